This is an optimization exercise on Yosys and OpenROAD, whose aim is small area, a short achievable clock period and few clock cycles, not a production implementation. RTL that was checked went through simulation tests only; none was proved equivalent to the original. The runs stand in the order in which they began. Some may have run side by side, so a run need not build on the results above it, and the first need not be the original design. Not every run is shown, and edits may drop behaviour that the tests do not exercise. For runs 2 to 4, 6, 8 to 11 and 16 to 18, only the layout was checked, not whether the RTL still works. Power is estimated from default activity; no workload was simulated.

<file path="config.mk">
export PLATFORM = sky130hd
export DESIGN_NAME = irpc_decode
export DESIGN_NICKNAME = irpc_decode
export VERILOG_FILES = /design/flow/design.v
export SDC_FILE = /design/flow/constraint.sdc
export NUM_CORES = 4
export LEC_CHECK = 0
export CAP_MARGIN = 20
export CORE_MARGIN = 2
export CORE_UTILIZATION = 40
export SLEW_MARGIN = 20
</file>
<file path="constraint.sdc">
create_clock -name core_clock -period 8.0 [get_ports {clk}]
set_input_delay 1.6000 -clock core_clock [delete_from_list [all_inputs] [get_ports {clk}]]
set_output_delay 1.6000 -clock core_clock [all_outputs]
set_load 0.01 [all_outputs]
</file>
<file path="design.v">
module dec_classify (
    input  wire        clk,
    input  wire        rst,       
    input  wire        start,     
    input  wire [1:0]  len,       
    input  wire [15:0] k0,        
    input  wire [15:0] k1,        
    output wire        ready,
    output reg         done,
    output reg  [2:0]  family,    
    output reg  [10:0] t2         
);
    localparam [9:0] T_FIRST = 10'd300;
    localparam [9:0] T_LAST  = 10'd795;
    localparam [9:0] T_STEP  = 10'd5;
    localparam [1:0] S_IDLE = 2'd0, S_SCAN = 2'd1, S_RES = 2'd2;
    reg [1:0]  state;
    reg [9:0]  t;
    reg [15:0] a, b;
    reg        has0, has1;
    reg        f_aeha, f_nec, f_sony, f_iris;
    reg [9:0]  lo_aeha, hi_aeha, lo_nec, hi_nec;
    reg [9:0]  lo_sony, hi_sony, lo_iris, hi_iris;
    assign ready = (state == S_IDLE);
    function automatic is_mult;
        input [15:0] x;
        input [16:0] lower;   
        input [16:0] upper;   
        begin
            is_mult = ({1'b0, x} >= lower) && ({1'b0, x} < upper);
        end
    endfunction
    wire [16:0] w7  = t * 17'd7;
    wire [16:0] w9  = t * 17'd9;
    wire [16:0] w15 = t * 17'd15;
    wire [16:0] w17 = t * 17'd17;
    wire [16:0] w19 = t * 17'd19;
    wire [16:0] w31 = t * 17'd31;
    wire [16:0] w33 = t * 17'd33;
    wire a_m4  = has0 && is_mult(a, w7,  w9);
    wire a_m8  = has0 && is_mult(a, w15, w17);
    wire a_m9  = has0 && is_mult(a, w17, w19);
    wire a_m16 = has0 && is_mult(a, w31, w33);
    wire b_m4  = has1 && is_mult(b, w7,  w9);
    wire b_m8  = has1 && is_mult(b, w15, w17);
    wire b_m9  = has1 && is_mult(b, w17, w19);
    wire hit_aeha = a_m8  && b_m4;
    wire hit_nec  = a_m16 && b_m8;
    wire hit_sony = a_m4;
    wire hit_iris = a_m9  && b_m9;
    reg [2:0]  sel_family;
    reg [10:0] sel_t2;        
    always @(*) begin
        if (f_aeha) begin
            sel_family = 3'd1;
            sel_t2     = {1'b0, lo_aeha} + {1'b0, hi_aeha};
        end else if (f_nec) begin
            sel_family = 3'd2;
            sel_t2     = {1'b0, lo_nec} + {1'b0, hi_nec};
        end else if (f_sony) begin
            sel_family = 3'd3;
            sel_t2     = {1'b0, lo_sony} + {1'b0, hi_sony};
        end else if (f_iris) begin
            sel_family = 3'd4;
            sel_t2     = {1'b0, lo_iris} + {1'b0, hi_iris};
        end else begin
            sel_family = 3'd0;
            sel_t2     = 11'd0;
        end
    end
    always @(posedge clk) begin
        if (rst) begin
            state  <= S_IDLE;
            done   <= 1'b0;
            family <= 3'd0;
            t2     <= 11'd0;
        end else begin
            done <= 1'b0;
            case (state)
                S_IDLE: begin
                    if (start) begin
                        a      <= k0;
                        b      <= k1;
                        has0   <= (len != 2'd0);
                        has1   <= len[1];
                        t      <= T_FIRST;
                        f_aeha <= 1'b0;
                        f_nec  <= 1'b0;
                        f_sony <= 1'b0;
                        f_iris <= 1'b0;
                        state  <= S_SCAN;
                    end
                end
                S_SCAN: begin
                    if (hit_aeha) begin
                        if (!f_aeha) lo_aeha <= t;
                        hi_aeha <= t;
                        f_aeha  <= 1'b1;
                    end
                    if (hit_nec) begin
                        if (!f_nec) lo_nec <= t;
                        hi_nec <= t;
                        f_nec  <= 1'b1;
                    end
                    if (hit_sony) begin
                        if (!f_sony) lo_sony <= t;
                        hi_sony <= t;
                        f_sony  <= 1'b1;
                    end
                    if (hit_iris) begin
                        if (!f_iris) lo_iris <= t;
                        hi_iris <= t;
                        f_iris  <= 1'b1;
                    end
                    if (t == T_LAST)
                        state <= S_RES;
                    else
                        t <= t + T_STEP;
                end
                default: begin  
                    family <= sel_family;
                    t2     <= sel_t2;
                    done   <= 1'b1;
                    state  <= S_IDLE;
                end
            endcase
        end
    end
endmodule
module irpc_decode (
    input  wire        clk,
    input  wire        rst,         
    input  wire        in_valid,
    input  wire [15:0] in_tick,
    input  wire        in_last,
    output wire        in_ready,
    output reg         out_valid,
    output reg  [2:0]  out_kind,
    output reg  [15:0] out_data
);
    localparam [2:0] K_HEAD = 3'd1, K_SYM = 3'd2, K_END = 3'd3,
                     K_REPEAT = 3'd4, K_DONE = 3'd5;
    localparam [2:0] F_UNKNOWN = 3'd0, F_AEHA = 3'd1, F_NEC = 3'd2,
                     F_SONY = 3'd3, F_IRIS = 3'd4;
    localparam [19:0] NEC_FRAME_TICKS = 20'd216000;
    localparam [2:0] S_K0    = 3'd0,    
                     S_K1    = 3'd1,    
                     S_CLS   = 3'd2,    
                     S_HEAD  = 3'd3,    
                     S_BODY  = 3'd4;    
    localparam [1:0] P_NEC_BITS = 2'd0, P_NEC_RPT = 2'd1,
                     P_AEHA = 2'd2, P_DRAIN = 2'd3;
    reg [2:0]  state;
    reg [1:0]  phase;
    reg [15:0] k0, k1;
    reg [1:0]  len;
    reg        eoi;                     
    reg        cls_start;
    reg [2:0]  fam;
    reg [10:0] t2;
    reg [15:0] w [0:3];
    reg [2:0]  wc;                      
    reg [19:0] acc;                     
    reg [15:0] nsym;                    
    reg [15:0] pend;                    
    wire        cls_ready, cls_done;
    wire [2:0]  cls_family;
    wire [10:0] cls_t2;
    dec_classify u_cls (
        .clk(clk), .rst(rst), .start(cls_start), .len(len), .k0(k0), .k1(k1),
        .ready(cls_ready), .done(cls_done), .family(cls_family), .t2(cls_t2)
    );
    function automatic ge;
        input [15:0] x;
        input [5:0]  c;
        input [10:0] tt;
        reg   [16:0] p;
        begin
            p  = c * tt;
            ge = ({x, 1'b0} >= p);
        end
    endfunction
    function automatic is_m;
        input [15:0] x;
        input [4:0]  m;
        input [10:0] tt;
        begin
            is_m = ge(x, {m, 1'b0} - 6'd1, tt) && !ge(x, {m, 1'b0} + 6'd1, tt);
        end
    endfunction
    wire win_full  = (wc == 3'd4);
    wire step_ok   = (state == S_BODY) && (win_full || eoi);
    assign in_ready = ((state == S_K0) || (state == S_K1) ||
                       (state == S_BODY && !win_full)) && !eoi;
    wire take = in_valid && in_ready;
    wire       p_is1   = is_m(w[0], 5'd1, t2);
    wire       s_is1   = is_m(w[1], 5'd1, t2);
    wire       s_is3   = is_m(w[1], 5'd3, t2);
    wire [1:0] nec_sym = (p_is1 && s_is1) ? 2'd0 : (p_is1 && s_is3) ? 2'd1 : 2'd2;
    wire       nec_rpt = is_m(w[0], 5'd16, t2) && is_m(w[1], 5'd4, t2);
    wire       s_tracer = ge(w[1], 6'd7, t2);        
    wire [1:0] aeha_sym = s_is3 ? 2'd1 : s_is1 ? 2'd0 : 2'd2;
    wire       aeha_ldr = (wc == 3'd4) && is_m(w[2], 5'd8, t2) && is_m(w[3], 5'd4, t2);
    integer n;
    always @(posedge clk) begin
        if (rst) begin
            state     <= S_K0;
            eoi       <= 1'b0;
            wc        <= 3'd0;
            cls_start <= 1'b0;
            out_valid <= 1'b0;
            out_kind  <= 3'd0;
            out_data  <= 16'd0;
        end else begin
            out_valid <= 1'b0;
            cls_start <= 1'b0;
            if (take && state == S_BODY) begin
                w[wc] <= in_tick;
                wc    <= wc + 3'd1;
                if (in_last) eoi <= 1'b1;
            end
            case (state)
                S_K0: if (take) begin
                    k0 <= in_tick;
                    if (in_last) begin
                        len       <= 2'd1;
                        eoi       <= 1'b1;
                        cls_start <= 1'b1;
                        state     <= S_CLS;
                    end else
                        state <= S_K1;
                end
                S_K1: if (take) begin
                    k1        <= in_tick;
                    len       <= 2'd2;
                    if (in_last) eoi <= 1'b1;
                    cls_start <= 1'b1;
                    state     <= S_CLS;
                end
                S_CLS: if (cls_done) begin
                    fam   <= cls_family;
                    t2    <= cls_t2;
                    acc   <= {4'd0, k0} + {4'd0, k1};
                    nsym  <= 16'd0;
                    pend  <= 16'd0;
                    wc    <= 3'd0;
                    state <= S_HEAD;
                end
                S_HEAD: begin
                    if (fam != F_SONY) begin
                        out_valid <= 1'b1;
                        out_kind  <= K_HEAD;
                        out_data  <= {fam, 2'b00, t2};
                    end
                    case (fam)
                        F_NEC:   phase <= P_NEC_BITS;
                        F_AEHA:  phase <= P_AEHA;
                        default: phase <= P_DRAIN;
                    endcase
                    state <= S_BODY;
                end
                S_BODY: if (step_ok) begin
                    case (phase)
                        P_NEC_BITS: begin
                            if (wc < 3'd2 || acc >= NEC_FRAME_TICKS) begin
                                out_valid <= 1'b1;
                                out_kind  <= K_END;
                                out_data  <= nsym;
                                phase     <= P_NEC_RPT;
                            end else if (nec_sym == 2'd2) begin
                                pend <= pend + 16'd1;
                                acc  <= acc + {4'd0, w[0]} + {4'd0, w[1]};
                                for (n = 0; n < 2; n = n + 1) w[n] <= w[n + 2];
                                wc   <= wc - 3'd2;
                            end else if (pend != 16'd0) begin
                                out_valid <= 1'b1;
                                out_kind  <= K_SYM;
                                out_data  <= 16'd2;
                                pend      <= pend - 16'd1;
                                nsym      <= nsym + 16'd1;
                            end else begin
                                out_valid <= 1'b1;
                                out_kind  <= K_SYM;
                                out_data  <= {14'd0, nec_sym};
                                nsym      <= nsym + 16'd1;
                                acc  <= acc + {4'd0, w[0]} + {4'd0, w[1]};
                                for (n = 0; n < 2; n = n + 1) w[n] <= w[n + 2];
                                wc   <= wc - 3'd2;
                            end
                        end
                        P_NEC_RPT: begin
                            if (wc < 3'd2) begin
                                out_valid <= 1'b1;
                                out_kind  <= K_DONE;
                                out_data  <= 16'd0;
                                eoi       <= 1'b0;
                                wc        <= 3'd0;
                                state     <= S_K0;
                            end else begin
                                if (nec_rpt) begin
                                    out_valid <= 1'b1;
                                    out_kind  <= K_REPEAT;
                                    out_data  <= 16'd0;
                                end
                                for (n = 0; n < 2; n = n + 1) w[n] <= w[n + 2];
                                wc <= wc - 3'd2;
                            end
                        end
                        P_AEHA: begin
                            if (wc < 3'd2) begin
                                out_valid <= 1'b1;
                                if (nsym != 16'd0) begin
                                    out_kind <= K_END;
                                    out_data <= nsym;
                                    nsym     <= 16'd0;
                                end else begin
                                    out_kind <= K_DONE;
                                    out_data <= 16'd0;
                                    eoi      <= 1'b0;
                                    wc       <= 3'd0;
                                    state    <= S_K0;
                                end
                            end else if (s_tracer) begin
                                if (aeha_ldr) begin
                                    out_valid <= 1'b1;
                                    out_kind  <= K_END;
                                    out_data  <= nsym;
                                    nsym      <= 16'd0;
                                    wc        <= 3'd0;
                                end else begin
                                    for (n = 0; n < 3; n = n + 1) w[n] <= w[n + 1];
                                    wc <= wc - 3'd1;
                                end
                            end else begin
                                out_valid <= 1'b1;
                                out_kind  <= K_SYM;
                                out_data  <= {14'd0, aeha_sym};
                                nsym      <= nsym + 16'd1;
                                for (n = 0; n < 2; n = n + 1) w[n] <= w[n + 2];
                                wc <= wc - 3'd2;
                            end
                        end
                        default: begin  
                            if (eoi && wc == 3'd0) begin
                                out_valid <= 1'b1;
                                out_kind  <= K_DONE;
                                out_data  <= (fam == F_SONY) ? 16'd5 : 16'd0;
                                eoi       <= 1'b0;
                                state     <= S_K0;
                            end else
                                wc <= 3'd0;
                        end
                    endcase
                end
                default: state <= S_K0;
            endcase
        end
    end
endmodule
</file>
<file path="run.sh">
#!/bin/bash
# synth_recipe.tcl (not shown) runs the flow's synth.tcl, then flattens the netlist and writes it again
# the make line also repeats each setting of config.mk as NAME=value (left out here)
make -C /OpenROAD-flow-scripts/flow DESIGN_CONFIG=/design/flow/config.mk WORK_HOME=/design/flow/orfs CLKGATE_MAP_FILE= SYNTH_SCRIPT=/design/flow/synth_recipe.tcl finish
</file>
==> impl_metrics.tcl, run 1 <==
set metrics [dict create \
    hpwl_um 71310 \
    seq_power_share 0.348 \
    ir_worst_vdd_mv 0.1662 \
    globalplace.congestion 0.9495 \
    die_y_um 286.4 \
    io_pins 41 \
    max_clock_freq_mhz 136.4 \
    synth_area_mm2 0.03191 \
    setup_viol 0 \
    p_leak_nw 14.80 \
    cp-end-kind "flop" \
    status "timing/DRC/antenna clean" \
    fill_cells 7521 \
    dieWidth_um 286.4 \
    cap_violations 0 \
    wl_per_cell_um 20.94 \
    ys_warn_count 2 \
    drt_iter0_markers 1784 \
    skew_ns 0.05672 \
    syn_inst 3131 \
    yosysSeqAreaShare 0.3049 \
    p_comb_frac 0.340 \
    grt_overflow 0 \
    ff2ff_path_depth 30 \
    clkPwrFrac 0.312 \
    routedLengthMet1_um 40770 \
    r2r_setup_slack_ns 0.67 \
    power.internal_mw 3.963 \
    slowest_delay_ns 0.56 \
    r2r_end "pend[15]" \
    drt_first_pass_iters 5 \
    numCtsBuffers 40 \
    clock-sinks 339 \
    finalCriticalPeriod_ns 7.330 \
    critPathArrivalTime_ns 7.60 \
    synth_edf_count 294 \
    cts_hold_buf 0 \
    fin_crit_sh 0.9162 \
    cts.clk_slew.worst_paths_ns 0.06 \
    antenna_found_initial 2 \
    wl_met2_um 41620 \
    rows 103 \
    h-tree-depth 2 \
    syn_to_final_growth_pct 10.16 \
    nets 3951 \
    path_max_fanout 14 \
    setup_tns_ns 0 \
    worst_slack_ns 0.6704 \
    hp-class "flop to flop" \
    slowest_stage "a2111oi_2" \
    ys_seq_elements 339 \
    io_buffers 40 \
    start_util 0.4039 \
    finalHoldViolCount 0 \
    ant_nets 0 \
    num_vias 24346 \
    final_core_utilization 0.4449 \
    holdPathEnd "fam[1]" \
    cts_root_buf "clkbuf_16" \
    die-area_mm2 0.08204 \
    slew_headroom 0.3038 \
    totalWireLength_um 89940 \
    worstPathRequired_ns 8.27 \
    worst_slew_pin_slew_ns 1.033 \
    critical_path_class "flop to flop" \
    cts_tree "built" \
    drv_slew 0 \
    grt_util_all_layers 0.2202 \
    start_kind "flop" \
    drcViolationCount 0 \
    crit_top_cell "nor2_1" \
    rsz0062_at_grt "false" \
    wl_met3_um 4115 \
    swShare 0.3329 \
    synth.distinct_cells 86 \
    min_from "u_cls.family[1]" \
    switchingPower_mw 1.977 \
    n_antenna_cell 0 \
    whs_path_depth 0 \
    core_area_mm2 0.07900 \
    cts_buffer_depth 3 \
    grt_pass1_wl_um 140600 \
    ys.flop_type "edfxtp_1" \
    cellPowerDensity_mw_per_mm2 169.0 \
    via_per_inst 5.668 \
    final_layout_size_suffix_gt1_frac 0.05424 \
    first_global_vias 24287 \
    grt_max_degree 61 \
    async_flop_share 0 \
    clkLatencyLatePin_ns 0.60 \
    highest_layer "met5" \
    timing.rr.start "t2[2]" \
    post-place-ws_ns 0.5979 \
    syn_avg_cell_area_um2 10.19 \
]
==> power groups by stage <==
stage / sequential [mW] / clock, mW / combinational (mW)
floorplan: 2.08 / 0 / 1.50
global placement: 2.10 / 0 / 1.98
detailed placement: 2.10 / 0 / 2.00
global route: 2.07 / 1.96 / 2.30
CTS: 2.07 / 1.89 / 2.02
finish: 2.07 / 1.85 / 2.02
==> worst max-delay path by stage <==
stage                     cells after the start   from        to
after floorplan                              28  t2[0]  pend[15]
after global placement                       30  t2[2]  pend[15]
after detailed placement                     30  t2[2]  pend[15]
after CTS                                    30  t2[2]  pend[15]
after global routing                         30  t2[2]  pend[15]
final                                        30  t2[2]  pend[15]
==> flip-flops by register name, summed over array words and instances, names as in the netlist, 11 cells and up <==
register and cells:
k0 16, k1 16, u_cls.a 16, out_data 16, nsym 16, pend 16
acc 20, u_cls.t2 11, u_cls.b 16, t2 11, w 64
==> cell usage in the layout (no fill, tap or decap), types with 19 or more instances in the layout <==
cell type          n
a31oi_1           23
xor2_1            71
a21oi_1          219
o21a_1            35
ha_1             620
nor4_1            20
nor2_1           172
nand4_1           27
buf_4             54
a211oi_1          32
a21o_1            87
dfxtp_1           45
inv_1            255
fa_1              97
nor3_1            61
nor2b_1           56
a221o_1           35
and2_1            38
o211ai_1          23
o21bai_1          38
xnor2_1          142
clkbuf_16         42
nand3_1           79
clkdlybuf4s50_1   39
o21ai_0          137
nand2_1          149
a2111oi_0         19
edfxtp_1         294
a221oi_1          21
nand2b_1          45
==> logic make-up after synthesis <==
| kind of cell | after synthesis | synth area share |
|---|---|---|
| buffers and inverters | 312 | 0.03847 |
| AND/OR/NAND/NOR | 722 | 0.1130 |
| multiplexers | 26 | 0.008824 |
| AO/OA/AOI/OAI | 802 | 0.1723 |
| adder cells (fa/ha/maj) | 717 | 0.3040 |
| flip-flops | 339 | 0.3049 |
| XOR/XNOR | 213 | 0.05847 |
==> final cells by class <==
class | count | area, um2 | share of cell area
inverters | 258 | 968.4 | 0.02755
repair buffers | 95 | 820.8 | 0.02335
well taps | 1050 | 1314 | 0.03738
clock inverters | 17 | 203.9 | 0.005803
multi-input cells | 2480 | 20990 | 0.5971
clock buffers | 56 | 1124 | 0.03197
flip-flops and latches | 339 | 9729 | 0.2768
==> stage by stage <==
step	hold slack, ns	cell area (um2)	total power, mW	cells
after global placement	0.4135	33770	4.080	4217
after detailed placement	0.4198	33770	4.105	4217
final	0.4289	35150	5.940	4295
after CTS	0.4326	35090	5.977	4290
after global routing	0.4414	35150	6.331	4295
after floorplan	0.4002	31910	3.576	3131
==> Yosys cell counts (all sizes together) (7+ instances only) <==
| cell | count | area [um2] |
|---|---|---|
| and2 | 41 | 256.5 |
| or2 | 8 | 50.05 |
| a21boi | 13 | 97.59 |
| buf | 16 | 116.4 |
| o41ai | 12 | 120.1 |
| o21bai | 38 | 285.3 |
| and3 | 17 | 106.4 |
| nor2b | 56 | 350.3 |
| mux2i | 9 | 90.09 |
| o31ai | 15 | 126.4 |
| a2111oi | 24 | 260.3 |
| dfxtp | 45 | 900.9 |
| mux2 | 17 | 191.4 |
| a21o | 88 | 660.6 |
| o211ai | 23 | 172.7 |
| a31o | 7 | 61.31 |
| a211oi | 32 | 240.2 |
| o21ai | 139 | 695.7 |
| clkbuf | 38 | 142.6 |
| nor2 | 173 | 649.4 |
| nor4 | 20 | 125.1 |
| nand2 | 149 | 559.3 |
| edfxtp | 294 | 8828 |
| ha | 620 | 7757 |
| a21oi | 220 | 1112 |
| xnor2 | 142 | 1244 |
| nand4 | 27 | 168.9 |
| xor2 | 71 | 621.9 |
| or3 | 15 | 98.84 |
| a221o | 35 | 350.3 |
| nand2b | 45 | 281.5 |
| o21a | 35 | 262.8 |
| fa | 97 | 1942 |
| nand3 | 80 | 400.4 |
| a221oi | 21 | 183.9 |
| a31oi | 23 | 143.9 |
| nor3 | 64 | 325.3 |
| inv | 258 | 968.4 |
| o2111ai | 12 | 105.1 |
==> layer usage <==
| layer | track usage | vias to the layer above |
|---|---|---|
| met5 | 0 | - |
| met4 | 0.08194 | 2 |
| met3 | 0.02417 | 163 |
| met2 | 0.3639 | 591 |
| met1 | 0.2969 | 11780 |
| li1 | - | 11810 |
==> worst max-delay path: cells and delay by family (launching register included) <==
family                     cells  cell delay (ns)
AOI/OAI and AO/OA             14             2.80
adders and majority gates      5             1.79
and+or+nand+nor                7             1.09
DFF                            1             0.50
buffers and inverters          2             0.48
xor gates and xnor gates       2             0.39
==> repair_timing <==
item	CTS	global route
setup endpoints to repair	0	1
gates resized for setup	0	1
endpoints found under the hold margin	0	0
setup buffers	0	5
Testbench counts, summed over its fixed seeds: cycles 42,842.
==> run 2, diff against run 1 <==
==> design.v (replaced) <==
module dec_classify (
    input  wire [16:0] x1,
    input  wire [16:0] x2,
    input  wire [12:0] op,
    input  wire        sub1,      
    input  wire        sub2,      
    input  wire [11:0] r,
    input  wire        s1,        
    input  wire        s2,        
    output wire [17:0] sum1,      
    output wire        p1_3,
    output wire        p1_h,
    output wire        m2_0,
    output wire        m2_1,
    output wire        m2_2,
    output wire        m2_3,
    output wire        m2_h
);
    wire [18:0] a1 = sub1 ? ({2'b00, x1} - {6'd0, op}) : ({2'b00, x1} + {6'd0, op});
    wire [18:0] a2 = sub2 ? ({2'b00, x2} - {6'd0, op}) : ({2'b00, x2} + {6'd0, op});
    assign sum1 = a1[17:0];
    wire n1 = a1[18];
    wire n2 = a2[18];
    wire [17:0] u1 = a1[17:0];
    wire [17:0] u2 = a2[17:0];
    assign p1_3 = !n1 && ({3'd0, u1[17:3]} >= {6'd0, r});
    assign p1_h = !n1 && (s1 ? ({5'd0, u1[17:5]} >= {6'd0, r}) : ({4'd0, u1[17:4]} >= {6'd0, r}));
    assign m2_0 = !n2;
    assign m2_1 = !n2 && ({1'b0, u2[17:1]} >= {6'd0, r});
    assign m2_2 = !n2 && ({2'd0, u2[17:2]} >= {6'd0, r});
    assign m2_3 = !n2 && ({3'd0, u2[17:3]} >= {6'd0, r});
    assign m2_h = !n2 && (s2 ? ({5'd0, u2[17:5]} >= {6'd0, r}) : ({4'd0, u2[17:4]} >= {6'd0, r}));
endmodule
module irpc_decode (
    input  wire        clk,
    input  wire        rst,         
    input  wire        in_valid,
    input  wire [15:0] in_tick,
    input  wire        in_last,
    output wire        in_ready,
    output reg         out_valid,
    output reg  [2:0]  out_kind,
    output wire [15:0] out_data
);
    localparam [2:0] K_HEAD = 3'd1, K_SYM = 3'd2, K_END = 3'd3,
                     K_REPEAT = 3'd4, K_DONE = 3'd5;
    localparam [2:0] F_UNKNOWN = 3'd0, F_AEHA = 3'd1, F_NEC = 3'd2,
                     F_SONY = 3'd3, F_IRIS = 3'd4;
    localparam [1:0] S_K0 = 2'd0, S_CL = 2'd1, S_BODY = 2'd2;
    localparam [1:0] C_LO = 2'd0, C_CHK = 2'd1, C_HI = 2'd2, C_FIN = 2'd3;
    localparam [1:0] CF_AEHA = 2'd0, CF_NEC = 2'd1, CF_SONY = 2'd2, CF_IRIS = 2'd3;
    reg        rdy;
    assign in_ready = rdy;
    reg        xv, xl;
    reg [15:0] x;
    reg [1:0]  st;
    reg [1:0]  tk_pos;                  
    reg        tk_par;                  
    reg        len2;                    
    reg [1:0]  cf;
    reg [1:0]  cph;
    reg [2:0]  cb;
    reg [10:0] tc;                      
    reg [9:0]  tlo;
    reg        cempty;                  
    reg [2:0]  fam;
    reg [10:0] t2;
    reg [18:0] acc;                     
    reg        nrep;                    
    reg        par;                     
    reg [1:0]  ao;                      
    reg [2:0]  sv;                      
    reg [10:0] nsym;
    reg [10:0] pend;
    reg        owe_end, owe_done;
    reg [13:0] od;                      
    assign out_data = {od[13:11], 2'b00, od[10:0]};
    wire cl = (st == S_CL);
    wire cl_lo   = (cph == C_LO);
    wire cl_iris = (cf == CF_IRIS);
    wire cl_nec  = (cf == CF_NEC);
    wire cl_sony = (cf == CF_SONY);
    wire [16:0] tx1 = cl ? ((cph == C_FIN) ? {7'd0, tlo} : {acc[15:0], 1'b0}) : {x, 1'b0};
    wire [16:0] tx2 = {x, 1'b0};
    wire [12:0] top = cl ? ((cph == C_FIN) ? {2'd0, tc} :
                           (cl_lo && cl_iris) ? ({1'b0, tc, 1'b0} + {tc, 2'b00}) : {1'b0, tc, 1'b0})
                         : {2'd0, t2};
    wire        tsub1 = cl ? ((cph != C_FIN) && (cl_lo || cl_iris)) : 1'b0;
    wire        tsub2 = cl ? (cl_lo || cl_iris) : 1'b1;
    wire [11:0] tr  = cl ? {tc, 1'b0} : {1'b0, t2};
    wire        ts1 = cl ? cl_nec : (fam == F_NEC);
    wire        ts2 = cl ? 1'b0 : (fam == F_NEC);
    wire [17:0] tsum;
    wire p1_3, p1_h, m2_0, m2_1, m2_2, m2_3, m2_h;
    dec_classify u_t (
        .x1(tx1), .x2(tx2), .op(top), .sub1(tsub1), .sub2(tsub2), .r(tr),
        .s1(ts1), .s2(ts2), .sum1(tsum),
        .p1_3(p1_3), .p1_h(p1_h), .m2_0(m2_0), .m2_1(m2_1), .m2_2(m2_2),
        .m2_3(m2_3), .m2_h(m2_h)
    );
    wire t0 = cl_sony ? p1_3 : p1_h;
    wire t1 = (cf == CF_AEHA) ? m2_3 : m2_h;
    wire p_hi  = t0 && (cl_sony || t1);               
    wire q_lo  = t0 || (!cl_sony && t1);              
    wire tc_ok = (tc <= 11'd795);
    reg [10:0] dstep;
    always @(*) begin
        case (cb)
            3'd6:    dstep = 11'd160;
            3'd5:    dstep = 11'd80;
            3'd4:    dstep = 11'd40;
            3'd3:    dstep = 11'd20;
            3'd2:    dstep = 11'd10;
            default: dstep = 11'd5;
        endcase
    end
    wire [10:0] tc_up = tc + dstep;
    wire [10:0] tc_dn = tc - dstep;
    reg [2:0]  hw;         
    reg [10:0] hstep;      
    always @(*) begin
        case (cf)
            CF_NEC:  begin hw = 3'd3; hstep = 11'd40;  end
            CF_SONY: begin hw = 3'd5; hstep = 11'd160; end
            default: begin hw = 3'd4; hstep = 11'd80;  end
        endcase
    end
    wire ge1 = m2_0, ge2 = m2_1, ge3 = m2_2, ge4 = p1_3, ge5 = m2_3;
    wire is1  = ge1 && !ge2;
    wire is3  = ge3 && !ge4;
    wire is4  = ge4 && !ge5;
    wire isH  = p1_h && !m2_h;                        
    wire [1:0] asym = is3 ? 2'd1 : is1 ? 2'd0 : 2'd2;
    wire nec_cmp = (acc >= 19'd216000);
    wire take = in_valid && rdy;
    reg        consume;
    reg        hold_next;
    reg        fin_now;
    reg [1:0]  st_n;
    reg        xv_n;
    wire       bubble = tk_par && fam == F_NEC && !nrep && pend != 11'd0;
    always @(posedge clk) begin
        consume   = 1'b0;
        hold_next = 1'b0;
        fin_now   = 1'b0;
        st_n      = st;
        xv_n      = 1'b0;
        if (rst) begin
            rdy       <= 1'b1;
            xv        <= 1'b0;
            st        <= S_K0;
            tk_pos    <= 2'd0;
            tk_par    <= 1'b0;
            owe_end   <= 1'b0;
            owe_done  <= 1'b0;
            out_valid <= 1'b0;
        end else begin
            out_valid <= 1'b0;
            if (owe_end) begin
                out_valid <= 1'b1;
                out_kind  <= K_END;
                od        <= {3'd0, nsym};
                owe_end   <= 1'b0;
            end else if (owe_done) begin
                out_valid <= 1'b1;
                out_kind  <= K_DONE;
                od        <= (fam == F_SONY) ? 14'd5 : 14'd0;
                owe_done  <= 1'b0;
            end
            case (st)
                S_K0: if (xv) begin
                    consume = 1'b1;
                    acc  <= {3'd0, x};
                    len2 <= !xl;
                    st_n = S_CL;
                    cf   <= xl ? CF_SONY : CF_AEHA;
                    cph  <= C_LO;
                    cb   <= 3'd6;
                    tc   <= 11'd615;
                    cempty <= 1'b0;
                end
                S_CL: if (!len2 || xv) begin
                    case (cph)
                        C_LO: begin
                            if (q_lo && tc >= 11'd795) begin
                                if (cf == CF_IRIS || (!len2 && cf == CF_SONY)) begin
                                    cempty <= 1'b1;
                                    cph    <= C_FIN;
                                end else begin
                                    cf  <= cf + 2'd1;
                                    cb  <= 3'd6;
                                    tc  <= 11'd615;
                                end
                            end else if (cb != 3'd0) begin
                                tc <= q_lo ? tc_up : tc_dn;
                                cb <= cb - 3'd1;
                            end else begin
                                tc  <= q_lo ? tc_up : tc;
                                cph <= C_CHK;
                            end
                        end
                        C_CHK: begin
                            if (tc_ok && p_hi) begin
                                tlo <= tc[9:0];
                                tc  <= tc + hstep;
                                cb  <= hw;
                                cph <= C_HI;
                            end else if (cf == CF_IRIS || (!len2 && cf == CF_SONY)) begin
                                cempty <= 1'b1;
                                cph    <= C_FIN;
                            end else begin
                                cf  <= cf + 2'd1;
                                cb  <= 3'd6;
                                tc  <= 11'd615;
                                cph <= C_LO;
                            end
                        end
                        C_HI: begin
                            if (cb != 3'd0) begin
                                tc <= (tc_ok && p_hi) ? tc_up : tc_dn;
                                cb <= cb - 3'd1;
                            end else begin
                                tc  <= (tc_ok && p_hi) ? tc : tc_dn;
                                cph <= C_FIN;
                            end
                        end
                        default: if (!owe_end && !owe_done) begin  
                            fin_now = 1'b1;
                            consume = len2;
                            if (cempty) begin
                                fam <= F_UNKNOWN;
                                t2  <= 11'd0;
                            end else begin
                                fam <= {1'b0, cf} + 3'd1;
                                t2  <= tsum[10:0];
                            end
                            out_valid <= 1'b1;
                            if (!cempty && cf == CF_SONY) begin
                                if (!len2 || xl) begin
                                    out_kind <= K_DONE;
                                    od       <= 14'd5;
                                end else
                                    out_valid <= 1'b0;
                            end else begin
                                out_kind <= K_HEAD;
                                od       <= cempty ? 14'd0 : {{1'b0, cf} + 3'd1, tsum[10:0]};
                            end
                            acc   <= acc + {3'd0, x};
                            nrep  <= 1'b0;
                            par   <= 1'b0;
                            ao    <= 2'd0;
                            nsym  <= 11'd0;
                            pend  <= 11'd0;
                            if (!len2 || xl) begin
                                st_n = S_K0;
                                if (!cempty && cf == CF_NEC) owe_end <= 1'b1;
                                if (cempty || cf != CF_SONY) owe_done <= 1'b1;
                            end else
                                st_n = S_BODY;
                        end
                    endcase
                end
                default: if (xv) begin  
                    consume = 1'b1;
                    if (fam == F_NEC) begin
                        if (!nrep) begin
                            if (!par) begin
                                if (nec_cmp) begin
                                    out_valid <= 1'b1;
                                    out_kind  <= K_END;
                                    od        <= {3'd0, nsym};
                                    nrep      <= 1'b1;
                                    sv[0]     <= isH;
                                    if (xl) owe_done <= 1'b1;
                                end else begin
                                    sv[0] <= is1;
                                    acc   <= acc + {3'd0, x};
                                    if (xl) begin
                                        owe_end  <= 1'b1;
                                        owe_done <= 1'b1;
                                    end
                                end
                                par <= 1'b1;
                            end else begin
                                if (!(sv[0] && (is1 || is3))) begin
                                    pend <= pend + 11'd1;
                                    acc  <= acc + {3'd0, x};
                                    par  <= 1'b0;
                                    if (xl) begin
                                        owe_end  <= 1'b1;
                                        owe_done <= 1'b1;
                                    end
                                end else if (pend != 11'd0) begin
                                    consume   = 1'b0;
                                    hold_next = (pend != 11'd1);
                                    out_valid <= 1'b1;
                                    out_kind  <= K_SYM;
                                    od        <= 14'd2;
                                    pend      <= pend - 11'd1;
                                    nsym      <= nsym + 11'd1;
                                end else begin
                                    out_valid <= 1'b1;
                                    out_kind  <= K_SYM;
                                    od        <= is1 ? 14'd0 : 14'd1;
                                    nsym      <= nsym + 11'd1;
                                    acc       <= acc + {3'd0, x};
                                    par       <= 1'b0;
                                    if (xl) begin
                                        owe_end  <= 1'b1;
                                        owe_done <= 1'b1;
                                    end
                                end
                            end
                        end else begin
                            if (!par) begin
                                sv[0] <= isH;
                                par   <= 1'b1;
                                if (xl) owe_done <= 1'b1;
                            end else begin
                                if (sv[0] && is4) begin
                                    out_valid <= 1'b1;
                                    out_kind  <= K_REPEAT;
                                    od        <= 14'd0;
                                end
                                par <= 1'b0;
                                if (xl) owe_done <= 1'b1;
                            end
                        end
                    end else if (fam == F_AEHA) begin
                        case (ao)
                            2'd0: begin
                                ao <= 2'd1;
                                if (xl) begin
                                    owe_end  <= (nsym != 11'd0);
                                    owe_done <= 1'b1;
                                end
                            end
                            2'd1: begin
                                if (!ge4) begin
                                    out_valid <= 1'b1;
                                    out_kind  <= K_SYM;
                                    od        <= {12'd0, asym};
                                    nsym      <= nsym + 11'd1;
                                    ao        <= 2'd0;
                                end else
                                    ao <= 2'd2;
                                if (xl) begin
                                    owe_end  <= (nsym != 11'd0) || !ge4;
                                    owe_done <= 1'b1;
                                end
                            end
                            2'd2: begin
                                sv <= ge4 ? {1'b1, 1'b0, isH} : {1'b0, asym};
                                ao <= 2'd3;
                                if (xl) begin
                                    if (!ge4) begin
                                        out_valid <= 1'b1;
                                        out_kind  <= K_SYM;
                                        od        <= {12'd0, asym};
                                        nsym      <= nsym + 11'd1;
                                    end
                                    owe_end  <= (nsym != 11'd0) || !ge4;
                                    owe_done <= 1'b1;
                                end
                            end
                            default: begin  
                                if (sv[2] && sv[0] && is4) begin
                                    out_valid <= 1'b1;
                                    out_kind  <= K_END;
                                    od        <= {3'd0, nsym};
                                    nsym      <= 11'd0;
                                    ao        <= 2'd0;
                                    if (xl) owe_done <= 1'b1;
                                end else if (!sv[2]) begin
                                    out_valid <= 1'b1;
                                    out_kind  <= K_SYM;
                                    od        <= {12'd0, sv[1:0]};
                                    nsym      <= nsym + 11'd1;
                                    ao        <= 2'd1;
                                    if (xl) begin
                                        owe_end  <= 1'b1;
                                        owe_done <= 1'b1;
                                    end
                                end else begin
                                    sv <= ge4 ? {1'b1, 1'b0, isH} : {1'b0, asym};
                                    ao <= 2'd3;
                                    if (xl) begin
                                        if (!ge4) begin
                                            out_valid <= 1'b1;
                                            out_kind  <= K_SYM;
                                            od        <= {12'd0, asym};
                                            nsym      <= nsym + 11'd1;
                                        end
                                        owe_end  <= (nsym != 11'd0) || !ge4;
                                        owe_done <= 1'b1;
                                    end
                                end
                            end
                        endcase
                    end else begin
                        if (xl) owe_done <= 1'b1;
                    end
                    if (xl && consume) st_n = S_K0;
                end
            endcase
            if (take) begin
                x  <= in_tick;
                xl <= in_last;
                xv <= 1'b1;
            end else if (consume)
                xv <= 1'b0;
            if (take) begin
                case (tk_pos)
                    2'd0: tk_pos <= in_last ? 2'd0 : 2'd1;
                    2'd1: begin
                        tk_pos <= in_last ? 2'd0 : 2'd2;
                        tk_par <= 1'b0;
                    end
                    default: begin
                        tk_pos <= in_last ? 2'd0 : 2'd2;
                        tk_par <= !tk_par;
                    end
                endcase
            end
            st   <= st_n;
            xv_n = take || (xv && !consume);
            rdy  <= !(xv_n && ((st_n == S_CL) || (take && tk_pos == 2'd2 && bubble) ||
                               (!take && hold_next)));
        end
    end
endmodule
==> impl_metrics.tcl, run 2 <==
set metrics [dict create \
    status "timing/DRC/antenna clean" \
    ir_worst_vdd_mv 0.09962 \
    largest_reg_flops 19 \
    top_regs "acc: 19 flops, x: 16 flops, od: 14 flops" \
    cellPowerDensity_mw_per_mm2 154.1 \
    finalHoldViolCount 0 \
    layout_common_cells "ha_1 (223), a21oi_1 (181), nand2_1 (168), nor2_1 (157), o21ai_0 (146)" \
    synth_top_area_cell "edfxtp_1" \
    via_per_inst 6.186 \
    synthSimpleGateAreaFrac 0.1870 \
    drt_iter0_markers 1683 \
    synth_edf_count 126 \
    async_flop_share 0 \
    hp-class "flop to flop" \
    place_area_mm2 0.01828 \
    cp-end-kind "flop" \
    synth_area_mm2 0.01697 \
    io_pins 41 \
    power.internal_mw 1.767 \
    fin_area_mm2 0.01911 \
    clock-sinks 136 \
    ys_seq_elements 136 \
    antenna_found_initial 0 \
    switchingPower_mw 1.178 \
    synthMuxAreaShare 0.02882 \
    die_y_um 210.0 \
    drv_slew 0 \
    p_total_mw 2.945 \
    final_core_utilization 0.4557 \
    skew_ns 0.01947 \
    core_area_mm2 0.04195 \
    netlist_top_cells_area "edfxtp_1 (22%), ha_1 (17%), a21oi_1 (5.4%)" \
    synth_most_common_cell "ha_1" \
    fill_cells 4126 \
    syn_inst 2060 \
    dp_cells 2616 \
    start_kind "flop" \
    clkLatencyLatePin_ns 0.48 \
    worst_slew_pin_slew_ns 1.192 \
    swShare 0.4000 \
    hpwl_um 45970 \
    wl_per_cell_um 22.45 \
    ys.flop_type "edfxtp_1" \
    regMostFlops "acc" \
    synthAdderAreaFrac 0.1779 \
    slowest_stage "fa_1" \
    io_buffers 38 \
    worst_slack_ns 0.3171 \
    cts_buffer_depth 2 \
    cap_violations 0 \
    setup_tns_ns 0 \
    num_vias 16437 \
    worstPathRequired_ns 8.24 \
    fin_crit_sh 0.9604 \
    dieWidth_um 210.0 \
    slowest_delay_ns 0.48 \
    start_util 0.4047 \
    syn_to_final_growth_pct 12.61 \
    final_layout_size_suffix_gt1_frac 0.09962 \
    clkPwrFrac 0.280 \
    n_antenna_cell 0 \
    crit_top_cell "a21oi_1" \
    layout_commonest_cell "ha_1" \
    drcViolationCount 0 \
    grt_overflow 0 \
    numCtsBuffers 17 \
    rows 75 \
    grt_util_all_layers 0.2706 \
    setup_viol 0 \
    nets 2361 \
    whs_ns 0.4854 \
    ant_nets 0 \
    slew_headroom 0.2033 \
    stdcell_count 2657 \
    synthTopCellsByCount "ha_1 (227), a21oi_1 (182), nand2_1 (168)" \
    synth_comb_area_leader "compound AO/OA/AOI/OAI gates" \
    cts_root_buf "clkbuf_16" \
    h-tree-depth 4 \
    syn_avg_cell_area_um2 8.240 \
    critPathArrivalTime_ns 7.93 \
    globalplace.congestion 0.9567 \
    finalCriticalPeriod_ns 7.683 \
    yosysTopAreaCellShare 0.2229 \
    p_comb_frac 0.431 \
    totalWireLength_um 59660 \
    post-place-ws_ns -0.1984 \
    synth_xor_area_frac 0.03973 \
    synth.distinct_cells 107 \
    cts_tree "built" \
    drt_first_pass_iters 6 \
    first_global_vias 15658 \
    ys_warn_count 1 \
    die-area_mm2 0.04410 \
    max_clock_freq_mhz 130.2 \
    seq_power_share 0.289 \
    path_max_fanout 11 \
    critical_path_class "flop to flop" \
    yosysSeqAreaShare 0.2347 \
    grt_pass1_wl_um 92270 \
    synth_compound_area_frac 0.2766 \
    cts.clk_slew.worst_paths_ns 0.08 \
    grt_max_degree 58 \
    p_leak_nw 7.764 \
]
-- run 2: area by class of cell --
class                      count  area [um2]  area share
clock buffer                  18       439.2     0.02298
clock inverter                14       157.7    0.008248
inverter                     122       457.9     0.02396
multi-input combinational   1694       12250      0.6409
sequential                   136        3984      0.2084
tap                          539       674.4     0.03528
timing repair buffer         134        1151     0.06022
-- run 2: kinds of logic after synthesis --
family / Yosys count
AO/OA/AOI/OAI: 702
AND/OR/NAND/NOR: 629
adder cells (fa/ha/maj): 236
buffers and inverters: 231
flip-flops: 136
XOR/XNOR: 77
multiplexers: 48
other: 1
-- run 2: timing repair --
item / CTS / global route
gates resized for setup: 2 / 39
endpoints found under the setup margin: 49 / 133
hold buffers: 0 / 0
setup buffers: 2 / 7
pin swaps: 1 / 4
-- run 2: power groups by stage --
stage | registers [mW] | logic [mW] | clock network (mW)
after CTS | 0.852 | 1.22 | 0.839
after global placement | 0.866 | 1.19 | 0
after detailed placement | 0.867 | 1.21 | 0
after global routing | 0.855 | 1.40 | 0.863
after floorplan | 0.852 | 0.827 | 0
final | 0.852 | 1.27 | 0.825
-- run 2: layer usage --
metal | wire (um) | share of wire | track usage | vias up
li1 | - | - | - | 7789
met1 | 27020 | 0.45 | 0.3777 | 7937
met2 | 27270 | 0.46 | 0.4345 | 636
met3 | 3875 | 0.065 | 0.03561 | 75
met4 | 1492 | 0.025 | 0.08584 | 0
met5 | 0 | 0 | 0 | -
-- run 2: worst paths after layout --
path	from	endpoint	slack, ns	cells past startpoint
setup / recovery	tc[1]	tc[7]	0.32	34
hold / removal	tk_par	tk_par	0.49	1
setup reg to reg	tc[1]	tc[7]	0.32	34
hold reg to reg	tk_par	tk_par	0.49	1
-- run 2: critical path, delay by kind of cell (launching register included) --
family          cells  cell delay, ns
mux                 1            0.11
fa+ha+maj           3            1.20
buf+inv             3            0.56
flops               1            0.39
compound gates     22            4.16
xor+xnor            2            0.52
simple gates        3            0.49
==> run 3, diff against run 2 <==
--- a/design.v
+++ b/design.v
@@ -4,7 +4,7 @@
     input  wire [12:0] op,
     input  wire        sub1,      
     input  wire        sub2,      
-    input  wire [11:0] r,
+    input  wire [10:0] r,
     input  wire        s1,        
     input  wire        s2,        
     output wire [17:0] sum1,      
@@ -16,20 +16,22 @@
     output wire        m2_3,
     output wire        m2_h
 );
-    wire [18:0] a1 = sub1 ? ({2'b00, x1} - {6'd0, op}) : ({2'b00, x1} + {6'd0, op});
-    wire [18:0] a2 = sub2 ? ({2'b00, x2} - {6'd0, op}) : ({2'b00, x2} + {6'd0, op});
+    wire [19:0] w1 = {2'b00, x1, 1'b1} + {({6'd0, op} ^ {19{sub1}}), sub1};
+    wire [19:0] w2 = {2'b00, x2, 1'b1} + {({6'd0, op} ^ {19{sub2}}), sub2};
+    wire [18:0] a1 = w1[19:1];
+    wire [18:0] a2 = w2[19:1];
     assign sum1 = a1[17:0];
     wire n1 = a1[18];
     wire n2 = a2[18];
-    wire [17:0] u1 = a1[17:0];
-    wire [17:0] u2 = a2[17:0];
-    assign p1_3 = !n1 && ({3'd0, u1[17:3]} >= {6'd0, r});
-    assign p1_h = !n1 && (s1 ? ({5'd0, u1[17:5]} >= {6'd0, r}) : ({4'd0, u1[17:4]} >= {6'd0, r}));
+    wire [13:0] h1 = s1 ? {1'b0, a1[17:5]} : a1[17:4];
+    wire [13:0] h2 = s2 ? {1'b0, a2[17:5]} : a2[17:4];
+    assign p1_3 = !n1 && (a1[17:3] >= {4'd0, r});
+    assign p1_h = !n1 && (h1 >= {3'd0, r});
     assign m2_0 = !n2;
-    assign m2_1 = !n2 && ({1'b0, u2[17:1]} >= {6'd0, r});
-    assign m2_2 = !n2 && ({2'd0, u2[17:2]} >= {6'd0, r});
-    assign m2_3 = !n2 && ({3'd0, u2[17:3]} >= {6'd0, r});
-    assign m2_h = !n2 && (s2 ? ({5'd0, u2[17:5]} >= {6'd0, r}) : ({4'd0, u2[17:4]} >= {6'd0, r}));
+    assign m2_1 = !n2 && (a2[17:1] >= {6'd0, r});
+    assign m2_2 = !n2 && (a2[17:2] >= {5'd0, r});
+    assign m2_3 = !n2 && (a2[17:3] >= {4'd0, r});
+    assign m2_h = !n2 && (h2 >= {3'd0, r});
 endmodule
 module irpc_decode (
     input  wire        clk,
@@ -61,17 +63,15 @@
     reg [1:0]  cph;
     reg [2:0]  cb;
     reg [10:0] tc;                      
-    reg [9:0]  tlo;
+    reg [10:0] tlo;                     
     reg        cempty;                  
     reg [2:0]  fam;
-    reg [10:0] t2;
     reg [18:0] acc;                     
     reg        nrep;                    
     reg        par;                     
     reg [1:0]  ao;                      
     reg [2:0]  sv;                      
     reg [10:0] nsym;
-    reg [10:0] pend;
     reg        owe_end, owe_done;
     reg [13:0] od;                      
     assign out_data = {od[13:11], 2'b00, od[10:0]};
@@ -80,14 +80,15 @@
     wire cl_iris = (cf == CF_IRIS);
     wire cl_nec  = (cf == CF_NEC);
     wire cl_sony = (cf == CF_SONY);
-    wire [16:0] tx1 = cl ? ((cph == C_FIN) ? {7'd0, tlo} : {acc[15:0], 1'b0}) : {x, 1'b0};
+    wire [16:0] tx1 = cl ? ((cph == C_FIN) ? {7'd0, tlo[9:0]} : {acc[15:0], 1'b0}) : {x, 1'b0};
     wire [16:0] tx2 = {x, 1'b0};
     wire [12:0] top = cl ? ((cph == C_FIN) ? {2'd0, tc} :
-                           (cl_lo && cl_iris) ? ({1'b0, tc, 1'b0} + {tc, 2'b00}) : {1'b0, tc, 1'b0})
-                         : {2'd0, t2};
+                           (cl_lo && cl_iris) ? ({2'b0, tc[9:0], 1'b0} + {1'b0, tc[9:0], 2'b00}) :
+                           {2'b0, tc[9:0], 1'b0})
+                         : {2'd0, tc};
     wire        tsub1 = cl ? ((cph != C_FIN) && (cl_lo || cl_iris)) : 1'b0;
     wire        tsub2 = cl ? (cl_lo || cl_iris) : 1'b1;
-    wire [11:0] tr  = cl ? {tc, 1'b0} : {1'b0, t2};
+    wire [10:0] tr  = cl ? {tc[9:0], 1'b0} : tc;
     wire        ts1 = cl ? cl_nec : (fam == F_NEC);
     wire        ts2 = cl ? 1'b0 : (fam == F_NEC);
     wire [17:0] tsum;
@@ -103,28 +104,30 @@
     wire p_hi  = t0 && (cl_sony || t1);               
     wire q_lo  = t0 || (!cl_sony && t1);              
     wire tc_ok = (tc <= 11'd795);
-    reg [10:0] dstep;
+    reg [2:0]  hw;         
+    reg [7:0]  hstep;      
     always @(*) begin
-        case (cb)
-            3'd6:    dstep = 11'd160;
-            3'd5:    dstep = 11'd80;
-            3'd4:    dstep = 11'd40;
-            3'd3:    dstep = 11'd20;
-            3'd2:    dstep = 11'd10;
-            default: dstep = 11'd5;
+        case (cf)
+            CF_NEC:  begin hw = 3'd3; hstep = 8'd40;  end
+            CF_SONY: begin hw = 3'd5; hstep = 8'd160; end
+            default: begin hw = 3'd4; hstep = 8'd80;  end
         endcase
     end
-    wire [10:0] tc_up = tc + dstep;
-    wire [10:0] tc_dn = tc - dstep;
-    reg [2:0]  hw;         
-    reg [10:0] hstep;      
+    reg [7:0] dstep;
     always @(*) begin
-        case (cf)
-            CF_NEC:  begin hw = 3'd3; hstep = 11'd40;  end
-            CF_SONY: begin hw = 3'd5; hstep = 11'd160; end
-            default: begin hw = 3'd4; hstep = 11'd80;  end
+        if (cph == C_CHK)
+            dstep = hstep;
+        else case (cb)
+            3'd6:    dstep = 8'd160;
+            3'd5:    dstep = 8'd80;
+            3'd4:    dstep = 8'd40;
+            3'd3:    dstep = 8'd20;
+            3'd2:    dstep = 8'd10;
+            default: dstep = 8'd5;
         endcase
     end
+    wire [10:0] tc_up = tc + {3'd0, dstep};
+    wire [10:0] tc_dn = tc - {3'd0, dstep};
     wire ge1 = m2_0, ge2 = m2_1, ge3 = m2_2, ge4 = p1_3, ge5 = m2_3;
     wire is1  = ge1 && !ge2;
     wire is3  = ge3 && !ge4;
@@ -132,13 +135,15 @@
     wire isH  = p1_h && !m2_h;                        
     wire [1:0] asym = is3 ? 2'd1 : is1 ? 2'd0 : 2'd2;
     wire nec_cmp = (acc >= 19'd216000);
+    wire        pend_dec = par && sv[0] && (is1 || is3);
+    wire [10:0] pend_nx  = tlo + {{10{pend_dec}}, 1'b1};
     wire take = in_valid && rdy;
     reg        consume;
     reg        hold_next;
     reg        fin_now;
     reg [1:0]  st_n;
     reg        xv_n;
-    wire       bubble = tk_par && fam == F_NEC && !nrep && pend != 11'd0;
+    wire       bubble = tk_par && fam == F_NEC && !nrep && tlo != 11'd0;
     always @(posedge clk) begin
         consume   = 1'b0;
         hold_next = 1'b0;
@@ -201,8 +206,8 @@
                         end
                         C_CHK: begin
                             if (tc_ok && p_hi) begin
-                                tlo <= tc[9:0];
-                                tc  <= tc + hstep;
+                                tlo <= tc;
+                                tc  <= tc_up;
                                 cb  <= hw;
                                 cph <= C_HI;
                             end else if (cf == CF_IRIS || (!len2 && cf == CF_SONY)) begin
@@ -229,10 +234,10 @@
                             consume = len2;
                             if (cempty) begin
                                 fam <= F_UNKNOWN;
-                                t2  <= 11'd0;
+                                tc  <= 11'd0;
                             end else begin
                                 fam <= {1'b0, cf} + 3'd1;
-                                t2  <= tsum[10:0];
+                                tc  <= tsum[10:0];
                             end
                             out_valid <= 1'b1;
                             if (!cempty && cf == CF_SONY) begin
@@ -250,7 +255,7 @@
                             par   <= 1'b0;
                             ao    <= 2'd0;
                             nsym  <= 11'd0;
-                            pend  <= 11'd0;
+                            tlo   <= 11'd0;
                             if (!len2 || xl) begin
                                 st_n = S_K0;
                                 if (!cempty && cf == CF_NEC) owe_end <= 1'b1;
@@ -283,20 +288,20 @@
                                 par <= 1'b1;
                             end else begin
                                 if (!(sv[0] && (is1 || is3))) begin
-                                    pend <= pend + 11'd1;
+                                    tlo  <= pend_nx;
                                     acc  <= acc + {3'd0, x};
                                     par  <= 1'b0;
                                     if (xl) begin
                                         owe_end  <= 1'b1;
                                         owe_done <= 1'b1;
                                     end
-                                end else if (pend != 11'd0) begin
+                                end else if (tlo != 11'd0) begin
                                     consume   = 1'b0;
-                                    hold_next = (pend != 11'd1);
+                                    hold_next = (tlo != 11'd1);
                                     out_valid <= 1'b1;
                                     out_kind  <= K_SYM;
                                     od        <= 14'd2;
-                                    pend      <= pend - 11'd1;
+                                    tlo       <= pend_nx;
                                     nsym      <= nsym + 11'd1;
                                 end else begin
                                     out_valid <= 1'b1;
@@ -403,11 +408,13 @@
                     if (xl && consume) st_n = S_K0;
                 end
             endcase
-            if (take) begin
+            if (rdy) begin
                 x  <= in_tick;
                 xl <= in_last;
+            end
+            if (take)
                 xv <= 1'b1;
-            end else if (consume)
+            else if (consume)
                 xv <= 1'b0;
             if (take) begin
                 case (tk_pos)
==> impl_metrics.tcl, run 3 <==
set metrics [dict create \
    status "timing/DRC/antenna clean" \
    netlist_top_cells_area "edfxtp_1 (20%), ha_1 (15%), a21oi_1 (6.3%)" \
    stdcell_count 2693 \
    synth_most_common_cell "nand2_1" \
    use_met2 0.4384 \
    cts_hold_buf 0 \
    synthMuxAreaShare 0.03106 \
    grt_util_all_layers 0.2829 \
    synth_area_mm2 0.01575 \
    slowest_stage "edfxtp_1" \
    ir_worst_vdd_mv 0.1484 \
    setup_viol 0 \
    fin_area_mm2 0.01861 \
    core_area_mm2 0.03874 \
    ant_nets 0 \
    cellPowerDensity_mw_per_mm2 172.7 \
    hp-class "flop to flop" \
    path_max_fanout 4 \
    critPathArrivalTime_ns 7.83 \
    yosysSeqAreaShare 0.2129 \
    drt_iter0_markers 1678 \
    rsz0062_at_grt "true" \
    synth_edf_count 105 \
    worst_slack_ns 0.3322 \
    critical_path_class "flop to flop" \
    dieWidth_um 202.4 \
    h-tree-depth 4 \
    whs_ns 0.5604 \
    numCtsBuffers 17 \
    dp_cells 2650 \
    skew_ns 0.007831 \
    largest_reg_flops 19 \
    syn_inst 2044 \
    worstPathRequired_ns 8.16 \
    cts_tree "built" \
    n_antenna_cell 0 \
    synth_compound_area_frac 0.2977 \
    hpwl_um 44550 \
    syn_avg_cell_area_um2 7.706 \
    nets 2370 \
    cts_buffer_depth 2 \
    totalWireLength_um 58520 \
    top_regs "acc: 19 flops, x: 16 flops, od: 14 flops" \
    final_layout_size_suffix_gt1_frac 0.1513 \
    yosysTopAreaCellShare 0.2002 \
    synthAdderAreaFrac 0.1524 \
    first_global_vias 15827 \
    via_per_inst 6.133 \
    p_total_mw 3.213 \
    wl_per_cell_um 21.73 \
    crit_top_cell "a21oi_2" \
    max_clock_freq_mhz 130.4 \
    drcViolationCount 0 \
    io_buffers 38 \
    io_pins 41 \
    die-area_mm2 0.04098 \
    synthTopCellsByCount "nand2_1 (212), a21oi_1 (199), o21ai_0 (185)" \
    grt_overflow 0 \
    antenna_found_initial 0 \
    clkLatencyLatePin_ns 0.46 \
    worst_slew_pin_slew_ns 1.136 \
    grtUsageMet3 0.04402 \
    grt_max_degree 71 \
    use_met1 0.3911 \
    synthSimpleGateAreaFrac 0.1880 \
    cts_root_buf "clkbuf_16" \
    synth_xor_area_frac 0.06069 \
    layout_commonest_cell "nand2_1" \
    num_vias 16517 \
    ys_warn_count 1 \
    start_util 0.4066 \
    fin_crit_sh 0.9585 \
    layout_common_cells "nand2_1 (207), a21oi_1 (185), buf_4 (183), ha_1 (175), nor2_1 (169)" \
    drt_first_pass_iters 7 \
    finalCriticalPeriod_ns 7.668 \
    p_leak_nw 7.776 \
    place_area_mm2 0.01764 \
    cp-end-kind "flop" \
    clock-sinks 115 \
    synth.distinct_cells 105 \
    slowest_delay_ns 0.47 \
    syn_to_final_growth_pct 18.13 \
    cap_violations 0 \
    start_kind "flop" \
    grt_pass1_wl_um 90740 \
    async_flop_share 0 \
    regMostFlops "acc" \
    grt_busiest_layer "met2" \
    ys.flop_type "edfxtp_1" \
    globalplace.congestion 0.9618 \
    drv_slew 0 \
    cts.clk_slew.worst_paths_ns 0.06 \
    synth_top_area_cell "edfxtp_1" \
    post-place-ws_ns -0.04988 \
    synth_comb_area_leader "compound AO/OA/AOI/OAI gates" \
    rows 72 \
    slew_headroom 0.2408 \
    ys_seq_elements 115 \
    die_y_um 202.4 \
    finalHoldViolCount 0 \
]
## run 3: changes by cell type after synthesis, sizes merged, moves of 13 or more
cell	change
a211oi	-23
a21boi	-13
a21oi	+15
a31oi	+18
clkbuf	+30
edfxtp	-21
ha	-44
inv	-25
nand2	+43
nand2b	-13
o21ai	+33
xnor2	+19
## run 3: logic make-up after synthesis
kind of cell             Yosys count
AO/OA/AOI/OAI                    727
XOR/XNOR                         107
adder cells (fa/ha/maj)          189
buffers and inverters            226
flip-flops                       115
multiplexers                      48
other                              1
AND/OR/NAND/NOR                  631
## run 3: worst max-delay path: cells and delay by family, from the launching register on
family          cells  cell delay (ns)
compound gates     22             3.42
fa+ha+maj           6             1.70
simple gates        8             0.99
xor+xnor            4             0.57
flops               1             0.47
buf+inv             2             0.22
## run 3: stage by stage
stage | utilization | TNS [ns]
2_1_floorplan | - | 0
3_3_place_gp | 0.4554 | 0
3_5_place_dp | 0.4554 | -0.04988
4_1_cts | 0.4712 | 0
5_1_grt | 0.4803 | -0.1202
6_report | 0.4803 | 0
## run 3: worst paths after layout
| check | slack [ns] | end | startpoint | depth (start not counted) |
|---|---|---|---|---|
| worst max-delay path | 0.33 | tlo[9] | tc[1] | 42 |
| worst min-delay path | 0.56 | tk_par | tk_par | 2 |
| worst max register to register | 0.33 | tlo[9] | tc[1] | 42 |
| worst min register to register | 0.56 | tk_par | tk_par | 2 |
## run 3: final cells by class
cell class / count / area (um2)
clock buffer: 22 / 474.2
inverter: 99 / 374.1
fill: 3845 / 20130
tap: 518 / 648.1
sequential: 115 / 3353
multi-input combinational: 1704 / 11820
clock inverter: 10 / 130.1
timing repair buffer: 225 / 1808
## run 3: timing repair
action                     in CTS  in global routing
pin swaps                       2                 52
setup buffers                   0                 11
resized for setup               4                 72
setup endpoints to repair       1                  6
## run 3: metal layers
metal  part of all wire  wire length (um)
met1               0.45             26370
met2               0.44             25960
met3              0.070              4083
met4              0.036              2115
met5                  0                 0
## run 3: where the power goes
group / total [mW] / switching [mW] / internal [mW]
sequential: 0.731 / 0.0353 / 0.696
combinational: 1.67 / 0.951 / 0.717
clock: 0.814 / 0.304 / 0.510
==> run 4, diff against run 3 <==
--- a/config.mk
+++ b/config.mk
@@ -8,4 +8,5 @@
 export CAP_MARGIN = 20
 export CORE_MARGIN = 2
 export CORE_UTILIZATION = 40
+export SETUP_SLACK_MARGIN = 4.5
 export SLEW_MARGIN = 20
==> impl_metrics.tcl, run 4 <==
set metrics [dict create \
    grt_util_all_layers 0.2889 \
    numCtsBuffers 17 \
    slowest_delay_ns 0.50 \
    dieWidth_um 202.4 \
    critical_path_class "flop to flop" \
    via_per_inst 6.215 \
    skew_ns 0.01243 \
    grt_overflow 0 \
    layout_common_cells "nand2_1 (200), buf_4 (172), nor2_1 (168), ha_1 (168), a21oi_1 (167)" \
    drv_slew 0 \
    path_max_fanout 5 \
    synthTopCellsByCount "nand2_1 (212), a21oi_1 (199), o21ai_0 (185)" \
    regMostFlops "acc" \
    hp-class "flop to flop" \
    rows 72 \
    slew_headroom 0.3208 \
    netlist_top_cells_area "edfxtp_1 (20%), ha_1 (15%), a21oi_1 (6.3%)" \
    synth_edf_count 105 \
    slowest_stage "edfxtp_1" \
    wl_per_cell_um 21.98 \
    clkLatencyLatePin_ns 0.46 \
    async_flop_share 0 \
    synth_most_common_cell "nand2_1" \
    clock-sinks 115 \
    totalWireLength_um 59980 \
    syn_to_final_growth_pct 26.85 \
    cellPowerDensity_mw_per_mm2 174.1 \
    grt_max_degree 71 \
    critPathArrivalTime_ns 7.85 \
    rsz0062_at_grt "true" \
    ant_nets 0 \
    finalHoldViolCount 0 \
    max_clock_freq_mhz 130.3 \
    place_area_mm2 0.01731 \
    grt_pass1_wl_um 92230 \
    post-place-ws_ns 0.05451 \
    p_total_mw 3.479 \
    fin_crit_sh 0.9592 \
    whs_ns 0.5475 \
    critPathTopFamily "compound AO/OA/AOI/OAI gates" \
    synth.distinct_cells 105 \
    yosysTopAreaCellShare 0.2002 \
    io_pins 41 \
    p_leak_nw 8.184 \
    worst_slack_ns 0.3262 \
    fin_area_mm2 0.01998 \
    ir_worst_vdd_mv 0.1643 \
    die-area_mm2 0.04098 \
    finalCriticalPeriod_ns 7.674 \
    start_kind "flop" \
    layout_commonest_cell "nand2_1" \
    final_layout_size_suffix_gt1_frac 0.2081 \
    stdcell_count 2729 \
    setup_viol 0 \
    synth_area_mm2 0.01575 \
    drt_iter0_markers 1630 \
    hpwl_um 43460 \
    critical_path_buf_inv_count 1 \
    cts_buffer_depth 2 \
    ys.flop_type "edfxtp_1" \
    cts.clk_slew.worst_paths_ns 0.06 \
    h-tree-depth 4 \
    n_antenna_cell 0 \
    globalplace.congestion 0.9502 \
    die_y_um 202.4 \
    syn_avg_cell_area_um2 7.706 \
    largest_reg_flops 19 \
    yosysSeqAreaShare 0.2129 \
    num_vias 16960 \
    start_util 0.4066 \
    cts_root_buf "clkbuf_16" \
    fill_cells 3687 \
    drcViolationCount 0 \
    top_regs "acc: 19 flops, x: 16 flops, od: 14 flops" \
    io_buffers 38 \
    syn_inst 2044 \
    cp-end-kind "flop" \
    crit_top_cell "a21oi_2" \
    cts_tree "built" \
    worst_slew_pin_slew_ns 1.019 \
    dp_cells 2571 \
    nets 2406 \
    ys_warn_count 1 \
    ys_seq_elements 115 \
    synth_top_area_cell "edfxtp_1" \
    worstPathRequired_ns 8.18 \
    drt_first_pass_iters 5 \
    antenna_found_initial 0 \
    cap_violations 0 \
    core_area_mm2 0.03874 \
    status "timing/DRC/antenna clean" \
    first_global_vias 16323 \
]
-- run 4: cell counts after synthesis --
No cell type changed its count.
-- run 4: power breakdown --
group          switching (mW)  internal, mW  total [mW]  leakage, nW
Combinational            1.04         0.856        1.89         6.83
Sequential             0.0366         0.696       0.732         1.05
Clock                   0.304         0.548       0.852        0.298
Total                    1.38          2.10        3.48         8.18
-- run 4: timing repair --
item / in CTS / in global routing
cloned: 5 / 0
endpoints found under the setup margin: 132 / 132
gates resized for setup: 160 / 64
pin swaps: 97 / 41
hold buffers: 0 / 0
setup buffers: 104 / 17
-- run 4: worst register-to-register path, delay by kind of cell, from the launching register on --
kind                       cells  cell delay (ns)
AOI/OAI and AO/OA             21             3.15
adders and majority gates      6             1.70
and+or+nand+nor               10             1.20
xor gates and xnor gates       5             0.78
DFF                            1             0.50
buffers and inverters          1             0.06
-- run 4: path summary, 6_finish.rpt --
| kind | slack [ns] | depth (start not counted) | end | start |
|---|---|---|---|---|
| max | 0.33 | 43 | tlo[10] | tc[1] |
| min reg2reg | 0.55 | 2 | tk_par | tk_par |
| max reg2reg | 0.33 | 43 | tlo[10] | tc[1] |
| min | 0.55 | 2 | tk_par | tk_par |
-- run 4: layer usage --
| metal | global-route usage | vias up | share of wire |
|---|---|---|---|
| met2 | 0.4518 | 776 | 0.44 |
| met5 | 0 | - | 0 |
| met1 | 0.3882 | 8136 | 0.44 |
| met4 | 0.1379 | 0 | 0.045 |
| met3 | 0.04692 | 153 | 0.076 |
| li1 | - | 7895 | - |
-- run 4: final cells by class --
cell class / count / area (um2) / share of cell area
Clock buffer: 21 / 440.4 / 0.02204
Clock inverter: 11 / 182.7 / 0.009143
Inverter: 99 / 382.9 / 0.01916
Multi-Input combinational cell: 1704 / 12590 / 0.6304
Sequential cell: 115 / 3353 / 0.1678
Tap cell: 518 / 648.1 / 0.03244
Timing Repair Buffer: 261 / 2377 / 0.1190
-- run 4: cells by family after synthesis --
family	Yosys count	share of synthesized area
flops	115	0.2129
xor+xnor	107	0.06069
other cells	1	0.0002381
mux	48	0.03106
buf+inv	226	0.05696
simple gates	631	0.1880
fa+ha+maj	189	0.1524
compound gates	727	0.2977
-- run 4: stage by stage --
stage          utilization  TNS [ns]
6_report            0.5158         0
3_5_place_dp        0.4468         0
2_1_floorplan            -         0
5_1_grt             0.5158   -0.1202
3_3_place_gp        0.4468         0
4_1_cts             0.5061         0
==> run 5, diff against run 4 <==
==> design.v (replaced) <==
module dec_classify (
    input  wire [16:0] x1,
    input  wire [16:0] x2,
    input  wire [12:0] op,
    input  wire        sub1,      
    input  wire        sub2,      
    input  wire [10:0] r,
    input  wire        s1,        
    input  wire        s2,        
    output wire [17:0] sum1,      
    output wire        p1_3,
    output wire        p1_h,
    output wire        m2_0,
    output wire        m2_1,
    output wire        m2_2,
    output wire        m2_3,
    output wire        m2_h
);
    wire [19:0] w1 = {2'b00, x1, 1'b1} + {({6'd0, op} ^ {19{sub1}}), sub1};
    wire [19:0] w2 = {2'b00, x2, 1'b1} + {({6'd0, op} ^ {19{sub2}}), sub2};
    wire [18:0] a1 = w1[19:1];
    wire [18:0] a2 = w2[19:1];
    assign sum1 = a1[17:0];
    wire n1 = a1[18];
    wire n2 = a2[18];
    wire [13:0] h1 = s1 ? {1'b0, a1[17:5]} : a1[17:4];
    wire [13:0] h2 = s2 ? {1'b0, a2[17:5]} : a2[17:4];
    assign p1_3 = !n1 && (a1[17:3] >= {4'd0, r});
    assign p1_h = !n1 && (h1 >= {3'd0, r});
    assign m2_0 = !n2;
    assign m2_1 = !n2 && (a2[17:1] >= {6'd0, r});
    assign m2_2 = !n2 && (a2[17:2] >= {5'd0, r});
    assign m2_3 = !n2 && (a2[17:3] >= {4'd0, r});
    assign m2_h = !n2 && (h2 >= {3'd0, r});
endmodule
module irpc_decode (
    input  wire        clk,
    input  wire        rst,         
    input  wire        in_valid,
    input  wire [15:0] in_tick,
    input  wire        in_last,
    output wire        in_ready,
    output reg         out_valid,
    output reg  [2:0]  out_kind,
    output wire [15:0] out_data
);
    localparam [2:0] K_HEAD = 3'd1, K_SYM = 3'd2, K_END = 3'd3,
                     K_REPEAT = 3'd4, K_DONE = 3'd5;
    localparam [2:0] F_UNKNOWN = 3'd0, F_AEHA = 3'd1, F_NEC = 3'd2,
                     F_SONY = 3'd3, F_IRIS = 3'd4;
    localparam [1:0] S_K0 = 2'd0, S_CL = 2'd1, S_BODY = 2'd2;
    localparam [1:0] CF_AEHA = 2'd0, CF_NEC = 2'd1, CF_SONY = 2'd2, CF_IRIS = 2'd3;
    reg        rdy;
    assign in_ready = rdy;
    reg        xv, xl;
    reg [15:0] x;
    reg [1:0]  st;
    reg        xs;                      
    reg        len2;                    
    reg [1:0]  cf;
    reg [4:0]  cc;                      
    reg [10:0] tcl;                     
    reg [10:0] tch;                     
    reg [11:0] tcl3;                    
    reg        cempty;
    reg [6:0]  fg;
    reg        fv, fl, fchk;
    reg [2:0]  fam;
    reg [18:0] acc;                     
    reg        nrep;                    
    reg        par;                     
    reg [1:0]  ao;                      
    reg [2:0]  sv;                      
    reg [10:0] nsym;
    reg        owe_end, owe_done;
    reg [13:0] od;                      
    assign out_data = {od[13:11], 2'b00, od[10:0]};
    wire [10:0] pend = tch;
    wire cl      = (st == S_CL);
    wire cl_hi   = cc[0];               
    wire cl_fin  = (cc == 5'd17);
    wire cl_iris = (cf == CF_IRIS);
    wire cl_nec  = (cf == CF_NEC);
    wire cl_sony = (cf == CF_SONY);
    wire [10:0] tcp = cl_hi ? tch : tcl;
    wire [16:0] tx1 = cl ? (cl_fin ? {6'd0, tcl} : {acc[15:0], 1'b0}) : {x, 1'b0};
    wire [16:0] tx2 = {x, 1'b0};
    wire [12:0] top = cl ? (cl_fin ? {2'd0, tch} :
                            (!cl_hi && cl_iris) ? {tcl3, 1'b0} : {1'b0, tcp, 1'b0})
                         : {2'd0, tcl};
    wire        tsub1 = cl ? (!cl_fin && (!cl_hi || cl_iris)) : 1'b0;
    wire        tsub2 = cl ? (!cl_hi || cl_iris) : 1'b1;
    wire [10:0] tr  = cl ? {tcp[9:0], 1'b0} : tcl;
    wire        ts1 = cl ? cl_nec : (fam == F_NEC);
    wire        ts2 = cl ? 1'b0 : (fam == F_NEC);
    wire [17:0] tsum;
    wire p1_3, p1_h, m2_0, m2_1, m2_2, m2_3, m2_h;
    dec_classify u_t (
        .x1(tx1), .x2(tx2), .op(top), .sub1(tsub1), .sub2(tsub2), .r(tr),
        .s1(ts1), .s2(ts2), .sum1(tsum),
        .p1_3(p1_3), .p1_h(p1_h), .m2_0(m2_0), .m2_1(m2_1), .m2_2(m2_2),
        .m2_3(m2_3), .m2_h(m2_h)
    );
    wire g_t0 = cl_sony ? fg[6] : fg[5];               
    wire g_t1 = (cf == CF_AEHA) ? fg[1] : fg[0];       
    wire g_hi = g_t0 && (cl_sony || g_t1);             
    wire g_q  = g_t0 || (!cl_sony && g_t1);            
    wire        upd_lo = cc[0];
    wire [10:0] tcu    = upd_lo ? tcl : tch;
    wire        go_up  = upd_lo ? (g_q && tcl < 11'd800) : (g_hi && tch <= 11'd795);
    reg [7:0] dstep;
    always @(*) begin
        case (cc)
            5'd3,  5'd4:  dstep = 8'd160;
            5'd5,  5'd6:  dstep = 8'd80;
            5'd7,  5'd8:  dstep = 8'd40;
            5'd9,  5'd10: dstep = 8'd20;
            5'd11, 5'd12: dstep = 8'd10;
            default:      dstep = 8'd5;
        endcase
    end
    wire [10:0] tc_up = tcu + {3'd0, dstep};
    wire [10:0] tc_dn = tcu - {3'd0, dstep};
    reg [10:0] tcl_n;
    always @(*) begin
        tcl_n = tcl;
        if (cc == 5'd1)
            tcl_n = 11'd615;
        else if (cc == 5'd15)
            tcl_n = go_up ? tc_up : tcl;
        else if (upd_lo && cc != 5'd17)
            tcl_n = go_up ? tc_up : tc_dn;
    end
    wire ge1 = fg[4], ge2 = fg[3], ge3 = fg[2], ge4 = fg[6], ge5 = fg[1];
    wire is1  = ge1 && !ge2;
    wire is3  = ge3 && !ge4;
    wire is4  = ge4 && !ge5;
    wire isH  = fg[5] && !fg[0];                      
    wire [1:0] asym = is3 ? 2'd1 : is1 ? 2'd0 : 2'd2;
    wire nec_bits = (fam == F_NEC) && !nrep;
    wire f_hold = fv && nec_bits && par && sv[0] && (is1 || is3) && (pend != 11'd0);
    wire [10:0] pend_inc = pend + 11'd1;
    wire [10:0] pend_dec = pend - 11'd1;
    wire take  = in_valid && rdy;
    wire f_free = !fv || !f_hold;
    wire x_adv = xv && (st == S_BODY) && f_free;
    reg        x_cons;
    reg        fin_now;
    reg [1:0]  st_n;
    reg        xv_n;
    reg        mh_n;
    always @(posedge clk) begin
        x_cons  = 1'b0;
        fin_now = 1'b0;
        st_n    = st;
        if (rst) begin
            rdy       <= 1'b1;
            xv        <= 1'b0;
            fv        <= 1'b0;
            st        <= S_K0;
            owe_end   <= 1'b0;
            owe_done  <= 1'b0;
            out_valid <= 1'b0;
        end else begin
            out_valid <= 1'b0;
            if (owe_end) begin
                out_valid <= 1'b1;
                out_kind  <= K_END;
                od        <= {3'd0, nsym};
                owe_end   <= 1'b0;
            end else if (owe_done) begin
                out_valid <= 1'b1;
                out_kind  <= K_DONE;
                od        <= (fam == F_SONY) ? 14'd5 : 14'd0;
                owe_done  <= 1'b0;
            end
            case (st)
                S_K0: if (xv) begin
                    x_cons = 1'b1;
                    acc    <= {3'd0, x};
                    len2   <= !xl;
                    st_n   = S_CL;
                    cf     <= xl ? CF_SONY : CF_AEHA;
                    cc     <= 5'd0;
                    tcl    <= 11'd795;
                    tcl3   <= 12'd2385;
                    cempty <= 1'b0;
                end
                S_CL: if ((!len2 || xv) && !fv) begin
                    tcl  <= tcl_n;
                    tcl3 <= {1'b0, tcl_n} + {tcl_n, 1'b0};
                    cc   <= cc + 5'd1;
                    if ((cc == 5'd1 && g_q) || (cc == 5'd2 && !g_hi) ||
                        (cc == 5'd17 && tcl > tch)) begin
                        if (cf == CF_IRIS || (!len2 && cf == CF_SONY)) begin
                            cempty <= 1'b1;
                            cc     <= 5'd17;
                            tcl    <= 11'd0;
                            tch    <= 11'd0;
                        end else begin
                            cf   <= cf + 2'd1;
                            cc   <= 5'd0;
                            tcl  <= 11'd795;
                            tcl3 <= 12'd2385;
                        end
                    end else if (cc == 5'd0)
                        tch <= 11'd300;
                    else if (cc == 5'd2)
                        tch <= 11'd620;
                    else if (cc == 5'd16)
                        tch <= go_up ? tch : tc_dn;
                    else if (!upd_lo && cc >= 5'd4 && cc <= 5'd14)
                        tch <= go_up ? tc_up : tc_dn;
                    else if (cc == 5'd17) begin
                        cc <= 5'd17;
                        if (!owe_end && !owe_done) begin
                            fin_now = 1'b1;
                            x_cons  = len2;
                            fam     <= cempty ? F_UNKNOWN : ({1'b0, cf} + 3'd1);
                            tcl     <= cempty ? 11'd0 : tsum[10:0];
                            tch     <= 11'd0;
                            out_valid <= 1'b1;
                            if (!cempty && cf == CF_SONY) begin
                                if (!len2 || xl) begin
                                    out_kind <= K_DONE;
                                    od       <= 14'd5;
                                end else
                                    out_valid <= 1'b0;
                            end else begin
                                out_kind <= K_HEAD;
                                od       <= cempty ? 14'd0 : {{1'b0, cf} + 3'd1, tsum[10:0]};
                            end
                            acc  <= acc + {3'd0, x};
                            xs   <= 1'b0;
                            nrep <= 1'b0;
                            par  <= 1'b0;
                            ao   <= 2'd0;
                            nsym <= 11'd0;
                            if (!len2 || xl) begin
                                st_n = S_K0;
                                if (!cempty && cf == CF_NEC) owe_end <= 1'b1;
                                if (cempty || cf != CF_SONY) owe_done <= 1'b1;
                            end else
                                st_n = S_BODY;
                        end
                    end
                end
                default: if (x_adv) begin  
                    x_cons = 1'b1;
                    acc    <= acc + {3'd0, x};
                    xs     <= !xs;
                    if (xl) st_n = S_K0;
                end
            endcase
            if (x_adv || (st == S_CL && !fv))
                fg <= {p1_3, p1_h, m2_0, m2_1, m2_2, m2_3, m2_h};
            if (x_adv) begin
                fl   <= xl;
                fchk <= (acc >= 19'd216000);
            end
            if (fv) begin
                if (fam == F_NEC) begin
                    if (!nrep) begin
                        if (!par) begin
                            if (fchk) begin
                                out_valid <= 1'b1;
                                out_kind  <= K_END;
                                od        <= {3'd0, nsym};
                                nrep      <= 1'b1;
                                sv[0]     <= isH;
                                if (fl) owe_done <= 1'b1;
                            end else begin
                                sv[0] <= is1;
                                if (fl) begin
                                    owe_end  <= 1'b1;
                                    owe_done <= 1'b1;
                                end
                            end
                            par <= 1'b1;
                        end else begin
                            if (!(sv[0] && (is1 || is3))) begin
                                tch <= pend_inc;
                                par <= 1'b0;
                                if (fl) begin
                                    owe_end  <= 1'b1;
                                    owe_done <= 1'b1;
                                end
                            end else if (pend != 11'd0) begin
                                out_valid <= 1'b1;
                                out_kind  <= K_SYM;
                                od        <= 14'd2;
                                tch       <= pend_dec;
                                nsym      <= nsym + 11'd1;
                            end else begin
                                out_valid <= 1'b1;
                                out_kind  <= K_SYM;
                                od        <= is1 ? 14'd0 : 14'd1;
                                nsym      <= nsym + 11'd1;
                                par       <= 1'b0;
                                if (fl) begin
                                    owe_end  <= 1'b1;
                                    owe_done <= 1'b1;
                                end
                            end
                        end
                    end else begin
                        if (!par) begin
                            sv[0] <= isH;
                            par   <= 1'b1;
                            if (fl) owe_done <= 1'b1;
                        end else begin
                            if (sv[0] && is4) begin
                                out_valid <= 1'b1;
                                out_kind  <= K_REPEAT;
                                od        <= 14'd0;
                            end
                            par <= 1'b0;
                            if (fl) owe_done <= 1'b1;
                        end
                    end
                end else if (fam == F_AEHA) begin
                    case (ao)
                        2'd0: begin
                            ao <= 2'd1;
                            if (fl) begin
                                owe_end  <= (nsym != 11'd0);
                                owe_done <= 1'b1;
                            end
                        end
                        2'd1: begin
                            if (!ge4) begin
                                out_valid <= 1'b1;
                                out_kind  <= K_SYM;
                                od        <= {12'd0, asym};
                                nsym      <= nsym + 11'd1;
                                ao        <= 2'd0;
                            end else
                                ao <= 2'd2;
                            if (fl) begin
                                owe_end  <= (nsym != 11'd0) || !ge4;
                                owe_done <= 1'b1;
                            end
                        end
                        2'd2: begin
                            sv <= ge4 ? {1'b1, 1'b0, isH} : {1'b0, asym};
                            ao <= 2'd3;
                            if (fl) begin
                                if (!ge4) begin
                                    out_valid <= 1'b1;
                                    out_kind  <= K_SYM;
                                    od        <= {12'd0, asym};
                                    nsym      <= nsym + 11'd1;
                                end
                                owe_end  <= (nsym != 11'd0) || !ge4;
                                owe_done <= 1'b1;
                            end
                        end
                        default: begin  
                            if (sv[2] && sv[0] && is4) begin
                                out_valid <= 1'b1;
                                out_kind  <= K_END;
                                od        <= {3'd0, nsym};
                                nsym      <= 11'd0;
                                ao        <= 2'd0;
                                if (fl) owe_done <= 1'b1;
                            end else if (!sv[2]) begin
                                out_valid <= 1'b1;
                                out_kind  <= K_SYM;
                                od        <= {12'd0, sv[1:0]};
                                nsym      <= nsym + 11'd1;
                                ao        <= 2'd1;
                                if (fl) begin
                                    owe_end  <= 1'b1;
                                    owe_done <= 1'b1;
                                end
                            end else begin
                                sv <= ge4 ? {1'b1, 1'b0, isH} : {1'b0, asym};
                                ao <= 2'd3;
                                if (fl) begin
                                    if (!ge4) begin
                                        out_valid <= 1'b1;
                                        out_kind  <= K_SYM;
                                        od        <= {12'd0, asym};
                                        nsym      <= nsym + 11'd1;
                                    end
                                    owe_end  <= (nsym != 11'd0) || !ge4;
                                    owe_done <= 1'b1;
                                end
                            end
                        end
                    endcase
                end else begin
                    if (fl) owe_done <= 1'b1;
                end
            end
            if (x_adv)
                fv <= 1'b1;
            else if (!f_hold)
                fv <= 1'b0;
            if (rdy) begin
                x  <= in_tick;
                xl <= in_last;
            end
            xv_n = take || (xv && !x_cons);
            xv   <= xv_n;
            st   <= st_n;
            mh_n = (f_hold && pend != 11'd1) ||
                   (x_adv && xs && nec_bits && pend != 11'd0);
            rdy  <= !(xv_n && ((st_n == S_CL) || (st_n == S_BODY && mh_n)));
        end
    end
endmodule
--- a/config.mk
+++ b/config.mk
@@ -5,8 +5,8 @@
 export SDC_FILE = /design/flow/constraint.sdc
 export NUM_CORES = 4
 export LEC_CHECK = 0
+export ABC_AREA = 1
 export CAP_MARGIN = 20
 export CORE_MARGIN = 2
 export CORE_UTILIZATION = 40
-export SETUP_SLACK_MARGIN = 4.5
 export SLEW_MARGIN = 20
==> impl_metrics.tcl, run 5 <==
set metrics [dict create \
    syn_to_final_growth_pct 8.758 \
    fill_cells 4375 \
    nets 2758 \
    ys_warn_count 1 \
    ff2ff_path_depth 30 \
    finalCriticalPeriod_ns 5.921 \
    cts_buffer_depth 2 \
    die-area_mm2 0.04446 \
    wl_per_cell_um 19.93 \
    synthTopCellsByCount "nand2_1 (645), inv_1 (293), o21ai_0 (231)" \
    status "timing/DRC/antenna clean" \
    io_buffers 38 \
    seq_power_share 0.277 \
    netlist_top_cells_area "edfxtp_1 (22%), nand2_1 (14%), ha_1 (13%)" \
    fin_crit_sh 0.7401 \
    synth_area_mm2 0.01712 \
    synth_most_common_cell "nand2_1" \
    final_core_utilization 0.4418 \
    crit_path_start "cc[0]" \
    swShare 0.4407 \
    synth.distinct_cells 70 \
    critical_path_class "flop to flop" \
    largest_reg_flops 19 \
    critPathArrivalTime_ns 6.15 \
    drv_slew 0 \
    cts_tree "built" \
    drt_iter0_markers 1670 \
    stdcell_count 3111 \
    whs_path_depth 2 \
    totalWireLength_um 62000 \
    syn_avg_cell_area_um2 6.707 \
    cts.clk_slew.worst_paths_ns 0.07 \
    slowest_stage "edfxtp_1" \
    dp_cells 3079 \
    place_area_mm2 0.01803 \
    syn_inst 2552 \
    crit_top_cell "nand2_1" \
    path_max_fanout 26 \
    hpwl_um 48540 \
    first_global_vias 16924 \
    setup_tns_ns 0 \
    synth_top_area_cell "edfxtp_1" \
    grt_overflow 0 \
    numCtsBuffers 17 \
    regMostFlops "acc" \
    setup_viol 0 \
    yosysTopAreaCellShare 0.2228 \
    dieWidth_um 210.9 \
    die_y_um 210.9 \
    slew_headroom 0.2618 \
    power.internal_mw 1.947 \
    cap_violations 0 \
    layout_common_cells "nand2_1 (645), inv_1 (292), o21ai_0 (229), nor2_1 (212), a21oi_1 (201)" \
    rows 75 \
    async_flop_share 0 \
    ant_nets 0 \
    rsz0062_at_grt "false" \
    layout_commonest_cell "nand2_1" \
    via_per_inst 5.732 \
    final_layout_size_suffix_gt1_frac 0.05599 \
    skew_ns 0.01654 \
    clkLatencyLatePin_ns 0.50 \
    cts_root_buf "clkbuf_16" \
    holdPathEnd "owe_done" \
    grt_util_all_layers 0.2827 \
    drt_first_pass_iters 6 \
    n_antenna_cell 0 \
    post_cts_resized 0 \
    clock-sinks 143 \
    worst_slew_pin_slew_ns 1.100 \
    max_clock_freq_mhz 168.9 \
    synth_edf_count 127 \
    min_from "owe_done" \
    cp-end-kind "flop" \
    top_regs "acc: 19 flops, x: 16 flops, od: 14 flops" \
    postCtsSetupBuffers 0 \
    slowest_delay_ns 0.81 \
    grt_pass1_wl_um 96310 \
    start_kind "flop" \
    drcViolationCount 0 \
    p_comb_frac 0.486 \
    cellPowerDensity_mw_per_mm2 187.0 \
    r2r_end "fg[0]" \
    cts_hold_buf 0 \
    grt_max_degree 49 \
    antenna_found_initial 1 \
    yosysSeqAreaShare 0.2415 \
    timing.rr.start "cc[0]" \
    worstPathRequired_ns 8.23 \
    clkPwrFrac 0.238 \
    ys.flop_type "edfxtp_1" \
    finalHoldViolCount 0 \
    start_util 0.4062 \
    num_vias 17833 \
    core_area_mm2 0.04213 \
    globalplace.congestion 0.9818 \
    ys_seq_elements 143 \
    ir_worst_vdd_mv 0.1245 \
    p_leak_nw 8.627 \
    r2r_setup_slack_ns 2.08 \
    hp-class "flop to flop" \
    fin_area_mm2 0.01862 \
    switchingPower_mw 1.534 \
    io_pins 41 \
    h-tree-depth 4 \
    p_total_mw 3.480 \
]
run 5: cell types whose count changed after synthesis, sizes merged, moves of 32 or more:
cell / before / now
nor2: 174 / 231
nand2: 213 / 663
xor2: 30 / 62
o21ai: 191 / 256
inv: 95 / 312
a21o: 44 / 7
xnor2: 77 / 14
clkbuf: 105 / 54
mux2i: 41 / 1
nand3: 65 / 150
run 5: final cells by class:
| type | count | area (um2) | area share |
|---|---|---|---|
| clock buffer | 26 | 541.8 | 0.02910 |
| clock inverter | 6 | 43.79 | 0.002352 |
| inverter | 320 | 1206 | 0.06479 |
| multi-input combinational | 2017 | 11470 | 0.6161 |
| sequential | 143 | 4134 | 0.2221 |
| tap | 539 | 674.4 | 0.03623 |
| timing repair buffer | 60 | 545.5 | 0.02930 |
run 5: layer usage:
metal | routed length (um) | global-route usage | vias up
li1 | - | - | 8674
met1 | 27000 | 0.3713 | 8392
met2 | 29030 | 0.4719 | 669
met3 | 4124 | 0.04297 | 98
met4 | 1842 | 0.1013 | 0
met5 | 0 | 0 | -
run 5: critical path: cells and delay by family, from the launching register on:
family / cells / cell delay, ns
buf+inv: 4 / 0.79
simple gates: 13 / 1.40
compound gates: 8 / 1.25
fa+ha+maj: 3 / 0.88
flops: 1 / 0.81
xor+xnor: 2 / 0.53
run 5: power by group through the flow:
stage               combinational [mW]  sequential [mW]  clock, mW
global route                      1.92            0.966      0.865
finish                            1.69            0.963      0.827
CTS                               1.68            0.960      0.838
global placement                  1.64            0.975          0
floorplan                         1.24            0.925          0
detailed placement                1.67            0.975          0
run 5: cell families (layout without fill, tap and decap cells):
logic type                 Yosys count  in the layout  synth area share
AOI/OAI and AO/OA                  615            615            0.2050
other                                1              2         0.0002191
and+or+nand+nor                   1144           1144            0.2907
adders and majority gates          179            179            0.1326
DFF                                143            143            0.2415
buffers and inverters              393            412           0.08874
xor gates and xnor gates            76             76           0.04064
muxes                                1              1         0.0005848
run 5: worst max path at each step:
stage	endpoint	slack (ns)	cells past startpoint
after global routing	fg[0]	1.41	30
final	fg[0]	2.08	30
after global placement	fg[0]	2.17	30
after detailed placement	fg[0]	2.16	30
after floorplan	tcl3[11]	3.21	27
after CTS	fg[0]	2.14	30
run 5: per-stage QoR:
stage,worst slack (ns),hold slack [ns]
2_1_floorplan,3.206,0.4746
3_3_place_gp,2.173,0.4951
3_5_place_dp,2.157,0.5011
4_1_cts,2.139,0.5133
5_1_grt,1.410,0.5444
6_report,2.079,0.5173
Testbench counts for the RTL of run 5, summed over its fixed seeds: cycles 19,420.
==> run 6, diff against run 5 <==
--- a/design.v
+++ b/design.v
@@ -1,13 +1,9 @@
 module dec_classify (
-    input  wire [16:0] x1,
-    input  wire [16:0] x2,
-    input  wire [12:0] op,
-    input  wire        sub1,      
-    input  wire        sub2,      
+    input  wire [15:0] a1,        
+    input  wire [17:0] a2,        
     input  wire [10:0] r,
     input  wire        s1,        
     input  wire        s2,        
-    output wire [17:0] sum1,      
     output wire        p1_3,
     output wire        p1_h,
     output wire        m2_0,
@@ -16,21 +12,18 @@
     output wire        m2_3,
     output wire        m2_h
 );
-    wire [19:0] w1 = {2'b00, x1, 1'b1} + {({6'd0, op} ^ {19{sub1}}), sub1};
-    wire [19:0] w2 = {2'b00, x2, 1'b1} + {({6'd0, op} ^ {19{sub2}}), sub2};
-    wire [18:0] a1 = w1[19:1];
-    wire [18:0] a2 = w2[19:1];
-    assign sum1 = a1[17:0];
-    wire n1 = a1[18];
-    wire n2 = a2[18];
-    wire [13:0] h1 = s1 ? {1'b0, a1[17:5]} : a1[17:4];
-    wire [13:0] h2 = s2 ? {1'b0, a2[17:5]} : a2[17:4];
-    assign p1_3 = !n1 && (a1[17:3] >= {4'd0, r});
+    wire n1 = a1[15];
+    wire n2 = a2[17];
+    wire [14:0] u1 = a1[14:0];        
+    wire [16:0] u2 = a2[16:0];        
+    wire [13:0] h1 = s1 ? {1'b0, u1[14:2]} : u1[14:1];
+    wire [13:0] h2 = s2 ? {1'b0, u2[16:4]} : u2[16:3];
+    assign p1_3 = !n1 && (u1 >= {4'd0, r});
     assign p1_h = !n1 && (h1 >= {3'd0, r});
     assign m2_0 = !n2;
-    assign m2_1 = !n2 && (a2[17:1] >= {6'd0, r});
-    assign m2_2 = !n2 && (a2[17:2] >= {5'd0, r});
-    assign m2_3 = !n2 && (a2[17:3] >= {4'd0, r});
+    assign m2_1 = !n2 && (u2 >= {6'd0, r});
+    assign m2_2 = !n2 && (u2[16:1] >= {5'd0, r});
+    assign m2_3 = !n2 && (u2[16:2] >= {4'd0, r});
     assign m2_h = !n2 && (h2 >= {3'd0, r});
 endmodule
 module irpc_decode (
@@ -63,7 +56,8 @@
     reg [10:0] tch;                     
     reg [11:0] tcl3;                    
     reg        cempty;
-    reg [6:0]  fg;
+    reg [15:0] a1r;
+    reg [17:0] a2r;
     reg        fv, fl, fchk;
     reg [2:0]  fam;
     reg [18:0] acc;                     
@@ -77,59 +71,71 @@
     assign out_data = {od[13:11], 2'b00, od[10:0]};
     wire [10:0] pend = tch;
     wire cl      = (st == S_CL);
-    wire cl_hi   = cc[0];               
-    wire cl_fin  = (cc == 5'd17);
+    wire cl_hi   = !cc[0];              
+    wire cmode   = cl && !fv;           
     wire cl_iris = (cf == CF_IRIS);
     wire cl_nec  = (cf == CF_NEC);
     wire cl_sony = (cf == CF_SONY);
-    wire [10:0] tcp = cl_hi ? tch : tcl;
-    wire [16:0] tx1 = cl ? (cl_fin ? {6'd0, tcl} : {acc[15:0], 1'b0}) : {x, 1'b0};
+    wire [16:0] tx1 = cl ? {acc[15:0], 1'b0} : {x, 1'b0};
     wire [16:0] tx2 = {x, 1'b0};
-    wire [12:0] top = cl ? (cl_fin ? {2'd0, tch} :
-                            (!cl_hi && cl_iris) ? {tcl3, 1'b0} : {1'b0, tcp, 1'b0})
+    wire [12:0] top = cl ? (cl_hi ? {1'b0, tch, 1'b0} :
+                            cl_iris ? {tcl3, 1'b0} : {1'b0, tcl, 1'b0})
                          : {2'd0, tcl};
-    wire        tsub1 = cl ? (!cl_fin && (!cl_hi || cl_iris)) : 1'b0;
+    wire        tsub1 = cl ? (!cl_hi || cl_iris) : 1'b0;
     wire        tsub2 = cl ? (!cl_hi || cl_iris) : 1'b1;
-    wire [10:0] tr  = cl ? {tcp[9:0], 1'b0} : tcl;
-    wire        ts1 = cl ? cl_nec : (fam == F_NEC);
-    wire        ts2 = cl ? 1'b0 : (fam == F_NEC);
-    wire [17:0] tsum;
+    wire [19:0] w1 = {2'b00, tx1, 1'b1} + {({6'd0, top} ^ {19{tsub1}}), tsub1};
+    wire [19:0] w2 = {2'b00, tx2, 1'b1} + {({6'd0, top} ^ {19{tsub2}}), tsub2};
+    wire [10:0] tr  = cmode ? {(cc[0] ? tch[9:0] : tcl[9:0]), 1'b0} : tcl;
+    wire        ts1 = cmode ? cl_nec : (fam == F_NEC);
+    wire        ts2 = cmode ? 1'b0 : (fam == F_NEC);
     wire p1_3, p1_h, m2_0, m2_1, m2_2, m2_3, m2_h;
     dec_classify u_t (
-        .x1(tx1), .x2(tx2), .op(top), .sub1(tsub1), .sub2(tsub2), .r(tr),
-        .s1(ts1), .s2(ts2), .sum1(tsum),
+        .a1(a1r), .a2(a2r), .r(tr), .s1(ts1), .s2(ts2),
         .p1_3(p1_3), .p1_h(p1_h), .m2_0(m2_0), .m2_1(m2_1), .m2_2(m2_2),
         .m2_3(m2_3), .m2_h(m2_h)
     );
+    wire [6:0] fg = {p1_3, p1_h, m2_0, m2_1, m2_2, m2_3, m2_h};
     wire g_t0 = cl_sony ? fg[6] : fg[5];               
     wire g_t1 = (cf == CF_AEHA) ? fg[1] : fg[0];       
     wire g_hi = g_t0 && (cl_sony || g_t1);             
     wire g_q  = g_t0 || (!cl_sony && g_t1);            
-    wire        upd_lo = cc[0];
+    wire        upd_lo = !cc[0];
     wire [10:0] tcu    = upd_lo ? tcl : tch;
     wire        go_up  = upd_lo ? (g_q && tcl < 11'd800) : (g_hi && tch <= 11'd795);
     reg [7:0] dstep;
+    reg [8:0] dstep3;
     always @(*) begin
         case (cc)
-            5'd3,  5'd4:  dstep = 8'd160;
-            5'd5,  5'd6:  dstep = 8'd80;
-            5'd7,  5'd8:  dstep = 8'd40;
-            5'd9,  5'd10: dstep = 8'd20;
-            5'd11, 5'd12: dstep = 8'd10;
-            default:      dstep = 8'd5;
+            5'd3,  5'd4:  begin dstep = 8'd160; dstep3 = 9'd480; end
+            5'd5,  5'd6:  begin dstep = 8'd80;  dstep3 = 9'd240; end
+            5'd7,  5'd8:  begin dstep = 8'd40;  dstep3 = 9'd120; end
+            5'd9,  5'd10: begin dstep = 8'd20;  dstep3 = 9'd60;  end
+            5'd11, 5'd12: begin dstep = 8'd10;  dstep3 = 9'd30;  end
+            default:      begin dstep = 8'd5;   dstep3 = 9'd15;  end
         endcase
     end
-    wire [10:0] tc_up = tcu + {3'd0, dstep};
+    wire [10:0] tc_up = tcu + ((cc == 5'd17) ? tcl : {3'd0, dstep});
     wire [10:0] tc_dn = tcu - {3'd0, dstep};
+    wire [11:0] tc3_up = tcl3 + {3'd0, dstep3};
+    wire [11:0] tc3_dn = tcl3 - {3'd0, dstep3};
     reg [10:0] tcl_n;
+    reg [11:0] tcl3_n;
     always @(*) begin
-        tcl_n = tcl;
-        if (cc == 5'd1)
-            tcl_n = 11'd615;
-        else if (cc == 5'd15)
-            tcl_n = go_up ? tc_up : tcl;
-        else if (upd_lo && cc != 5'd17)
-            tcl_n = go_up ? tc_up : tc_dn;
+        tcl_n  = tcl;
+        tcl3_n = tcl3;
+        if (cc == 5'd0) begin
+            tcl_n  = 11'd795;
+            tcl3_n = 12'd2385;
+        end else if (cc == 5'd2) begin
+            tcl_n  = 11'd615;
+            tcl3_n = 12'd1845;
+        end else if (cc == 5'd16) begin
+            tcl_n  = go_up ? tc_up : tcl;
+            tcl3_n = go_up ? tc3_up : tcl3;
+        end else if (upd_lo) begin
+            tcl_n  = go_up ? tc_up : tc_dn;
+            tcl3_n = go_up ? tc3_up : tc3_dn;
+        end
     end
     wire ge1 = fg[4], ge2 = fg[3], ge3 = fg[2], ge4 = fg[6], ge5 = fg[1];
     wire is1  = ge1 && !ge2;
@@ -138,17 +144,19 @@
     wire isH  = fg[5] && !fg[0];                      
     wire [1:0] asym = is3 ? 2'd1 : is1 ? 2'd0 : 2'd2;
     wire nec_bits = (fam == F_NEC) && !nrep;
-    wire f_hold = fv && nec_bits && par && sv[0] && (is1 || is3) && (pend != 11'd0);
+    wire f_stall = fv && nec_bits && par && (pend != 11'd0);
+    wire f_hold  = f_stall && sv[0] && (is1 || is3);
     wire [10:0] pend_inc = pend + 11'd1;
     wire [10:0] pend_dec = pend - 11'd1;
     wire take  = in_valid && rdy;
-    wire f_free = !fv || !f_hold;
+    wire f_free = !f_stall;
     wire x_adv = xv && (st == S_BODY) && f_free;
     reg        x_cons;
     reg        fin_now;
     reg [1:0]  st_n;
     reg        xv_n;
     reg        mh_n;
+    reg        k0b_n;
     always @(posedge clk) begin
         x_cons  = 1'b0;
         fin_now = 1'b0;
@@ -175,22 +183,21 @@
                 owe_done  <= 1'b0;
             end
             case (st)
-                S_K0: if (xv) begin
+                S_K0: if (xv && !(fv && nec_bits)) begin
                     x_cons = 1'b1;
                     acc    <= {3'd0, x};
                     len2   <= !xl;
                     st_n   = S_CL;
                     cf     <= xl ? CF_SONY : CF_AEHA;
                     cc     <= 5'd0;
-                    tcl    <= 11'd795;
-                    tcl3   <= 12'd2385;
+                    tch    <= 11'd300;
                     cempty <= 1'b0;
                 end
                 S_CL: if ((!len2 || xv) && !fv) begin
                     tcl  <= tcl_n;
-                    tcl3 <= {1'b0, tcl_n} + {tcl_n, 1'b0};
+                    tcl3 <= tcl3_n;
                     cc   <= cc + 5'd1;
-                    if ((cc == 5'd1 && g_q) || (cc == 5'd2 && !g_hi) ||
+                    if ((cc == 5'd1 && !g_hi) || (cc == 5'd2 && g_q) ||
                         (cc == 5'd17 && tcl > tch)) begin
                         if (cf == CF_IRIS || (!len2 && cf == CF_SONY)) begin
                             cempty <= 1'b1;
@@ -198,18 +205,15 @@
                             tcl    <= 11'd0;
                             tch    <= 11'd0;
                         end else begin
-                            cf   <= cf + 2'd1;
-                            cc   <= 5'd0;
-                            tcl  <= 11'd795;
-                            tcl3 <= 12'd2385;
+                            cf  <= cf + 2'd1;
+                            cc  <= 5'd0;
+                            tch <= 11'd300;
                         end
-                    end else if (cc == 5'd0)
-                        tch <= 11'd300;
-                    else if (cc == 5'd2)
+                    end else if (cc == 5'd1)
                         tch <= 11'd620;
-                    else if (cc == 5'd16)
+                    else if (cc == 5'd15)
                         tch <= go_up ? tch : tc_dn;
-                    else if (!upd_lo && cc >= 5'd4 && cc <= 5'd14)
+                    else if (!upd_lo && cc >= 5'd3 && cc <= 5'd13)
                         tch <= go_up ? tc_up : tc_dn;
                     else if (cc == 5'd17) begin
                         cc <= 5'd17;
@@ -217,7 +221,7 @@
                             fin_now = 1'b1;
                             x_cons  = len2;
                             fam     <= cempty ? F_UNKNOWN : ({1'b0, cf} + 3'd1);
-                            tcl     <= cempty ? 11'd0 : tsum[10:0];
+                            tcl     <= cempty ? 11'd0 : tc_up;
                             tch     <= 11'd0;
                             out_valid <= 1'b1;
                             if (!cempty && cf == CF_SONY) begin
@@ -228,7 +232,7 @@
                                     out_valid <= 1'b0;
                             end else begin
                                 out_kind <= K_HEAD;
-                                od       <= cempty ? 14'd0 : {{1'b0, cf} + 3'd1, tsum[10:0]};
+                                od       <= cempty ? 14'd0 : {{1'b0, cf} + 3'd1, tc_up};
                             end
                             acc  <= acc + {3'd0, x};
                             xs   <= 1'b0;
@@ -252,8 +256,10 @@
                     if (xl) st_n = S_K0;
                 end
             endcase
-            if (x_adv || (st == S_CL && !fv))
-                fg <= {p1_3, p1_h, m2_0, m2_1, m2_2, m2_3, m2_h};
+            if (x_adv || (st == S_CL && !fv)) begin
+                a1r <= {w1[19], w1[18:4]};
+                a2r <= {w2[19], w2[18:2]};
+            end
             if (x_adv) begin
                 fl   <= xl;
                 fchk <= (acc >= 19'd216000);
@@ -406,7 +412,9 @@
             st   <= st_n;
             mh_n = (f_hold && pend != 11'd1) ||
                    (x_adv && xs && nec_bits && pend != 11'd0);
-            rdy  <= !(xv_n && ((st_n == S_CL) || (st_n == S_BODY && mh_n)));
+            k0b_n = (x_adv || (fv && f_hold)) && nec_bits;
+            rdy  <= !(xv_n && ((st_n == S_CL) || (st_n == S_BODY && mh_n) ||
+                               (st_n == S_K0 && k0b_n)));
         end
     end
 endmodule
--- a/config.mk
+++ b/config.mk
@@ -5,7 +5,6 @@
 export SDC_FILE = /design/flow/constraint.sdc
 export NUM_CORES = 4
 export LEC_CHECK = 0
-export ABC_AREA = 1
 export CAP_MARGIN = 20
 export CORE_MARGIN = 2
 export CORE_UTILIZATION = 40
==> impl_metrics.tcl, run 6 <==
set metrics [dict create \
    status "timing/DRC/antenna clean" \
    synth_compound_area_frac 0.2534 \
    synth.distinct_cells 100 \
    ir_worst_vdd_mv 0.1630 \
    final_core_utilization 0.4400 \
    grt_overflow 0 \
    regMostFlops "acc" \
    synthAdderAreaFrac 0.1334 \
    start_util 0.4043 \
    p_leak_nw 7.499 \
    final_layout_size_suffix_gt1_frac 0.05910 \
    clkLatencyLatePin_ns 0.51 \
    drcViolationCount 0 \
    syn_inst 2120 \
    ys_warn_count 1 \
    cts_tree "built" \
    cts_root_buf "clkbuf_16" \
    num_vias 16770 \
    path_max_fanout 21 \
    clock-sinks 177 \
    drv_slew 0 \
    switchingPower_mw 1.139 \
    grt_util_all_layers 0.2771 \
    synth_xor_area_frac 0.02778 \
    syn_avg_cell_area_um2 8.179 \
    core_area_mm2 0.04289 \
    hpwl_um 47270 \
    ant_nets 0 \
    start_kind "flop" \
    synth_area_mm2 0.01734 \
    post_cts_resized 0 \
    cts_hold_buf 0 \
    setup_viol 0 \
    synthMuxAreaShare 0.03088 \
    cap_violations 0 \
    finalHoldViolCount 0 \
    finalCriticalPeriod_ns 6.356 \
    worstPathRequired_ns 8.37 \
    cts.clk_slew.worst_paths_ns 0.08 \
    async_flop_share 0 \
    multi_input_area_mm2 0.01144 \
    wl_per_cell_um 22.83 \
    synth_most_common_cell "nand2_1" \
    post-place-ws_ns 1.731 \
    worst_slack_ns 1.644 \
    rsz0062_at_grt "false" \
    setup_tns_ns 0 \
    postCtsSetupBuffers 0 \
    nets 2303 \
    slew_headroom 0.2235 \
    io_pins 41 \
    fin_crit_sh 0.7945 \
    critical_path_class "flop to flop" \
    top_regs "acc: 19 flops, a2r: 18 flops" \
    die_y_um 212.2 \
    hp-class "flop to flop" \
    cp-end-kind "flop" \
    h-tree-depth 4 \
    synthTopCellsByCount "nand2_1 (274), nor2_1 (198), ha_1 (176)" \
    synth_comb_area_leader "compound AO/OA/AOI/OAI gates" \
    antenna_found_initial 0 \
    layout_commonest_cell "nand2_1" \
    clkPwrFrac 0.296 \
    rows 76 \
    seq_power_share 0.375 \
    first_global_vias 15801 \
    yosysTopAreaCellShare 0.2667 \
    numCtsBuffers 17 \
    critPathArrivalTime_ns 6.73 \
    fill_cells 4316 \
    io_buffers 38 \
    drt_first_pass_iters 5 \
    swShare 0.3613 \
    ff_latch_area_mm2 0.005085 \
    ys.flop_type "edfxtp_1" \
    netlist_top_cells_area "edfxtp_1 (27%), ha_1 (13%), nand2_1 (5.9%)" \
    cts_buffer_depth 2 \
    power.internal_mw 2.013 \
    globalplace.congestion 1.019 \
    worst_slew_pin_slew_ns 1.150 \
    cellPowerDensity_mw_per_mm2 167.1 \
    via_per_inst 6.211 \
    grt_max_degree 52 \
    skew_ns 0.01893 \
    largest_reg_flops 19 \
    ys_seq_elements 177 \
    die-area_mm2 0.04503 \
    synth_edf_count 154 \
    synth_top_area_cell "edfxtp_1" \
    max_clock_freq_mhz 157.3 \
    synthSimpleGateAreaFrac 0.2124 \
    grt_pass1_wl_um 94070 \
    yosysSeqAreaShare 0.2933 \
    totalWireLength_um 61630 \
    dieWidth_um 212.2 \
    drt_iter0_markers 1817 \
    n_antenna_cell 0 \
    syn_to_final_growth_pct 8.839 \
    p_comb_frac 0.329 \
    layout_common_cells "nand2_1 (274), nor2_1 (197), ha_1 (176), a21oi_1 (162), o21ai_0 (157)" \
    whs_ns 0.5865 \
]
==> run 6: final cells by class <==
type	instances	share of cell area
clock inverters	13	0.009680
multi-input cells	1732	0.6062
inverters	107	0.02128
flip-flops and latches	177	0.2694
well taps	585	0.03879
repair buffers	67	0.03169
clock buffers	19	0.02294
==> run 6: kinds of logic (layout without fill, tap and decap cells) <==
| group | after synthesis | after routing |
|---|---|---|
| and+or+nand+nor | 789 | 789 |
| AOI/OAI and AO/OA | 655 | 655 |
| buffers and inverters | 212 | 206 |
| adders and majority gates | 182 | 182 |
| DFF | 177 | 177 |
| xor gates and xnor gates | 55 | 55 |
| muxes | 49 | 49 |
| other | 1 | 2 |
==> run 6: worst max-delay path, cell delays in order (launching register included) <==
cell      delay, ns
dfxtp_1        0.57
nor3b_4        0.27
buf_4          0.31
nor2_4         0.13
a21oi_2        0.54
mux2_2         0.42
ha_1           0.29
a21o_1         0.16
a21oi_1        0.17
o21ai_0        0.11
o21ai_1        0.31
a21oi_1        0.20
o311ai_4       0.35
o211ai_4       0.26
nor3_1         0.48
nand2_1        0.13
o21a_1         0.24
ha_1           0.38
nor3b_1        0.19
a31oi_1        0.16
o311ai_0       0.18
nor3b_1        0.25
o21ai_0        0.09
==> run 6: path summary, 6_finish.rpt <==
kind	slack [ns]	from	cells past startpoint	endpoint
worst min register to register	0.59	xs	1	xs
worst max-delay path	1.64	fv	22	flop
worst max register to register	1.64	fv	22	flop
worst min-delay path	0.59	xs	1	xs
==> run 6: metal layers <==
metal,share of wire,global-route usage
met1,0.43,0.3659
met2,0.45,0.4401
met3,0.085,0.06071
met4,0.034,0.1095
met5,0,0
==> run 6: per-stage QoR <==
stage / area, um2 / instances / total power, mW
finish: 18870 / 2700 / 3.153
global route: 18870 / 2700 / 3.312
CTS: 18870 / 2700 / 3.152
detailed placement: 18260 / 2668 / 2.211
global placement: 18250 / 2668 / 2.194
floorplan: 17340 / 2121 / 1.894
==> run 6: power groups by stage <==
stage	sequential [mW]	clock, mW	combinational, mW
floorplan	1.15	0	0.744
CTS	1.18	0.954	1.02
global placement	1.20	0	0.993
global route	1.19	0.978	1.14
finish	1.18	0.932	1.04
detailed placement	1.20	0	1.01
==> run 7, diff against run 6 <==
==> design.v: back to that of run 5 <==
==> impl_metrics.tcl, run 7 <==
set metrics [dict create \
    num_vias 15493 \
    synth_edf_count 127 \
    die_y_um 203.7 \
    die-area_mm2 0.04150 \
    n_antenna_cell 0 \
    ir_worst_vdd_mv 0.1519 \
    yosysTopAreaCellShare 0.2390 \
    synth.distinct_cells 94 \
    layout_common_cells "nand2_1 (246), o21ai_0 (196), ha_1 (175), nor2_1 (151), a21oi_1 (141)" \
    rsz0062_at_grt "false" \
    cellPowerDensity_mw_per_mm2 178.4 \
    ys_seq_elements 143 \
    skew_ns 0.02422 \
    synth_top_area_cell "edfxtp_1" \
    cap_violations 0 \
    dp_cells 2477 \
    fin_crit_sh 0.7992 \
    cts_root_buf "clkbuf_16" \
    cts.clk_slew.worst_paths_ns 0.08 \
    drcViolationCount 0 \
    regMostFlops "acc" \
    nets 2170 \
    drv_slew 0 \
    worstPathRequired_ns 8.18 \
    async_flop_share 0 \
    status "timing/DRC/antenna clean" \
    setup_tns_ns 0 \
    worst_slack_ns 1.606 \
    cts_buffer_depth 2 \
    hp-class "flop to flop" \
    h-tree-depth 4 \
    critical_path_class "flop to flop" \
    post_cts_resized 0 \
    yosysSeqAreaShare 0.2591 \
    ys_warn_count 1 \
    syn_inst 1999 \
    worstSetupPathDepth 21 \
    via_per_inst 6.175 \
    finalCriticalPeriod_ns 6.394 \
    max_clock_freq_mhz 156.4 \
    cts_hold_buf 0 \
    synthTopCellsByCount "nand2_1 (246), o21ai_0 (198), ha_1 (175)" \
    rows 73 \
    cts_tree "built" \
    grt_pass1_wl_um 82950 \
    final_core_utilization 0.4392 \
    hpwl_um 40560 \
    slowest_delay_ns 0.69 \
    fill_cells 3903 \
    ant_nets 0 \
    r2r_setup_slack_ns 1.61 \
    finalHoldViolCount 0 \
    io_pins 41 \
    start_util 0.4034 \
    clock-sinks 143 \
    post-place-ws_ns 1.711 \
    critPathTopFamily "compound AO/OA/AOI/OAI gates" \
    largest_reg_flops 19 \
    fin_area_mm2 0.01737 \
    setup_viol 0 \
    totalWireLength_um 53160 \
    crit_path_start "cc[1]" \
    grt_overflow 0 \
    first_global_vias 14429 \
    syn_to_final_growth_pct 8.862 \
    place_area_mm2 0.01676 \
    ff2ff_path_depth 21 \
    cp-end-kind "flop" \
    crit_end "fg[1]" \
    antenna_found_initial 1 \
    grt_max_degree 69 \
    wl_per_cell_um 21.19 \
    ys.flop_type "edfxtp_1" \
    drt_first_pass_iters 6 \
    core_area_mm2 0.03955 \
    dieWidth_um 203.7 \
    start_kind "flop" \
    layout_commonest_cell "nand2_1" \
    grt_util_all_layers 0.2546 \
    syn_avg_cell_area_um2 7.982 \
    cp_cell_sequence "inv_1, ha_1, nand4bb_2, o21ai_0, nand2_1, xnor2_1, nor2_1, a21oi_1, ha_1, a211oi_1, o21ai_1, a2111oi_0, nor4b_1, o31ai_1, inv_1, ha_1, a2111oi_0, o21ai_0, a31o_2, a2111oi_0, a21oi_1" \
    final_layout_size_suffix_gt1_frac 0.04889 \
    slew_headroom 0.3151 \
    critical_path_buf_inv_count 2 \
    stdcell_count 2509 \
    ff_latch_area_mm2 0.004134 \
    timing.rr.start "cc[1]" \
    multi_input_area_mm2 0.01102 \
    synth_most_common_cell "nand2_1" \
    top_regs "acc: 19 flops, x: 16 flops, od: 14 flops" \
    r2r_end "fg[1]" \
    slowest_stage "nand4bb_2" \
    worst_slew_pin_slew_ns 1.018 \
    p_leak_nw 6.952 \
    critPathArrivalTime_ns 6.57 \
    globalplace.congestion 0.9783 \
    synth_area_mm2 0.01596 \
    netlist_top_cells_area "edfxtp_1 (24%), ha_1 (14%), o21ai_0 (6.2%)" \
    postCtsSetupBuffers 0 \
    numCtsBuffers 17 \
    path_max_fanout 30 \
    drt_iter0_markers 1633 \
    io_buffers 38 \
    clkLatencyLatePin_ns 0.47 \
]
run 7: cell count changes after synthesis, sizes merged, moves of 26 or more:
cell / change
nor2: -46
nand2: -28
edfxtp: -27
xnor2: +40
o21ai: +44
nand3: -26
run 7: worst min path at each step:
stage          start  end  slack, ns  depth (start not counted)
2_1_floorplan     xl   fl       0.47                          0
3_3_place_gp      xs   xs       0.57                          1
6_report          xs   xs       0.60                          1
3_5_place_dp      xs   xs       0.58                          1
4_1_cts           xs   xs       0.59                          1
5_1_grt           xs   xs       0.61                          1
run 7: final cells by class:
type,instances,share of cell area
multi-input combinational,1646,0.6346
sequential,143,0.2380
tap,525,0.03782
timing repair buffer,64,0.03314
clock buffer,21,0.02536
inverter,99,0.02139
clock inverter,11,0.009653
run 7: cell families after synthesis:
kind of cell,share of synthesized area
other,0.0002350
adders and majority gates,0.1423
muxes,0.02486
buffers and inverters,0.05136
AOI/OAI and AO/OA,0.2752
xor gates and xnor gates,0.05819
and+or+nand+nor,0.1888
DFF,0.2591
run 7: power breakdown:
group	switching [mW]	internal, mW	leakage (nW)	total, mW
combinational	0.782	0.516	5.34	1.30
clock	0.338	0.520	0.291	0.858
sequential	0.0737	0.868	1.33	0.942
total	1.19	1.90	6.95	3.10
run 7: stage by stage:
step / power [mW] / hold slack (ns)
after detailed placement: 2.230 / 0.5783
after global placement: 2.198 / 0.5743
after floorplan: 1.870 / 0.4686
final: 3.098 / 0.5970
after global routing: 3.290 / 0.6119
after CTS: 3.086 / 0.5890
run 7: routing by layer:
| metal | global-route usage | vias up | wire, um |
|---|---|---|---|
| li1 | - | 7346 | - |
| met3 | 0.03324 | 82 | 3793 |
| met2 | 0.4121 | 668 | 24400 |
| met1 | 0.3518 | 7397 | 23750 |
| met4 | 0.07873 | 0 | 1208 |
| met5 | 0 | - | 0 |
Testbench counts for the RTL of run 7, summed over its fixed seeds: cycles 19,420.
==> run 8, diff against run 7 <==
--- a/design.v
+++ b/design.v
@@ -1,13 +1,9 @@
 module dec_classify (
-    input  wire [16:0] x1,
-    input  wire [16:0] x2,
-    input  wire [12:0] op,
-    input  wire        sub1,      
-    input  wire        sub2,      
+    input  wire [15:0] a1,        
+    input  wire [17:0] a2,        
     input  wire [10:0] r,
     input  wire        s1,        
     input  wire        s2,        
-    output wire [17:0] sum1,      
     output wire        p1_3,
     output wire        p1_h,
     output wire        m2_0,
@@ -16,21 +12,18 @@
     output wire        m2_3,
     output wire        m2_h
 );
-    wire [19:0] w1 = {2'b00, x1, 1'b1} + {({6'd0, op} ^ {19{sub1}}), sub1};
-    wire [19:0] w2 = {2'b00, x2, 1'b1} + {({6'd0, op} ^ {19{sub2}}), sub2};
-    wire [18:0] a1 = w1[19:1];
-    wire [18:0] a2 = w2[19:1];
-    assign sum1 = a1[17:0];
-    wire n1 = a1[18];
-    wire n2 = a2[18];
-    wire [13:0] h1 = s1 ? {1'b0, a1[17:5]} : a1[17:4];
-    wire [13:0] h2 = s2 ? {1'b0, a2[17:5]} : a2[17:4];
-    assign p1_3 = !n1 && (a1[17:3] >= {4'd0, r});
+    wire n1 = a1[15];
+    wire n2 = a2[17];
+    wire [14:0] u1 = a1[14:0];        
+    wire [16:0] u2 = a2[16:0];        
+    wire [13:0] h1 = s1 ? {1'b0, u1[14:2]} : u1[14:1];
+    wire [13:0] h2 = s2 ? {1'b0, u2[16:4]} : u2[16:3];
+    assign p1_3 = !n1 && (u1 >= {4'd0, r});
     assign p1_h = !n1 && (h1 >= {3'd0, r});
     assign m2_0 = !n2;
-    assign m2_1 = !n2 && (a2[17:1] >= {6'd0, r});
-    assign m2_2 = !n2 && (a2[17:2] >= {5'd0, r});
-    assign m2_3 = !n2 && (a2[17:3] >= {4'd0, r});
+    assign m2_1 = !n2 && (u2 >= {6'd0, r});
+    assign m2_2 = !n2 && (u2[16:1] >= {5'd0, r});
+    assign m2_3 = !n2 && (u2[16:2] >= {4'd0, r});
     assign m2_h = !n2 && (h2 >= {3'd0, r});
 endmodule
 module irpc_decode (
@@ -63,8 +56,14 @@
     reg [10:0] tch;                     
     reg [11:0] tcl3;                    
     reg        cempty;
-    reg [6:0]  fg;
+    reg [15:0] a1r;
+    reg [17:0] a2r;
+    reg [10:0] rr;                      
+    reg        s1r, s2r;
     reg        fv, fl, fchk;
+    reg        hld, hb;                 
+    reg        ycl;                     
+    reg        ciris;                   
     reg [2:0]  fam;
     reg [18:0] acc;                     
     reg        nrep;                    
@@ -77,59 +76,70 @@
     assign out_data = {od[13:11], 2'b00, od[10:0]};
     wire [10:0] pend = tch;
     wire cl      = (st == S_CL);
-    wire cl_hi   = cc[0];               
-    wire cl_fin  = (cc == 5'd17);
+    wire cl_hi   = !cc[0];              
     wire cl_iris = (cf == CF_IRIS);
     wire cl_nec  = (cf == CF_NEC);
     wire cl_sony = (cf == CF_SONY);
-    wire [10:0] tcp = cl_hi ? tch : tcl;
-    wire [16:0] tx1 = cl ? (cl_fin ? {6'd0, tcl} : {acc[15:0], 1'b0}) : {x, 1'b0};
+    wire [16:0] tx1 = ycl ? {acc[15:0], 1'b0} : {x, 1'b0};
     wire [16:0] tx2 = {x, 1'b0};
-    wire [12:0] top = cl ? (cl_fin ? {2'd0, tch} :
-                            (!cl_hi && cl_iris) ? {tcl3, 1'b0} : {1'b0, tcp, 1'b0})
-                         : {2'd0, tcl};
-    wire        tsub1 = cl ? (!cl_fin && (!cl_hi || cl_iris)) : 1'b0;
-    wire        tsub2 = cl ? (!cl_hi || cl_iris) : 1'b1;
-    wire [10:0] tr  = cl ? {tcp[9:0], 1'b0} : tcl;
-    wire        ts1 = cl ? cl_nec : (fam == F_NEC);
-    wire        ts2 = cl ? 1'b0 : (fam == F_NEC);
-    wire [17:0] tsum;
+    wire [12:0] top = ycl ? (cc[0] ? (ciris ? {tcl3, 1'b0} : {1'b0, tcl, 1'b0}) :
+                             {1'b0, tch, 1'b0})
+                          : {2'd0, tcl};
+    wire        tsub1 = ycl && (cc[0] || ciris);
+    wire        tsub2 = !ycl || cc[0] || ciris;
+    wire [19:0] w1 = {2'b00, tx1, 1'b1} + {({6'd0, top} ^ {19{tsub1}}), tsub1};
+    wire [19:0] w2 = {2'b00, tx2, 1'b1} + {({6'd0, top} ^ {19{tsub2}}), tsub2};
+    wire [10:0] tr  = ycl ? {(cc[0] ? tcl[9:0] : tch[9:0]), 1'b0} : tcl;
+    wire        ts1 = ycl ? cl_nec : (fam == F_NEC);
+    wire        ts2 = !ycl && (fam == F_NEC);
     wire p1_3, p1_h, m2_0, m2_1, m2_2, m2_3, m2_h;
     dec_classify u_t (
-        .x1(tx1), .x2(tx2), .op(top), .sub1(tsub1), .sub2(tsub2), .r(tr),
-        .s1(ts1), .s2(ts2), .sum1(tsum),
+        .a1(a1r), .a2(a2r), .r(rr), .s1(s1r), .s2(s2r),
         .p1_3(p1_3), .p1_h(p1_h), .m2_0(m2_0), .m2_1(m2_1), .m2_2(m2_2),
         .m2_3(m2_3), .m2_h(m2_h)
     );
+    wire [6:0] fg = {p1_3, p1_h, m2_0, m2_1, m2_2, m2_3, m2_h};
     wire g_t0 = cl_sony ? fg[6] : fg[5];               
     wire g_t1 = (cf == CF_AEHA) ? fg[1] : fg[0];       
     wire g_hi = g_t0 && (cl_sony || g_t1);             
     wire g_q  = g_t0 || (!cl_sony && g_t1);            
-    wire        upd_lo = cc[0];
+    wire        upd_lo = !cc[0];
     wire [10:0] tcu    = upd_lo ? tcl : tch;
     wire        go_up  = upd_lo ? (g_q && tcl < 11'd800) : (g_hi && tch <= 11'd795);
     reg [7:0] dstep;
+    reg [8:0] dstep3;
     always @(*) begin
         case (cc)
-            5'd3,  5'd4:  dstep = 8'd160;
-            5'd5,  5'd6:  dstep = 8'd80;
-            5'd7,  5'd8:  dstep = 8'd40;
-            5'd9,  5'd10: dstep = 8'd20;
-            5'd11, 5'd12: dstep = 8'd10;
-            default:      dstep = 8'd5;
+            5'd3,  5'd4:  begin dstep = 8'd160; dstep3 = 9'd480; end
+            5'd5,  5'd6:  begin dstep = 8'd80;  dstep3 = 9'd240; end
+            5'd7,  5'd8:  begin dstep = 8'd40;  dstep3 = 9'd120; end
+            5'd9,  5'd10: begin dstep = 8'd20;  dstep3 = 9'd60;  end
+            5'd11, 5'd12: begin dstep = 8'd10;  dstep3 = 9'd30;  end
+            default:      begin dstep = 8'd5;   dstep3 = 9'd15;  end
         endcase
     end
-    wire [10:0] tc_up = tcu + {3'd0, dstep};
+    wire [10:0] tc_up = tcu + ((cc == 5'd17) ? tcl : {3'd0, dstep});
     wire [10:0] tc_dn = tcu - {3'd0, dstep};
+    wire [11:0] tc3_up = tcl3 + {3'd0, dstep3};
+    wire [11:0] tc3_dn = tcl3 - {3'd0, dstep3};
     reg [10:0] tcl_n;
+    reg [11:0] tcl3_n;
     always @(*) begin
-        tcl_n = tcl;
-        if (cc == 5'd1)
-            tcl_n = 11'd615;
-        else if (cc == 5'd15)
-            tcl_n = go_up ? tc_up : tcl;
-        else if (upd_lo && cc != 5'd17)
-            tcl_n = go_up ? tc_up : tc_dn;
+        tcl_n  = tcl;
+        tcl3_n = tcl3;
+        if (cc == 5'd0) begin
+            tcl_n  = 11'd795;
+            tcl3_n = 12'd2385;
+        end else if (cc == 5'd2) begin
+            tcl_n  = 11'd615;
+            tcl3_n = 12'd1845;
+        end else if (cc == 5'd16) begin
+            tcl_n  = go_up ? tc_up : tcl;
+            tcl3_n = go_up ? tc3_up : tcl3;
+        end else if (upd_lo) begin
+            tcl_n  = go_up ? tc_up : tc_dn;
+            tcl3_n = go_up ? tc3_up : tc3_dn;
+        end
     end
     wire ge1 = fg[4], ge2 = fg[3], ge3 = fg[2], ge4 = fg[6], ge5 = fg[1];
     wire is1  = ge1 && !ge2;
@@ -138,23 +148,29 @@
     wire isH  = fg[5] && !fg[0];                      
     wire [1:0] asym = is3 ? 2'd1 : is1 ? 2'd0 : 2'd2;
     wire nec_bits = (fam == F_NEC) && !nrep;
-    wire f_hold = fv && nec_bits && par && sv[0] && (is1 || is3) && (pend != 11'd0);
+    wire f_stall = fv && nec_bits && par && (pend != 11'd0);
+    wire s_bit   = hld || (sv[0] && (is1 || is3));    
+    wire s_val   = hld ? hb : !is1;                   
+    wire f_hold  = f_stall && s_bit;
     wire [10:0] pend_inc = pend + 11'd1;
     wire [10:0] pend_dec = pend - 11'd1;
     wire take  = in_valid && rdy;
-    wire f_free = !fv || !f_hold;
+    wire f_free = !f_stall;
     wire x_adv = xv && (st == S_BODY) && f_free;
     reg        x_cons;
     reg        fin_now;
     reg [1:0]  st_n;
     reg        xv_n;
     reg        mh_n;
+    reg        k0b_n;
     always @(posedge clk) begin
         x_cons  = 1'b0;
         fin_now = 1'b0;
         st_n    = st;
         if (rst) begin
             rdy       <= 1'b1;
+            ycl       <= 1'b0;
+            hld       <= 1'b0;
             xv        <= 1'b0;
             fv        <= 1'b0;
             st        <= S_K0;
@@ -175,22 +191,22 @@
                 owe_done  <= 1'b0;
             end
             case (st)
-                S_K0: if (xv) begin
+                S_K0: if (xv && !(fv && nec_bits)) begin
                     x_cons = 1'b1;
                     acc    <= {3'd0, x};
                     len2   <= !xl;
                     st_n   = S_CL;
                     cf     <= xl ? CF_SONY : CF_AEHA;
+                    ciris  <= 1'b0;
                     cc     <= 5'd0;
-                    tcl    <= 11'd795;
-                    tcl3   <= 12'd2385;
+                    tch    <= 11'd300;
                     cempty <= 1'b0;
                 end
                 S_CL: if ((!len2 || xv) && !fv) begin
                     tcl  <= tcl_n;
-                    tcl3 <= {1'b0, tcl_n} + {tcl_n, 1'b0};
+                    tcl3 <= tcl3_n;
                     cc   <= cc + 5'd1;
-                    if ((cc == 5'd1 && g_q) || (cc == 5'd2 && !g_hi) ||
+                    if ((cc == 5'd1 && !g_hi) || (cc == 5'd2 && g_q) ||
                         (cc == 5'd17 && tcl > tch)) begin
                         if (cf == CF_IRIS || (!len2 && cf == CF_SONY)) begin
                             cempty <= 1'b1;
@@ -198,18 +214,16 @@
                             tcl    <= 11'd0;
                             tch    <= 11'd0;
                         end else begin
-                            cf   <= cf + 2'd1;
-                            cc   <= 5'd0;
-                            tcl  <= 11'd795;
-                            tcl3 <= 12'd2385;
+                            cf    <= cf + 2'd1;
+                            ciris <= (cf == CF_SONY);
+                            cc    <= 5'd0;
+                            tch <= 11'd300;
                         end
-                    end else if (cc == 5'd0)
-                        tch <= 11'd300;
-                    else if (cc == 5'd2)
+                    end else if (cc == 5'd1)
                         tch <= 11'd620;
-                    else if (cc == 5'd16)
+                    else if (cc == 5'd15)
                         tch <= go_up ? tch : tc_dn;
-                    else if (!upd_lo && cc >= 5'd4 && cc <= 5'd14)
+                    else if (!upd_lo && cc >= 5'd3 && cc <= 5'd13)
                         tch <= go_up ? tc_up : tc_dn;
                     else if (cc == 5'd17) begin
                         cc <= 5'd17;
@@ -217,7 +231,7 @@
                             fin_now = 1'b1;
                             x_cons  = len2;
                             fam     <= cempty ? F_UNKNOWN : ({1'b0, cf} + 3'd1);
-                            tcl     <= cempty ? 11'd0 : tsum[10:0];
+                            tcl     <= cempty ? 11'd0 : tc_up;
                             tch     <= 11'd0;
                             out_valid <= 1'b1;
                             if (!cempty && cf == CF_SONY) begin
@@ -228,7 +242,7 @@
                                     out_valid <= 1'b0;
                             end else begin
                                 out_kind <= K_HEAD;
-                                od       <= cempty ? 14'd0 : {{1'b0, cf} + 3'd1, tsum[10:0]};
+                                od       <= cempty ? 14'd0 : {{1'b0, cf} + 3'd1, tc_up};
                             end
                             acc  <= acc + {3'd0, x};
                             xs   <= 1'b0;
@@ -252,8 +266,11 @@
                     if (xl) st_n = S_K0;
                 end
             endcase
-            if (x_adv || (st == S_CL && !fv))
-                fg <= {p1_3, p1_h, m2_0, m2_1, m2_2, m2_3, m2_h};
+            a1r <= {w1[19], w1[18:4]};
+            a2r <= {w2[19], w2[18:2]};
+            rr  <= tr;
+            s1r <= ts1;
+            s2r <= ts2;
             if (x_adv) begin
                 fl   <= xl;
                 fchk <= (acc >= 19'd216000);
@@ -278,7 +295,7 @@
                             end
                             par <= 1'b1;
                         end else begin
-                            if (!(sv[0] && (is1 || is3))) begin
+                            if (!s_bit) begin
                                 tch <= pend_inc;
                                 par <= 1'b0;
                                 if (fl) begin
@@ -291,12 +308,15 @@
                                 od        <= 14'd2;
                                 tch       <= pend_dec;
                                 nsym      <= nsym + 11'd1;
+                                hld       <= 1'b1;
+                                hb        <= s_val;
                             end else begin
                                 out_valid <= 1'b1;
                                 out_kind  <= K_SYM;
-                                od        <= is1 ? 14'd0 : 14'd1;
+                                od        <= {13'd0, s_val};
                                 nsym      <= nsym + 11'd1;
                                 par       <= 1'b0;
+                                hld       <= 1'b0;
                                 if (fl) begin
                                     owe_end  <= 1'b1;
                                     owe_done <= 1'b1;
@@ -404,9 +424,12 @@
             xv_n = take || (xv && !x_cons);
             xv   <= xv_n;
             st   <= st_n;
+            ycl  <= (st_n == S_CL);
             mh_n = (f_hold && pend != 11'd1) ||
                    (x_adv && xs && nec_bits && pend != 11'd0);
-            rdy  <= !(xv_n && ((st_n == S_CL) || (st_n == S_BODY && mh_n)));
+            k0b_n = (x_adv || (fv && f_hold)) && nec_bits;
+            rdy  <= !(xv_n && ((st_n == S_CL) || (st_n == S_BODY && mh_n) ||
+                               (st_n == S_K0 && k0b_n)));
         end
     end
 endmodule
==> impl_metrics.tcl, run 8 <==
set metrics [dict create \
    grt_max_degree 58 \
    syn_avg_cell_area_um2 8.577 \
    start_kind "flop" \
    dieWidth_um 213.8 \
    yosysTopAreaCellShare 0.2884 \
    final_layout_size_suffix_gt1_frac 0.06836 \
    status "timing/DRC/antenna clean" \
    skew_ns 0.01611 \
    cts_root_buf "clkbuf_16" \
    clkLatencyLatePin_ns 0.51 \
    synth_top_area_cell "edfxtp_1" \
    setup_tns_ns 0 \
    cts_buffer_depth 2 \
    ys_warn_count 1 \
    hpwl_um 44600 \
    wl_per_cell_um 22.14 \
    rsz0062_at_grt "false" \
    largest_reg_flops 19 \
    io_buffers 38 \
    clock-sinks 194 \
    regMostFlops "acc" \
    syn_inst 2052 \
    globalplace.congestion 0.9405 \
    cts_hold_buf 0 \
    netlist_top_cells_area "edfxtp_1 (29%), ha_1 (13%), o21ai_0 (4.7%)" \
    rows 76 \
    syn_to_final_growth_pct 8.745 \
    num_vias 16105 \
    via_per_inst 6.117 \
    drt_first_pass_iters 5 \
    ys.flop_type "edfxtp_1" \
    critPathArrivalTime_ns 5.33 \
    antenna_found_initial 0 \
    cap_violations 0 \
    first_global_vias 15078 \
    synth_most_common_cell "nand2_1" \
    finalHoldViolCount 0 \
    n_antenna_cell 0 \
    totalWireLength_um 58300 \
    start_util 0.4068 \
    slew_headroom 0.2943 \
    final_core_utilization 0.4423 \
    setup_viol 0 \
    worstPathRequired_ns 8.17 \
    yosysSeqAreaShare 0.3168 \
    die-area_mm2 0.04569 \
    path_max_fanout 20 \
    cp-end-kind "flop" \
    ir_worst_vdd_mv 0.1580 \
    cellPowerDensity_mw_per_mm2 177.4 \
    drt_iter0_markers 1394 \
    finalCriticalPeriod_ns 5.160 \
    worst_slew_pin_slew_ns 1.059 \
    fill_cells 4283 \
    layout_common_cells "nand2_1 (191), ha_1 (186), nor2_1 (178), edfxtp_1 (169), o21ai_0 (167)" \
    post_cts_resized 0 \
    critical_path_class "flop to flop" \
    fin_crit_sh 0.6450 \
    synthTopCellsByCount "nand2_1 (191), ha_1 (186), nor2_1 (179)" \
    grt_pass1_wl_um 89210 \
    synth.distinct_cells 88 \
    synth_edf_count 169 \
    grt_overflow 0 \
    layout_commonest_cell "nand2_1" \
    numCtsBuffers 17 \
    cts.clk_slew.worst_paths_ns 0.08 \
    hp-class "flop to flop" \
    drcViolationCount 0 \
    grt_util_all_layers 0.2585 \
    core_area_mm2 0.04327 \
    max_clock_freq_mhz 193.8 \
    h-tree-depth 4 \
    p_leak_nw 7.632 \
    ys_seq_elements 194 \
    drv_slew 0 \
    nets 2246 \
    synth_area_mm2 0.01760 \
    cts_tree "built" \
    postCtsSetupBuffers 0 \
    ant_nets 0 \
    top_regs "acc: 19 flops, a2r: 18 flops" \
    die_y_um 213.8 \
    io_pins 41 \
    async_flop_share 0 \
]
run 8: power breakdown:
part           total (mW)  internal (mW)  switching, mW
clock network       0.916          0.469          0.447
logic                1.13          0.458          0.673
registers            1.35           1.22          0.123
total                3.40           2.15           1.24
run 8: cells by family (layout without fill, tap and decap cells):
family,count (synthesis),count (layout),synth area share
xor gates and xnor gates,85,85,0.04230
and+or+nand+nor,630,630,0.1683
other,1,2,0.0002131
muxes,70,70,0.04273
adders and majority gates,191,191,0.1379
AOI/OAI and AO/OA,663,663,0.2441
buffers and inverters,218,213,0.04763
DFF,194,194,0.3168
run 8: worst max-delay path, stage by stage (launching register included):
cell and delay (ns):
edfxtp_1 0.67, mux2_2 0.40, ha_1 0.31, a41o_1 0.24
a221o_1 0.34, a31oi_1 0.48, o21ai_0 0.23, mux2i_1 0.18
o21ai_1 0.08, buf_4 0.22, nor3_2 0.60, nand2_1 0.23
a21o_1 0.24, a221oi_2 0.22, buf_4 0.34
run 8: final cells by class:
type                       instances  area (um2)  area share
clock inverter                    15       173.9    0.009087
multi-input combinational       1641       11210      0.5858
inverter                         116       436.7     0.02282
tap                              585       732.0     0.03825
sequential                       194        5577      0.2914
clock buffer                      17       425.4     0.02223
timing repair buffer              65       583.1     0.03047
run 8: routing by layer:
layer,wire (um),up-vias,track usage
met2,25840,663,0.4010
met4,1972,0,0.1056
li1,-,7622,-
met5,0,-,0
met3,4156,112,0.04262
met1,26330,7708,0.3579
run 8: worst paths after layout:
| check | depth (start not counted) | from | slack, ns | to |
|---|---|---|---|---|
| max | 14 | s2r | 2.84 | acc[5] |
| min | 0 | xl | 0.50 | fl |
| max reg2reg | 14 | s2r | 2.84 | acc[5] |
| min reg2reg | 0 | xl | 0.50 | fl |
run 8: metrics by stage:
| step | worst slack, ns | hold WS (ns) | power (mW) | cells | area [um2] |
|---|---|---|---|---|---|
| finish | 2.840 | 0.5004 | 3.395 | 2633 | 19140 |
| floorplan | 2.559 | 0.4264 | 2.126 | 2053 | 17600 |
| detailed placement | 2.898 | 0.4676 | 2.474 | 2600 | 18530 |
| global placement | 2.969 | 0.4773 | 2.451 | 2600 | 18530 |
| CTS | 2.936 | 0.5025 | 3.393 | 2632 | 19130 |
| global route | 2.662 | 0.5180 | 3.581 | 2633 | 19140 |
==> run 9, diff against run 8 <==
--- a/config.mk
+++ b/config.mk
@@ -8,4 +8,5 @@
 export CAP_MARGIN = 20
 export CORE_MARGIN = 2
 export CORE_UTILIZATION = 40
+export SETUP_SLACK_MARGIN = 4.5
 export SLEW_MARGIN = 20
==> impl_metrics.tcl, run 9 <==
set metrics [dict create \
    status "timing/DRC/antenna clean" \
    slowest_delay_ns 0.44 \
    core_area_mm2 0.04327 \
    async_flop_share 0 \
    antenna_found_initial 1 \
    synth.distinct_cells 88 \
    final_layout_size_suffix_gt1_frac 0.2624 \
    skew_ns 0.01865 \
    top_regs "acc: 19 flops, a2r: 18 flops" \
    use_met1 0.3670 \
    first_global_vias 16561 \
    regMostFlops "acc" \
    netlist_top_cells_area "edfxtp_1 (29%), ha_1 (13%), o21ai_0 (4.7%)" \
    worst_slew_pin_slew_ns 0.9412 \
    p_leak_nw 9.196 \
    synthTopCellsByCount "nand2_1 (191), ha_1 (186), nor2_1 (179)" \
    use_met2 0.4457 \
    slowest_stage "edfxtp_1" \
    cellPowerDensity_mw_per_mm2 166.6 \
    nets 2473 \
    cts.clk_slew.worst_paths_ns 0.07 \
    grt_util_all_layers 0.2830 \
    ys.flop_type "edfxtp_1" \
    drt_iter0_markers 1854 \
    grt_busiest_layer "met2" \
    drv_slew 0 \
    syn_inst 2052 \
    yosysSeqAreaShare 0.3168 \
    cts_buffer_depth 2 \
    grtUsageMet3 0.05873 \
    syn_to_final_growth_pct 30.74 \
    critical_path_buf_inv_count 4 \
    hpwl_um 45280 \
    clkPwrFrac 0.235 \
    layout_commonest_cell "buf_4" \
    grt_max_degree 82 \
    start_kind "flop" \
    io_buffers 38 \
    crit_path_start "s1r" \
    totalWireLength_um 66200 \
    via_per_inst 6.195 \
    setup_viol 0 \
    wl_per_cell_um 23.15 \
    die_y_um 213.8 \
    crit_top_cell "buf_6" \
    layout_common_cells "buf_4 (189), nand2_1 (174), edfxtp_1 (169), ha_1 (165), nor2_1 (164)" \
    largest_reg_flops 19 \
    cp-end-kind "flop" \
    rsz0062_at_grt "true" \
    hp-class "flop to flop" \
    final_core_utilization 0.5318 \
    cap_violations 0 \
    numCtsBuffers 17 \
    ys_warn_count 1 \
    worstPathRequired_ns 8.23 \
    critPathTopFamily "simple AND/OR/NAND/NOR gates" \
    slew_headroom 0.3659 \
    setup_tns_ns 0 \
    num_vias 17717 \
    drcViolationCount 0 \
    fill_cells 3879 \
    rows 76 \
    yosysTopAreaCellShare 0.2884 \
    timing.rr.start "s1r" \
    finalHoldViolCount 0 \
    ir_worst_vdd_mv 0.1433 \
    grt_pass1_wl_um 97340 \
    critical_path_class "flop to flop" \
    synth_top_area_cell "edfxtp_1" \
    h-tree-depth 4 \
    cp_cell_sequence "buf_12, mux2_4, ha_4, nand3_4, or2_4, a31oi_4, a21oi_4, or3_1, mux2i_1, o21ai_2, buf_6, nor3_4, nand2_2, a21o_1, a221oi_4, buf_6, clkbuf_16" \
    dp_cells 2599 \
    swShare 0.3737 \
    clock-sinks 194 \
    switchingPower_mw 1.432 \
    syn_avg_cell_area_um2 8.577 \
    synth_most_common_cell "nand2_1" \
    power.internal_mw 2.400 \
    seq_power_share 0.346 \
    start_util 0.4068 \
    grt_overflow 0 \
    path_max_fanout 6 \
    finalCriticalPeriod_ns 3.979 \
    synth_edf_count 169 \
    die-area_mm2 0.04569 \
    io_pins 41 \
    ant_nets 0 \
    critPathArrivalTime_ns 4.21 \
    p_comb_frac 0.419 \
    max_clock_freq_mhz 251.3 \
    ys_seq_elements 194 \
    cts_tree "built" \
    min_from "hld" \
    stdcell_count 2860 \
    drt_first_pass_iters 9 \
    clkLatencyLatePin_ns 0.52 \
    fin_crit_sh 0.4974 \
    dieWidth_um 213.8 \
    synth_area_mm2 0.01760 \
    globalplace.congestion 1.005 \
    n_antenna_cell 0 \
    cts_root_buf "clkbuf_16" \
]
run 9: power groups by stage:
stage	registers (mW)	logic, mW	clock network (mW)
2_1_floorplan	1.29	0.869	0
3_3_place_gp	1.36	1.12	0
3_5_place_dp	1.36	1.15	0
4_1_cts	1.32	1.39	0.907
5_1_grt	1.34	1.73	0.938
6_report	1.33	1.61	0.899
run 9: kinds of logic (layout without fill, tap and decap cells):
| kind of cell | after synthesis | after routing | share of synthesized area |
|---|---|---|---|
| mux | 70 | 70 | 0.04273 |
| compound gates | 663 | 663 | 0.2441 |
| flops | 194 | 194 | 0.3168 |
| xor+xnor | 85 | 85 | 0.04230 |
| buf+inv | 218 | 438 | 0.04763 |
| fa+ha+maj | 191 | 191 | 0.1379 |
| other cells | 1 | 2 | 0.0002131 |
| simple gates | 630 | 632 | 0.1683 |
run 9: layout make-up:
class	instances	area, um2	share of cell area
sequential	194	5580	0.2425
tap	585	732.0	0.03181
clock buffer	19	432.9	0.01881
clock inverter	13	136.4	0.005927
inverter	116	495.5	0.02153
multi-input combinational	1643	12870	0.5592
timing repair buffer	290	2766	0.1202
run 9: worst paths after layout:
path	slack, ns	depth (start not counted)	end
max	4.02	17	acc[0]
max reg2reg	4.02	17	acc[0]
min	0.52	2	hld
min reg2reg	0.52	2	hld
run 9: through the flow:
| step | hold slack, ns | instance area [um2] | setup slack (ns) | power (mW) |
|---|---|---|---|---|
| 5_1_grt | 0.5549 | 23010 | 3.898 | 4.006 |
| 4_1_cts | 0.5155 | 21390 | 4.074 | 3.619 |
| 6_report | 0.5160 | 23010 | 4.021 | 3.833 |
| 2_1_floorplan | 0.4264 | 17970 | 4.064 | 2.163 |
| 3_5_place_dp | 0.5055 | 18800 | 3.229 | 2.510 |
| 3_3_place_gp | 0.5013 | 18800 | 3.358 | 2.484 |
run 9: what timing repair did:
item                                    CTS  global route
gates resized for setup                 210           182
setup buffers                           122            95
pin swaps                                70           112
hold buffers                              0             0
endpoints found under the setup margin  144           129
cloned                                    6             6
run 9: worst min-delay path, stage by stage, from the launching register on:
cell,delay [ns]
dfxtp_1,0.35
nand2_1,0.07
a21oi_1,0.05
run 9: metal layers:
| metal | vias up | share of wire |
|---|---|---|
| li1 | 8096 | - |
| met3 | 262 | 0.092 |
| met4 | 0 | 0.055 |
| met1 | 8442 | 0.41 |
| met5 | - | 0 |
| met2 | 917 | 0.44 |
==> run 10, diff against run 9 <==
--- a/design.v
+++ b/design.v
@@ -55,6 +55,7 @@
     reg [10:0] tcl;                     
     reg [10:0] tch;                     
     reg [11:0] tcl3;                    
+    reg        ipre;                    
     reg        cempty;
     reg [15:0] a1r;
     reg [17:0] a2r;
@@ -107,21 +108,20 @@
     wire [10:0] tcu    = upd_lo ? tcl : tch;
     wire        go_up  = upd_lo ? (g_q && tcl < 11'd800) : (g_hi && tch <= 11'd795);
     reg [7:0] dstep;
-    reg [8:0] dstep3;
     always @(*) begin
         case (cc)
-            5'd3,  5'd4:  begin dstep = 8'd160; dstep3 = 9'd480; end
-            5'd5,  5'd6:  begin dstep = 8'd80;  dstep3 = 9'd240; end
-            5'd7,  5'd8:  begin dstep = 8'd40;  dstep3 = 9'd120; end
-            5'd9,  5'd10: begin dstep = 8'd20;  dstep3 = 9'd60;  end
-            5'd11, 5'd12: begin dstep = 8'd10;  dstep3 = 9'd30;  end
-            default:      begin dstep = 8'd5;   dstep3 = 9'd15;  end
+            5'd3,  5'd4:  dstep = 8'd160;
+            5'd5,  5'd6:  dstep = 8'd80;
+            5'd7,  5'd8:  dstep = 8'd40;
+            5'd9,  5'd10: dstep = 8'd20;
+            5'd11, 5'd12: dstep = 8'd10;
+            default:      dstep = 8'd5;
         endcase
     end
-    wire [10:0] tc_up = tcu + ((cc == 5'd17) ? tcl : {3'd0, dstep});
+    wire [11:0] tc_upw = {1'b0, tcu} + ((cc == 5'd17) ? {1'b0, tcl} :
+                                        ipre ? {tcl, 1'b0} : {4'd0, dstep});
+    wire [10:0] tc_up = tc_upw[10:0];
     wire [10:0] tc_dn = tcu - {3'd0, dstep};
-    wire [11:0] tc3_up = tcl3 + {3'd0, dstep3};
-    wire [11:0] tc3_dn = tcl3 - {3'd0, dstep3};
     reg [10:0] tcl_n;
     reg [11:0] tcl3_n;
     always @(*) begin
@@ -133,14 +133,18 @@
         end else if (cc == 5'd2) begin
             tcl_n  = 11'd615;
             tcl3_n = 12'd1845;
-        end else if (cc == 5'd16) begin
+        end else if (ipre)
+            tcl3_n = tc_upw;
+        else if (cc == 5'd16)
             tcl_n  = go_up ? tc_up : tcl;
-            tcl3_n = go_up ? tc3_up : tcl3;
-        end else if (upd_lo) begin
+        else if (upd_lo)
             tcl_n  = go_up ? tc_up : tc_dn;
-            tcl3_n = go_up ? tc3_up : tc3_dn;
-        end
     end
+    wire cl_go  = (st == S_CL) && (!len2 || xv) && !fv;
+    wire ab_fin = (cc == 5'd17) && (tcl > tch);
+    wire ab_pre = (cc == 5'd1 && !g_hi) || (cc == 5'd2 && g_q);
+    wire fin    = cl_go && (cc == 5'd17) && !(tcl > tch) && !owe_end && !owe_done;
+    wire ins    = ciris && !ipre && !cc[0] && (cc >= 5'd4) && (cc <= 5'd14);
     wire ge1 = fg[4], ge2 = fg[3], ge3 = fg[2], ge4 = fg[6], ge5 = fg[1];
     wire is1  = ge1 && !ge2;
     wire is3  = ge3 && !ge4;
@@ -171,6 +175,7 @@
             rdy       <= 1'b1;
             ycl       <= 1'b0;
             hld       <= 1'b0;
+            ipre      <= 1'b0;
             xv        <= 1'b0;
             fv        <= 1'b0;
             st        <= S_K0;
@@ -202,12 +207,13 @@
                     tch    <= 11'd300;
                     cempty <= 1'b0;
                 end
-                S_CL: if ((!len2 || xv) && !fv) begin
+                S_CL: if (cl_go) begin
                     tcl  <= tcl_n;
                     tcl3 <= tcl3_n;
-                    cc   <= cc + 5'd1;
-                    if ((cc == 5'd1 && !g_hi) || (cc == 5'd2 && g_q) ||
-                        (cc == 5'd17 && tcl > tch)) begin
+                    ipre <= ins;
+                    if (!ins && cc != 5'd17)
+                        cc <= cc + 5'd1;
+                    if (ab_pre || ab_fin) begin
                         if (cf == CF_IRIS || (!len2 && cf == CF_SONY)) begin
                             cempty <= 1'b1;
                             cc     <= 5'd17;
@@ -217,7 +223,7 @@
                             cf    <= cf + 2'd1;
                             ciris <= (cf == CF_SONY);
                             cc    <= 5'd0;
-                            tch <= 11'd300;
+                            tch   <= 11'd300;
                         end
                     end else if (cc == 5'd1)
                         tch <= 11'd620;
@@ -225,38 +231,34 @@
                         tch <= go_up ? tch : tc_dn;
                     else if (!upd_lo && cc >= 5'd3 && cc <= 5'd13)
                         tch <= go_up ? tc_up : tc_dn;
-                    else if (cc == 5'd17) begin
-                        cc <= 5'd17;
-                        if (!owe_end && !owe_done) begin
-                            fin_now = 1'b1;
-                            x_cons  = len2;
-                            fam     <= cempty ? F_UNKNOWN : ({1'b0, cf} + 3'd1);
-                            tcl     <= cempty ? 11'd0 : tc_up;
-                            tch     <= 11'd0;
-                            out_valid <= 1'b1;
-                            if (!cempty && cf == CF_SONY) begin
-                                if (!len2 || xl) begin
-                                    out_kind <= K_DONE;
-                                    od       <= 14'd5;
-                                end else
-                                    out_valid <= 1'b0;
-                            end else begin
-                                out_kind <= K_HEAD;
-                                od       <= cempty ? 14'd0 : {{1'b0, cf} + 3'd1, tc_up};
-                            end
-                            acc  <= acc + {3'd0, x};
-                            xs   <= 1'b0;
-                            nrep <= 1'b0;
-                            par  <= 1'b0;
-                            ao   <= 2'd0;
-                            nsym <= 11'd0;
+                    if (fin) begin
+                        x_cons  = len2;
+                        fam     <= cempty ? F_UNKNOWN : ({1'b0, cf} + 3'd1);
+                        tcl     <= cempty ? 11'd0 : tc_up;
+                        tch     <= 11'd0;
+                        out_valid <= 1'b1;
+                        if (!cempty && cf == CF_SONY) begin
                             if (!len2 || xl) begin
-                                st_n = S_K0;
-                                if (!cempty && cf == CF_NEC) owe_end <= 1'b1;
-                                if (cempty || cf != CF_SONY) owe_done <= 1'b1;
+                                out_kind <= K_DONE;
+                                od       <= 14'd5;
                             end else
-                                st_n = S_BODY;
+                                out_valid <= 1'b0;
+                        end else begin
+                            out_kind <= K_HEAD;
+                            od       <= cempty ? 14'd0 : {{1'b0, cf} + 3'd1, tc_up};
                         end
+                        acc  <= acc + {3'd0, x};
+                        xs   <= 1'b0;
+                        nrep <= 1'b0;
+                        par  <= 1'b0;
+                        ao   <= 2'd0;
+                        nsym <= 11'd0;
+                        if (!len2 || xl) begin
+                            st_n = S_K0;
+                            if (!cempty && cf == CF_NEC) owe_end <= 1'b1;
+                            if (cempty || cf != CF_SONY) owe_done <= 1'b1;
+                        end else
+                            st_n = S_BODY;
                     end
                 end
                 default: if (x_adv) begin  
==> impl_metrics.tcl, run 10 <==
set metrics [dict create \
    drv_slew 0 \
    syn_avg_cell_area_um2 8.718 \
    totalWireLength_um 62030 \
    skew_ns 0.01225 \
    timing.rr.start "s1r" \
    top_regs "acc: 19 flops, a2r: 18 flops" \
    cts.clk_slew.worst_paths_ns 0.08 \
    p_comb_frac 0.468 \
    setup_viol 0 \
    min_from "hld" \
    ant_nets 0 \
    num_vias 16789 \
    grt_overflow 0 \
    cts_buffer_depth 2 \
    hpwl_um 42260 \
    cellPowerDensity_mw_per_mm2 198.8 \
    core_area_mm2 0.04176 \
    worstPathRequired_ns 8.41 \
    r2r_setup_slack_ns 3.85 \
    globalplace.congestion 0.9682 \
    start_kind "flop" \
    async_flop_share 0 \
    critical_path_class "flop to flop" \
    worst_slack_ns 3.850 \
    swShare 0.4047 \
    synth_edf_count 169 \
    yosysTopAreaCellShare 0.3011 \
    clkPwrFrac 0.215 \
    grt_pass1_wl_um 93490 \
    cp-end-kind "flop" \
    final_layout_size_suffix_gt1_frac 0.2391 \
    io_buffers 38 \
    cap_violations 0 \
    antenna_found_initial 0 \
    numCtsBuffers 17 \
    wl_per_cell_um 23.47 \
    crit_path_start "s1r" \
    p_leak_nw 8.298 \
    via_per_inst 6.352 \
    synthTopCellsByCount "nor2_1 (172), edfxtp_1 (169), ha_1 (167)" \
    regMostFlops "acc" \
    switchingPower_mw 1.716 \
    ir_worst_vdd_mv 0.1522 \
    seq_power_share 0.317 \
    largest_reg_flops 19 \
    io_pins 41 \
    synth.distinct_cells 91 \
    nets 2281 \
    fin_crit_sh 0.5188 \
    power.internal_mw 2.524 \
    synth_top_area_cell "edfxtp_1" \
    synth_area_mm2 0.01685 \
    highest_layer "met4" \
    slew_headroom 0.1932 \
    ys_warn_count 1 \
    die-area_mm2 0.04379 \
    stdcell_count 2643 \
    dieWidth_um 209.3 \
    cts_root_buf "clkbuf_16" \
    cts_tree "built" \
    ff2ff_path_depth 16 \
    routedLengthMet1_um 25890 \
    first_global_vias 15784 \
    syn_inst 1933 \
    grt_util_all_layers 0.2761 \
    rows 75 \
    h-tree-depth 4 \
    n_antenna_cell 0 \
    drt_first_pass_iters 8 \
    ys_seq_elements 188 \
    drt_iter0_markers 2002 \
    worst_slew_pin_slew_ns 1.202 \
    hp-class "flop to flop" \
    wl_met3_um 5520 \
    yosysSeqAreaShare 0.3237 \
    path_max_fanout 5 \
    die_y_um 209.3 \
    rsz0062_at_grt "true" \
    grt_max_degree 49 \
    wl_met2_um 27490 \
    drcViolationCount 0 \
    layout_commonest_cell "edfxtp_1" \
    max_clock_freq_mhz 240.9 \
    clock-sinks 188 \
    netlist_top_cells_area "edfxtp_1 (30%), ha_1 (12%), o21ai_0 (4.3%)" \
    dp_cells 2432 \
    synth_most_common_cell "nor2_1" \
    status "timing/DRC/antenna clean" \
    setup_tns_ns 0 \
    layout_common_cells "edfxtp_1 (169), nor2_1 (161), ha_1 (150), buf_4 (150), nand2_1 (149)" \
    post-place-ws_ns 3.110 \
    start_util 0.4036 \
    finalHoldViolCount 0 \
    syn_to_final_growth_pct 26.56 \
    critPathArrivalTime_ns 4.56 \
    ys.flop_type "edfxtp_1" \
    finalCriticalPeriod_ns 4.150 \
    clkLatencyLatePin_ns 0.48 \
]
run 10: repair_timing:
item                                   CTS  global route
pin swaps                               47            72
endpoints found under the hold margin    0             0
resized for setup                      164           150
gates cloned                             5             2
setup buffers                          103            69
hold buffers                             0             0
setup endpoints to repair              133            84
run 10: power groups by stage:
stage	registers [mW]	logic, mW	clock network (mW)
after floorplan	1.30	1.09	0
after global placement	1.38	1.44	0
after detailed placement	1.39	1.46	0
after CTS	1.34	1.73	0.917
after global routing	1.35	2.13	0.958
final	1.34	1.99	0.911
run 10: cells by family after synthesis:
| kind of cell | share of synthesized area |
|---|---|
| AND/OR/NAND/NOR | 0.1731 |
| adder cells (fa/ha/maj) | 0.1276 |
| XOR/XNOR | 0.04366 |
| buffers and inverters | 0.04403 |
| other | 0.0002225 |
| multiplexers | 0.04507 |
| flip-flops | 0.3237 |
| AO/OA/AOI/OAI | 0.2426 |
run 10: area by class of cell:
type                            count  area [um2]
Tap cell                          539       674.4
Multi-Input combinational cell   1556       12010
Clock buffer                       17       425.4
Sequential cell                   188        5461
Fill cell                        3726       20430
Inverter                           92       374.1
Clock inverter                     15       173.9
Timing Repair Buffer              236        2210
run 10: worst min path at each step:
stage | endpoint | slack (ns) | cells past startpoint
final | hld | 0.56 | 2
after global routing | xs | 0.59 | 1
after CTS | hld | 0.55 | 2
after detailed placement | hld | 0.53 | 2
after global placement | hld | 0.52 | 2
after floorplan | fl | 0.47 | 0
run 10: stage by stage:
step           hold WS, ns  instance area [um2]  utilization  total power, mW
2_1_floorplan       0.4741                17120            -            2.385
4_1_cts             0.5487                20080       0.4809            3.984
3_3_place_gp        0.5245                17860       0.4276            2.818
6_report            0.5563                21330       0.5108            4.240
5_1_grt             0.5917                21330       0.5108            4.448
3_5_place_dp        0.5299                17860       0.4276            2.846
run 10: worst max-delay path, cell delays in order, from the launching register on:
cell and delay, ns:
edfxtp_1 0.47, buf_6 0.16, mux2_2 0.35, ha_4 0.27, nand2_1 0.07, o21ai_2 0.16
a211o_1 0.24, o211ai_4 0.16, or3_4 0.37, o221a_4 0.27, a211o_4 0.36, o21bai_4 0.19
inv_4 0.07, mux2_4 0.31, ha_4 0.17, or3_4 0.37, o21ai_1 0.08
run 10: metal layers:
metal	GRT usage	up-vias
li1	-	7603
met1	0.3768	8087
met2	0.4223	884
met3	0.05267	215
met4	0.1305	0
met5	0	-
==> run 11, diff against run 10 <==
--- a/design.v
+++ b/design.v
@@ -59,8 +59,7 @@
     reg        cempty;
     reg [15:0] a1r;
     reg [17:0] a2r;
-    reg [10:0] rr;                      
-    reg        s1r, s2r;
+    reg        ycd;                     
     reg        fv, fl, fchk;
     reg        hld, hb;                 
     reg        ycl;                     
@@ -90,12 +89,12 @@
     wire        tsub2 = !ycl || cc[0] || ciris;
     wire [19:0] w1 = {2'b00, tx1, 1'b1} + {({6'd0, top} ^ {19{tsub1}}), tsub1};
     wire [19:0] w2 = {2'b00, tx2, 1'b1} + {({6'd0, top} ^ {19{tsub2}}), tsub2};
-    wire [10:0] tr  = ycl ? {(cc[0] ? tcl[9:0] : tch[9:0]), 1'b0} : tcl;
-    wire        ts1 = ycl ? cl_nec : (fam == F_NEC);
-    wire        ts2 = !ycl && (fam == F_NEC);
+    wire [10:0] tr  = ycd ? {(cc[0] ? tch[9:0] : tcl[9:0]), 1'b0} : tcl;
+    wire        ts1 = ycd ? cl_nec : (fam == F_NEC);
+    wire        ts2 = !ycd && (fam == F_NEC);
     wire p1_3, p1_h, m2_0, m2_1, m2_2, m2_3, m2_h;
     dec_classify u_t (
-        .a1(a1r), .a2(a2r), .r(rr), .s1(s1r), .s2(s2r),
+        .a1(a1r), .a2(a2r), .r(tr), .s1(ts1), .s2(ts2),
         .p1_3(p1_3), .p1_h(p1_h), .m2_0(m2_0), .m2_1(m2_1), .m2_2(m2_2),
         .m2_3(m2_3), .m2_h(m2_h)
     );
@@ -270,9 +269,7 @@
             endcase
             a1r <= {w1[19], w1[18:4]};
             a2r <= {w2[19], w2[18:2]};
-            rr  <= tr;
-            s1r <= ts1;
-            s2r <= ts2;
+            ycd <= ycl;
             if (x_adv) begin
                 fl   <= xl;
                 fchk <= (acc >= 19'd216000);
--- a/config.mk
+++ b/config.mk
@@ -7,6 +7,6 @@
 export LEC_CHECK = 0
 export CAP_MARGIN = 20
 export CORE_MARGIN = 2
-export CORE_UTILIZATION = 40
-export SETUP_SLACK_MARGIN = 4.5
+export CORE_UTILIZATION = 55
+export SETUP_SLACK_MARGIN = 3.5
 export SLEW_MARGIN = 20
==> impl_metrics.tcl, run 11 <==
set metrics [dict create \
    status "timing/DRC/antenna clean" \
    worst_slew_pin_slew_ns 1.186 \
    worstPathRequired_ns 8.36 \
    synth_most_common_cell "nand2_1" \
    dp_cells 2259 \
    start_kind "flop" \
    cts.clk_slew.worst_paths_ns 0.08 \
    layout_commonest_cell "nand2_1" \
    clkPwrFrac 0.250 \
    path_max_fanout 6 \
    cts_buffer_depth 2 \
    setup_tns_ns 0 \
    synthTopCellsByCount "nand2_1 (172), ha_1 (167), edfxtp_1 (157)" \
    grt_pass1_wl_um 87370 \
    grt_overflow 0 \
    netlist_top_cells_area "edfxtp_1 (29%), ha_1 (13%), o21ai_0 (4.7%)" \
    io_buffers 38 \
    cp-end-kind "flop" \
    max_clock_freq_mhz 209.9 \
    ys_seq_elements 176 \
    h-tree-depth 4 \
    setup_viol 0 \
    drv_slew 0 \
    dieWidth_um 177.2 \
    largest_reg_flops 19 \
    ys.flop_type "edfxtp_1" \
    p_leak_nw 7.760 \
    syn_to_final_growth_pct 17.96 \
    drt_iter0_markers 2241 \
    syn_inst 1900 \
    synth_top_area_cell "edfxtp_1" \
    p_total_mw 3.511 \
    critPathTopFamily "compound AO/OA/AOI/OAI gates" \
    critical_path_class "flop to flop" \
    final_layout_size_suffix_gt1_frac 0.1730 \
    critPathArrivalTime_ns 5.12 \
    drt_first_pass_iters 6 \
    hpwl_um 42190 \
    grt_util_all_layers 0.3662 \
    crit_top_cell "buf_6" \
    cts_hold_buf 0 \
    num_vias 16199 \
    yosysSeqAreaShare 0.3087 \
    ant_nets 0 \
    fin_crit_sh 0.5954 \
    cap_violations 0 \
    first_global_vias 14936 \
    slowest_delay_ns 0.60 \
    cts_root_buf "clkbuf_16" \
    p_comb_frac 0.401 \
    die-area_mm2 0.03141 \
    yosysTopAreaCellShare 0.2856 \
    nets 2166 \
    grt_max_degree 51 \
    start_util 0.5584 \
    hp-class "flop to flop" \
    stdcell_count 2380 \
    whs_ns 0.5173 \
    drcViolationCount 0 \
    core_area_mm2 0.02956 \
    final_core_utilization 0.6587 \
    async_flop_share 0 \
    via_per_inst 6.806 \
    numCtsBuffers 17 \
    ys_warn_count 1 \
    rows 63 \
    critical_path_buf_inv_count 4 \
    cellPowerDensity_mw_per_mm2 180.3 \
    regMostFlops "acc" \
    ir_worst_vdd_mv 0.1492 \
    top_regs "acc: 19 flops, a2r: 18 flops" \
    die_y_um 177.2 \
    clock-sinks 176 \
    finalHoldViolCount 0 \
    synth_edf_count 157 \
    slew_headroom 0.2035 \
    cp_cell_sequence "buf_6, or4b_4, buf_6, mux2_4, ha_4, or3_4, a221oi_4, o21ai_4, o211ai_4, a21oi_2, nor3_2, buf_6, nand2_8, o21ai_4, inv_4, mux2_4, ha_4, mux2i_1, a22o_1, a21oi_2, a22o_1" \
    synth_area_mm2 0.01651 \
    io_pins 41 \
    finalCriticalPeriod_ns 4.763 \
    syn_avg_cell_area_um2 8.687 \
    r2r_setup_slack_ns 3.24 \
    antenna_found_initial 1 \
    globalplace.congestion 0.9947 \
    cts_tree "built" \
    switchingPower_mw 1.337 \
    slowest_stage "or4b_4" \
    skew_ns 0.01495 \
    power.internal_mw 2.173 \
    layout_common_cells "nand2_1 (161), ha_1 (158), edfxtp_1 (157), nor2_1 (146), o21ai_0 (138)" \
    synth.distinct_cells 100 \
    wl_per_cell_um 24.62 \
    clkLatencyLatePin_ns 0.47 \
    swShare 0.3810 \
    totalWireLength_um 58590 \
    rsz0062_at_grt "true" \
    seq_power_share 0.349 \
]
## run 11: cell types whose count changed in the layout (fill, tap and decap cells not counted), sizes merged, moves of 7 or more
cell / previous run / this run
a21oi: 144 / 152
a221oi: 14 / 5
a31oi: 26 / 19
buf: 194 / 114
edfxtp: 169 / 157
nand2: 158 / 173
nand3: 52 / 59
nor2: 172 / 156
nor2b: 32 / 23
nor3: 58 / 32
nor4: 7 / 14
o21a: 18 / 10
o21ai: 152 / 169
## run 11: worst paths after layout
| path | startpoint | endpoint | depth (start not counted) |
|---|---|---|---|
| hold / removal | hld | hld | 2 |
| hold reg to reg | hld | hld | 2 |
| setup / recovery | ycd | flop | 21 |
| setup reg to reg | ycd | flop | 21 |
## run 11: final cells by class
type                            count  area [um2]
Multi-Input combinational cell   1532       11510
Fill cell                        2459       10090
Sequential cell                   176        5096
Timing Repair Buffer              153        1413
Tap cell                          390       488.0
Clock buffer                       18       439.2
Inverter                           94       360.3
Clock inverter                     14       152.6
Timing Repair inverter              2       12.51
Antenna cell                        1       2.502
## run 11: worst min-delay path, stage by stage, from the launching register on
cell and delay (ns):
dfxtp_1 0.35, nand2_1 0.07, a21oi_1 0.05
## run 11: cell families after synthesis
kind of cell             after synthesis  share of synthesized area
adder cells (fa/ha/maj)              170                     0.1302
buffers and inverters                196                    0.04791
AND/OR/NAND/NOR                      585                     0.1696
flip-flops                           176                     0.3087
multiplexers                          78                    0.05049
AO/OA/AOI/OAI                        614                     0.2504
XOR/XNOR                              80                    0.04245
other                                  1                  0.0002272
## run 11: timing repair
item / 4_1_cts / 5_1_grt
pin swaps: 23 / 39
setup buffers: 43 / 39
endpoints found under the setup margin: 89 / 87
gates cloned: 3 / 3
gates resized for setup: 81 / 76
## run 11: routing by layer
metal	part of all wire	GRT usage	wire length, um
met1	0.41	0.4985	24300
met5	0.00015	0	9
met2	0.45	0.5697	26150
met3	0.095	0.06014	5539
met4	0.044	0.1684	2588
## run 11: power groups by stage
stage,clock network (mW),logic (mW),registers (mW)
global route,0.913,1.52,1.23
CTS,0.888,1.28,1.22
floorplan,0,0.886,1.18
global placement,0,1.17,1.24
detailed placement,0,1.20,1.24
finish,0.878,1.41,1.23
## run 11: metrics by stage
stage	setup slack (ns)	instance area (um2)
6_report	3.237	19470
4_1_cts	3.250	18740
5_1_grt	3.044	19470
3_3_place_gp	2.306	17390
3_5_place_dp	2.178	17400
2_1_floorplan	3.260	16710
==> run 12, diff against run 11 <==
--- a/design.v
+++ b/design.v
@@ -1,9 +1,8 @@
 module dec_classify (
     input  wire [15:0] a1,        
     input  wire [17:0] a2,        
-    input  wire [10:0] r,
-    input  wire        s1,        
-    input  wire        s2,        
+    input  wire [11:0] r,
+    input  wire [11:0] rh,        
     output wire        p1_3,
     output wire        p1_h,
     output wire        m2_0,
@@ -16,15 +15,13 @@
     wire n2 = a2[17];
     wire [14:0] u1 = a1[14:0];        
     wire [16:0] u2 = a2[16:0];        
-    wire [13:0] h1 = s1 ? {1'b0, u1[14:2]} : u1[14:1];
-    wire [13:0] h2 = s2 ? {1'b0, u2[16:4]} : u2[16:3];
-    assign p1_3 = !n1 && (u1 >= {4'd0, r});
-    assign p1_h = !n1 && (h1 >= {3'd0, r});
+    assign p1_3 = !n1 && (u1 >= {3'd0, r});
+    assign p1_h = !n1 && (u1[14:1] >= {2'd0, rh});
     assign m2_0 = !n2;
-    assign m2_1 = !n2 && (u2 >= {6'd0, r});
-    assign m2_2 = !n2 && (u2[16:1] >= {5'd0, r});
-    assign m2_3 = !n2 && (u2[16:2] >= {4'd0, r});
-    assign m2_h = !n2 && (h2 >= {3'd0, r});
+    assign m2_1 = !n2 && (u2 >= {5'd0, r});
+    assign m2_2 = !n2 && (u2[16:1] >= {4'd0, r});
+    assign m2_3 = !n2 && (u2[16:2] >= {3'd0, r});
+    assign m2_h = !n2 && (u2[16:3] >= {2'd0, rh});
 endmodule
 module irpc_decode (
     input  wire        clk,
@@ -59,7 +56,8 @@
     reg        cempty;
     reg [15:0] a1r;
     reg [17:0] a2r;
-    reg        ycd;                     
+    reg [11:0] rl;                      
+    reg [11:0] rh;                      
     reg        fv, fl, fchk;
     reg        hld, hb;                 
     reg        ycl;                     
@@ -89,18 +87,18 @@
     wire        tsub2 = !ycl || cc[0] || ciris;
     wire [19:0] w1 = {2'b00, tx1, 1'b1} + {({6'd0, top} ^ {19{tsub1}}), tsub1};
     wire [19:0] w2 = {2'b00, tx2, 1'b1} + {({6'd0, top} ^ {19{tsub2}}), tsub2};
-    wire [10:0] tr  = ycd ? {(cc[0] ? tch[9:0] : tcl[9:0]), 1'b0} : tcl;
-    wire        ts1 = ycd ? cl_nec : (fam == F_NEC);
-    wire        ts2 = !ycd && (fam == F_NEC);
+    wire [9:0]  tcp = cc[0] ? tcl[9:0] : tch[9:0];
+    wire [11:0] tr  = ycl ? (cl_nec ? {tcp, 2'b00} : {1'b0, tcp, 1'b0}) : {1'b0, tcl};
+    wire [11:0] trh = (!ycl && fam == F_NEC) ? {tcl, 1'b0} : tr;
     wire p1_3, p1_h, m2_0, m2_1, m2_2, m2_3, m2_h;
     dec_classify u_t (
-        .a1(a1r), .a2(a2r), .r(tr), .s1(ts1), .s2(ts2),
+        .a1(a1r), .a2(a2r), .r(rl), .rh(rh),
         .p1_3(p1_3), .p1_h(p1_h), .m2_0(m2_0), .m2_1(m2_1), .m2_2(m2_2),
         .m2_3(m2_3), .m2_h(m2_h)
     );
     wire [6:0] fg = {p1_3, p1_h, m2_0, m2_1, m2_2, m2_3, m2_h};
     wire g_t0 = cl_sony ? fg[6] : fg[5];               
-    wire g_t1 = (cf == CF_AEHA) ? fg[1] : fg[0];       
+    wire g_t1 = cl_iris ? fg[0] : fg[1];               
     wire g_hi = g_t0 && (cl_sony || g_t1);             
     wire g_q  = g_t0 || (!cl_sony && g_t1);            
     wire        upd_lo = !cc[0];
@@ -269,7 +267,8 @@
             endcase
             a1r <= {w1[19], w1[18:4]};
             a2r <= {w2[19], w2[18:2]};
-            ycd <= ycl;
+            rl  <= tr;
+            rh  <= trh;
             if (x_adv) begin
                 fl   <= xl;
                 fchk <= (acc >= 19'd216000);
--- a/config.mk
+++ b/config.mk
@@ -7,6 +7,6 @@
 export LEC_CHECK = 0
 export CAP_MARGIN = 20
 export CORE_MARGIN = 2
-export CORE_UTILIZATION = 55
-export SETUP_SLACK_MARGIN = 3.5
+export CORE_UTILIZATION = 40
+export SETUP_SLACK_MARGIN = 4.5
 export SLEW_MARGIN = 20
==> impl_metrics.tcl, run 12 <==
set metrics [dict create \
    status "timing/DRC/antenna clean" \
    io_pins 41 \
    synth_top_area_cell "edfxtp_1" \
    final_layout_size_suffix_gt1_frac 0.2286 \
    critPathArrivalTime_ns 4.12 \
    first_global_vias 15232 \
    yosysSeqAreaShare 0.3356 \
    ant_nets 0 \
    start_util 0.4029 \
    finalCriticalPeriod_ns 3.822 \
    n_antenna_cell 0 \
    path_max_fanout 11 \
    antenna_found_initial 0 \
    swShare 0.3732 \
    cts_buffer_depth 2 \
    p_comb_frac 0.415 \
    dieWidth_um 211.6 \
    synth_area_mm2 0.01724 \
    drt_iter0_markers 1830 \
    ir_worst_vdd_mv 0.1387 \
    largest_reg_flops 19 \
    synthTopCellsByCount "nand2_1 (194), edfxtp_1 (180), nor2_1 (176)" \
    die_y_um 211.6 \
    drcViolationCount 0 \
    p_leak_nw 8.369 \
    p_total_mw 3.879 \
    regMostFlops "acc" \
    skew_ns 0.01396 \
    cp-end-kind "flop" \
    top_regs "acc: 19 flops, a2r: 18 flops" \
    grt_pass1_wl_um 91200 \
    syn_to_final_growth_pct 24.12 \
    fin_crit_sh 0.4777 \
    syn_avg_cell_area_um2 8.841 \
    syn_inst 1950 \
    async_flop_share 0 \
    max_clock_freq_mhz 261.7 \
    drt_first_pass_iters 7 \
    h-tree-depth 4 \
    rsz0062_at_grt "true" \
    synth.distinct_cells 91 \
    timing.rr.start "cc[0]" \
    numCtsBuffers 17 \
    layout_common_cells "nand2_1 (186), edfxtp_1 (180), nor2_1 (164), ha_1 (148), buf_4 (148)" \
    hpwl_um 42130 \
    cts_tree "built" \
    grt_overflow 0 \
    die-area_mm2 0.04478 \
    cellPowerDensity_mw_per_mm2 181.3 \
    ys_warn_count 1 \
    io_buffers 38 \
    cts_root_buf "clkbuf_16" \
    synth_edf_count 180 \
    via_per_inst 6.169 \
    finalHoldViolCount 0 \
    seq_power_share 0.350 \
    totalWireLength_um 60410 \
    clkPwrFrac 0.235 \
    cts.clk_slew.worst_paths_ns 0.08 \
    switchingPower_mw 1.448 \
    wl_per_cell_um 22.83 \
    setup_tns_ns 0 \
    slew_headroom 0.4141 \
    synth_most_common_cell "nand2_1" \
    ys_seq_elements 199 \
    ys.flop_type "edfxtp_1" \
    crit_end "tch[10]" \
    worstPathRequired_ns 8.29 \
    num_vias 16323 \
    yosysTopAreaCellShare 0.3135 \
    start_kind "flop" \
    core_area_mm2 0.04279 \
    rows 76 \
    netlist_top_cells_area "edfxtp_1 (31%), ha_1 (12%), nand2_1 (4.2%)" \
    worst_slew_pin_slew_ns 0.8789 \
    hp-class "flop to flop" \
    critical_path_class "flop to flop" \
    power.internal_mw 2.432 \
    cap_violations 0 \
    stdcell_count 2646 \
    ff2ff_path_depth 17 \
    clkLatencyLatePin_ns 0.47 \
    crit_path_start "cc[0]" \
    r2r_end "tch[10]" \
    dp_cells 2447 \
    nets 2282 \
    drv_slew 0 \
    layout_commonest_cell "nand2_1" \
    r2r_setup_slack_ns 4.18 \
    clock-sinks 199 \
    setup_viol 0 \
    grt_max_degree 64 \
    grt_util_all_layers 0.2663 \
    globalplace.congestion 0.9549 \
]
==> run 12: cell types whose count changed in the layout (fill, tap and decap cells not counted), moves of 12 or more <==
cell      change
edfxtp_1     +23
nor3_1       +17
a21oi_1      -32
a211oi_1     -13
inv_1        -12
buf_4        +56
nor2_1       +18
nand2_1      +25
o21ai_0      -50
==> run 12: cell families (layout without fill, tap and decap cells) <==
| kind of cell | Yosys count | count (layout) | synth area share |
|---|---|---|---|
| AND/OR/NAND/NOR | 652 | 654 | 0.1777 |
| XOR/XNOR | 90 | 90 | 0.04572 |
| other | 1 | 2 | 0.0002175 |
| flip-flops | 199 | 199 | 0.3356 |
| adder cells (fa/ha/maj) | 175 | 175 | 0.1283 |
| buffers and inverters | 200 | 347 | 0.04471 |
| AO/OA/AOI/OAI | 568 | 568 | 0.2212 |
| multiplexers | 65 | 65 | 0.04652 |
==> run 12: routing by layer <==
layer | vias to the layer above | part of all wire | global-route usage | routed length [um]
met4 | 0 | 0.036 | 0.1054 | 2151
met2 | 719 | 0.46 | 0.4266 | 27790
met5 | - | 0 | 0 | 0
met3 | 119 | 0.071 | 0.03204 | 4271
li1 | 7569 | - | - | -
met1 | 7916 | 0.43 | 0.3666 | 26200
==> run 12: final cells by class <==
cell class / instances / area, um2
flip-flops and latches: 199 / 5787
clock buffers: 20 / 478.0
repair inverters: 2 / 12.51
well taps: 546 / 683.2
multi-input cells: 1554 / 11960
inverters: 93 / 389.1
clock inverters: 12 / 112.6
fillers: 3899 / 21390
repair buffers: 220 / 1972
==> run 12: worst min path at each step <==
stage | depth (start not counted) | endpoint | from | slack (ns)
finish | 0 | fl | xl | 0.57
floorplan | 0 | fl | xl | 0.45
detailed placement | 0 | fl | xl | 0.52
global route | 0 | fl | xl | 0.57
global placement | 0 | fl | xl | 0.53
CTS | 0 | fl | xl | 0.54
==> run 12: power groups by stage <==
| stage | clock [mW] | sequential (mW) | combinational (mW) |
|---|---|---|---|
| after floorplan | 0 | 1.34 | 0.902 |
| after global placement | 0 | 1.40 | 1.19 |
| after detailed placement | 0 | 1.41 | 1.21 |
| after CTS | 0.919 | 1.36 | 1.39 |
| after global routing | 0.959 | 1.37 | 1.74 |
| final | 0.912 | 1.36 | 1.61 |
==> run 12: critical path, cell delays in order (launching register included) <==
cell       delay, ns
edfxtp_1        0.42
buf_6           0.16
buf_16          0.16
nand2_2         0.06
a21boi_4        0.19
inv_2           0.04
ha_2            0.19
fa_2            0.35
a21oi_2         0.16
o211ai_1        0.13
or4_4           0.44
a31o_4          0.25
a21oi_4         0.22
xor2_4          0.12
and3_4          0.21
a2111oi_4       0.31
o22ai_1         0.11
o31ai_1         0.11
==> run 12: stage by stage <==
step                      hold slack [ns]  area [um2]    util  setup slack, ns
after floorplan                    0.4498       17440       -            4.112
after global routing               0.5671       21400  0.5001            4.037
after CTS                          0.5441       20100  0.4697            4.183
after detailed placement           0.5227       18140  0.4239            3.221
final                              0.5655       21400  0.5001            4.178
after global placement             0.5285       18140  0.4239            3.316
==> run 12: repair_timing <==
action,in CTS,in global routing
endpoints found under the setup margin,201,92
setup buffers,98,60
hold buffers,0,0
gates resized for setup,133,172
gates cloned,6,3
pin swaps,53,77
Testbench counts for the RTL of run 12, summed over its fixed seeds: cycles 19,592.
==> run 13, diff against run 12 <==
--- a/config.mk
+++ b/config.mk
@@ -7,6 +7,6 @@
 export LEC_CHECK = 0
 export CAP_MARGIN = 20
 export CORE_MARGIN = 2
-export CORE_UTILIZATION = 40
-export SETUP_SLACK_MARGIN = 4.5
+export CORE_UTILIZATION = 55
+export SETUP_SLACK_MARGIN = 5.0
 export SLEW_MARGIN = 20
==> impl_metrics.tcl, run 13 <==
set metrics [dict create \
    clock-sinks 199 \
    crit_path_start "cc[0]" \
    die-area_mm2 0.03278 \
    nets 2370 \
    netlist_top_cells_area "edfxtp_1 (31%), ha_1 (12%), nand2_1 (4.2%)" \
    via_per_inst 6.854 \
    ant_nets 0 \
    min_from "od[12]" \
    critical_path_class "flop to flop" \
    finalHoldViolCount 0 \
    dieWidth_um 181.0 \
    grt_max_degree 63 \
    totalWireLength_um 65790 \
    syn_inst 1950 \
    drt_first_pass_iters 7 \
    fin_crit_sh 0.4785 \
    io_buffers 38 \
    num_vias 17718 \
    core_area_mm2 0.03075 \
    antenna_found_initial 1 \
    yosysTopAreaCellShare 0.3135 \
    wl_per_cell_um 25.45 \
    clkLatencyLatePin_ns 0.48 \
    largest_reg_flops 19 \
    cellPowerDensity_mw_per_mm2 179.8 \
    ir_worst_vdd_mv 0.1846 \
    io_pins 41 \
    layout_commonest_cell "buf_4" \
    slew_headroom 0.3683 \
    rsz0062_at_grt "true" \
    dp_cells 2291 \
    cts.clk_slew.worst_paths_ns 0.09 \
    numCtsBuffers 17 \
    max_clock_freq_mhz 261.3 \
    status "timing/DRC/antenna clean" \
    grt_overflow 0 \
    cap_violations 0 \
    rows 64 \
    start_util 0.5607 \
    finalCriticalPeriod_ns 3.828 \
    synth_area_mm2 0.01724 \
    top_regs "acc: 19 flops, a2r: 18 flops" \
    synth.distinct_cells 91 \
    hpwl_um 41810 \
    synth_top_area_cell "edfxtp_1" \
    path_max_fanout 4 \
    synth_most_common_cell "nand2_1" \
    syn_to_final_growth_pct 33.25 \
    skew_ns 0.01909 \
    fill_cells 2203 \
    cts_tree "built" \
    drt_iter0_markers 2575 \
    worstPathRequired_ns 8.22 \
    globalplace.congestion 1.033 \
    regMostFlops "acc" \
    start_kind "flop" \
    final_core_utilization 0.7471 \
    synth_edf_count 180 \
    die_y_um 181.0 \
    ys_seq_elements 199 \
    critPathArrivalTime_ns 4.05 \
    setup_viol 0 \
    ys_warn_count 1 \
    drv_slew 0 \
    layout_common_cells "buf_4 (184), edfxtp_1 (180), nand2_1 (171), nor2_1 (149), ha_1 (147)" \
    cp-end-kind "flop" \
    stdcell_count 2585 \
    synthTopCellsByCount "nand2_1 (194), edfxtp_1 (180), nor2_1 (176)" \
    cts_root_buf "clkbuf_16" \
    cts_buffer_depth 2 \
    p_leak_nw 9.083 \
    yosysSeqAreaShare 0.3356 \
    first_global_vias 16626 \
    p_total_mw 4.131 \
    drcViolationCount 0 \
    grt_util_all_layers 0.3829 \
    final_layout_size_suffix_gt1_frac 0.3181 \
    timing.rr.start "cc[0]" \
    async_flop_share 0 \
    syn_avg_cell_area_um2 8.841 \
    worst_slew_pin_slew_ns 0.9466 \
    setup_tns_ns 0 \
    hp-class "flop to flop" \
    ys.flop_type "edfxtp_1" \
    grt_pass1_wl_um 96370 \
    h-tree-depth 4 \
]
## run 13: cell counts after synthesis
Identical to the previous run, type by type.
## run 13: timing repair
| item | CTS | global route |
|---|---|---|
| gates cloned | 12 | 4 |
| resized for setup | 328 | 164 |
| setup buffers | 183 | 62 |
| hold buffers | 0 | 0 |
| hold endpoints to repair | 0 | 0 |
| pin swaps | 128 | 130 |
| endpoints found under the setup margin | 283 | 149 |
## run 13: cell type report
class | count | area, um2 | area share
antenna | 1 | 2.502 | 0.0001089
clock buffer | 17 | 425.4 | 0.01852
multi-input combinational | 1558 | 12850 | 0.5594
sequential | 199 | 5787 | 0.2519
inverter | 93 | 380.4 | 0.01656
timing repair buffer | 304 | 2875 | 0.1252
clock inverter | 15 | 142.6 | 0.006209
tap | 396 | 495.5 | 0.02157
timing repair inverter | 2 | 12.51 | 0.0005447
## run 13: path summary, 6_finish.rpt
| check | cells after the start | to | slack [ns] |
|---|---|---|---|
| setup / recovery | 17 | tch[10] | 4.17 |
| hold / removal | 2 | od[12] | 0.60 |
| setup reg to reg | 17 | tch[10] | 4.17 |
| hold reg to reg | 2 | od[12] | 0.60 |
## run 13: kinds of logic (layout without fill, tap and decap cells)
group                    Yosys count  count (layout)  synth area share
AND/OR/NAND/NOR                  652             655            0.1777
XOR/XNOR                          90              90           0.04572
multiplexers                      65              65           0.04652
other                              1               3         0.0002175
buffers and inverters            200             431           0.04471
flip-flops                       199             199            0.3356
adder cells (fa/ha/maj)          175             175            0.1283
AO/OA/AOI/OAI                    568             571            0.2212
## run 13: through the flow
stage | hold WS (ns) | area (um2) | worst slack [ns]
6_report | 0.5972 | 22970 | 4.172
5_1_grt | 0.6310 | 22970 | 4.039
4_1_cts | 0.5964 | 21650 | 4.294
3_5_place_dp | 0.5783 | 18100 | 3.202
3_3_place_gp | 0.5632 | 18100 | 3.314
2_1_floorplan | 0.4498 | 17700 | 4.120
## run 13: routing by layer
metal  track usage  part of all wire  routed length [um]
met2        0.5846              0.43               28300
met5             0                 0                   0
met4        0.1896             0.058                3847
met1        0.5121              0.39               25820
met3       0.08889              0.12                7828
## run 13: worst max-delay path, cell delays in order, from the launching register on
cell,delay (ns)
edfxtp_1,0.44
buf_12,0.17
ha_4,0.17
nand3_4,0.10
nand2_2,0.06
o211a_1,0.15
ha_4,0.17
fa_2,0.36
a21oi_2,0.18
o211ai_1,0.12
or4_4,0.46
a31o_4,0.25
a21oi_4,0.13
xor2_2,0.22
and3_4,0.24
a211oi_1,0.05
o22ai_1,0.18
o31ai_1,0.10
## run 13: where the power goes
part | internal, mW | switching, mW | total [mW]
Sequential | 1.27 | 0.0934 | 1.36
Combinational | 0.824 | 1.05 | 1.87
Clock | 0.438 | 0.463 | 0.901
==> run 14, diff against run 13 <==
--- a/config.mk
+++ b/config.mk
@@ -7,6 +7,7 @@
 export LEC_CHECK = 0
 export CAP_MARGIN = 20
 export CORE_MARGIN = 2
-export CORE_UTILIZATION = 55
-export SETUP_SLACK_MARGIN = 5.0
+export CORE_UTILIZATION = 40
+export SETUP_SLACK_MARGIN = 4.5
 export SLEW_MARGIN = 20
+export TNS_END_PERCENT = 5
==> impl_metrics.tcl, run 14 <==
set metrics [dict create \
    synth.distinct_cells 91 \
    p_total_mw 3.704 \
    io_pins 41 \
    first_global_vias 15036 \
    dieWidth_um 211.6 \
    drcViolationCount 0 \
    worstPathRequired_ns 8.22 \
    setup_tns_ns 0 \
    whs_path_depth 2 \
    ff_latch_area_mm2 0.005789 \
    layout_common_cells "nand2_1 (190), edfxtp_1 (180), nor2_1 (171), ha_1 (164), a21oi_1 (116)" \
    p_leak_nw 7.858 \
    worst_slew_pin_slew_ns 1.066 \
    rows 76 \
    final_layout_size_suffix_gt1_frac 0.1501 \
    skew_ns 0.01544 \
    timing.rr.start "cc[1]" \
    max_clock_freq_mhz 254.5 \
    cts_buffer_depth 2 \
    nets 2207 \
    ir_worst_vdd_mv 0.1718 \
    slew_headroom 0.2894 \
    top_regs "acc: 19 flops, a2r: 18 flops" \
    cts_root_buf "clkbuf_16" \
    start_kind "flop" \
    place_area_mm2 0.01813 \
    numCtsBuffers 17 \
    die_y_um 211.6 \
    die-area_mm2 0.04478 \
    synth_top_area_cell "edfxtp_1" \
    async_flop_share 0 \
    clock-sinks 199 \
    fin_area_mm2 0.02001 \
    critical_path_class "flop to flop" \
    holdPathEnd "ipre" \
    drt_first_pass_iters 8 \
    cts.clk_slew.worst_paths_ns 0.08 \
    cellPowerDensity_mw_per_mm2 185.1 \
    syn_to_final_growth_pct 16.04 \
    synthTopCellsByCount "nand2_1 (194), edfxtp_1 (180), nor2_1 (176)" \
    synth_most_common_cell "nand2_1" \
    r2r_setup_slack_ns 4.07 \
    finalCriticalPeriod_ns 3.929 \
    finalHoldViolCount 0 \
    totalWireLength_um 58330 \
    path_max_fanout 4 \
    clkLatencyLatePin_ns 0.48 \
    globalplace.congestion 0.9496 \
    r2r_end "tch[10]" \
    ys_warn_count 1 \
    whs_ns 0.5710 \
    ys_seq_elements 199 \
    ys.flop_type "edfxtp_1" \
    setup_viol 0 \
    cap_violations 0 \
    via_per_inst 6.223 \
    grt_util_all_layers 0.2603 \
    fin_crit_sh 0.4911 \
    antenna_found_initial 1 \
    grt_max_degree 76 \
    ant_nets 0 \
    min_from "ipre" \
    h-tree-depth 4 \
    largest_reg_flops 19 \
    yosysTopAreaCellShare 0.3135 \
    cts_tree "built" \
    grt_overflow 0 \
    rsz0062_at_grt "true" \
    critPathArrivalTime_ns 4.15 \
    multi_input_area_mm2 0.01129 \
    final_core_utilization 0.4675 \
    synth_edf_count 180 \
    layout_commonest_cell "nand2_1" \
    netlist_top_cells_area "edfxtp_1 (31%), ha_1 (12%), nand2_1 (4.2%)" \
    cp-end-kind "flop" \
    cts_hold_buf 0 \
    num_vias 16000 \
    crit_path_start "cc[1]" \
    regMostFlops "acc" \
    hp-class "flop to flop" \
    syn_avg_cell_area_um2 8.841 \
    start_util 0.4029 \
    io_buffers 38 \
    ff2ff_path_depth 16 \
    drv_slew 0 \
    yosysSeqAreaShare 0.3356 \
    status "timing/DRC/antenna clean" \
    hpwl_um 41660 \
    synth_area_mm2 0.01724 \
    grt_pass1_wl_um 89330 \
    drt_iter0_markers 1593 \
    fill_cells 4048 \
    n_antenna_cell 0 \
    syn_inst 1950 \
    wl_per_cell_um 22.69 \
    core_area_mm2 0.04279 \
]
run 14: kinds of logic after synthesis:
group,share of synthesized area
multiplexers,0.04652
AO/OA/AOI/OAI,0.2212
AND/OR/NAND/NOR,0.1777
other,0.0002175
XOR/XNOR,0.04572
buffers and inverters,0.04471
flip-flops,0.3356
adder cells (fa/ha/maj),0.1283
run 14: timing repair:
action                                  in CTS  in global routing
resized for setup                           90                 41
endpoints found under the hold margin        0                  0
setup buffers                               72                 14
gates cloned                                 5                  0
endpoints found under the setup margin     201                102
pin swaps                                   32                 27
run 14: power breakdown:
| group | internal, mW | switching, mW |
|---|---|---|
| Combinational | 0.591 | 0.836 |
| Clock | 0.462 | 0.443 |
| Sequential | 1.27 | 0.104 |
run 14: routing by layer:
layer | vias up | track usage | part of all wire
met5 | - | 0 | 0.00022
met4 | 2 | 0.1170 | 0.049
met3 | 193 | 0.04777 | 0.084
met2 | 758 | 0.4036 | 0.44
met1 | 7631 | 0.3533 | 0.43
li1 | 7416 | - | -
run 14: worst max-delay path by stage:
stage / end / slack, ns / depth (start not counted)
floorplan: tch[10] / 4.11 / 18
global placement: tch[10] / 3.16 / 15
global route: tch[10] / 3.99 / 17
detailed placement: tch[10] / 3.07 / 15
CTS: tch[10] / 4.16 / 17
finish: tch[10] / 4.07 / 16
run 14: per-stage QoR:
stage	std cells	setup WS [ns]
detailed placement	2448	3.068
finish	2571	4.071
global route	2571	3.994
global placement	2448	3.160
floorplan	1951	4.111
CTS	2557	4.164
run 14: worst max-delay path, stage by stage (launching register included):
cell      delay [ns]
edfxtp_1        0.46
inv_2           0.12
ha_4            0.16
nand3_4         0.10
o211a_1         0.25
ha_4            0.18
fa_2            0.40
a21oi_2         0.15
o211ai_1        0.15
or4_4           0.45
a31o_4          0.26
a21oi_4         0.22
xor2_4          0.23
and3_4          0.24
a211oi_2        0.04
o22ai_1         0.18
o31ai_1         0.09
run 14: area by class of cell:
cell class                      count  share of cell area
Clock buffer                       17             0.02126
Clock inverter                     15            0.007630
Inverter                           93             0.01795
Multi-Input combinational cell   1553              0.5641
Sequential cell                   199              0.2894
Tap cell                          546             0.03415
Timing Repair Buffer              147             0.06523
Timing Repair inverter              1           0.0002502
==> run 15, diff against run 14 <==
--- a/config.mk
+++ b/config.mk
@@ -8,6 +8,5 @@
 export CAP_MARGIN = 20
 export CORE_MARGIN = 2
 export CORE_UTILIZATION = 40
-export SETUP_SLACK_MARGIN = 4.5
+export SETUP_SLACK_MARGIN = 4.0
 export SLEW_MARGIN = 20
-export TNS_END_PERCENT = 5
==> impl_metrics.tcl, run 15 <==
set metrics [dict create \
    status "timing/DRC/antenna clean" \
    critical_path_class "flop to flop" \
    synthTopCellsByCount "nand2_1 (194), edfxtp_1 (180), nor2_1 (176)" \
    p_leak_nw 7.643 \
    ys.flop_type "edfxtp_1" \
    final_core_utilization 0.4580 \
    largest_reg_flops 19 \
    io_buffers 38 \
    finalCriticalPeriod_ns 3.934 \
    wl_per_cell_um 22.07 \
    post-place-ws_ns 3.262 \
    synth_edf_count 180 \
    synth_area_mm2 0.01724 \
    path_max_fanout 11 \
    syn_avg_cell_area_um2 8.841 \
    crit_top_cell "buf_4" \
    core_area_mm2 0.04279 \
    die_y_um 211.6 \
    first_global_vias 14804 \
    io_pins 41 \
    synth_top_area_cell "edfxtp_1" \
    layout_common_cells "nand2_1 (193), edfxtp_1 (180), nor2_1 (171), ha_1 (163), a21oi_1 (121)" \
    rsz0062_at_grt "true" \
    critical_path_buf_inv_count 3 \
    regMostFlops "acc" \
    numCtsBuffers 17 \
    dieWidth_um 211.6 \
    cp-end-kind "flop" \
    max_clock_freq_mhz 254.2 \
    dp_cells 2451 \
    clkLatencyLatePin_ns 0.48 \
    cts.clk_slew.worst_paths_ns 0.09 \
    worst_slew_pin_slew_ns 0.9121 \
    ys_warn_count 1 \
    top_regs "acc: 19 flops, a2r: 18 flops" \
    antenna_found_initial 1 \
    synth_most_common_cell "nand2_1" \
    synth.distinct_cells 91 \
    ir_worst_vdd_mv 0.1127 \
    syn_to_final_growth_pct 13.67 \
    cts_buffer_depth 2 \
    hp-class "flop to flop" \
    p_total_mw 3.667 \
    slowest_stage "o311ai_0" \
    fill_cells 4000 \
    cts_root_buf "clkbuf_16" \
    ant_nets 0 \
    die-area_mm2 0.04478 \
    skew_ns 0.01428 \
    cts_tree "built" \
    grt_overflow 0 \
    hpwl_um 41000 \
    h-tree-depth 4 \
    num_vias 15593 \
    final_layout_size_suffix_gt1_frac 0.1251 \
    cp_cell_sequence "buf_4, ha_1, a2111oi_1, a21oi_1, o311ai_0, nand3_1, buf_4, a21oi_4, o21ai_0, buf_4, a32o_1, nor2_4, nor3_1" \
    setup_viol 0 \
    cap_violations 0 \
    setup_tns_ns 0 \
    grt_pass1_wl_um 86770 \
    critPathArrivalTime_ns 4.15 \
    drt_iter0_markers 1759 \
    whs_ns 0.5695 \
    fin_area_mm2 0.01960 \
    worst_slack_ns 4.066 \
    place_area_mm2 0.01808 \
    start_kind "flop" \
    yosysSeqAreaShare 0.3356 \
    rows 76 \
    yosysTopAreaCellShare 0.3135 \
    grt_max_degree 65 \
    via_per_inst 6.144 \
    finalHoldViolCount 0 \
    totalWireLength_um 56020 \
    ys_seq_elements 199 \
    grt_util_all_layers 0.2518 \
    syn_inst 1950 \
    async_flop_share 0 \
    netlist_top_cells_area "edfxtp_1 (31%), ha_1 (12%), nand2_1 (4.2%)" \
    globalplace.congestion 0.9768 \
    critPathTopFamily "compound AO/OA/AOI/OAI gates" \
    cellPowerDensity_mw_per_mm2 187.1 \
    drcViolationCount 0 \
    clock-sinks 199 \
    layout_commonest_cell "nand2_1" \
    worstPathRequired_ns 8.22 \
    fin_crit_sh 0.4917 \
    start_util 0.4029 \
    slowest_delay_ns 0.47 \
    nets 2173 \
    stdcell_count 2538 \
    drv_slew 0 \
    slew_headroom 0.3907 \
    drt_first_pass_iters 5 \
]
-- run 15: where the power goes --
part | total (mW) | switching (mW) | internal (mW)
combinational | 1.36 | 0.802 | 0.558
clock | 0.938 | 0.442 | 0.496
sequential | 1.37 | 0.100 | 1.27
-- run 15: worst paths after layout --
| path | startpoint | slack (ns) | depth (start not counted) | end |
|---|---|---|---|---|
| worst max-delay path | a2r[3] | 4.07 | 13 | od[9] |
| worst min-delay path | xl | 0.57 | 0 | fl |
| worst max register to register | a2r[3] | 4.07 | 13 | od[9] |
| worst min register to register | xl | 0.57 | 0 | fl |
-- run 15: worst register-to-register path, cell delays in order, from the launching register on --
cell,delay (ns)
edfxtp_1,0.45
buf_4,0.17
ha_1,0.32
a2111oi_1,0.39
a21oi_1,0.17
o311ai_0,0.47
nand3_1,0.14
buf_4,0.19
a21oi_4,0.21
o21ai_0,0.11
buf_4,0.21
a32o_1,0.43
nor2_4,0.31
nor3_1,0.11
-- run 15: repair_timing --
action                     CTS  global route
pin swaps                    6            32
resized for setup           45            63
setup endpoints to repair   58            50
cloned                       1             0
hold buffers                 0             0
setup buffers               22            31
-- run 15: logic make-up after synthesis --
family,Yosys count,synth area share
AND/OR/NAND/NOR,652,0.1777
AO/OA/AOI/OAI,568,0.2212
buffers and inverters,200,0.04471
flip-flops,199,0.3356
adder cells (fa/ha/maj),175,0.1283
XOR/XNOR,90,0.04572
multiplexers,65,0.04652
other,1,0.0002175
-- run 15: layout make-up --
cell class,count,area (um2),share of cell area
clock inverter,13,168.9,0.008620
sequential,199,5787,0.2953
tap,546,683.2,0.03486
multi-input combinational,1552,11130,0.5679
antenna,1,2.502,0.0001277
timing repair buffer,115,1027,0.05242
inverter,93,365.4,0.01864
clock buffer,19,432.9,0.02209
-- run 15: metal layers --
| layer | vias to the layer above | routed length (um) | part of all wire | GRT usage |
|---|---|---|---|---|
| met5 | - | 0 | 0 | 0 |
| met1 | 7508 | 24800 | 0.44 | 0.3492 |
| met4 | 0 | 1766 | 0.032 | 0.09422 |
| met3 | 103 | 3964 | 0.071 | 0.03442 |
| met2 | 633 | 25490 | 0.45 | 0.3996 |
| li1 | 7349 | - | - | - |
==> run 16, diff against run 15 <==
--- a/design.v
+++ b/design.v
@@ -70,8 +70,20 @@
     reg [2:0]  sv;                      
     reg [10:0] nsym;
     reg        owe_end, owe_done;
-    reg [13:0] od;                      
-    assign out_data = {od[13:11], 2'b00, od[10:0]};
+    reg [1:0]  sd;
+    reg        nclr;
+    wire [10:0] nsym_e = nclr ? 11'd0 : nsym;
+    reg  [10:0] odl;
+    always @(*) begin
+        case (out_kind)
+            K_HEAD:  odl = tcl;
+            K_SYM:   odl = {9'd0, sd};
+            K_END:   odl = nsym;
+            K_DONE:  odl = (fam == F_SONY) ? 11'd5 : 11'd0;
+            default: odl = 11'd0;
+        endcase
+    end
+    assign out_data = {(out_kind == K_HEAD) ? fam : 3'd0, 2'b00, odl};
     wire [10:0] pend = tch;
     wire cl      = (st == S_CL);
     wire cl_hi   = !cc[0];              
@@ -184,12 +196,10 @@
             if (owe_end) begin
                 out_valid <= 1'b1;
                 out_kind  <= K_END;
-                od        <= {3'd0, nsym};
                 owe_end   <= 1'b0;
             end else if (owe_done) begin
                 out_valid <= 1'b1;
                 out_kind  <= K_DONE;
-                od        <= (fam == F_SONY) ? 14'd5 : 14'd0;
                 owe_done  <= 1'b0;
             end
             case (st)
@@ -237,12 +247,10 @@
                         if (!cempty && cf == CF_SONY) begin
                             if (!len2 || xl) begin
                                 out_kind <= K_DONE;
-                                od       <= 14'd5;
                             end else
                                 out_valid <= 1'b0;
                         end else begin
                             out_kind <= K_HEAD;
-                            od       <= cempty ? 14'd0 : {{1'b0, cf} + 3'd1, tc_up};
                         end
                         acc  <= acc + {3'd0, x};
                         xs   <= 1'b0;
@@ -250,6 +258,7 @@
                         par  <= 1'b0;
                         ao   <= 2'd0;
                         nsym <= 11'd0;
+                        nclr <= 1'b0;
                         if (!len2 || xl) begin
                             st_n = S_K0;
                             if (!cempty && cf == CF_NEC) owe_end <= 1'b1;
@@ -280,7 +289,6 @@
                             if (fchk) begin
                                 out_valid <= 1'b1;
                                 out_kind  <= K_END;
-                                od        <= {3'd0, nsym};
                                 nrep      <= 1'b1;
                                 sv[0]     <= isH;
                                 if (fl) owe_done <= 1'b1;
@@ -303,16 +311,18 @@
                             end else if (pend != 11'd0) begin
                                 out_valid <= 1'b1;
                                 out_kind  <= K_SYM;
-                                od        <= 14'd2;
+                                sd        <= 2'd2;
                                 tch       <= pend_dec;
-                                nsym      <= nsym + 11'd1;
+                                nsym      <= nsym_e + 11'd1;
+                                    nclr      <= 1'b0;
                                 hld       <= 1'b1;
                                 hb        <= s_val;
                             end else begin
                                 out_valid <= 1'b1;
                                 out_kind  <= K_SYM;
-                                od        <= {13'd0, s_val};
-                                nsym      <= nsym + 11'd1;
+                                sd        <= {1'b0, s_val};
+                                nsym      <= nsym_e + 11'd1;
+                                    nclr      <= 1'b0;
                                 par       <= 1'b0;
                                 hld       <= 1'b0;
                                 if (fl) begin
@@ -330,7 +340,6 @@
                             if (sv[0] && is4) begin
                                 out_valid <= 1'b1;
                                 out_kind  <= K_REPEAT;
-                                od        <= 14'd0;
                             end
                             par <= 1'b0;
                             if (fl) owe_done <= 1'b1;
@@ -341,7 +350,7 @@
                         2'd0: begin
                             ao <= 2'd1;
                             if (fl) begin
-                                owe_end  <= (nsym != 11'd0);
+                                owe_end  <= (nsym_e != 11'd0);
                                 owe_done <= 1'b1;
                             end
                         end
@@ -349,13 +358,14 @@
                             if (!ge4) begin
                                 out_valid <= 1'b1;
                                 out_kind  <= K_SYM;
-                                od        <= {12'd0, asym};
-                                nsym      <= nsym + 11'd1;
+                                sd        <= asym;
+                                nsym      <= nsym_e + 11'd1;
+                                    nclr      <= 1'b0;
                                 ao        <= 2'd0;
                             end else
                                 ao <= 2'd2;
                             if (fl) begin
-                                owe_end  <= (nsym != 11'd0) || !ge4;
+                                owe_end  <= (nsym_e != 11'd0) || !ge4;
                                 owe_done <= 1'b1;
                             end
                         end
@@ -366,10 +376,11 @@
                                 if (!ge4) begin
                                     out_valid <= 1'b1;
                                     out_kind  <= K_SYM;
-                                    od        <= {12'd0, asym};
-                                    nsym      <= nsym + 11'd1;
+                                    sd        <= asym;
+                                    nsym      <= nsym_e + 11'd1;
+                                    nclr      <= 1'b0;
                                 end
-                                owe_end  <= (nsym != 11'd0) || !ge4;
+                                owe_end  <= (nsym_e != 11'd0) || !ge4;
                                 owe_done <= 1'b1;
                             end
                         end
@@ -377,15 +388,15 @@
                             if (sv[2] && sv[0] && is4) begin
                                 out_valid <= 1'b1;
                                 out_kind  <= K_END;
-                                od        <= {3'd0, nsym};
-                                nsym      <= 11'd0;
+                                nclr      <= 1'b1;
                                 ao        <= 2'd0;
                                 if (fl) owe_done <= 1'b1;
                             end else if (!sv[2]) begin
                                 out_valid <= 1'b1;
                                 out_kind  <= K_SYM;
-                                od        <= {12'd0, sv[1:0]};
-                                nsym      <= nsym + 11'd1;
+                                sd        <= sv[1:0];
+                                nsym      <= nsym_e + 11'd1;
+                                    nclr      <= 1'b0;
                                 ao        <= 2'd1;
                                 if (fl) begin
                                     owe_end  <= 1'b1;
@@ -398,10 +409,11 @@
                                     if (!ge4) begin
                                         out_valid <= 1'b1;
                                         out_kind  <= K_SYM;
-                                        od        <= {12'd0, asym};
-                                        nsym      <= nsym + 11'd1;
+                                        sd        <= asym;
+                                        nsym      <= nsym_e + 11'd1;
+                                    nclr      <= 1'b0;
                                     end
-                                    owe_end  <= (nsym != 11'd0) || !ge4;
+                                    owe_end  <= (nsym_e != 11'd0) || !ge4;
                                     owe_done <= 1'b1;
                                 end
                             end
--- a/config.mk
+++ b/config.mk
@@ -10,3 +10,4 @@
 export CORE_UTILIZATION = 40
 export SETUP_SLACK_MARGIN = 4.0
 export SLEW_MARGIN = 20
+export TNS_END_PERCENT = 5
==> impl_metrics.tcl, run 16 <==
set metrics [dict create \
    drcViolationCount 0 \
    clkLatencyLatePin_ns 0.48 \
    critical_path_buf_inv_count 2 \
    num_vias 15799 \
    slew_headroom 0.3317 \
    rsz0062_at_grt "true" \
    cp_cell_sequence "inv_1, o21ai_1, a22oi_1, o21ai_0, clkdlybuf4s50_1" \
    worst_slack_ns 3.975 \
    syn_to_final_growth_pct 11.69 \
    path_max_fanout 9 \
    io_buffers 38 \
    largest_reg_flops 19 \
    synth.distinct_cells 98 \
    synthAdderAreaFrac 0.1295 \
    via_per_inst 6.232 \
    p_leak_nw 7.571 \
    async_flop_share 0 \
    ant_nets 0 \
    hp-class "flop to flop" \
    netlist_top_cells_area "edfxtp_1 (30%), ha_1 (13%), nand2_1 (4.4%)" \
    drt_iter0_markers 1840 \
    critPathTopFamily "buffers and inverters" \
    ys_warn_count 1 \
    cellPowerDensity_mw_per_mm2 204.1 \
    synth_compound_area_frac 0.2205 \
    synth_most_common_cell "nand2_1" \
    cts.clk_slew.worst_paths_ns 0.08 \
    synthMuxAreaShare 0.05238 \
    cts_hold_buf 0 \
    final_layout_size_suffix_gt1_frac 0.1117 \
    drv_slew 0 \
    synth_edf_count 169 \
    synth_area_mm2 0.01708 \
    worst_slew_pin_slew_ns 1.002 \
    fin_crit_sh 0.5031 \
    antenna_found_initial 1 \
    synth_top_area_cell "edfxtp_1" \
    wl_per_cell_um 22.66 \
    fill_cells 4083 \
    top_regs "acc: 19 flops, a2r: 18 flops" \
    io_pins 41 \
    first_global_vias 14598 \
    core_area_mm2 0.04204 \
    max_clock_freq_mhz 248.5 \
    layout_common_cells "nand2_1 (197), nor2_1 (171), ha_1 (170), edfxtp_1 (169), a21oi_1 (133)" \
    cap_violations 0 \
    slowest_delay_ns 0.59 \
    nets 2178 \
    setup_tns_ns 0 \
    clock-sinks 188 \
    grt_overflow 0 \
    yosysTopAreaCellShare 0.2972 \
    globalplace.congestion 0.9963 \
    numCtsBuffers 17 \
    status "timing/DRC/antenna clean" \
    ys_seq_elements 188 \
    cts_tree "built" \
    die-area_mm2 0.04436 \
    grt_max_degree 70 \
    synth_comb_area_leader "compound AO/OA/AOI/OAI gates" \
    yosysSeqAreaShare 0.3194 \
    start_kind "flop" \
    slowest_stage "edfxtp_1" \
    drt_first_pass_iters 7 \
    start_util 0.4062 \
    ir_worst_vdd_mv 0.09640 \
    setup_viol 0 \
    critical_path_class "flop to output port" \
    hpwl_um 43150 \
    ys.flop_type "edfxtp_1" \
    rows 75 \
    die_y_um 210.6 \
    skew_ns 0.01557 \
    finalHoldViolCount 0 \
    syn_inst 1953 \
    post-place-ws_ns 3.467 \
    layout_commonest_cell "nand2_1" \
    grt_util_all_layers 0.2556 \
    synthSimpleGateAreaFrac 0.1892 \
    regMostFlops "acc" \
    dieWidth_um 210.6 \
    n_antenna_cell 0 \
    totalWireLength_um 57430 \
    cts_buffer_depth 2 \
    synthTopCellsByCount "nand2_1 (198), nor2_1 (176), ha_1 (172)" \
    synth_xor_area_frac 0.04052 \
    cts_root_buf "clkbuf_16" \
    cp-end-kind "output port" \
    grt_pass1_wl_um 87080 \
    h-tree-depth 4 \
    worstPathRequired_ns 6.40 \
    finalCriticalPeriod_ns 4.025 \
    syn_avg_cell_area_um2 8.744 \
    critPathArrivalTime_ns 2.42 \
]
-- run 16: cell count changes after synthesis, sizes merged, moves of 8 or more --
cell / previous run / this run
nand2b: 16 / 28
edfxtp: 180 / 169
nand3: 66 / 57
nor3: 54 / 65
clkbuf: 83 / 70
buf: 24 / 35
xnor2: 59 / 49
a31oi: 24 / 32
a22oi: 14 / 5
mux2i: 25 / 35
nor4: 9 / 18
-- run 16: final timing paths --
check / slack, ns / startpoint / cells after the start / endpoint
worst min-delay path: 0.53 / hld / 2 / hld
worst max-delay path: 3.98 / tcl[0] / 5 / out_data[0]
worst max register to register: 4.01 / cc[2] / 15 / tch[10]
worst min register to register: 0.53 / hld / 2 / hld
-- run 16: routing by layer --
metal	GRT usage	wire length, um	vias to the layer above
li1	-	-	7346
met1	0.3653	25630	7599
met2	0.3997	25670	743
met3	0.03405	4628	111
met4	0.08256	1509	0
met5	0	0	-
-- run 16: stage by stage --
stage | cell area [um2] | util | power [mW] | hold WS [ns] | cells
after global routing | 19070 | 0.4537 | 4.109 | 0.5568 | 2535
after detailed placement | 17950 | 0.4271 | 2.950 | 0.5095 | 2452
final | 19070 | 0.4537 | 3.893 | 0.5271 | 2535
after floorplan | 17140 | - | 2.468 | 0.4633 | 1954
after CTS | 18530 | 0.4408 | 3.805 | 0.5232 | 2484
after global placement | 17930 | 0.4264 | 2.911 | 0.5025 | 2451
-- run 16: area by class of cell --
cell class                 instances  area [um2]  share of cell area
timing repair buffer             113       987.2             0.05175
timing repair inverter             2       12.51           0.0006560
clock inverter                    14       131.4            0.006888
tap                              539       674.4             0.03536
multi-input combinational       1565       11010              0.5774
clock buffer                      18       429.2             0.02250
sequential                       188        5456              0.2861
inverter                          96       370.4             0.01942
-- run 16: timing repair --
action	in CTS	in global routing
gates resized for setup	5	36
setup endpoints to repair	64	95
pin swaps	0	5
setup buffers	0	49
gates cloned	0	2
-- run 16: cells by family (layout without fill, tap and decap cells) --
kind of cell | after synthesis | count (layout)
flops | 188 | 188
simple gates | 676 | 676
other cells | 1 | 2
xor+xnor | 79 | 79
buf+inv | 201 | 243
compound gates | 559 | 559
mux | 74 | 74
fa+ha+maj | 175 | 175
-- run 16: where the power goes --
part           switching [mW]  internal [mW]
Sequential              0.125           1.24
Combinational            1.02          0.666
Clock                   0.439          0.411
Total                    1.58           2.31
-- run 16: worst register-to-register path, delay by kind of cell (launching register included) --
kind	cells	cell delay (ns)
flops	1	0.52
simple gates	5	0.99
compound gates	7	1.55
xor+xnor	1	0.16
fa+ha+maj	2	0.66
==> run 17, diff against run 16 <==
--- a/config.mk
+++ b/config.mk
@@ -8,6 +8,6 @@
 export CAP_MARGIN = 20
 export CORE_MARGIN = 2
 export CORE_UTILIZATION = 40
-export SETUP_SLACK_MARGIN = 4.0
+export SETUP_SLACK_MARGIN = 3.5
 export SLEW_MARGIN = 20
 export TNS_END_PERCENT = 5
==> impl_metrics.tcl, run 17 <==
set metrics [dict create \
    cp-end-kind "flop" \
    die-area_mm2 0.04436 \
    ys_warn_count 1 \
    syn_to_final_growth_pct 8.697 \
    drv_slew 0 \
    drcViolationCount 0 \
    setup_viol 0 \
    power.internal_mw 2.263 \
    n_antenna_cell 0 \
    num_vias 15446 \
    totalWireLength_um 56090 \
    status "timing/DRC/antenna clean" \
    synth_top_area_cell "edfxtp_1" \
    skew_ns 0.01232 \
    drt_iter0_markers 1775 \
    slew_headroom 0.3191 \
    yosysTopAreaCellShare 0.2972 \
    cap_violations 0 \
    slowest_stage "a2111oi_0" \
    clkPwrFrac 0.220 \
    drt_first_pass_iters 6 \
    cts_buffer_depth 2 \
    hpwl_um 42310 \
    p_leak_nw 7.315 \
    rsz0062_at_grt "true" \
    numCtsBuffers 17 \
    grt_util_all_layers 0.2518 \
    syn_avg_cell_area_um2 8.744 \
    synth_edf_count 169 \
    setup_tns_ns 0 \
    first_global_vias 14388 \
    synthTopCellsByCount "nand2_1 (198), nor2_1 (176), ha_1 (172)" \
    wl_per_cell_um 22.53 \
    synth_most_common_cell "nand2_1" \
    cp_cell_sequence "ha_1, a2111oi_0, nor2_1, nand2_1, o211ai_1, or4_1, a31oi_1, nor2_1, o21ai_1, a21oi_1, mux2_2, ha_1, mux2_4, o21ai_2" \
    switchingPower_mw 1.529 \
    ff2ff_path_depth 14 \
    cts_tree "built" \
    cts_root_buf "clkbuf_16" \
    yosysSeqAreaShare 0.3194 \
    globalplace.congestion 0.9661 \
    post-place-ws_ns 3.356 \
    worst_slack_ns 3.647 \
    ant_nets 0 \
    layout_commonest_cell "nand2_1" \
    seq_power_share 0.365 \
    io_pins 41 \
    largest_reg_flops 19 \
    start_kind "flop" \
    ys_seq_elements 188 \
    finalCriticalPeriod_ns 4.353 \
    layout_common_cells "nand2_1 (198), nor2_1 (175), ha_1 (172), edfxtp_1 (169), a21oi_1 (135)" \
    async_flop_share 0 \
    fin_crit_sh 0.5442 \
    antenna_found_initial 0 \
    whs_path_depth 2 \
    hp-class "flop to flop" \
    regMostFlops "acc" \
    clkLatencyLatePin_ns 0.47 \
    die_y_um 210.6 \
    critical_path_class "flop to flop" \
    final_core_utilization 0.4415 \
    rows 75 \
    ys.flop_type "edfxtp_1" \
    finalHoldViolCount 0 \
    h-tree-depth 4 \
    cts_hold_buf 0 \
    synth.distinct_cells 98 \
    grt_max_degree 67 \
    grt_pass1_wl_um 85310 \
    via_per_inst 6.203 \
    clock-sinks 188 \
    critPathArrivalTime_ns 4.76 \
    cts.clk_slew.worst_paths_ns 0.07 \
    fin_area_mm2 0.01856 \
    io_buffers 38 \
    p_comb_frac 0.415 \
    nets 2133 \
    synth_area_mm2 0.01708 \
    max_clock_freq_mhz 229.7 \
    start_util 0.4062 \
    swShare 0.4033 \
    fill_cells 4100 \
    grt_overflow 0 \
    core_area_mm2 0.04204 \
    slowest_delay_ns 0.63 \
    syn_inst 1953 \
    dieWidth_um 210.6 \
    worst_slew_pin_slew_ns 1.018 \
    cellPowerDensity_mw_per_mm2 204.3 \
    path_max_fanout 6 \
    netlist_top_cells_area "edfxtp_1 (30%), ha_1 (13%), nand2_1 (4.4%)" \
    ir_worst_vdd_mv 0.1200 \
    final_layout_size_suffix_gt1_frac 0.08150 \
    top_regs "acc: 19 flops, a2r: 18 flops" \
    place_area_mm2 0.01790 \
    worstPathRequired_ns 8.40 \
]
run 17: cell type report:
class / count / area [um2] / share of cell area
timing repair buffer: 69 / 625.6 / 0.03370
multi-input combinational: 1565 / 10890 / 0.5867
sequential: 188 / 5459 / 0.2941
tap: 539 / 674.4 / 0.03633
clock buffer: 19 / 432.9 / 0.02332
timing repair inverter: 1 / 5.005 / 0.0002696
inverter: 96 / 367.9 / 0.01982
clock inverter: 13 / 107.6 / 0.005797
run 17: per-stage QoR:
step | hold slack (ns) | std cells | power [mW]
after CTS | 0.5437 | 2482 | 3.757
after global routing | 0.5608 | 2490 | 4.009
after global placement | 0.5290 | 2450 | 2.890
after floorplan | 0.4633 | 1954 | 2.466
after detailed placement | 0.5344 | 2450 | 2.921
final | 0.5446 | 2490 | 3.793
run 17: repair_timing:
item,4_1_cts,5_1_grt
gates cloned,0,1
gates resized for setup,2,12
endpoints found under the setup margin,4,24
setup buffers,0,7
pin swaps,0,1
run 17: path summary, 6_finish.rpt:
check	startpoint	endpoint	slack, ns
max	a2r[14]	flop	3.65
min	hld	hld	0.54
max reg2reg	a2r[14]	flop	3.65
min reg2reg	hld	hld	0.54
run 17: critical path: cells and delay by family, from the launching register on:
| family | cells | cell delay (ns) |
|---|---|---|
| compound gates | 6 | 1.67 |
| simple gates | 4 | 1.04 |
| flops | 1 | 0.43 |
| mux | 2 | 0.58 |
| fa+ha+maj | 2 | 0.57 |
run 17: cells by family (layout without fill, tap and decap cells):
kind of cell / after synthesis / after routing / share of synthesized area
adders and majority gates: 175 / 175 / 0.1295
buffers and inverters: 201 / 198 / 0.04828
DFF: 188 / 188 / 0.3194
xor gates and xnor gates: 79 / 79 / 0.04052
other: 1 / 2 / 0.0002196
and+or+nand+nor: 676 / 676 / 0.1892
muxes: 74 / 74 / 0.05238
AOI/OAI and AO/OA: 559 / 559 / 0.2205
run 17: per-layer routing:
layer | global-route usage | vias up | wire length, um
met5 | 0 | - | 0
met4 | 0.1066 | 0 | 2129
met3 | 0.03643 | 124 | 4196
met2 | 0.3935 | 665 | 24870
met1 | 0.3485 | 7411 | 24900
li1 | - | 7246 | -
run 17: power groups by stage:
stage	clock, mW	sequential (mW)	combinational [mW]
floorplan	0	1.31	1.15
global placement	0	1.40	1.49
detailed placement	0	1.41	1.51
CTS	0.847	1.39	1.52
global route	0.876	1.40	1.74
finish	0.834	1.38	1.58
==> run 18, diff against run 17 <==
--- a/design.v
+++ b/design.v
@@ -314,7 +314,7 @@
                                 sd        <= 2'd2;
                                 tch       <= pend_dec;
                                 nsym      <= nsym_e + 11'd1;
-                                    nclr      <= 1'b0;
+                                nclr      <= 1'b0;
                                 hld       <= 1'b1;
                                 hb        <= s_val;
                             end else begin
@@ -322,7 +322,7 @@
                                 out_kind  <= K_SYM;
                                 sd        <= {1'b0, s_val};
                                 nsym      <= nsym_e + 11'd1;
-                                    nclr      <= 1'b0;
+                                nclr      <= 1'b0;
                                 par       <= 1'b0;
                                 hld       <= 1'b0;
                                 if (fl) begin
@@ -360,7 +360,7 @@
                                 out_kind  <= K_SYM;
                                 sd        <= asym;
                                 nsym      <= nsym_e + 11'd1;
-                                    nclr      <= 1'b0;
+                                nclr      <= 1'b0;
                                 ao        <= 2'd0;
                             end else
                                 ao <= 2'd2;
@@ -396,7 +396,7 @@
                                 out_kind  <= K_SYM;
                                 sd        <= sv[1:0];
                                 nsym      <= nsym_e + 11'd1;
-                                    nclr      <= 1'b0;
+                                nclr      <= 1'b0;
                                 ao        <= 2'd1;
                                 if (fl) begin
                                     owe_end  <= 1'b1;
@@ -411,7 +411,7 @@
                                         out_kind  <= K_SYM;
                                         sd        <= asym;
                                         nsym      <= nsym_e + 11'd1;
-                                    nclr      <= 1'b0;
+                                        nclr      <= 1'b0;
                                     end
                                     owe_end  <= (nsym_e != 11'd0) || !ge4;
                                     owe_done <= 1'b1;
@@ -439,7 +439,8 @@
                    (x_adv && xs && nec_bits && pend != 11'd0);
             k0b_n = (x_adv || (fv && f_hold)) && nec_bits;
             rdy  <= !(xv_n && ((st_n == S_CL) || (st_n == S_BODY && mh_n) ||
-                               (st_n == S_K0 && k0b_n)));
+                               (st_n == S_K0 && k0b_n))) ||
+                    (cl_go && len2 && cc == 5'd16 && tc_up <= tch && !owe_end);
         end
     end
 endmodule
--- a/config.mk
+++ b/config.mk
@@ -7,7 +7,7 @@
 export LEC_CHECK = 0
 export CAP_MARGIN = 20
 export CORE_MARGIN = 2
-export CORE_UTILIZATION = 40
-export SETUP_SLACK_MARGIN = 3.5
+export CORE_UTILIZATION = 60
+export SETUP_SLACK_MARGIN = 4.25
 export SLEW_MARGIN = 20
 export TNS_END_PERCENT = 5
==> impl_metrics.tcl, run 18 <==
set metrics [dict create \
    status "timing/DRC/antenna clean" \
    finalCriticalPeriod_ns 4.483 \
    grt_pass1_wl_um 90710 \
    num_vias 16939 \
    hp-class "flop to flop" \
    whs_ns 0.5685 \
    p_leak_nw 8.117 \
    worst_slew_pin_slew_ns 1.075 \
    cts.clk_slew.worst_paths_ns 0.08 \
    worstPathRequired_ns 8.37 \
    slowest_delay_ns 0.63 \
    dieWidth_um 175.1 \
    numCtsBuffers 17 \
    skew_ns 0.01164 \
    syn_to_final_growth_pct 14.45 \
    cellPowerDensity_mw_per_mm2 170.8 \
    synth_most_common_cell "nand2_1" \
    ys_seq_elements 188 \
    largest_reg_flops 19 \
    p_total_mw 3.436 \
    antenna_found_initial 3 \
    via_per_inst 6.814 \
    syn_avg_cell_area_um2 8.722 \
    drt_first_pass_iters 6 \
    cp-end-kind "flop" \
    cts_root_buf "clkbuf_16" \
    stdcell_count 2486 \
    die-area_mm2 0.03068 \
    async_flop_share 0 \
    drt_iter0_markers 2281 \
    rows 62 \
    cp_cell_sequence "ha_4, and3_4, buf_4, o31ai_2, ha_1, a21oi_4, o21bai_1, a21oi_2, o21ai_2, or4b_2, and3_4, inv_2, ha_1, o21a_1, o21ai_2, a31oi_4, o41ai_4, a21oi_2, a32oi_1" \
    path_max_fanout 9 \
    slew_headroom 0.2645 \
    grt_max_degree 71 \
    ys.flop_type "edfxtp_1" \
    clkLatencyLatePin_ns 0.45 \
    cts_hold_buf 0 \
    ir_worst_vdd_mv 0.1549 \
    yosysSeqAreaShare 0.3104 \
    io_pins 41 \
    drcViolationCount 0 \
    synth_top_area_cell "edfxtp_1" \
    first_global_vias 15535 \
    synthTopCellsByCount "nand2_1 (192), ha_1 (183), nor2_1 (172)" \
    grt_overflow 0 \
    critical_path_buf_inv_count 2 \
    netlist_top_cells_area "edfxtp_1 (29%), ha_1 (13%), nand2_1 (4.1%)" \
    finalHoldViolCount 0 \
    synth_edf_count 169 \
    layout_commonest_cell "nand2_1" \
    rsz0062_at_grt "true" \
    cap_violations 0 \
    globalplace.congestion 0.9798 \
    ys_warn_count 1 \
    top_regs "acc: 19 flops, a2r: 18 flops" \
    cts_buffer_depth 2 \
    critPathTopFamily "compound AO/OA/AOI/OAI gates" \
    grt_util_all_layers 0.3832 \
    totalWireLength_um 58920 \
    final_layout_size_suffix_gt1_frac 0.1480 \
    layout_common_cells "nand2_1 (191), ha_1 (173), edfxtp_1 (169), nor2_1 (168), a21oi_1 (127)" \
    drv_slew 0 \
    cts_tree "built" \
    wl_per_cell_um 23.70 \
    fin_crit_sh 0.5604 \
    h-tree-depth 4 \
    clock-sinks 188 \
    regMostFlops "acc" \
    synth_area_mm2 0.01757 \
    dp_cells 2357 \
    setup_viol 0 \
    start_kind "flop" \
    start_util 0.6106 \
    max_clock_freq_mhz 223.1 \
    nets 2294 \
    yosysTopAreaCellShare 0.2888 \
    core_area_mm2 0.02878 \
    syn_inst 2015 \
    ant_nets 0 \
    setup_tns_ns 0 \
    slowest_stage "or4b_2" \
    hpwl_um 41920 \
    die_y_um 175.1 \
    io_buffers 38 \
    critical_path_class "flop to flop" \
    synth.distinct_cells 101 \
    critPathArrivalTime_ns 4.85 \
]
run 18: logic make-up (layout without fill, tap and decap cells):
group / after synthesis / after routing / share of synthesized area
other cells: 1 / 3 / 0.0002134
buf+inv: 226 / 310 / 0.05062
compound gates: 583 / 583 / 0.2266
fa+ha+maj: 186 / 186 / 0.1337
flops: 188 / 188 / 0.3104
xor+xnor: 74 / 74 / 0.03688
mux: 80 / 80 / 0.05425
simple gates: 677 / 678 / 0.1873
run 18: worst reg2reg max path: cells and delay by family, from the launching register on:
| family | cells | cell delay [ns] |
|---|---|---|
| and+or+nand+nor | 3 | 1.00 |
| buffers and inverters | 2 | 0.25 |
| DFF | 1 | 0.47 |
| adders and majority gates | 3 | 0.78 |
| AOI/OAI and AO/OA | 11 | 1.91 |
run 18: per-stage QoR:
stage	setup WS (ns)	utilization	instance area [um2]
floorplan	3.597	-	17710
global placement	2.713	0.6339	18240
detailed placement	2.519	0.6339	18240
CTS	3.658	0.6831	19660
global route	3.363	0.6988	20110
finish	3.517	0.6989	20110
run 18: power by group:
group / internal [mW] / switching (mW)
clock network: 0.442 / 0.428
logic: 0.536 / 0.762
registers: 1.18 / 0.0894
total: 2.16 / 1.28
run 18: final cells by class:
cell class	count	area, um2
antenna	1	2.502
clock buffer	17	425.4
clock inverter	15	153.9
fill	2273	8666
inverter	124	478.0
multi-input combinational	1603	11750
sequential	188	5456
tap	384	480.5
timing repair buffer	154	1371
run 18: final timing paths:
path	startpoint	to	slack, ns	depth (start not counted)
worst max-delay path	cc[0]	rdy	3.52	19
worst min-delay path	xl	fl	0.57	0
worst max register to register	cc[0]	rdy	3.52	19
worst min register to register	xl	fl	0.57	0
run 18: timing repair:
item	in CTS	in global routing
endpoints found under the setup margin	76	84
cloned	3	1
pin swaps	37	28
gates resized for setup	53	42
setup buffers	68	24
run 18: metal layers:
metal	vias to the layer above	global-route usage	routed length (um)
met5	-	0	27
met4	4	0.1938	3421
met3	229	0.07158	5483
met2	959	0.5612	25320
met1	8042	0.5413	24670
li1	7705	-	-

what the ideal ports hide:
Ports are ideal in the flow. The routed layouts listed here were re-timed in OpenROAD. Step 1 sets driving cells, clkbuf_16 on the clock port and buf_2 on the other inputs (assumed; they add their load-dependent delay and slew). Step 2 adds t to the input delays and takes it off the output delays; t is the mean of the earliest and latest rising clock arrival at the registers after step 1. Input paths then give back, and output paths get back, about the clock's delay inside the block. Slacks: ideal ports / drivers / drivers and shift; pairs: ideal ports / drivers.
run	t, ns	setup slack, ns	worst slew at a driven data input, ns
run 1	0.631	0.670 / 0.670 / 0.670	0.13
run 2	0.527	0.317 / 0.317 / 0.317	0.04
run 3	0.508	0.332 / 0.332 / 0.332	0.03
run 4	0.510	0.326 / 0.326 / 0.326	0.04
run 5	0.543	2.079 / 2.079 / 2.079	0.03
run 6	0.553	1.644 / 1.644 / 1.644	0.04
run 7	0.512	1.606 / 1.606 / 1.606	0.04
run 8	0.551	2.840 / 2.840 / 2.802	0.04
run 9	0.567	4.021 / 4.021 / 3.811	0.03
run 10	0.531	3.850 / 3.850 / 3.850	0.04
run 11	0.518	3.237 / 3.237 / 3.237	0.05
run 12	0.529	4.178 / 4.178 / 3.892	0.04
run 13	0.528	4.172 / 4.172 / 3.806	0.04
run 14	0.532	4.071 / 4.071 / 3.894	0.04
run 15	0.532	4.066 / 4.066 / 3.724	0.04
run 16	0.529	3.975 / 3.918 / 3.785	0.04
run 17	0.520	3.647 / 3.647 / 3.425	0.04
run 18	0.494	3.517 / 3.517 / 3.517	0.03
After both steps every run listed still meets setup and hold. The setup slack of run 13, which loses most, moves by 0.000 ns with the drivers and by -0.366 ns with both steps.
